Background: an optimization exercise with open tools, aiming at small area, a short achievable clock period and few clock cycles per item. Do not read the settings as production practice. Function was checked by simulation only, so behaviour that the tests miss may differ from the original. Runs are listed by start time; runs that overlapped did not see each other's results, and the first one shown may already differ from the original design. Some runs may be left out. An edit can pass the tests and still lose a function that they never use. Power is estimated from default activity; no workload was simulated.

<file path="config.mk">
export PLATFORM = sky130hd
export DESIGN_NAME = tcs_rctc
export DESIGN_NICKNAME = tcs_rctc
export VERILOG_FILES = /design/flow/design.v
export SDC_FILE = /design/flow/constraint.sdc
export NUM_CORES = 4
export LEC_CHECK = 0
export CAP_MARGIN = 20
export CORE_MARGIN = 2
export CORE_UTILIZATION = 40
export SLEW_MARGIN = 20
</file>
<file path="constraint.sdc">
create_clock -name core_clock -period 90.0 [get_ports {clk}]
set_input_delay 18.0000 -clock core_clock [delete_from_list [all_inputs] [get_ports {clk}]]
set_output_delay 18.0000 -clock core_clock [all_outputs]
set_load 0.01 [all_outputs]
</file>
<file path="design.v">
module rctc_eval (
    input  wire [4:0]  op,
    input  wire [63:0] a,
    input  wire [3:0]  len,
    output reg  [79:0] res,
    output reg         err,
    output reg  [2:0]  err_code
);
    localparam OP_ENC_ENABLE = 5'd0,  OP_DEC_ENABLE = 5'd1,  OP_ENC_ATIME  = 5'd2,
               OP_DEC_ATIME  = 5'd3,  OP_ENC_WTIME  = 5'd4,  OP_DEC_WTIME  = 5'd5,
               OP_FMT_WTIME  = 5'd6,  OP_ENC_CONFIG = 5'd7,  OP_DEC_CONFIG = 5'd8,
               OP_ENC_THRESH = 5'd9,  OP_DEC_THRESH = 5'd10, OP_ENC_PERS   = 5'd11,
               OP_DEC_PERS   = 5'd12, OP_ENC_GAIN   = 5'd13, OP_DEC_GAIN   = 5'd14,
               OP_DEC_STATUS = 5'd15, OP_DEC_SAMPLE = 5'd16, OP_DERIVE     = 5'd17,
               OP_MKCMD      = 5'd18, OP_TSTEP_JUMP = 5'd19, OP_TSTEP_WALK = 5'd20;
    localparam E_RANGE = 3'd1, E_LENGTH = 3'd2, E_MISSING = 3'd3, E_ILLEGAL = 3'd4;
    localparam F_ATIME = 4'd1, F_WTIME = 4'd2, F_TLOW = 4'd3, F_THIGH = 4'd4,
               F_THRESH = 4'd5, F_PERS = 4'd6, F_GAIN = 4'd7, F_SAMPLE = 4'd8,
               F_ADDR = 4'd9, F_TYPE = 4'd10, F_OP = 4'd11;
    wire [19:0] ms = a[19:0];
    wire [19:0] acount = ms / 20'd240;
    wire        wlong  = ms > 20'd61440;
    wire [19:0] wcount = wlong ? ms / 20'd2880 : ms / 20'd240;
    wire [8:0]  dec_cycles = 9'd256 - {1'b0, a[7:0]};
    wire [8:0]  fmt_count = a[8:0];
    wire [20:0] fmt_short = fmt_count * 21'd240;
    wire [20:0] fmt_ms    = a[9] ? fmt_short * 21'd12 : fmt_short;
    wire signed [17:0] th_low  = a[17:0];
    wire signed [17:0] th_high = a[35:18];
    wire [1:0]         pers_kind  = a[1:0];    
    wire signed [15:0] pers_count = a[17:2];
    reg                pers_ok;
    reg  [3:0]         pers_code;
    always @* begin
        pers_ok   = 1'b1;
        pers_code = 4'd0;
        if (pers_kind == 2'd1 || pers_kind == 2'd3) begin
            pers_code = 4'd0;
        end else if (pers_kind == 2'd2) begin
            pers_ok = 1'b0;
        end else begin
            case (pers_count)
                16'sd0:  pers_code = 4'd0;
                16'sd1:  pers_code = 4'd1;
                16'sd2:  pers_code = 4'd2;
                16'sd3:  pers_code = 4'd3;
                16'sd5:  pers_code = 4'd4;
                16'sd10: pers_code = 4'd5;
                16'sd15: pers_code = 4'd6;
                16'sd20: pers_code = 4'd7;
                16'sd25: pers_code = 4'd8;
                16'sd30: pers_code = 4'd9;
                16'sd35: pers_code = 4'd10;
                16'sd40: pers_code = 4'd11;
                16'sd45: pers_code = 4'd12;
                16'sd50: pers_code = 4'd13;
                16'sd55: pers_code = 4'd14;
                16'sd60: pers_code = 4'd15;
                default: pers_ok = 1'b0;
            endcase
        end
    end
    reg [7:0] pers_value;
    always @* begin
        case (a[3:0])
            4'd0:  pers_value = 8'd0;
            4'd1:  pers_value = 8'd1;
            4'd2:  pers_value = 8'd2;
            4'd3:  pers_value = 8'd3;
            4'd4:  pers_value = 8'd5;
            default: pers_value = ({4'd0, a[3:0]} - 8'd3) * 8'd5;
        endcase
    end
    wire signed [15:0] gain_mult = a[15:0];
    reg        gain_ok;
    reg  [1:0] gain_code;
    always @* begin
        gain_ok   = 1'b1;
        gain_code = 2'd0;
        case (gain_mult)
            16'sd1:  gain_code = 2'd0;
            16'sd4:  gain_code = 2'd1;
            16'sd16: gain_code = 2'd2;
            16'sd60: gain_code = 2'd3;
            default: gain_ok = 1'b0;
        endcase
    end
    reg [5:0] gain_value;
    always @* begin
        case (a[1:0])
            2'd0: gain_value = 6'd1;
            2'd1: gain_value = 6'd4;
            2'd2: gain_value = 6'd16;
            default: gain_value = 6'd60;
        endcase
    end
    wire [15:0] s_clear = a[15:0];
    wire [15:0] s_red   = a[31:16];
    wire [15:0] s_green = a[47:32];
    wire [15:0] s_blue  = a[63:48];
    wire        s_zero  = (s_clear == 16'd0);
    wire [23:0] rgb_r = s_zero ? 24'd0 : ({8'd0, s_red}   * 24'd255) / {8'd0, s_clear};
    wire [23:0] rgb_g = s_zero ? 24'd0 : ({8'd0, s_green} * 24'd255) / {8'd0, s_clear};
    wire [23:0] rgb_b = s_zero ? 24'd0 : ({8'd0, s_blue}  * 24'd255) / {8'd0, s_clear};
    wire signed [15:0] cmd_addr    = a[15:0];
    wire               cmd_present = a[16];
    wire [1:0]         cmd_type    = a[18:17];
    wire               cmd_iscmd   = a[19];
    wire [15:0] t_low    = a[15:0];
    wire [15:0] t_high   = a[31:16];
    wire [15:0] t_sample = a[47:32];
    wire        t_up     = t_sample > t_high;
    wire        t_down   = t_sample < t_low;
    wire [1:0]  t_dir    = t_up ? 2'b01 : (t_down ? 2'b11 : 2'b00);
    wire signed [17:0] t_range = $signed({2'b00, t_high}) - $signed({2'b00, t_low});
    wire signed [17:0] t_half  = (t_range < 0) ? -((-t_range) >>> 1) : (t_range >>> 1);
    wire signed [17:0] t_step_walk = t_up ? t_half : -t_half;
    wire signed [17:0] t_nl_jump = $signed({2'b00, t_sample}) - t_half;
    wire signed [17:0] t_nh_jump = $signed({2'b00, t_sample}) + t_half;
    wire signed [17:0] t_nl_walk = $signed({2'b00, t_low})  + t_step_walk;
    wire signed [17:0] t_nh_walk = $signed({2'b00, t_high}) + t_step_walk;
    wire signed [17:0] t_nl = (op == OP_TSTEP_JUMP) ? t_nl_jump : t_nl_walk;
    wire signed [17:0] t_nh = (op == OP_TSTEP_JUMP) ? t_nh_jump : t_nh_walk;
    wire signed [17:0] t_nl_c = (t_nl < 0) ? 18'sd0 : t_nl;
    wire signed [17:0] t_nh_c = (t_nh > 18'sd65535) ? 18'sd65535 : t_nh;
    always @* begin
        res      = 80'd0;
        err      = 1'b0;
        err_code = 3'd0;
        case (op)
            OP_ENC_ENABLE: res[7:0] = {3'b000, a[3], a[2], 1'b0, a[1], a[0]};
            OP_DEC_ENABLE: res[3:0] = {a[4], a[3], a[1], a[0]};
            OP_ENC_ATIME: begin
                if (acount > 20'd256 || acount < 20'd1) begin
                    err = 1'b1; err_code = E_RANGE; res[3:0] = F_ATIME;
                end else begin
                    res[7:0] = 8'd0 - acount[7:0];
                end
            end
            OP_DEC_ATIME: begin
                res[8:0]   = dec_cycles;
                res[27:9]  = {dec_cycles, 10'd0};
                res[43:28] = dec_cycles * 16'd240;
            end
            OP_ENC_WTIME: begin
                if (wcount > 20'd256 || wcount == 20'd0) begin
                    err = 1'b1; err_code = E_RANGE; res[3:0] = F_WTIME;
                end else begin
                    res[7:0] = 8'd0 - wcount[7:0];
                    res[8]   = wlong;
                end
            end
            OP_DEC_WTIME: begin
                res[7:0]  = a[7:0];
                res[16:8] = dec_cycles;
            end
            OP_FMT_WTIME:  res[20:0] = fmt_ms;
            OP_ENC_CONFIG: res[7:0] = {6'd0, a[0], 1'b0};
            OP_DEC_CONFIG: res[0] = a[1];
            OP_ENC_THRESH: begin
                if (th_low < 0 || th_low > 18'sd65535) begin
                    err = 1'b1; err_code = E_RANGE; res[3:0] = F_TLOW;
                end else if (th_high < 0 || th_high > 18'sd65535) begin
                    err = 1'b1; err_code = E_RANGE; res[3:0] = F_THIGH;
                end else begin
                    res[31:0] = {th_high[15:0], th_low[15:0]};
                end
            end
            OP_DEC_THRESH: begin
                if (len < 4'd4) begin
                    err = 1'b1; err_code = E_LENGTH; res[3:0] = F_THRESH;
                end else begin
                    res[31:0] = a[31:0];
                end
            end
            OP_ENC_PERS: begin
                if (!pers_ok) begin
                    err = 1'b1; err_code = E_RANGE; res[3:0] = F_PERS;
                end else begin
                    res[7:0] = {4'd0, pers_code};
                end
            end
            OP_DEC_PERS: begin
                res[7:0] = pers_value;
                res[8]   = (a[3:0] == 4'd0);
            end
            OP_ENC_GAIN: begin
                if (!gain_ok) begin
                    err = 1'b1; err_code = E_RANGE; res[3:0] = F_GAIN;
                end else begin
                    res[7:0] = {6'd0, gain_code};
                end
            end
            OP_DEC_GAIN:   res[7:0] = {2'd0, gain_value};
            OP_DEC_STATUS: res[1:0] = {a[4], a[0]};
            OP_DEC_SAMPLE: begin
                if (len < 4'd8) begin
                    err = 1'b1; err_code = E_LENGTH; res[3:0] = F_SAMPLE;
                end else begin
                    res[63:0] = a;
                end
            end
            OP_DERIVE: begin
                res[23:0]  = rgb_r;
                res[47:24] = rgb_g;
                res[71:48] = rgb_b;
                res[72]    = s_zero;
            end
            OP_MKCMD: begin
                if (!cmd_present) begin
                    err = 1'b1; err_code = E_MISSING; res[3:0] = F_ADDR;
                end else if (cmd_addr < 0 || cmd_addr > 16'sd31) begin
                    err = 1'b1; err_code = E_RANGE; res[3:0] = F_ADDR;
                end else if (cmd_type == 2'b10) begin
                    err = 1'b1; err_code = E_RANGE; res[3:0] = F_TYPE;
                end else begin
                    res[7:0] = {cmd_iscmd, cmd_type, cmd_addr[4:0]};
                end
            end
            OP_TSTEP_JUMP, OP_TSTEP_WALK: begin
                if (t_dir == 2'b00) begin
                    res[17:0]  = {2'b00, t_low};
                    res[35:18] = {2'b00, t_high};
                end else begin
                    res[17:0]  = t_nl_c;
                    res[35:18] = t_nh_c;
                end
                res[37:36] = t_dir;
                res[53:38] = t_sample;
            end
            default: begin
                err = 1'b1; err_code = E_ILLEGAL; res[3:0] = F_OP;
            end
        endcase
    end
endmodule
module tcs_rctc (
    input  wire        clk,
    input  wire        rst,
    input  wire        in_valid,
    output wire        in_ready,
    input  wire [4:0]  op,
    input  wire [63:0] a,
    input  wire [3:0]  len,
    output reg         out_valid,
    input  wire        out_ready,
    output reg  [79:0] res,
    output reg         err,
    output reg  [2:0]  err_code
);
    wire [79:0] eval_res;
    wire        eval_err;
    wire [2:0]  eval_code;
    rctc_eval u_eval (
        .op(op), .a(a), .len(len),
        .res(eval_res), .err(eval_err), .err_code(eval_code)
    );
    assign in_ready = !out_valid || out_ready;
    always @(posedge clk) begin
        if (rst) begin
            out_valid <= 1'b0;
        end else if (in_ready) begin
            out_valid <= in_valid;
        end
    end
    always @(posedge clk) begin
        if (in_valid && in_ready) begin
            res      <= eval_res;
            err      <= eval_err;
            err_code <= eval_code;
        end
    end
endmodule
</file>
<file path="run.sh">
#!/bin/bash
# synth_recipe.tcl (not shown) runs the flow's synth.tcl, then flattens the netlist and writes it again
# the make line also repeats each setting of config.mk as NAME=value (left out here)
make -C /OpenROAD-flow-scripts/flow DESIGN_CONFIG=/design/flow/config.mk WORK_HOME=/design/flow/orfs CLKGATE_MAP_FILE= SYNTH_SCRIPT=/design/flow/synth_recipe.tcl finish
</file>
==> summary.txt, run 1 <==
Yosys
  • Largest family of logic cells by synthesized area: compound AO/OA/AOI/OAI gates
  • Simple-gate share of the synthesized area: 22.1%
  • Syn avg cell area: 7.36 µm²
  • Register area share after synthesis: 3.50%
  • Mux share of post-synthesis cell area: 4.60%
  • Ys Warns: 2
  • Cell variety after synth: 133
  • Post-synth EDFFs: 77
  • Cells after Synth: 9071
  • Compound-Gate Fraction of Synth Area: 29.7%
  • Post-synthesis adder-cell area fraction: 28.3%
  • Cell Area, Synth: 66700 µm²
  • Seq cells post-synth: 78
  • XOR/XNOR Fraction of Synth Area: 6.41%
  • FFs w/ async S/R, synth: 0%
  • Predominant post-synthesis flop cell: edfxtp_1

Layout
  • Number of nets in the layout: 10700
  • Utilization after layout: 44.3%
  • Fillers: 16800
  • Area grow syn2layout: 9.91%
  • Register area: 2330 µm²
  • Post-route non-filler standard cell count: 11500
  • Layout cell share with drive strength beyond 1: 9.56%
  • Most frequent cells in the layout: ha_1, nor2_1, nand2_1
  • Multi-input logic area: 61400 µm²
  • Commonest non-fill, non-tap cell in the layout: ha_1

Placed design
  • Pre-CTS WS: -0.112 ns
  • # port buffers: 153
  • GPL Wtd Cong: 0.984
  • Dpl cells: 11400
  • Hpwl dp: 200000 µm

Timing
  • Final hold viol count: 0
  • Max Clk Rate: 11.7 MHz
  • Worst-margin pin slew: 1.14 ns
  • Final period util: 95.0%
  • Final setup viols: 0
  • Tmin final: 85.49 ns
  • Skew final: 0.0212 ns
  • Rel. slew slack: 24.0%
  • Slew Limit Fails: 0
  • Final WS setup: 4.51 ns

Outcome
  • Outcome: complete, no violations

Route
  • # DRC: 0
  • Post-route ant nets: 0
  • Number of DRC markers in iteration 0: 6082
  • Drt wl/cell: 21.6 µm
  • DR vias: 70800
  • Via density per instance: 6.17
  • WL final: 248000 µm
  • Drt pass-1 iters: 8

Floorplanning
  • Initial Util: 40.3%
  • Die span in x: 412 µm
  • Num ports: 163
  • Die Ht: 412 µm
  • Rows: 149
  • Die area: 170000 µm²
  • Area of the core: 165000 µm²

Worst setup path
  • CP arrival: 85.64 ns
  • WS Path Type: input pin to register
  • Setup crit end kind: register
  • CP peak stage delay: 0.71 ns
  • Critical path's slowest cell: clkdlybuf4s50_1
  • Cells on worst reg2reg path: 3
  • Critical Path Start Type: input pin
  • Most common cell on crit path: o21a_1
  • Crit Path Max Fanout: 20
  • Critical path data required time: 90.15 ns

GRT
  • Largest net degree at the start of global routing: 58
  • Number of global-route vias before repair: 66800
  • GRT Total Usage: 28.3%
  • Initial antenna violation count: 9
  • First-pass GRT wire length: 382000 µm
  • Total grt overflow: 0

Clocking
  • Clk sink count: 78
  • CTS tree: done
  • CTS buffer count: 9
  • Count of hold-fix buffers inserted at cts: 0
  • Clk slew on worst S/H paths: 0.09 ns
  • H-tree depth: 3
  • Clock Tree Root: clkbuf_16
  • Max Root-Sink Buffers: 2
  • Worst-Skew Late Latency: 0.48 ns

Worst hold path
  • Worst hold stages: 2
  • Worst Hold Class: register to register

Run
  • Count of maximum capacitance violations: 0
[worst max-delay path: cells and delay by family]
kind,cells,cell delay (ns)
and+or+nand+nor,53,9.82
AOI/OAI and AO/OA,213,41.70
muxes,8,2.25
xor gates and xnor gates,1,0.16
adders and majority gates,28,9.53
buffers and inverters,20,4.00
[stage by stage]
step           instance area (µm²)  hold slack, ns  setup TNS [ns]
2_1_floorplan                66700           0.593               0
3_3_place_gp                 72200           0.518               0
3_5_place_dp                 72200           0.528          -0.112
4_1_cts                      72500           0.542               0
5_1_grt                      73300           0.575          -0.150
6_report                     73300           0.533               0
[synth_stat cells, drive strengths merged, types with 26 or more instances]
| cell type | number | area share [%] |
|---|---|---|
| nor3 | 565 | 4.3 |
| a21boi | 51 | 0.60 |
| nand3 | 172 | 1.3 |
| nand2b | 105 | 0.98 |
| nor2 | 792 | 4.5 |
| o211ai | 79 | 0.91 |
| a21oi | 537 | 4.1 |
| mux2i | 71 | 1.1 |
| or3 | 92 | 0.86 |
| inv | 654 | 3.7 |
| mux2 | 208 | 3.5 |
| a22oi | 38 | 0.43 |
| ha | 1115 | 21 |
| o2111ai | 27 | 0.36 |
| and3 | 54 | 0.51 |
| fa | 245 | 7.4 |
| nor2b | 128 | 1.2 |
| a31oi | 107 | 1.0 |
| nand4 | 73 | 0.68 |
| nor4 | 49 | 0.56 |
| nor3b | 26 | 0.30 |
| xnor2 | 350 | 4.6 |
| and2 | 81 | 0.77 |
| o21ai | 582 | 4.4 |
| xor2 | 135 | 1.8 |
| o221ai | 34 | 0.45 |
| o31a | 26 | 0.35 |
| or2 | 78 | 0.73 |
| clkbuf | 203 | 1.1 |
| buf | 72 | 0.60 |
| o21a | 490 | 5.5 |
| a222oi | 31 | 0.47 |
| o22ai | 32 | 0.31 |
| o31ai | 190 | 2.2 |
| nand2 | 733 | 4.1 |
| o21bai | 59 | 0.67 |
| a221oi | 29 | 0.40 |
| a211oi | 64 | 0.76 |
| a21o | 225 | 2.5 |
| edfxtp | 77 | 3.5 |
[registers in the layout (all words and copies together) (netlist names)]
register and flops:
err 1, res 73, out_valid 1, err_code 3
[final cells by class]
type,count,share of cell area (%)
Multi-Input combinational cell,8066,83.7
Antenna cell,1,0.00341
Clock buffer,9,0.307
Inverter,658,3.42
Clock inverter,7,0.143
Timing Repair Buffer,477,5.47
Sequential cell,78,3.18
Tap cell,2189,3.74
[final timing paths]
check / to / slack [ns] / startpoint
setup / recovery: res[0]$_DFFE_PP_ / 4.51 / a[22]
hold / removal: out_valid$_SDFFE_PP0N_ / 0.53 / out_valid$_SDFFE_PP0N_
setup reg to reg: res[51]$_DFFE_PP_ / 87.83 / out_valid$_SDFFE_PP0N_
hold reg to reg: out_valid$_SDFFE_PP0N_ / 0.53 / out_valid$_SDFFE_PP0N_
[cell families (layout without fill, tap and decap cells)]
group	after synthesis	after routing
and+or+nand+nor	3046	3046
other	1	8
AOI/OAI and AO/OA	2887	2887
adders and majority gates	1362	1362
buffers and inverters	933	1151
muxes	279	279
DFF	78	78
xor gates and xnor gates	485	485
[per-layer routing]
layer  GRT usage (%)  routed length [µm]  vias to the layer above
met5               0                  14                        -
met4            10.4               10300                        2
met3            3.20               17200                      415
met2            46.3              111000                     2405
met1            38.1              110000                    33900
li1                -                   -                    34100
[repair_timing]
item / 4_1_cts / 5_1_grt
resized for setup: 0 / 189
setup buffers: 0 / 31
endpoints found under the setup margin: 0 / 5
Testbench counts, summed over its fixed seeds: cycles 24,008, items 24,000.
Power of run 1 is left out: the tool's default activity adds up to more than one toggle a clock period on the data nets, which glitch-free logic cannot reach.
==> inputs of run 2 (changes only) <==
==> design.v (replaced) <==
module rctc_eval (
    input  wire [4:0]  op,
    input  wire [63:0] a,
    input  wire        len_lt4,    
    input  wire        len_lt8,    
    output reg  [72:0] res,        
    output reg         err,
    output reg  [2:0]  err_code
);
    localparam E_RANGE = 3'd1, E_LENGTH = 3'd2, E_MISSING = 3'd3, E_ILLEGAL = 3'd4;
    wire [19:0] ms    = a[19:0];
    wire        wlong = (op == 5'd4) && (ms > 20'd61440);
    wire [15:0] y     = wlong ? {2'b00, ms[19:6]} : ms[19:4];
    wire [32:0] y15p  = ({17'd0, y} + 33'd1) * 33'h1111;
    wire [16:0] z     = y15p[32:16];                    
    wire [20:0] z3p   = {11'd0, z[9:0]} * 21'd683;      
    wire [7:0]  cnt   = wlong ? z3p[18:11] : z[7:0];    
    wire        at_bad = (ms < 20'd240) || (ms >= 20'd61680);
    wire        wt_bad = wlong ? (ms >= 20'd740160) : (ms < 20'd240);
    wire [8:0]  dec_cycles = 9'd256 - {1'b0, a[7:0]};
    wire [8:0]  m15_in = (op == 5'd3) ? dec_cycles : a[8:0];
    wire [12:0] m15    = {m15_in, 4'd0} - {4'd0, m15_in};      
    wire [14:0] m45    = {1'b0, m15, 1'b0} + {2'b0, m15};       
    wire [20:0] fmt_ms = a[9] ? {m45, 6'd0} : {4'd0, m15, 4'd0};
    reg        pers_ok;
    reg  [3:0] pers_code;
    always @* begin
        pers_ok   = 1'b1;
        pers_code = 4'd0;
        if (a[1:0] == 2'd2) begin
            pers_ok = 1'b0;
        end else if (a[1:0] == 2'd0) begin
            case (a[17:2])
                16'd0:  pers_code = 4'd0;
                16'd1:  pers_code = 4'd1;
                16'd2:  pers_code = 4'd2;
                16'd3:  pers_code = 4'd3;
                16'd5:  pers_code = 4'd4;
                16'd10: pers_code = 4'd5;
                16'd15: pers_code = 4'd6;
                16'd20: pers_code = 4'd7;
                16'd25: pers_code = 4'd8;
                16'd30: pers_code = 4'd9;
                16'd35: pers_code = 4'd10;
                16'd40: pers_code = 4'd11;
                16'd45: pers_code = 4'd12;
                16'd50: pers_code = 4'd13;
                16'd55: pers_code = 4'd14;
                16'd60: pers_code = 4'd15;
                default: pers_ok = 1'b0;
            endcase
        end
    end
    reg [5:0] pers_value;
    always @* begin
        case (a[3:0])
            4'd0:  pers_value = 6'd0;
            4'd1:  pers_value = 6'd1;
            4'd2:  pers_value = 6'd2;
            4'd3:  pers_value = 6'd3;
            4'd4:  pers_value = 6'd5;
            4'd5:  pers_value = 6'd10;
            4'd6:  pers_value = 6'd15;
            4'd7:  pers_value = 6'd20;
            4'd8:  pers_value = 6'd25;
            4'd9:  pers_value = 6'd30;
            4'd10: pers_value = 6'd35;
            4'd11: pers_value = 6'd40;
            4'd12: pers_value = 6'd45;
            4'd13: pers_value = 6'd50;
            4'd14: pers_value = 6'd55;
            default: pers_value = 6'd60;
        endcase
    end
    reg        gain_ok;
    reg  [1:0] gain_code;
    always @* begin
        gain_ok   = 1'b1;
        gain_code = 2'd0;
        case (a[15:0])
            16'd1:  gain_code = 2'd0;
            16'd4:  gain_code = 2'd1;
            16'd16: gain_code = 2'd2;
            16'd60: gain_code = 2'd3;
            default: gain_ok = 1'b0;
        endcase
    end
    reg [5:0] gain_value;
    always @* begin
        case (a[1:0])
            2'd0: gain_value = 6'd1;
            2'd1: gain_value = 6'd4;
            2'd2: gain_value = 6'd16;
            default: gain_value = 6'd60;
        endcase
    end
    wire [15:0] t_low    = a[15:0];
    wire [15:0] t_high   = a[31:16];
    wire [15:0] t_sample = a[47:32];
    wire        t_up     = t_sample > t_high;
    wire        t_down   = t_sample < t_low;
    wire [16:0] t_range  = {1'b0, t_high} - {1'b0, t_low};             
    wire [16:0] t_rr     = t_range + {16'd0, t_range[16]};
    wire [17:0] t_half   = {t_rr[16], t_rr[16], t_rr[16:1]};           
    wire        t_jump   = (op == 5'd19);
    wire        t_sub_l  = t_jump | ~t_up;      
    wire        t_sub_h  = ~t_jump & ~t_up;     
    wire [17:0] t_bl     = {2'b00, t_jump ? t_sample : t_low};
    wire [17:0] t_bh     = {2'b00, t_jump ? t_sample : t_high};
    wire [17:0] t_nl     = t_sub_l ? t_bl - t_half : t_bl + t_half;
    wire [17:0] t_nh     = t_sub_h ? t_bh - t_half : t_bh + t_half;
    wire [17:0] t_nl_c   = t_nl[17] ? 18'd0 : t_nl;
    wire [17:0] t_nh_c   = (!t_nh[17] && t_nh[16]) ? 18'd65535 : t_nh;
    always @* begin
        res      = 73'd0;
        err      = 1'b0;
        err_code = 3'd0;
        case (op)
            5'd0: res[7:0] = {3'b000, a[3], a[2], 1'b0, a[1], a[0]};
            5'd1: res[3:0] = {a[4], a[3], a[1], a[0]};
            5'd2: begin
                if (at_bad) begin
                    err = 1'b1; err_code = E_RANGE; res[3:0] = 4'd1;
                end else begin
                    res[7:0] = 8'd0 - cnt;
                end
            end
            5'd3: begin
                res[8:0]   = dec_cycles;
                res[27:9]  = {dec_cycles, 10'd0};
                res[43:28] = {m15[11:0], 4'd0};
            end
            5'd4: begin
                if (wt_bad) begin
                    err = 1'b1; err_code = E_RANGE; res[3:0] = 4'd2;
                end else begin
                    res[7:0] = 8'd0 - cnt;
                    res[8]   = wlong;
                end
            end
            5'd5: begin
                res[7:0]  = a[7:0];
                res[16:8] = dec_cycles;
            end
            5'd6:  res[20:0] = fmt_ms;
            5'd7:  res[7:0] = {6'd0, a[0], 1'b0};
            5'd8:  res[0] = a[1];
            5'd9: begin
                if (a[17:16] != 2'b00) begin
                    err = 1'b1; err_code = E_RANGE; res[3:0] = 4'd3;
                end else if (a[35:34] != 2'b00) begin
                    err = 1'b1; err_code = E_RANGE; res[3:0] = 4'd4;
                end else begin
                    res[31:0] = {a[33:18], a[15:0]};
                end
            end
            5'd10: begin
                if (len_lt4) begin
                    err = 1'b1; err_code = E_LENGTH; res[3:0] = 4'd5;
                end else begin
                    res[31:0] = a[31:0];
                end
            end
            5'd11: begin
                if (!pers_ok) begin
                    err = 1'b1; err_code = E_RANGE; res[3:0] = 4'd6;
                end else begin
                    res[3:0] = pers_code;
                end
            end
            5'd12: begin
                res[5:0] = pers_value;
                res[8]   = (a[3:0] == 4'd0);
            end
            5'd13: begin
                if (!gain_ok) begin
                    err = 1'b1; err_code = E_RANGE; res[3:0] = 4'd7;
                end else begin
                    res[1:0] = gain_code;
                end
            end
            5'd14: res[5:0] = gain_value;
            5'd15: res[1:0] = {a[4], a[0]};
            5'd16: begin
                if (len_lt8) begin
                    err = 1'b1; err_code = E_LENGTH; res[3:0] = 4'd8;
                end else begin
                    res[63:0] = a;
                end
            end
            5'd17: res[72] = 1'b1;
            5'd18: begin
                if (!a[16]) begin
                    err = 1'b1; err_code = E_MISSING; res[3:0] = 4'd9;
                end else if (a[15:5] != 11'd0) begin
                    err = 1'b1; err_code = E_RANGE; res[3:0] = 4'd9;
                end else if (a[18:17] == 2'b10) begin
                    err = 1'b1; err_code = E_RANGE; res[3:0] = 4'd10;
                end else begin
                    res[7:0] = {a[19], a[18:17], a[4:0]};
                end
            end
            5'd19, 5'd20: begin
                if (!t_up && !t_down) begin
                    res[17:0]  = {2'b00, t_low};
                    res[35:18] = {2'b00, t_high};
                end else begin
                    res[17:0]  = t_nl_c;
                    res[35:18] = t_nh_c;
                end
                res[37:36] = t_up ? 2'b01 : (t_down ? 2'b11 : 2'b00);
                res[53:38] = t_sample;
            end
            default: begin
                err = 1'b1; err_code = E_ILLEGAL; res[3:0] = 4'd11;
            end
        endcase
    end
endmodule
module rctc_divk #(parameter K = 4) (
    input  wire [15:0] c,
    input  wire [15:0] r_in,
    input  wire [23:0] xq_in,
    output reg  [15:0] r_out,
    output reg  [23:0] xq_out
);
    integer i;
    reg [17:0] t;
    reg        b;
    always @* begin
        r_out  = r_in;
        xq_out = xq_in;
        for (i = 0; i < K; i = i + 1) begin
            b = xq_out[23];
            t = {1'b0, r_out, b} - {2'b00, c};
            xq_out = {xq_out[22:0], ~t[17]};
            r_out  = t[17] ? {r_out[14:0], b} : t[15:0];
        end
    end
endmodule
module tcs_rctc (
    input  wire        clk,
    input  wire        rst,
    input  wire        in_valid,
    output wire        in_ready,
    input  wire [4:0]  op,
    input  wire [63:0] a,
    input  wire [3:0]  len,
    output reg         out_valid,
    input  wire        out_ready,
    output wire [79:0] res,
    output reg         err,
    output reg  [2:0]  err_code
);
    localparam K = 4;
    reg        v1;
    reg [4:0]  op1;
    reg [63:0] a1;
    reg        lt4_1, lt8_1;
    reg        vs;
    reg [4:0]  ops;
    reg [63:0] as;
    reg        lt4_s, lt8_s;
    reg        dv;           
    reg [2:0]  rem;          
    reg        rdy;
    reg [72:0] r2;
    assign in_ready = rdy;
    assign res = {7'd0, r2};
    wire lt4_in = (len < 4'd4);
    wire lt8_in = (len < 4'd8);
    wire [72:0] e_res;
    wire        e_err;
    wire [2:0]  e_code;
    rctc_eval u_eval (
        .op(op1), .a(a1), .len_lt4(lt4_1), .len_lt8(lt8_1),
        .res(e_res), .err(e_err), .err_code(e_code)
    );
    wire [15:0] c = a1[15:0];
    wire        is_div = (op1 == 5'd17) && (c != 16'd0);
    wire [23:0] x0 = {a1[31:16], 8'd0} - {8'd0, a1[31:16]};    
    wire [23:0] x1 = {a1[47:32], 8'd0} - {8'd0, a1[47:32]};
    wire [23:0] x2 = {a1[63:48], 8'd0} - {8'd0, a1[63:48]};
    wire sel8  = (x0[23:8] < c) && (x1[23:8] < c) && (x2[23:8] < c);
    wire sel16 = ({8'd0, x0[23:16]} < c) && ({8'd0, x1[23:16]} < c) && ({8'd0, x2[23:16]} < c);
    function [39:0] init;    
        input [23:0] x;
        input        s8, s16;
        begin
            if (s8)       init = {x[23:8], x[7:0], 16'd0};
            else if (s16) init = {8'd0, x[23:16], x[15:0], 8'd0};
            else          init = {16'd0, x};
        end
    endfunction
    wire [39:0] i0 = init(x0, sel8, sel16);
    wire [39:0] i1 = init(x1, sel8, sel16);
    wire [39:0] i2 = init(x2, sel8, sel16);
    wire [15:0] dr0 = dv ? a1[31:16] : i0[39:24];
    wire [15:0] dr1 = dv ? a1[47:32] : i1[39:24];
    wire [15:0] dr2 = dv ? a1[63:48] : i2[39:24];
    wire [23:0] dq0 = dv ? r2[23:0]  : i0[23:0];
    wire [23:0] dq1 = dv ? r2[47:24] : i1[23:0];
    wire [23:0] dq2 = dv ? r2[71:48] : i2[23:0];
    wire [15:0] nr0, nr1, nr2;
    wire [23:0] nq0, nq1, nq2;
    rctc_divk #(.K(K)) u_d0 (.c(c), .r_in(dr0), .xq_in(dq0), .r_out(nr0), .xq_out(nq0));
    rctc_divk #(.K(K)) u_d1 (.c(c), .r_in(dr1), .xq_in(dq1), .r_out(nr1), .xq_out(nq1));
    rctc_divk #(.K(K)) u_d2 (.c(c), .r_in(dr2), .xq_in(dq2), .r_out(nr2), .xq_out(nq2));
    wire s2_free = !out_valid || out_ready;
    wire done1   = v1 && (!is_div || (dv && rem == 3'd1));
    wire adv     = done1 && s2_free;                
    wire dstep   = v1 && is_div && s2_free;         
    wire s1_free = !v1 || adv;
    wire acc     = in_valid && rdy && !rst;
    wire vs_next = vs ? !s1_free : (acc && !s1_free);
    always @(posedge clk) begin
        if (rst) begin
            v1  <= 1'b0;
            vs  <= 1'b0;
            rdy <= 1'b1;
            out_valid <= 1'b0;
        end else begin
            v1  <= !s1_free || vs || acc;
            vs  <= vs_next;
            rdy <= !vs_next;
            if (adv) out_valid <= 1'b1;
            else if (out_ready) out_valid <= 1'b0;
        end
    end
    always @(posedge clk) begin
        if (!vs) begin
            ops <= op; as <= a; lt4_s <= lt4_in; lt8_s <= lt8_in;
        end
    end
    always @(posedge clk) begin
        if (s1_free) begin
            if (vs) begin
                op1 <= ops; a1 <= as; lt4_1 <= lt4_s; lt8_1 <= lt8_s;
            end else begin
                op1 <= op; a1 <= a; lt4_1 <= lt4_in; lt8_1 <= lt8_in;
            end
            dv <= 1'b0;
        end else if (dstep) begin
            a1[31:16] <= nr0;
            a1[47:32] <= nr1;
            a1[63:48] <= nr2;
            dv <= 1'b1;
            if (!dv) rem <= sel8 ? 3'd1 : (sel16 ? 3'd3 : 3'd5);
            else     rem <= rem - 3'd1;
        end
    end
    always @(posedge clk) begin
        if (s2_free) begin
            if (is_div) begin
                r2       <= {1'b0, nq2, nq1, nq0};
                err      <= 1'b0;
                err_code <= 3'd0;
            end else begin
                r2       <= e_res;
                err      <= e_err;
                err_code <= e_code;
            end
        end
    end
endmodule
==> run 2 against run 1 <==
Against the previous run:
- still clean on timing, DRC and antenna
- critical path depth fell by 310
- via count fell by 47%
- clock-buffer cell count rose by 32
- non-clock buffer count fell by 218
- register-to-register slack got worse by 18 ns
- flip-flop and latch count rose by 160
- clock skew rose by 0.016 ns
- setup slack improved by 65 ns
- utilization rose by 0.53 points
- fmax rose to 4.1 times the previous value
- die area fell by 43%
- area after synthesis fell by 44%
- critical path type unchanged
- largest cell class unchanged
- highest routed layer unchanged
==> summary.txt, run 2 <==
Layout
  • Commonest non-fill, non-tap cell in the layout: ha_1
  • Biggest register: r2
  • Max reg flops: 73
  • Most frequent cells in the layout: ha_1, nor2_1, nand2_1
  • Top flop regs: r2 (73), a1 (64), as (64)
  • Number of nets in the layout: 5361
  • Area grow syn2layout: 11.3%
  • Layout cell share with drive strength beyond 1: 7.43%

Worst setup path
  • CP arrival: 21.33 ns
  • Most common cell on crit path: nand2_1
  • CP Cell Sequence: clkdlybuf4s50_1, nor2b_1, o21a_4, inv_2, buf_4, nand2b_1, a21boi_1, nand2_1, nand2_1, o32a_1, nor2_1, a311oi_1, a21oi_1
  • Cell family with most CP delay: compound AO/OA/AOI/OAI gates
  • WS Path Type: input pin to register
  • Setup crit end kind: register
  • Buf/Inv on CP: 3
  • Reg2reg setup slack: 70.06 ns
  • Critical path's slowest cell: a21boi_1
  • Critical path data required time: 90.44 ns
  • Cells on worst reg2reg path: 65
  • Critical Path Start Type: input pin
  • Crit Path Max Fanout: 52
  • Reg-to-Reg End: a1[46]$_DFFE_PP_
  • Reg2Reg Launch Point: a1[40]$_DFFE_PP_
  • CP peak stage delay: 0.62 ns

Worst hold path
  • Hold Crit Start: lt4_s$_DFF_P_
  • Hold Crit Endpoint: lt4_s$_DFF_P_
  • Worst Hold Class: register to register
  • Worst hold stages: 2

Timing
  • Worst-margin pin slew: 1.17 ns
  • Final period util: 23.2%
  • RSZ-0062 raised after global routing: no
  • Slew Limit Fails: 0
  • Final hold viol count: 0
  • Final setup viols: 0
  • Rel. slew slack: 20.8%
  • Tmin final: 20.89 ns
  • Setup TNS: 0 ns
  • Max Clk Rate: 47.9 MHz
  • Skew final: 0.0367 ns

Placed design
  • # port buffers: 153
  • GPL Wtd Cong: 0.997
  • Hpwl dp: 115000 µm

Outcome
  • Outcome: complete, no violations

Clocking
  • Max Root-Sink Buffers: 3
  • Count of hold-fix buffers inserted at cts: 0
  • Clk sink count: 238
  • Post-CTS Setup Bufs: 0
  • H-tree depth: 2
  • CTS buffer count: 34
  • Clock Tree Root: clkbuf_16
  • CTS tree: done
  • Clk slew on worst S/H paths: 0.05 ns
  • Post-CTS Resized: 0
  • Worst-Skew Late Latency: 0.60 ns

GRT
  • Largest net degree at the start of global routing: 69
  • Total grt overflow: 0
  • First-pass GRT wire length: 223000 µm
  • Initial antenna violation count: 11
  • GRT Total Usage: 30.1%
  • Number of global-route vias before repair: 34900

Yosys
  • Seq cells post-synth: 238
  • Simple-gate share of the synthesized area: 18.5%
  • Post-synth top area share: 17.3%
  • Most area-consuming cells after synthesis: ha_1, edfxtp_1, xnor2_1
  • Cell Area, Synth: 37600 µm²
  • Post-synthesis adder-cell area fraction: 19.9%
  • Area leader, netlist: ha_1
  • Top post-synthesis cells by count: ha_1, nor2_1, nand2_1
  • Syn avg cell area: 8.13 µm²
  • XOR/XNOR Fraction of Synth Area: 7.67%
  • Cells after Synth: 4622
  • Predominant post-synthesis flop cell: edfxtp_1
  • Post-synth EDFFs: 215
  • Top-count cell post-synth: ha_1
  • Compound-Gate Fraction of Synth Area: 24.2%
  • Cell variety after synth: 102
  • Register area share after synthesis: 18.4%
  • FFs w/ async S/R, synth: 0%
  • Largest family of logic cells by synthesized area: compound AO/OA/AOI/OAI gates
  • Ys Warns: 3
  • Mux share of post-synthesis cell area: 6.37%

Floorplanning
  • Initial Util: 40.3%
  • Num ports: 163
  • Rows: 112
  • Die Ht: 311 µm
  • Die span in x: 311 µm
  • Die area: 96400 µm²
  • Area of the core: 93200 µm²

Route
  • Drt pass-1 iters: 9
  • Post-route ant nets: 0
  • Via density per instance: 6.29
  • DR vias: 37700
  • # DRC: 0
  • Number of DRC markers in iteration 0: 4791
  • WL final: 151000 µm
  • Drt wl/cell: 25.2 µm

Run
  • Count of maximum capacitance violations: 0
## run 2: final cells by class
| cell class | instances | area [µm²] |
|---|---|---|
| Clock inverter | 20 | 229 |
| Inverter | 258 | 970 |
| Multi-Input combinational cell | 3924 | 28900 |
| Timing Repair Buffer | 259 | 2330 |
| Tap cell | 1254 | 1570 |
| Fill cell | 9275 | 51400 |
| Antenna cell | 1 | 2.50 |
| Clock buffer | 41 | 877 |
| Sequential cell | 238 | 6920 |
## run 2: worst max path at each step
stage | startpoint | to | slack [ns] | cells past startpoint
final | out_ready | register | 69.11 | 13
after global routing | out_ready | register | 68.77 | 13
after CTS | out_ready | register | 69.08 | 13
after detailed placement | out_ready | register | 68.48 | 13
after global placement | out_ready | register | 68.50 | 13
after floorplan | out_ready | a1[46]$_DFFE_PP_ | 69.68 | 8
## run 2: through the flow
step | hold slack (ns) | std cells | utilization, % | area, µm² | setup slack, ns
after floorplan | 0.423 | 4628 | - | 37600 | 69.68
after global placement | 0.441 | 5933 | 43.7 | 40700 | 68.50
after CTS | 0.461 | 5994 | 44.9 | 41800 | 69.08
after global routing | 0.478 | 5994 | 44.9 | 41800 | 68.77
after detailed placement | 0.448 | 5933 | 43.7 | 40700 | 68.48
final | 0.456 | 5995 | 44.9 | 41800 | 69.11
## run 2: routing by layer
layer,up-vias,wire length (µm),global-route usage (%)
met5,-,60,0
met4,10,7900,14.1
met3,435,15800,6.71
met2,1946,62400,44.6
met1,17800,64800,41.4
li1,17500,-,-
## run 2: worst min-delay path: stages (launching register included)
cell and delay, ns:
dfxtp_1 0.30, nand2_1 0.05, o31ai_1 0.07
## run 2: cells by family (layout without fill, tap and decap cells)
| kind of cell | Yosys count | after routing |
|---|---|---|
| mux | 224 | 224 |
| fa+ha+maj | 569 | 569 |
| compound gates | 1371 | 1371 |
| other cells | 1 | 8 |
| flops | 238 | 238 |
| xor+xnor | 329 | 329 |
| buf+inv | 466 | 578 |
| simple gates | 1424 | 1424 |
Testbench counts for the RTL of run 2, summed over its fixed seeds: cycles 31,894, items 24,000.
Power of run 2 is left out for the same reason.
==> inputs of run 3 (changes only) <==
--- a/design.v
+++ b/design.v
@@ -9,47 +9,55 @@
 );
     localparam E_RANGE = 3'd1, E_LENGTH = 3'd2, E_MISSING = 3'd3, E_ILLEGAL = 3'd4;
-    wire [19:0] ms    = a[19:0];
-    wire        wlong = (op == 5'd4) && (ms > 20'd61440);
-    wire [15:0] y     = wlong ? {2'b00, ms[19:6]} : ms[19:4];
-    wire [32:0] y15p  = ({17'd0, y} + 33'd1) * 33'h1111;
-    wire [16:0] z     = y15p[32:16];                    
-    wire [20:0] z3p   = {11'd0, z[9:0]} * 21'd683;      
-    wire [7:0]  cnt   = wlong ? z3p[18:11] : z[7:0];    
-    wire        at_bad = (ms < 20'd240) || (ms >= 20'd61680);
-    wire        wt_bad = wlong ? (ms >= 20'd740160) : (ms < 20'd240);
+    wire [19:0] ms = a[19:0];
+    wire ms_lt240   = (ms < 20'd240);
+    wire ms_gt61440 = (ms > 20'd61440);
+    wire ms_ge61680 = (ms >= 20'd61680);
+    wire ms_ge740160 = (ms >= 20'd740160);
+    wire [12:0] sv = {1'b0, ms[15:4]} + 13'd1;
+    wire [16:0] s1;
+    wire [20:0] s2;
+    rctc_rca #(17) u_s1 (.a({4'd0, sv}), .b({sv, 4'd0}), .ci(1'b0), .s(s1), .co());
+    rctc_rca #(21) u_s2 (.a({4'd0, s1}), .b({sv, 8'd0}), .ci(1'b0), .s(s2), .co());
+    wire [7:0]  cnt_s = s2[19:12];
+    wire [14:0] lv = {1'b0, ms[19:6]} + 15'd1;
+    wire [26:0] l1, l2, l3, l4;
+    rctc_rca #(27) u_l1 (.a({lv[13:0], 13'd0}), .b(~{1'b0, lv, 11'd0}), .ci(1'b1), .s(l1), .co());
+    rctc_rca #(27) u_l2 (.a(l1), .b(~{4'd0, lv, 8'd0}), .ci(1'b1), .s(l2), .co());
+    rctc_rca #(27) u_l3 (.a(l2), .b(~{6'd0, lv, 6'd0}), .ci(1'b1), .s(l3), .co());
+    rctc_rca #(27) u_l4 (.a(l3), .b({12'd0, lv}), .ci(1'b0), .s(l4), .co());
+    wire [7:0]  cnt_l = l4[25:18];
     wire [8:0]  dec_cycles = 9'd256 - {1'b0, a[7:0]};
-    wire [8:0]  m15_in = (op == 5'd3) ? dec_cycles : a[8:0];
-    wire [12:0] m15    = {m15_in, 4'd0} - {4'd0, m15_in};      
-    wire [14:0] m45    = {1'b0, m15, 1'b0} + {2'b0, m15};       
+    wire [8:0]  m_in = (op == 5'd3) ? dec_cycles : a[8:0];
+    wire [12:0] m15;
+    wire [14:0] m45;
+    rctc_rca #(13) u_m15 (.a({m_in, 4'd0}), .b(~{4'd0, m_in}), .ci(1'b1), .s(m15), .co());
+    rctc_rca #(15) u_m45 (.a({1'b0, m15, 1'b0}), .b({2'd0, m15}), .ci(1'b0), .s(m45), .co());
     wire [20:0] fmt_ms = a[9] ? {m45, 6'd0} : {4'd0, m15, 4'd0};
-    reg        pers_ok;
+    reg        pers_hit;
     reg  [3:0] pers_code;
     always @* begin
-        pers_ok   = 1'b1;
+        pers_hit  = 1'b1;
         pers_code = 4'd0;
-        if (a[1:0] == 2'd2) begin
-            pers_ok = 1'b0;
-        end else if (a[1:0] == 2'd0) begin
-            case (a[17:2])
-                16'd0:  pers_code = 4'd0;
-                16'd1:  pers_code = 4'd1;
-                16'd2:  pers_code = 4'd2;
-                16'd3:  pers_code = 4'd3;
-                16'd5:  pers_code = 4'd4;
-                16'd10: pers_code = 4'd5;
-                16'd15: pers_code = 4'd6;
-                16'd20: pers_code = 4'd7;
-                16'd25: pers_code = 4'd8;
-                16'd30: pers_code = 4'd9;
-                16'd35: pers_code = 4'd10;
-                16'd40: pers_code = 4'd11;
-                16'd45: pers_code = 4'd12;
-                16'd50: pers_code = 4'd13;
-                16'd55: pers_code = 4'd14;
-                16'd60: pers_code = 4'd15;
-                default: pers_ok = 1'b0;
-            endcase
-        end
+        case (a[7:2])
+            6'd0:  pers_code = 4'd0;
+            6'd1:  pers_code = 4'd1;
+            6'd2:  pers_code = 4'd2;
+            6'd3:  pers_code = 4'd3;
+            6'd5:  pers_code = 4'd4;
+            6'd10: pers_code = 4'd5;
+            6'd15: pers_code = 4'd6;
+            6'd20: pers_code = 4'd7;
+            6'd25: pers_code = 4'd8;
+            6'd30: pers_code = 4'd9;
+            6'd35: pers_code = 4'd10;
+            6'd40: pers_code = 4'd11;
+            6'd45: pers_code = 4'd12;
+            6'd50: pers_code = 4'd13;
+            6'd55: pers_code = 4'd14;
+            6'd60: pers_code = 4'd15;
+            default: pers_hit = 1'b0;
+        endcase
     end
+    wire       pers_ok = a[0] || (!a[1] && pers_hit && (a[17:8] == 10'd0));
     reg [5:0] pers_value;
     always @* begin
@@ -73,17 +81,18 @@
         endcase
     end
-    reg        gain_ok;
+    reg        gain_hit;
     reg  [1:0] gain_code;
     always @* begin
-        gain_ok   = 1'b1;
+        gain_hit  = 1'b1;
         gain_code = 2'd0;
-        case (a[15:0])
-            16'd1:  gain_code = 2'd0;
-            16'd4:  gain_code = 2'd1;
-            16'd16: gain_code = 2'd2;
-            16'd60: gain_code = 2'd3;
-            default: gain_ok = 1'b0;
+        case (a[5:0])
+            6'd1:  gain_code = 2'd0;
+            6'd4:  gain_code = 2'd1;
+            6'd16: gain_code = 2'd2;
+            6'd60: gain_code = 2'd3;
+            default: gain_hit = 1'b0;
         endcase
     end
+    wire gain_ok = gain_hit && (a[15:6] == 10'd0);
     reg [5:0] gain_value;
     always @* begin
@@ -98,18 +107,25 @@
     wire [15:0] t_high   = a[31:16];
     wire [15:0] t_sample = a[47:32];
-    wire        t_up     = t_sample > t_high;
-    wire        t_down   = t_sample < t_low;
-    wire [16:0] t_range  = {1'b0, t_high} - {1'b0, t_low};             
-    wire [16:0] t_rr     = t_range + {16'd0, t_range[16]};
-    wire [17:0] t_half   = {t_rr[16], t_rr[16], t_rr[16:1]};           
-    wire        t_jump   = (op == 5'd19);
-    wire        t_sub_l  = t_jump | ~t_up;      
-    wire        t_sub_h  = ~t_jump & ~t_up;     
-    wire [17:0] t_bl     = {2'b00, t_jump ? t_sample : t_low};
-    wire [17:0] t_bh     = {2'b00, t_jump ? t_sample : t_high};
-    wire [17:0] t_nl     = t_sub_l ? t_bl - t_half : t_bl + t_half;
-    wire [17:0] t_nh     = t_sub_h ? t_bh - t_half : t_bh + t_half;
-    wire [17:0] t_nl_c   = t_nl[17] ? 18'd0 : t_nl;
-    wire [17:0] t_nh_c   = (!t_nh[17] && t_nh[16]) ? 18'd65535 : t_nh;
+    wire        hi_ge_s, s_ge_lo;
+    rctc_rca #(16) u_cu (.a(t_high),   .b(~t_sample), .ci(1'b1), .s(), .co(hi_ge_s));
+    rctc_rca #(16) u_cd (.a(t_sample), .b(~t_low),    .ci(1'b1), .s(), .co(s_ge_lo));
+    wire        t_up   = !hi_ge_s;                  
+    wire        t_down = hi_ge_s && !s_ge_lo;       
+    wire [15:0] t_rl;
+    wire        t_rc;
+    rctc_rca #(16) u_rg (.a(t_high), .b(~t_low), .ci(1'b1), .s(t_rl), .co(t_rc));
+    wire        t_neg  = !t_rc;                     
+    wire [17:0] t_hf   = {t_neg, t_neg, t_neg, t_rl[15:1]};    
+    wire        t_corr = t_neg & t_rl[0];           
+    wire        t_jump = !op[2];                    
+    wire        t_sub_l = t_jump | ~t_up;           
+    wire        t_sub_h = ~t_jump & ~t_up;          
+    wire [17:0] t_bl   = {2'b00, t_jump ? t_sample : t_low};
+    wire [17:0] t_bh   = {2'b00, t_jump ? t_sample : t_high};
+    wire [17:0] t_nl, t_nh;
+    rctc_rca #(18) u_nl (.a(t_bl), .b(t_hf ^ {18{t_sub_l}}), .ci(t_sub_l ^ t_corr), .s(t_nl), .co());
+    rctc_rca #(18) u_nh (.a(t_bh), .b(t_hf ^ {18{t_sub_h}}), .ci(t_sub_h ^ t_corr), .s(t_nh), .co());
+    wire [17:0] t_nl_c = t_nl[17] ? 18'd0 : t_nl;
+    wire [17:0] t_nh_c = (!t_nh[17] && t_nh[16]) ? 18'd65535 : t_nh;
     always @* begin
         res      = 73'd0;
@@ -120,8 +136,8 @@
             5'd1: res[3:0] = {a[4], a[3], a[1], a[0]};
             5'd2: begin
-                if (at_bad) begin
+                if (ms_lt240 || ms_ge61680) begin
                     err = 1'b1; err_code = E_RANGE; res[3:0] = 4'd1;
                 end else begin
-                    res[7:0] = 8'd0 - cnt;
+                    res[7:0] = 8'd0 - cnt_s;
                 end
             end
@@ -132,9 +148,9 @@
             end
             5'd4: begin
-                if (wt_bad) begin
+                if (ms_gt61440 ? ms_ge740160 : ms_lt240) begin
                     err = 1'b1; err_code = E_RANGE; res[3:0] = 4'd2;
                 end else begin
-                    res[7:0] = 8'd0 - cnt;
-                    res[8]   = wlong;
+                    res[7:0] = 8'd0 - (ms_gt61440 ? cnt_l : cnt_s);
+                    res[8]   = ms_gt61440;
                 end
             end
@@ -166,5 +182,5 @@
                     err = 1'b1; err_code = E_RANGE; res[3:0] = 4'd6;
                 end else begin
-                    res[3:0] = pers_code;
+                    res[3:0] = a[0] ? 4'd0 : pers_code;
                 end
             end
@@ -209,5 +225,5 @@
                     res[35:18] = t_nh_c;
                 end
-                res[37:36] = t_up ? 2'b01 : (t_down ? 2'b11 : 2'b00);
+                res[37:36] = {t_down, t_up | t_down};
                 res[53:38] = t_sample;
             end
@@ -218,4 +234,22 @@
     end
 endmodule
+module rctc_rca #(parameter W = 16) (
+    input  wire [W-1:0] a,
+    input  wire [W-1:0] b,
+    input  wire         ci,
+    output wire [W-1:0] s,
+    output wire         co
+);
+    wire [W:0] c;
+    assign c[0] = ci;
+    genvar i;
+    generate
+        for (i = 0; i < W; i = i + 1) begin : g_bit
+            assign s[i]   = a[i] ^ b[i] ^ c[i];
+            assign c[i+1] = (a[i] & b[i]) | (c[i] & (a[i] ^ b[i]));
+        end
+    endgenerate
+    assign co = c[W];
+endmodule
 module rctc_divk #(parameter K = 4) (
     input  wire [15:0] c,
@@ -307,9 +341,11 @@
     rctc_divk #(.K(K)) u_d1 (.c(c), .r_in(dr1), .xq_in(dq1), .r_out(nr1), .xq_out(nq1));
     rctc_divk #(.K(K)) u_d2 (.c(c), .r_in(dr2), .xq_in(dq2), .r_out(nr2), .xq_out(nq2));
+    wire last    = dv && (rem == 3'd1);                  
+    wire busy    = v1 && is_div && !last;                
+    wire done1   = v1 && !busy;                          
     wire s2_free = !out_valid || out_ready;
-    wire done1   = v1 && (!is_div || (dv && rem == 3'd1));
-    wire adv     = done1 && s2_free;                
-    wire dstep   = v1 && is_div && s2_free;         
-    wire s1_free = !v1 || adv;
+    wire adv     = done1 && s2_free;                     
+    wire s1_free = !v1 || (done1 && !out_valid) || (done1 && out_ready);
+    wire s1_ch_en = !v1 || (is_div && dv) || !out_valid || out_ready;
     wire acc     = in_valid && rdy && !rst;
     wire vs_next = vs ? !s1_free : (acc && !s1_free);
@@ -324,6 +360,5 @@
             vs  <= vs_next;
             rdy <= !vs_next;
-            if (adv) out_valid <= 1'b1;
-            else if (out_ready) out_valid <= 1'b0;
+            out_valid <= adv || (out_valid && !out_ready);
         end
     end
@@ -333,16 +368,28 @@
         end
     end
+    wire [4:0]  op_n  = vs ? ops : op;
+    wire [63:0] a_n   = vs ? as : a;
+    wire        lt4_n = vs ? lt4_s : lt4_in;
+    wire        lt8_n = vs ? lt8_s : lt8_in;
     always @(posedge clk) begin
         if (s1_free) begin
-            if (vs) begin
-                op1 <= ops; a1 <= as; lt4_1 <= lt4_s; lt8_1 <= lt8_s;
+            op1 <= op_n; a1[15:0] <= a_n[15:0]; lt4_1 <= lt4_n; lt8_1 <= lt8_n;
+        end
+    end
+    always @(posedge clk) begin
+        if (s1_ch_en) begin
+            if (busy) begin
+                a1[31:16] <= nr0;
+                a1[47:32] <= nr1;
+                a1[63:48] <= nr2;
             end else begin
-                op1 <= op; a1 <= a; lt4_1 <= lt4_in; lt8_1 <= lt8_in;
+                a1[63:16] <= a_n[63:16];
             end
+        end
+    end
+    always @(posedge clk) begin
+        if (s1_free) begin
             dv <= 1'b0;
-        end else if (dstep) begin
-            a1[31:16] <= nr0;
-            a1[47:32] <= nr1;
-            a1[63:48] <= nr2;
+        end else if (v1 && is_div && s2_free) begin
             dv <= 1'b1;
             if (!dv) rem <= sel8 ? 3'd1 : (sel16 ? 3'd3 : 3'd5);
==> run 3 against run 2 <==
Against the previous run:
- still clean on timing, DRC and antenna
- utilization rose by 0.42 points
- die area fell by 13%
- critical path type unchanged
- hold slack improved by 0.0095 ns
==> summary.txt, run 3 <==
Route
  • Drt wl/cell: 24.2 µm
  • Number of DRC markers in iteration 0: 3649
  • Met3 wire length: 13400 µm
  • # DRC: 0
  • Drt pass-1 iters: 9
  • Post-route ant nets: 0
  • Via density per instance: 6.16
  • DR vias: 30700
  • WL met1: 54400 µm
  • WL final: 121000 µm
  • DR WL met2: 48700 µm
  • Top Layer Used: met4

Worst setup path
  • Reg2Reg Launch Point: a1[40]$_DFFE_PP_
  • Setup crit end kind: register
  • Reg-to-Reg End: a1[62]$_DFFE_PP_
  • Critical path data required time: 90.52 ns
  • WS Path Type: input pin to register
  • CP arrival: 21.15 ns
  • Crit Path Max Fanout: 32
  • Reg2reg setup slack: 69.73 ns
  • Cells on worst reg2reg path: 66
  • Critical Path Start Type: input pin

Clocking
  • Clk slew on worst S/H paths: 0.06 ns
  • Clk sink count: 238
  • CTS tree: done
  • Count of hold-fix buffers inserted at cts: 0
  • Post-CTS Resized: 0
  • Clock Tree Root: clkbuf_16
  • Post-CTS Setup Bufs: 0
  • CTS buffer count: 34
  • H-tree depth: 2
  • Worst-Skew Late Latency: 0.60 ns
  • Max Root-Sink Buffers: 3

Placed design
  • Hpwl dp: 91600 µm
  • GPL Wtd Cong: 1.00
  • # port buffers: 153
  • DP Area: 35300 µm²

Worst hold path
  • Worst hold stages: 1
  • Worst Hold Class: register to register
  • Hold Crit Endpoint: as[52]$_DFF_P_
  • Hold Crit Start: as[52]$_DFF_P_

Layout
  • Biggest register: r2
  • Multi-input logic area: 24800 µm²
  • Diodes inserted: 0
  • Fillers: 7919
  • Max reg flops: 73
  • Most frequent cells in the layout: ha_1, nand2_1, a21oi_1
  • Layout cell share with drive strength beyond 1: 10.1%
  • Number of nets in the layout: 4477
  • Register area: 6280 µm²
  • Commonest non-fill, non-tap cell in the layout: ha_1
  • Top flop regs: r2 (73), a1 (64), as (64)
  • Area grow syn2layout: 12.1%
  • Finished Cell Area: 36500 µm²

Outcome
  • Outcome: complete, no violations

Floorplanning
  • Num ports: 163
  • Die Ht: 289 µm
  • Area of the core: 80500 µm²
  • Die area: 83700 µm²
  • Initial Util: 40.4%
  • Rows: 104
  • Die span in x: 289 µm

Power
  • Worst IR Drop VDD: 0.0278 mV
  • Pwr/cell area: 34.3 nW/µm²
  • Leak Pwr: 15.4 nW

Yosys
  • Cells after Synth: 3809
  • Register area share after synthesis: 19.3%
  • Top post-synthesis cells by count: ha_1, nand2_1, a21oi_1, nor2_1, xnor2_1
  • FFs w/ async S/R, synth: 0%
  • Post-synth top area share: 14.6%
  • Cell variety after synth: 98
  • Ys Warns: 3
  • Predominant post-synthesis flop cell: edfxtp_1
  • Top-count cell post-synth: ha_1
  • Cell Area, Synth: 32600 µm²
  • Area leader, netlist: ha_1
  • Seq cells post-synth: 238
  • Post-synth EDFFs: 151
  • Most area-consuming cells after synthesis: ha_1, edfxtp_1, fa_1
  • Syn avg cell area: 8.55 µm²

Timing
  • Tmin final: 20.64 ns
  • Setup TNS: 0 ns
  • Final hold viol count: 0
  • Max Clk Rate: 48.5 MHz
  • Slew Limit Fails: 0
  • Final setup viols: 0
  • Final period util: 22.9%
  • RSZ-0062 raised after global routing: no
  • Rel. slew slack: 26.9%
  • Worst-margin pin slew: 1.08 ns
  • Skew final: 0.0546 ns

GRT
  • Initial antenna violation count: 0
  • Largest net degree at the start of global routing: 74
  • GRT Total Usage: 28.5%
  • Number of global-route vias before repair: 28800
  • First-pass GRT wire length: 181000 µm
  • Total grt overflow: 0

Run
  • Count of maximum capacitance violations: 0
run 3: cell count changes after synthesis, sizes merged, moves of 70 or more:
cell | before | now
a211oi | 110 | 38
fa | 49 | 119
ha | 520 | 379
mux2 | 110 | 189
nor2 | 379 | 266
o21ai | 294 | 209
run 3: area by class of cell:
cell class / count / share of cell area [%]
clock buffer: 42 / 2.56
clock inverter: 20 / 0.669
inverter: 215 / 2.21
multi-input combinational: 3184 / 67.9
sequential: 238 / 17.2
tap: 1060 / 3.63
timing repair buffer: 229 / 5.76
run 3: metal layers:
| metal | vias to the layer above | GRT usage, % |
|---|---|---|
| met5 | - | 0.0568 |
| met4 | 0 | 9.18 |
| li1 | 14200 | - |
| met3 | 230 | 6.01 |
| met1 | 14700 | 42.1 |
| met2 | 1566 | 40.7 |
run 3: per-stage QoR:
| stage | util (%) | std cells | setup WS, ns | power [mW] | hold WS (ns) |
|---|---|---|---|---|---|
| CTS | 45.3 | 4988 | 69.35 | 1.24 | 0.469 |
| detailed placement | 43.8 | 4926 | 68.73 | 1.09 | 0.456 |
| floorplan | - | 3815 | 69.84 | 0.890 | 0.423 |
| global route | 45.3 | 4988 | 68.82 | 1.37 | 0.482 |
| finish | 45.3 | 4988 | 69.36 | 1.25 | 0.466 |
| global placement | 43.8 | 4926 | 68.78 | 1.08 | 0.452 |
run 3: worst max-delay path by stage:
| stage | startpoint | cells past startpoint | slack (ns) | to |
|---|---|---|---|---|
| after floorplan | out_ready | 2 | 69.84 | a1[16]$_DFFE_PP_ |
| after global placement | out_ready | 11 | 68.78 | u_eval.pers_code[1]$_DFF_P_ |
| after detailed placement | out_ready | 11 | 68.73 | u_eval.pers_code[1]$_DFF_P_ |
| after CTS | out_ready | 11 | 69.35 | u_eval.pers_code[1]$_DFF_P_ |
| after global routing | a1[40]$_DFFE_PP_ | 66 | 68.82 | a1[62]$_DFFE_PP_ |
| final | out_ready | 11 | 69.36 | u_eval.pers_code[1]$_DFF_P_ |
run 3: logic make-up (layout without fill, tap and decap cells):
family / after synthesis / in the layout / synth area share [%]
multiplexers: 249 / 249 / 8.38
buffers and inverters: 393 / 506 / 4.82
adder cells (fa/ha/maj): 498 / 498 / 21.9
XOR/XNOR: 301 / 301 / 8.10
AND/OR/NAND/NOR: 1047 / 1047 / 15.1
flip-flops: 238 / 238 / 19.3
AO/OA/AOI/OAI: 1082 / 1082 / 22.4
other: 1 / 7 / 0.0115
run 3: worst max-delay path: stages:
cell and delay, ns:
clkdlybuf4s50_1 0.40, nor2b_1 0.11, buf_4 0.19, nand2_1 0.07, nand2_1 0.39, inv_2 0.42
a21boi_1 0.76, nand2_1 0.30, nor3_1 0.20, o21ai_0 0.12, a21oi_1 0.19
run 3: power breakdown:
group | switching [mW] | total (mW) | internal (mW)
sequential | 0.0133 | 0.139 | 0.126
clock | 0.0587 | 0.145 | 0.0864
combinational | 0.547 | 0.968 | 0.421
total | 0.619 | 1.25 | 0.633
Testbench counts for the RTL of run 3, summed over its fixed seeds: cycles 31,894, items 24,000.
==> inputs of run 4 (changes only) <==
--- a/design.v
+++ b/design.v
@@ -20,11 +20,4 @@
     rctc_rca #(21) u_s2 (.a({4'd0, s1}), .b({sv, 8'd0}), .ci(1'b0), .s(s2), .co());
     wire [7:0]  cnt_s = s2[19:12];
-    wire [14:0] lv = {1'b0, ms[19:6]} + 15'd1;
-    wire [26:0] l1, l2, l3, l4;
-    rctc_rca #(27) u_l1 (.a({lv[13:0], 13'd0}), .b(~{1'b0, lv, 11'd0}), .ci(1'b1), .s(l1), .co());
-    rctc_rca #(27) u_l2 (.a(l1), .b(~{4'd0, lv, 8'd0}), .ci(1'b1), .s(l2), .co());
-    rctc_rca #(27) u_l3 (.a(l2), .b(~{6'd0, lv, 6'd0}), .ci(1'b1), .s(l3), .co());
-    rctc_rca #(27) u_l4 (.a(l3), .b({12'd0, lv}), .ci(1'b0), .s(l4), .co());
-    wire [7:0]  cnt_l = l4[25:18];
     wire [8:0]  dec_cycles = 9'd256 - {1'b0, a[7:0]};
     wire [8:0]  m_in = (op == 5'd3) ? dec_cycles : a[8:0];
@@ -34,74 +27,25 @@
     rctc_rca #(15) u_m45 (.a({1'b0, m15, 1'b0}), .b({2'd0, m15}), .ci(1'b0), .s(m45), .co());
     wire [20:0] fmt_ms = a[9] ? {m45, 6'd0} : {4'd0, m15, 4'd0};
-    reg        pers_hit;
-    reg  [3:0] pers_code;
-    always @* begin
-        pers_hit  = 1'b1;
-        pers_code = 4'd0;
-        case (a[7:2])
-            6'd0:  pers_code = 4'd0;
-            6'd1:  pers_code = 4'd1;
-            6'd2:  pers_code = 4'd2;
-            6'd3:  pers_code = 4'd3;
-            6'd5:  pers_code = 4'd4;
-            6'd10: pers_code = 4'd5;
-            6'd15: pers_code = 4'd6;
-            6'd20: pers_code = 4'd7;
-            6'd25: pers_code = 4'd8;
-            6'd30: pers_code = 4'd9;
-            6'd35: pers_code = 4'd10;
-            6'd40: pers_code = 4'd11;
-            6'd45: pers_code = 4'd12;
-            6'd50: pers_code = 4'd13;
-            6'd55: pers_code = 4'd14;
-            6'd60: pers_code = 4'd15;
-            default: pers_hit = 1'b0;
-        endcase
-    end
+    wire [5:0] pc = a[7:2];
+    wire [3:0] pers_code =
+        (pc == 6'd0)  ? 4'd0  : (pc == 6'd1)  ? 4'd1  : (pc == 6'd2)  ? 4'd2  :
+        (pc == 6'd3)  ? 4'd3  : (pc == 6'd5)  ? 4'd4  : (pc == 6'd10) ? 4'd5  :
+        (pc == 6'd15) ? 4'd6  : (pc == 6'd20) ? 4'd7  : (pc == 6'd25) ? 4'd8  :
+        (pc == 6'd30) ? 4'd9  : (pc == 6'd35) ? 4'd10 : (pc == 6'd40) ? 4'd11 :
+        (pc == 6'd45) ? 4'd12 : (pc == 6'd50) ? 4'd13 : (pc == 6'd55) ? 4'd14 : 4'd15;
+    wire pers_hit = (pc <= 6'd3) || (pc == 6'd5) || (pc == 6'd10) || (pc == 6'd15) ||
+                    (pc == 6'd20) || (pc == 6'd25) || (pc == 6'd30) || (pc == 6'd35) ||
+                    (pc == 6'd40) || (pc == 6'd45) || (pc == 6'd50) || (pc == 6'd55) ||
+                    (pc == 6'd60);
     wire       pers_ok = a[0] || (!a[1] && pers_hit && (a[17:8] == 10'd0));
-    reg [5:0] pers_value;
-    always @* begin
-        case (a[3:0])
-            4'd0:  pers_value = 6'd0;
-            4'd1:  pers_value = 6'd1;
-            4'd2:  pers_value = 6'd2;
-            4'd3:  pers_value = 6'd3;
-            4'd4:  pers_value = 6'd5;
-            4'd5:  pers_value = 6'd10;
-            4'd6:  pers_value = 6'd15;
-            4'd7:  pers_value = 6'd20;
-            4'd8:  pers_value = 6'd25;
-            4'd9:  pers_value = 6'd30;
-            4'd10: pers_value = 6'd35;
-            4'd11: pers_value = 6'd40;
-            4'd12: pers_value = 6'd45;
-            4'd13: pers_value = 6'd50;
-            4'd14: pers_value = 6'd55;
-            default: pers_value = 6'd60;
-        endcase
-    end
-    reg        gain_hit;
-    reg  [1:0] gain_code;
-    always @* begin
-        gain_hit  = 1'b1;
-        gain_code = 2'd0;
-        case (a[5:0])
-            6'd1:  gain_code = 2'd0;
-            6'd4:  gain_code = 2'd1;
-            6'd16: gain_code = 2'd2;
-            6'd60: gain_code = 2'd3;
-            default: gain_hit = 1'b0;
-        endcase
-    end
-    wire gain_ok = gain_hit && (a[15:6] == 10'd0);
-    reg [5:0] gain_value;
-    always @* begin
-        case (a[1:0])
-            2'd0: gain_value = 6'd1;
-            2'd1: gain_value = 6'd4;
-            2'd2: gain_value = 6'd16;
-            default: gain_value = 6'd60;
-        endcase
-    end
+    wire [3:0] pk = a[3:0];
+    wire [5:0] pers_value = (pk <= 4'd3) ? {2'd0, pk} : (pk == 4'd4) ? 6'd5 :
+                            {pk - 4'd3, 2'd0} + {2'd0, pk - 4'd3};
+    wire [5:0] gm = a[5:0];
+    wire [1:0] gain_code = (gm == 6'd4) ? 2'd1 : (gm == 6'd16) ? 2'd2 : (gm == 6'd60) ? 2'd3 : 2'd0;
+    wire       gain_ok   = ((gm == 6'd1) || (gm == 6'd4) || (gm == 6'd16) || (gm == 6'd60)) &&
+                           (a[15:6] == 10'd0);
+    wire [5:0] gain_value = (a[1:0] == 2'd0) ? 6'd1 : (a[1:0] == 2'd1) ? 6'd4 :
+                            (a[1:0] == 2'd2) ? 6'd16 : 6'd60;
     wire [15:0] t_low    = a[15:0];
     wire [15:0] t_high   = a[31:16];
@@ -151,5 +95,5 @@
                     err = 1'b1; err_code = E_RANGE; res[3:0] = 4'd2;
                 end else begin
-                    res[7:0] = 8'd0 - (ms_gt61440 ? cnt_l : cnt_s);
+                    res[7:0] = ms_gt61440 ? 8'd0 : 8'd0 - cnt_s;    
                     res[8]   = ms_gt61440;
                 end
@@ -273,4 +217,16 @@
     end
 endmodule
+module rctc_x255 (
+    input  wire [15:0] x,
+    output wire [23:0] y
+);
+    wire       nz = (x[7:0] != 8'd0);
+    wire [7:0] lo, mid, hi_dec;
+    wire       mid_c;
+    rctc_rca #(8) u_lo  (.a(~x[7:0]), .b(8'd0),     .ci(1'b1), .s(lo),     .co());
+    rctc_rca #(8) u_mid (.a(x[7:0]),  .b(~x[15:8]), .ci(!nz),  .s(mid),    .co(mid_c));
+    rctc_rca #(8) u_dec (.a(x[15:8]), .b(8'hFF),    .ci(1'b0), .s(hi_dec), .co());
+    assign y = {mid_c ? x[15:8] : hi_dec, mid, lo};
+endmodule
 module tcs_rctc (
     input  wire        clk,
@@ -311,11 +267,16 @@
         .res(e_res), .err(e_err), .err_code(e_code)
     );
-    wire [15:0] c = a1[15:0];
-    wire        is_div = (op1 == 5'd17) && (c != 16'd0);
-    wire [23:0] x0 = {a1[31:16], 8'd0} - {8'd0, a1[31:16]};    
-    wire [23:0] x1 = {a1[47:32], 8'd0} - {8'd0, a1[47:32]};
-    wire [23:0] x2 = {a1[63:48], 8'd0} - {8'd0, a1[63:48]};
-    wire sel8  = (x0[23:8] < c) && (x1[23:8] < c) && (x2[23:8] < c);
-    wire sel16 = ({8'd0, x0[23:16]} < c) && ({8'd0, x1[23:16]} < c) && ({8'd0, x2[23:16]} < c);
+    wire [19:0] ms1     = a1[19:0];
+    wire        wt      = (op1 == 5'd4);
+    wire        wt_long = wt && (dv || ((ms1 > 20'd61440) && (ms1 < 20'd737280)));
+    wire        is_div  = ((op1 == 5'd17) && (a1[15:0] != 16'd0)) || wt_long;
+    wire [15:0] c  = wt ? 16'd2880 : a1[15:0];
+    wire [23:0] m0, x1, x2;
+    rctc_x255 u_x0 (.x(a1[31:16]), .y(m0));    
+    rctc_x255 u_x1 (.x(a1[47:32]), .y(x1));
+    rctc_x255 u_x2 (.x(a1[63:48]), .y(x2));
+    wire [23:0] x0 = wt ? {4'd0, ms1} : m0;
+    wire sel8  = wt || ((a1[31:16] <= a1[15:0]) && (a1[47:32] <= a1[15:0]) && (a1[63:48] <= a1[15:0]));
+    wire sel16 = (a1[15:8] != 8'd0);
     function [39:0] init;    
         input [23:0] x;
@@ -399,5 +360,9 @@
     always @(posedge clk) begin
         if (s2_free) begin
-            if (is_div) begin
+            if (is_div && wt && last) begin
+                r2       <= {64'd0, 1'b1, 8'd0 - nq0[7:0]};    
+                err      <= 1'b0;
+                err_code <= 3'd0;
+            end else if (is_div) begin
                 r2       <= {1'b0, nq2, nq1, nq0};
                 err      <= 1'b0;
--- a/config.mk
+++ b/config.mk
@@ -8,4 +8,5 @@
 export CAP_MARGIN = 20
 export CORE_MARGIN = 2
-export CORE_UTILIZATION = 40
+export CORE_UTILIZATION = 55
+export PLACE_DENSITY = 0.7
 export SLEW_MARGIN = 20
==> run 4 against run 3 <==
Against the previous run:
- register-to-register slack improved by 0.96 ns
- clock skew down 0.038 ns
- synthesized cell count down 8.6%
- largest cell class unchanged
- hold slack lost 0.0056 ns
- area after synthesis fell by 9.3%
- final area down 10%
==> summary.txt, run 4 <==
Floorplanning
  • Die area: 55600 µm²
  • Initial Util: 55.9%
  • Num ports: 163
  • Rows: 84
  • Die span in x: 236 µm
  • Area of the core: 52900 µm²
  • Die Ht: 236 µm

Timing
  • Max Clk Rate: 50.7 MHz
  • Final hold viol count: 0
  • Rel. slew slack: 26.3%
  • Worst-margin pin slew: 1.10 ns
  • Slew Limit Fails: 0
  • Skew final: 0.0166 ns
  • Tmin final: 19.73 ns
  • Final period util: 21.9%
  • Setup TNS: 0 ns
  • RSZ-0062 raised after global routing: no
  • Final setup viols: 0

Worst setup path
  • Critical Path Start Type: register
  • Critical path's slowest cell: clkdlybuf4s50_1
  • Buf/Inv on CP: 1
  • Worst path depth: 1
  • Reg2Reg Launch Point: a1[16]$_DFFE_PP_
  • Crit Path Max Fanout: 2
  • CP arrival: 1.73 ns
  • Cells on worst reg2reg path: 67
  • Critical path data required time: 72.00 ns
  • CP peak stage delay: 0.62 ns
  • Cell family with most CP delay: buffers and inverters
  • Worst setup startpoint: r2[44]$_SDFFCE_PP0N_
  • Setup crit end kind: output port
  • WS Path Type: register to output port
  • CP Cell Sequence: clkdlybuf4s50_1

Worst hold path
  • Worst hold stages: 2
  • Hold Crit Start: lt4_s$_DFF_P_
  • Worst Hold Class: register to register

Layout
  • Finished Cell Area: 32800 µm²
  • Max reg flops: 73
  • Most frequent cells in the layout: nand2_1, ha_1, nor2_1
  • Layout cell share with drive strength beyond 1: 9.70%
  • Number of nets in the layout: 4077
  • Commonest non-fill, non-tap cell in the layout: nand2_1
  • Biggest register: r2
  • Top flop regs: r2 (73), a1 (64), as (64)
  • Fillers: 4598
  • Area grow syn2layout: 10.9%

Route
  • Post-route ant nets: 0
  • # DRC: 0
  • Via density per instance: 6.88
  • WL met1: 46400 µm
  • WL final: 116000 µm
  • Drt pass-1 iters: 10
  • DR vias: 29500
  • Top Layer Used: met5
  • Drt wl/cell: 27.1 µm
  • DR WL met2: 47000 µm
  • Number of DRC markers in iteration 0: 4137
  • Met3 wire length: 15900 µm

Yosys
  • Register area share after synthesis: 20.5%
  • Predominant post-synthesis flop cell: edfxtp_1
  • Cell Area, Synth: 29500 µm²
  • FFs w/ async S/R, synth: 0%
  • Cell variety after synth: 96
  • Compound-Gate Fraction of Synth Area: 22.8%
  • Syn avg cell area: 8.48 µm²
  • Mux share of post-synthesis cell area: 8.53%
  • Ys Warns: 3
  • Post-synth top area share: 15.4%
  • Simple-gate share of the synthesized area: 15.8%
  • Post-synthesis adder-cell area fraction: 21.2%
  • Cells after Synth: 3482
  • XOR/XNOR Fraction of Synth Area: 6.32%
  • Seq cells post-synth: 227
  • Top-count cell post-synth: nand2_1
  • Largest family of logic cells by synthesized area: compound AO/OA/AOI/OAI gates
  • Area leader, netlist: edfxtp_1
  • Top post-synthesis cells by count: nand2_1, ha_1, nor2_1
  • Most area-consuming cells after synthesis: edfxtp_1, ha_1, fa_1
  • Post-synth EDFFs: 151

GRT
  • First-pass GRT wire length: 173000 µm
  • Number of global-route vias before repair: 28600
  • Total grt overflow: 0
  • Largest net degree at the start of global routing: 75
  • Initial antenna violation count: 8
  • GRT Total Usage: 40.4%

Clocking
  • Post-CTS Resized: 0
  • CTS tree: done
  • Clock Tree Root: clkbuf_16
  • Max Root-Sink Buffers: 3
  • Worst-Skew Late Latency: 0.60 ns
  • CTS buffer count: 28
  • Clk sink count: 227
  • H-tree depth: 1
  • Post-CTS Setup Bufs: 0
  • Clk slew on worst S/H paths: 0.06 ns
  • Count of hold-fix buffers inserted at cts: 0

Run
  • Count of maximum capacitance violations: 0

Outcome
  • Outcome: complete, no violations

Placed design
  • Hpwl dp: 87400 µm
  • # port buffers: 153
  • GPL Wtd Cong: 1.01
  • DP Area: 31900 µm²
## run 4: cell count changes after synthesis, moves of 11 or more
cell / previous run / this run
mux2_2: 189 / 165
buf_1: 17 / 31
nand3_1: 80 / 62
xnor2_1: 213 / 152
dfxtp_1: 87 / 76
o21a_1: 53 / 41
inv_1: 212 / 165
a21oi_2: 18 / 2
ha_1: 379 / 326
a21o_1: 88 / 64
xor2_1: 88 / 61
## run 4: layout make-up
| cell class | count | area, µm² | share of cell area, % |
|---|---|---|---|
| Antenna cell | 6 | 15.0 | 0.0458 |
| Clock buffer | 44 | 845 | 2.58 |
| Clock inverter | 7 | 42.5 | 0.130 |
| Inverter | 169 | 636 | 1.94 |
| Multi-Input combinational cell | 2907 | 22200 | 67.7 |
| Sequential cell | 227 | 6060 | 18.5 |
| Tap cell | 688 | 861 | 2.63 |
| Timing Repair Buffer | 232 | 2120 | 6.48 |
## run 4: layer usage
layer	global-route usage, %	vias up
met3	12.2	416
met2	58.7	1990
li1	-	13000
met4	19.1	4
met1	54.9	14100
met5	0.0866	-
## run 4: logic make-up after synthesis
group           count (synthesis)
xor+xnor                      213
fa+ha+maj                     435
flops                         227
mux                           230
simple gates                 1012
compound gates               1010
buf+inv                       354
other cells                     1
## run 4: worst paths after layout
| check | to | slack (ns) |
|---|---|---|
| worst max-delay path | res[44] | 70.27 |
| worst min-delay path | lt4_s$_DFF_P_ | 0.46 |
| worst max register to register | r2[4]$_DFFE_PN_ | 70.69 |
| worst min register to register | lt4_s$_DFF_P_ | 0.46 |
## run 4: through the flow
| stage | setup WS, ns | hold WS [ns] | utilization (%) | instances |
|---|---|---|---|---|
| global route | 69.44 | 0.481 | 61.9 | 4274 |
| detailed placement | 69.81 | 0.450 | 60.3 | 4223 |
| CTS | 70.30 | 0.464 | 61.9 | 4274 |
| floorplan | 69.69 | 0.423 | - | 3488 |
| finish | 70.27 | 0.460 | 62.0 | 4280 |
| global placement | 69.83 | 0.442 | 60.3 | 4223 |
Testbench counts for the RTL of run 4, summed over its fixed seeds: cycles 32,073, items 24,000.
Power of run 4 is not shown: the default activity estimate is doubtful for this run.
==> inputs of run 5 (changes only) <==
--- a/design.v
+++ b/design.v
@@ -51,13 +51,9 @@
     wire [15:0] t_high   = a[31:16];
     wire [15:0] t_sample = a[47:32];
-    wire        hi_ge_s, s_ge_lo;
-    rctc_rca #(16) u_cu (.a(t_high),   .b(~t_sample), .ci(1'b1), .s(), .co(hi_ge_s));
-    rctc_rca #(16) u_cd (.a(t_sample), .b(~t_low),    .ci(1'b1), .s(), .co(s_ge_lo));
-    wire        t_up   = !hi_ge_s;                  
-    wire        t_down = hi_ge_s && !s_ge_lo;       
-    wire [15:0] t_rl;
-    wire        t_rc;
-    rctc_rca #(16) u_rg (.a(t_high), .b(~t_low), .ci(1'b1), .s(t_rl), .co(t_rc));
-    wire        t_neg  = !t_rc;                     
+    wire        t_up   = (t_sample > t_high);
+    wire        t_down = !t_up && (t_sample < t_low);
+    wire        t_neg  = (t_high < t_low);              
+    wire [15:0] t_rl;                                   
+    rctc_rca #(16) u_rg (.a(t_high), .b(~t_low), .ci(1'b1), .s(t_rl), .co());
     wire [17:0] t_hf   = {t_neg, t_neg, t_neg, t_rl[15:1]};    
     wire        t_corr = t_neg & t_rl[0];           
@@ -221,11 +217,5 @@
     output wire [23:0] y
 );
-    wire       nz = (x[7:0] != 8'd0);
-    wire [7:0] lo, mid, hi_dec;
-    wire       mid_c;
-    rctc_rca #(8) u_lo  (.a(~x[7:0]), .b(8'd0),     .ci(1'b1), .s(lo),     .co());
-    rctc_rca #(8) u_mid (.a(x[7:0]),  .b(~x[15:8]), .ci(!nz),  .s(mid),    .co(mid_c));
-    rctc_rca #(8) u_dec (.a(x[15:8]), .b(8'hFF),    .ci(1'b0), .s(hi_dec), .co());
-    assign y = {mid_c ? x[15:8] : hi_dec, mid, lo};
+    assign y = {x, 8'd0} - {8'd0, x};
 endmodule
 module tcs_rctc (
==> flow/run.sh (new file) <==
#!/bin/bash
# The standard layout (standard.sh, unchanged synthesis); the port buffers that the
# standard flow inserts at global placement use sky130_fd_sc_hd__buf_1.
set -e
export BUFFER_PORTS_ARGS="-buffer_cell sky130_fd_sc_hd__buf_1"
bash standard.sh > standard.log 2>&1
==> standard.sh (new file) <==
#!/bin/bash
# synth_recipe.tcl (not shown) runs the flow's synth.tcl, then flattens the netlist and writes it again
# the make line also repeats each setting of config.mk as NAME=value (left out here)
make -C /OpenROAD-flow-scripts/flow DESIGN_CONFIG=/design/flow/config.mk WORK_HOME=/design/flow/orfs CLKGATE_MAP_FILE= SYNTH_SCRIPT=/design/flow/synth_recipe.tcl "${@:-finish}"
removed: run.sh
==> run 5 against run 4 <==
Against the previous run:
- global-route usage fell by 1.9 points
- critical path type unchanged
- wire length fell by 2.7%
- area after synthesis rose by 3.0%
- highest routed layer unchanged
- setup slack improved by 0.41 ns
- hold slack improved by 0.012 ns
- sequential share of layout area barely moved
- final cell count rose by 4.5%
- die area rose by 3.0%
- flip-flop and latch count did not move
- fmax rose by 2.1%
- utilization fell by 2.3 points
==> summary.txt, run 5 <==
Yosys
  • Predominant post-synthesis flop cell: edfxtp_1
  • Cells after Synth: 3680
  • Register area share after synthesis: 19.9%
  • Syn avg cell area: 8.27 µm²
  • Post-synth EDFFs: 151
  • Cell Area, Synth: 30400 µm²
  • FFs w/ async S/R, synth: 0%
  • Seq cells post-synth: 227
  • Top post-synthesis cells by count: nand2_1, ha_1, nor2_1
  • Post-synth top area share: 14.9%
  • Area leader, netlist: edfxtp_1
  • Top-count cell post-synth: nand2_1
  • Most area-consuming cells after synthesis: edfxtp_1, ha_1, mux2_2
  • Ys Warns: 3
  • Cell variety after synth: 92

Route
  • WL final: 113000 µm
  • Via density per instance: 6.70
  • Drt pass-1 iters: 8
  • DR vias: 30000
  • Post-route ant nets: 0
  • # DRC: 0
  • Drt wl/cell: 25.2 µm
  • Number of DRC markers in iteration 0: 4173

Floorplanning
  • Die Ht: 239 µm
  • Area of the core: 54900 µm²
  • Die area: 57200 µm²
  • Num ports: 163
  • Rows: 86
  • Die span in x: 239 µm
  • Initial Util: 55.4%

Power
  • Register share of total power: 10.6%
  • Clk pwr share: 9.6%
  • Psw: 0.645 mW
  • Gate power share: 79.8%
  • Pwr/cell area: 39.2 nW/µm²
  • Leak Pwr: 13.8 nW
  • Internal: 0.638 mW
  • Sw Share: 50.3%
  • Worst IR Drop VDD: 0.0463 mV

Run
  • Count of maximum capacitance violations: 0

Clocking
  • Clk sink count: 227
  • CTS tree: done
  • Post-CTS Resized: 0
  • CTS buffer count: 28
  • Max Root-Sink Buffers: 3
  • Clock Tree Root: clkbuf_16
  • Post-CTS Setup Bufs: 0
  • Clk slew on worst S/H paths: 0.07 ns
  • Count of hold-fix buffers inserted at cts: 0
  • Worst-Skew Late Latency: 0.61 ns
  • H-tree depth: 1

Layout
  • Commonest non-fill, non-tap cell in the layout: nand2_1
  • Layout cell share with drive strength beyond 1: 10.1%
  • Most frequent cells in the layout: nand2_1, ha_1, nor2_1
  • Number of nets in the layout: 4227
  • Top flop regs: r2 (73), a1 (64), as (64)
  • Area grow syn2layout: 7.62%
  • Biggest register: r2
  • Diodes inserted: 0
  • Fillers: 5077
  • Max reg flops: 73

Worst setup path
  • Crit Path Max Fanout: 2
  • Setup crit end kind: output port
  • Critical path data required time: 72.00 ns
  • Cell family with most CP delay: flip-flops
  • Reg2reg setup slack: 72.25 ns
  • Critical Path Start Type: register
  • CP Cell Sequence: buf_1
  • CP peak stage delay: 0.52 ns
  • Critical path's slowest cell: edfxtp_1
  • WS Path Type: register to output port
  • Buf/Inv on CP: 1
  • CP arrival: 1.33 ns

Placed design
  • # port buffers: 153
  • Hpwl dp: 84600 µm
  • GPL Wtd Cong: 1.05

GRT
  • Total grt overflow: 0
  • Initial antenna violation count: 2
  • First-pass GRT wire length: 169000 µm
  • Largest net degree at the start of global routing: 73
  • GRT Total Usage: 38.6%
  • Number of global-route vias before repair: 27600

Timing
  • Worst-margin pin slew: 1.08 ns
  • Min Hold Slack: 0.472 ns
  • RSZ-0062 raised after global routing: no
  • Rel. slew slack: 28.1%
  • Max Clk Rate: 51.7 MHz
  • Slew Limit Fails: 0
  • Final period util: 21.5%
  • Final hold viol count: 0
  • Final setup viols: 0
  • Skew final: 0.0514 ns
  • Setup TNS: 0 ns
  • Tmin final: 19.33 ns

Outcome
  • Outcome: complete, no violations

Worst hold path
  • Worst Hold Class: register to register
[run 5: cell count changes after synthesis, moves of 16 or more]
| cell | before | now |
|---|---|---|
| buf_1 | 31 | 15 |
| clkbuf_1 | 127 | 160 |
| nor3_1 | 85 | 105 |
| a22oi_1 | 68 | 36 |
| nor2_1 | 275 | 296 |
| mux2_2 | 165 | 183 |
| o21a_1 | 41 | 59 |
| xor2_1 | 61 | 101 |
| fa_1 | 109 | 84 |
| a311oi_1 | 4 | 30 |
| a211oi_1 | 44 | 26 |
[run 5: cell type report]
cell class	instances	area, µm²	share of cell area [%]
well taps	704	881	2.69
inverters	182	684	2.09
repair buffers	235	1190	3.63
clock inverters	23	265	0.810
flip-flops and latches	227	6060	18.5
multi-input cells	3074	22900	70.0
clock buffers	29	726	2.22
[run 5: power by group through the flow]
stage / Combinational (mW) / Sequential [mW] / Clock, mW
2_1_floorplan: 0.800 / 0.131 / 0
3_3_place_gp: 0.981 / 0.137 / 0
3_5_place_dp: 0.997 / 0.137 / 0
4_1_cts: 1.00 / 0.135 / 0.124
5_1_grt: 1.13 / 0.136 / 0.128
6_report: 1.02 / 0.136 / 0.123
[run 5: final timing paths]
path	startpoint	end	cells past startpoint
setup / recovery	r2[1]$_DFFE_PN_	res[1]	1
setup reg to reg	a1[16]$_DFFE_PP_	r2[6]$_DFFE_PN_	68
hold reg to reg	as[24]$_DFF_P_	as[24]$_DFF_P_	1
hold / removal	as[24]$_DFF_P_	as[24]$_DFF_P_	1
[run 5: per-stage QoR]
stage	utilization (%)	instances	worst slack (ns)	total power, mW	cell area, µm²
CTS	59.7	4474	70.71	1.26	32700
global placement	57.9	4422	70.24	1.12	31800
detailed placement	57.9	4422	70.25	1.13	31800
global route	59.7	4474	70.67	1.39	32700
floorplan	-	3686	69.73	0.931	30400
finish	59.7	4474	70.67	1.28	32700
[run 5: cell families after synthesis]
logic type	Yosys count	synth area share [%]
DFF	227	19.9
buffers and inverters	385	5.01
muxes	233	8.43
adders and majority gates	402	18.6
and+or+nand+nor	1125	17.4
AOI/OAI and AO/OA	1044	23.0
other	1	0.0123
xor gates and xnor gates	263	7.57
[run 5: layer usage]
layer,GRT usage (%),vias up,wire [µm]
li1,-,13800,-
met1,54.9,14100,47000
met2,54.6,1807,45100
met3,11.4,323,15600
met4,14.5,2,4890
met5,0.260,-,13
Testbench counts for the RTL of run 5, summed over its fixed seeds: cycles 32,073, items 24,000.
==> inputs of run 6 (changes only) <==
==> flow/run.sh (replaced) <==
#!/bin/bash
# The standard layout (standard.sh, unchanged synthesis); the port buffers that the
# standard flow inserts at global placement use sky130_fd_sc_hd__buf_1, and ORFS's timing
# repair is asked to leave setup slack of at least SETUP_SLACK_MARGIN ns at the design's
# clock period, so that it works on the paths that set the achieved period.
set -e
export BUFFER_PORTS_ARGS="-buffer_cell sky130_fd_sc_hd__buf_1"
export SETUP_SLACK_MARGIN=70.5
bash standard.sh > standard.log 2>&1
==> run 6 against run 5 <==
Against the previous run:
- via count up 0.43%
- global-route usage down 0.70 points
- final area down 0.15%
- largest cell class unchanged
==> summary.txt, run 6 <==
Worst setup path
  • CP arrival: 1.32 ns
  • CP peak stage delay: 0.52 ns
  • Buf/Inv on CP: 1
  • Worst path depth: 1
  • CP Cell Sequence: buf_1
  • Critical path data required time: 72.00 ns
  • Reg2reg setup slack: 71.73 ns
  • Reg-to-Reg End: r2[6]$_DFFE_PN_
  • Cell family with most CP delay: flip-flops
  • Crit Path Max Fanout: 2
  • Setup crit end kind: output port
  • WS Path Type: register to output port
  • Critical path's slowest cell: edfxtp_1
  • Reg2Reg Launch Point: a1[4]$_DFFE_PN_
  • Cells on worst reg2reg path: 65
  • Critical Path Start Type: register

Timing
  • Slew Limit Fails: 0
  • Final period util: 21.5%
  • RSZ-0062 raised after global routing: no
  • Tmin final: 19.32 ns
  • Final setup viols: 0
  • Skew final: 0.0169 ns
  • Max Clk Rate: 51.8 MHz
  • Worst-margin pin slew: 1.11 ns
  • Final WS setup: 70.68 ns
  • Setup TNS: 0 ns
  • Final hold viol count: 0
  • Rel. slew slack: 25.0%

Clocking
  • CTS buffer count: 28
  • Clk slew on worst S/H paths: 0.07 ns
  • Post-CTS Setup Bufs: 0
  • Count of hold-fix buffers inserted at cts: 0
  • Post-CTS Resized: 0
  • Max Root-Sink Buffers: 3
  • CTS tree: done
  • H-tree depth: 1
  • Clock Tree Root: clkbuf_16
  • Worst-Skew Late Latency: 0.62 ns
  • Clk sink count: 227

Worst hold path
  • Hold Crit Start: lt8_s$_DFF_P_
  • Worst hold stages: 2
  • Hold Crit Endpoint: lt8_s$_DFF_P_
  • Worst Hold Class: register to register

Outcome
  • Outcome: complete, no violations

Layout
  • Commonest non-fill, non-tap cell in the layout: nand2_1
  • Area grow syn2layout: 7.47%
  • Multi-input logic area: 22900 µm²
  • Post-route non-filler standard cell count: 4474
  • Max reg flops: 73
  • Fillers: 5004
  • Most frequent cells in the layout: nand2_1, ha_1, nor2_1
  • Top flop regs: r2 (73), a1 (64), as (64)
  • Register area: 6060 µm²
  • Number of nets in the layout: 4225
  • Biggest register: r2
  • Layout cell share with drive strength beyond 1: 10.0%

Yosys
  • Syn avg cell area: 8.27 µm²
  • Post-synth top area share: 14.9%
  • FFs w/ async S/R, synth: 0%
  • Most area-consuming cells after synthesis: edfxtp_1, ha_1, mux2_2
  • Post-synth EDFFs: 151
  • Top post-synthesis cells by count: nand2_1, ha_1, nor2_1
  • Seq cells post-synth: 227
  • Cells after Synth: 3680
  • Cell Area, Synth: 30400 µm²
  • Area leader, netlist: edfxtp_1
  • Register area share after synthesis: 19.9%
  • Predominant post-synthesis flop cell: edfxtp_1
  • Cell variety after synth: 92
  • Ys Warns: 3
  • Top-count cell post-synth: nand2_1

Floorplanning
  • Area of the core: 54900 µm²
  • Initial Util: 55.4%
  • Rows: 86
  • Num ports: 163
  • Die span in x: 239 µm
  • Die area: 57200 µm²
  • Die Ht: 239 µm

Route
  • Number of DRC markers in iteration 0: 4296
  • Via density per instance: 6.72
  • Post-route ant nets: 0
  • DR vias: 30100
  • WL final: 111000 µm
  • Drt wl/cell: 24.9 µm
  • # DRC: 0
  • Drt pass-1 iters: 9

GRT
  • Number of global-route vias before repair: 27400
  • GRT Total Usage: 37.9%
  • Total grt overflow: 0
  • Largest net degree at the start of global routing: 76
  • Initial antenna violation count: 0
  • First-pass GRT wire length: 166000 µm

Placed design
  • GPL Wtd Cong: 1.06
  • Dpl cells: 4420
  • Pre-CTS WS: 70.36 ns
  • Hpwl dp: 83500 µm
  • # port buffers: 153

Power
  • Worst IR Drop VDD: 0.0437 mV
  • Total power: 1.28 mW
  • Leak Pwr: 13.8 nW
  • Pwr/cell area: 39.2 nW/µm²

Run
  • Count of maximum capacitance violations: 0
==> run 6: changes by cell type in the layout (fill, tap and decap cells not counted), moves of 2 or more <==
cell,previous run,this run
clkinv_4,6,1
clkbuf_1,0,3
diode_2,0,2
bufinv_16,4,0
clkinvlp_4,1,3
clkbuf_8,0,2
clkbuf_16,29,31
buf_4,82,80
==> run 6: area by class of cell <==
| type | count | share of cell area, % |
|---|---|---|
| clock inverter | 16 | 0.379 |
| inverter | 182 | 2.10 |
| sequential | 227 | 18.5 |
| tap | 704 | 2.69 |
| clock buffer | 36 | 2.49 |
| timing repair buffer | 233 | 3.59 |
| multi-input combinational | 3074 | 70.2 |
| antenna | 2 | 0.0153 |
==> run 6: metal layers <==
layer,GRT usage [%],vias up,part of all wire [%]
met5,0,-,0
met4,14.9,0,4.6
met3,9.44,346,14
met2,53.9,2003,40
met1,54.5,14000,42
li1,-,13700,-
==> run 6: per-stage QoR <==
| step | area, µm² | utilization [%] | hold slack (ns) |
|---|---|---|---|
| 2_1_floorplan | 30500 | - | 0.423 |
| 3_3_place_gp | 31800 | 57.9 | 0.443 |
| 3_5_place_dp | 31800 | 57.9 | 0.444 |
| 4_1_cts | 32700 | 59.6 | 0.463 |
| 5_1_grt | 32700 | 59.6 | 0.482 |
| 6_report | 32700 | 59.6 | 0.470 |
==> run 6: kinds of logic (layout without fill, tap and decap cells) <==
| logic type | Yosys count | in the layout | synth area share (%) |
|---|---|---|---|
| AO/OA/AOI/OAI | 1044 | 1044 | 23.0 |
| adder cells (fa/ha/maj) | 402 | 402 | 18.6 |
| XOR/XNOR | 263 | 263 | 7.57 |
| other | 1 | 9 | 0.0123 |
| multiplexers | 233 | 233 | 8.43 |
| flip-flops | 227 | 227 | 19.9 |
| buffers and inverters | 385 | 467 | 5.01 |
| AND/OR/NAND/NOR | 1125 | 1125 | 17.4 |
==> run 6: how the worst max path moves through the flow <==
stage / startpoint / to / slack (ns)
2_1_floorplan: out_ready / a1[16]$_DFFE_PP_ / 70.02
3_3_place_gp: out_ready / r2[53]$_SDFFCE_PP0N_ / 70.38
3_5_place_dp: out_ready / r2[59]$_SDFFCE_PP0N_ / 70.36
4_1_cts: r2[47]$_SDFFCE_PP0N_ / res[47] / 70.71
5_1_grt: a1[4]$_DFFE_PN_ / r2[6]$_DFFE_PN_ / 70.67
6_report: r2[22]$_SDFFCE_PP0N_ / res[22] / 70.68
==> run 6: power by group <==
part,total (mW),internal (mW),switching (mW)
combinational,1.03,0.446,0.583
clock,0.118,0.0648,0.0528
sequential,0.136,0.121,0.0150
total,1.28,0.632,0.650
==> inputs of run 7 (changes only) <==
--- a/design.v
+++ b/design.v
@@ -268,17 +268,19 @@
     wire [23:0] x0 = wt ? {4'd0, ms1} : m0;
     wire sel8  = wt || ((a1[31:16] <= a1[15:0]) && (a1[47:32] <= a1[15:0]) && (a1[63:48] <= a1[15:0]));
+    wire sel12 = (a1[15:12] != 4'd0);
     wire sel16 = (a1[15:8] != 8'd0);
     function [39:0] init;    
         input [23:0] x;
-        input        s8, s16;
+        input        s8, s12, s16;
         begin
             if (s8)       init = {x[23:8], x[7:0], 16'd0};
+            else if (s12) init = {4'd0, x[23:12], x[11:0], 12'd0};
             else if (s16) init = {8'd0, x[23:16], x[15:0], 8'd0};
             else          init = {16'd0, x};
         end
     endfunction
-    wire [39:0] i0 = init(x0, sel8, sel16);
-    wire [39:0] i1 = init(x1, sel8, sel16);
-    wire [39:0] i2 = init(x2, sel8, sel16);
+    wire [39:0] i0 = init(x0, sel8, sel12, sel16);
+    wire [39:0] i1 = init(x1, sel8, sel12, sel16);
+    wire [39:0] i2 = init(x2, sel8, sel12, sel16);
     wire [15:0] dr0 = dv ? a1[31:16] : i0[39:24];
     wire [15:0] dr1 = dv ? a1[47:32] : i1[39:24];
@@ -344,5 +346,5 @@
         end else if (v1 && is_div && s2_free) begin
             dv <= 1'b1;
-            if (!dv) rem <= sel8 ? 3'd1 : (sel16 ? 3'd3 : 3'd5);
+            if (!dv) rem <= sel8 ? 3'd1 : sel12 ? 3'd2 : sel16 ? 3'd3 : 3'd5;
             else     rem <= rem - 3'd1;
         end
==> flow/run.sh (replaced) <==
#!/bin/bash
# The standard layout (standard.sh, unchanged synthesis); the port buffers that the
# standard flow inserts at global placement use sky130_fd_sc_hd__buf_1.
set -e
export BUFFER_PORTS_ARGS="-buffer_cell sky130_fd_sc_hd__buf_1"
bash standard.sh > standard.log 2>&1
--- a/config.mk
+++ b/config.mk
@@ -9,4 +9,6 @@
 export CORE_MARGIN = 2
 export CORE_UTILIZATION = 55
+export CTS_BUF_LIST = sky130_fd_sc_hd__clkbuf_4 sky130_fd_sc_hd__clkbuf_8
+export CTS_CLUSTER_SIZE = 16
 export PLACE_DENSITY = 0.7
 export SLEW_MARGIN = 20
==> run 7 against run 6 <==
Against the previous run:
- still clean
- final area increased by 2.2%
- flip-flop and latch count is the same
- fmax is 3.2% lower
- via count increased by 4.1%
- area after synthesis up 1.5%
- register-to-register slack worse by 0.13 ns
- critical path depth rose by 3
- sequential share of layout area is 0.40 points lower
- final cell count up 4.7%
- non-clock buffer count is 18 higher
- hold slack better by 0.00062 ns
- die area up 1.5%
- critical endpoint is now r2[56]$_SDFFCE_PP0N_
==> summary.txt, run 7 <==
Worst setup path
  • CP arrival: 20.30 ns
  • Reg2reg setup slack: 71.60 ns
  • Critical path data required time: 90.34 ns
  • Cells on worst reg2reg path: 58
  • Critical Path Start Type: input pin
  • CP peak stage delay: 0.85 ns
  • Crit Path Max Fanout: 47
  • Critical path's slowest cell: clkinv_2
  • Worst setup path end: r2[56]$_SDFFCE_PP0N_
  • Setup crit end kind: register
  • WS Path Type: input pin to register
  • Reg2Reg Launch Point: a1[14]$_DFFE_PN_
  • CP Cell Sequence: buf_1, nor2b_1, clkinv_2, buf_4
  • Reg-to-Reg End: r2[4]$_DFFE_PN_
  • Worst setup startpoint: out_ready

Yosys
  • Largest family of logic cells by synthesized area: compound AO/OA/AOI/OAI gates
  • Predominant post-synthesis flop cell: edfxtp_1
  • FFs w/ async S/R, synth: 0%
  • Top post-synthesis cells by count: nand2_1, nor2_1, ha_1
  • Cells after Synth: 3804
  • Post-synthesis adder-cell area fraction: 18.3%
  • Area leader, netlist: edfxtp_1
  • Mux share of post-synthesis cell area: 7.53%
  • Most area-consuming cells after synthesis: edfxtp_1, ha_1, mux2_2
  • Top-count cell post-synth: nand2_1
  • Simple-gate share of the synthesized area: 17.1%
  • Cell Area, Synth: 30900 µm²
  • Compound-Gate Fraction of Synth Area: 24.6%
  • Syn avg cell area: 8.12 µm²
  • XOR/XNOR Fraction of Synth Area: 7.77%
  • Ys Warns: 3
  • Post-synth EDFFs: 151
  • Post-synth top area share: 14.7%
  • Register area share after synthesis: 19.6%
  • Cell variety after synth: 105
  • Seq cells post-synth: 227

Clocking
  • Count of hold-fix buffers inserted at cts: 0
  • CTS buffer count: 45
  • Post-CTS Resized: 0
  • Post-CTS Setup Bufs: 0
  • Clock Tree Root: clkbuf_8
  • CTS tree: done
  • Worst-Skew Late Latency: 0.67 ns
  • H-tree depth: 2
  • Clk slew on worst S/H paths: 0.06 ns
  • Clk sink count: 227
  • Max Root-Sink Buffers: 3

Route
  • Post-route ant nets: 0
  • Drt wl/cell: 25.4 µm
  • Via density per instance: 6.68
  • DR vias: 31300
  • Drt pass-1 iters: 7
  • Number of DRC markers in iteration 0: 4559
  • WL final: 119000 µm
  • # DRC: 0

GRT
  • GRT Total Usage: 40.3%
  • Total grt overflow: 0
  • First-pass GRT wire length: 176000 µm
  • Largest net degree at the start of global routing: 80
  • Number of global-route vias before repair: 28400
  • Initial antenna violation count: 3

Worst hold path
  • Worst Hold Class: register to register

Floorplanning
  • Num ports: 163
  • Rows: 86
  • Initial Util: 55.9%
  • Die span in x: 241 µm
  • Area of the core: 55300 µm²
  • Die Ht: 241 µm
  • Die area: 58100 µm²

Timing
  • Tmin final: 19.96 ns
  • Max Clk Rate: 50.1 MHz
  • Slew Limit Fails: 0
  • Worst-margin pin slew: 1.05 ns
  • Final hold viol count: 0
  • Setup TNS: 0 ns
  • Skew final: 0.0376 ns
  • Final period util: 22.2%
  • Rel. slew slack: 29.3%
  • Final setup viols: 0
  • RSZ-0062 raised after global routing: no

Layout
  • Commonest non-fill, non-tap cell in the layout: nand2_1
  • Number of nets in the layout: 4375
  • Top flop regs: r2 (73), a1 (64), as (64)
  • Area grow syn2layout: 8.19%
  • Max reg flops: 73
  • Most frequent cells in the layout: nand2_1, nor2_1, ha_1
  • Fillers: 5180
  • Layout cell share with drive strength beyond 1: 10.6%
  • Biggest register: r2

Placed design
  • # port buffers: 153
  • GPL Wtd Cong: 1.03
  • Hpwl dp: 89700 µm

Outcome
  • Outcome: complete, no violations

Run
  • Count of maximum capacitance violations: 0
==> run 7: cell types whose count changed after synthesis, moves of 21 or more <==
| cell | change |
|---|---|
| o22ai_1 | +22 |
| nor2_1 | +27 |
| o21ai_0 | +21 |
| xor2_1 | -25 |
| a21oi_1 | +39 |
| nand2_1 | +40 |
| xnor2_1 | +36 |
| a211oi_1 | +26 |
==> run 7: worst min path at each step <==
| stage | start | to | cells past startpoint |
|---|---|---|---|
| after detailed placement | as[51]$_DFF_P_ | as[51]$_DFF_P_ | 1 |
| after floorplan | lt4_s$_DFF_P_ | lt4_s$_DFF_P_ | 2 |
| after global placement | lt4_s$_DFF_P_ | lt4_s$_DFF_P_ | 2 |
| after CTS | as[51]$_DFF_P_ | as[51]$_DFF_P_ | 1 |
| final | as[10]$_DFF_P_ | as[10]$_DFF_P_ | 1 |
| after global routing | as[51]$_DFF_P_ | as[51]$_DFF_P_ | 1 |
==> run 7: metal layers <==
layer	GRT usage, %	part of all wire, %	vias up
li1	-	-	14200
met3	10.2	13	319
met1	57.7	42	14800
met5	0	0	-
met4	15.7	4.3	0
met2	57.5	40	1986
==> run 7: logic make-up after synthesis <==
group	after synthesis
buf+inv	404
xor+xnor	274
simple gates	1146
fa+ha+maj	402
mux	211
compound gates	1139
flops	227
other cells	1
==> run 7: cell type report <==
class / count / area (µm²) / share of cell area (%)
multi-input cells: 3179 / 23400 / 69.9
well taps: 748 / 936 / 2.80
clock inverters: 20 / 249 / 0.745
repair buffers: 251 / 1320 / 3.96
inverters: 192 / 722 / 2.16
clock buffers: 61 / 752 / 2.25
flip-flops and latches: 227 / 6060 / 18.1
diodes: 6 / 15.0 / 0.0449
==> run 7: through the flow <==
stage / instances / hold slack (ns) / cell area [µm²] / setup WS [ns] / util (%)
after global placement: 4597 / 0.443 / 32400 / 69.52 / 58.6
after floorplan: 3810 / 0.423 / 30900 / 69.69 / -
after global routing: 4680 / 0.478 / 33400 / 70.06 / 60.4
final: 4684 / 0.470 / 33400 / 70.04 / 60.4
after CTS: 4678 / 0.470 / 33400 / 70.20 / 60.4
after detailed placement: 4597 / 0.459 / 32400 / 69.51 / 58.6
==> run 7: critical path: cells and delay by family <==
kind	cells	cell delay, ns
buffers and inverters	3	1.49
and+or+nand+nor	1	0.75
Testbench counts for the RTL of run 7, summed over its fixed seeds: cycles 30,797, items 24,000.
Power of run 7 is not shown: the default activity estimate is doubtful for this run.
==> inputs of run 8 (changes only) <==
--- a/config.mk
+++ b/config.mk
@@ -9,6 +9,4 @@
 export CORE_MARGIN = 2
 export CORE_UTILIZATION = 55
-export CTS_BUF_LIST = sky130_fd_sc_hd__clkbuf_4 sky130_fd_sc_hd__clkbuf_8
-export CTS_CLUSTER_SIZE = 16
 export PLACE_DENSITY = 0.7
 export SLEW_MARGIN = 20
==> run 8 against run 7 <==
Against the previous run:
- still clean
- final area decreased by 0.10%
- clock skew up 0.0046 ns
- register-to-register slack got worse by 0.05 ns
- fmax decreased by 0.30%
- via count shrank 0.71%
- critical path type unchanged
- critical endpoint is now r2[66]$_SDFFCE_PP0N_
- highest routed layer unchanged
==> summary.txt, run 8 <==
Worst setup path
  • Reg2reg setup slack: 71.55 ns
  • CP arrival: 20.31 ns
  • Crit Path Max Fanout: 47
  • WS Path Type: input pin to register
  • Reg-to-Reg End: r2[4]$_DFFE_PN_
  • Cells on worst reg2reg path: 58
  • Critical Path Start Type: input pin
  • Reg2Reg Launch Point: a1[14]$_DFFE_PN_
  • Setup crit end kind: register
  • Critical path data required time: 90.29 ns

Yosys
  • Seq cells post-synth: 227
  • Ys Warns: 3
  • Cell variety after synth: 105
  • Syn avg cell area: 8.12 µm²
  • Most area-consuming cells after synthesis: edfxtp_1, ha_1, mux2_2
  • Top post-synthesis cells by count: nand2_1, nor2_1, ha_1
  • Area leader, netlist: edfxtp_1
  • Predominant post-synthesis flop cell: edfxtp_1
  • Post-synth EDFFs: 151
  • Post-synth top area share: 14.7%
  • Top-count cell post-synth: nand2_1
  • FFs w/ async S/R, synth: 0%
  • Register area share after synthesis: 19.6%
  • Cells after Synth: 3804
  • Cell Area, Synth: 30900 µm²

Route
  • DR vias: 31100
  • Drt pass-1 iters: 8
  • Number of DRC markers in iteration 0: 4368
  • Post-route ant nets: 0
  • # DRC: 0
  • Drt wl/cell: 25.6 µm
  • Via density per instance: 6.69
  • WL final: 119000 µm

Clocking
  • Clock Tree Root: clkbuf_16
  • CTS tree: done
  • Clk slew on worst S/H paths: 0.06 ns
  • CTS buffer count: 29
  • H-tree depth: 1
  • Post-CTS Setup Bufs: 0
  • Worst-Skew Late Latency: 0.62 ns
  • Max Root-Sink Buffers: 3
  • Count of hold-fix buffers inserted at cts: 0
  • Post-CTS Resized: 0
  • Clk sink count: 227

Layout
  • Area grow syn2layout: 8.08%
  • Max reg flops: 73
  • Diodes inserted: 0
  • Layout cell share with drive strength beyond 1: 9.97%
  • Top flop regs: r2 (73), a1 (64), as (64)
  • Most frequent cells in the layout: nand2_1, nor2_1, ha_1
  • Biggest register: r2
  • Commonest non-fill, non-tap cell in the layout: nand2_1
  • Utilization after layout: 60.4%
  • Fillers: 5158
  • Number of nets in the layout: 4359
  • Post-route non-filler standard cell count: 4650

Floorplanning
  • Die area: 58100 µm²
  • Initial Util: 55.9%
  • Area of the core: 55300 µm²
  • Num ports: 163
  • Rows: 86
  • Die Ht: 241 µm
  • Die span in x: 241 µm

Worst hold path
  • Hold Crit Start: as[15]$_DFF_P_
  • Worst hold stages: 1
  • Worst Hold Class: register to register
  • Hold Crit Endpoint: as[15]$_DFF_P_

Timing
  • Slew Limit Fails: 0
  • Worst-margin pin slew: 1.05 ns
  • Min Hold Slack: 0.470 ns
  • Final setup viols: 0
  • Tmin final: 20.02 ns
  • Max Clk Rate: 50.0 MHz
  • Final period util: 22.2%
  • Skew final: 0.0422 ns
  • Final hold viol count: 0
  • Rel. slew slack: 30.0%
  • RSZ-0062 raised after global routing: no
  • Setup TNS: 0 ns

Placed design
  • GPL Wtd Cong: 1.03
  • Hpwl dp: 89700 µm
  • Dpl cells: 4597
  • # port buffers: 153

GRT
  • First-pass GRT wire length: 176000 µm
  • Initial antenna violation count: 1
  • Total grt overflow: 0
  • Number of global-route vias before repair: 28200
  • GRT Total Usage: 40.2%
  • Largest net degree at the start of global routing: 80

Run
  • Count of maximum capacitance violations: 0

Outcome
  • Outcome: complete, no violations
-- run 8: stage by stage --
step	worst slack (ns)	area [µm²]
global route	70.01	33400
CTS	70.15	33400
floorplan	69.69	30900
global placement	69.52	32400
detailed placement	69.51	32400
finish	69.98	33400
-- run 8: worst max path at each step --
stage | end | slack [ns] | cells past startpoint | from
finish | r2[66]$_SDFFCE_PP0N_ | 69.98 | 4 | out_ready
global route | r2[66]$_SDFFCE_PP0N_ | 70.01 | 4 | out_ready
CTS | r2[66]$_SDFFCE_PP0N_ | 70.15 | 4 | out_ready
detailed placement | r2[50]$_SDFFCE_PP0N_ | 69.51 | 4 | out_ready
global placement | r2[50]$_SDFFCE_PP0N_ | 69.52 | 4 | out_ready
floorplan | a1[0]$_DFFE_PN_ | 69.69 | 2 | out_ready
-- run 8: kinds of logic (layout without fill, tap and decap cells) --
kind of cell,count (synthesis),in the layout,share of synthesized area [%]
DFF,227,227,19.6
xor gates and xnor gates,274,274,7.77
other,1,7,0.0121
AOI/OAI and AO/OA,1139,1139,24.6
buffers and inverters,404,496,5.13
and+or+nand+nor,1146,1146,17.1
adders and majority gates,402,402,18.3
muxes,211,211,7.53
-- run 8: final cells by class --
| type | instances | area, µm² | share of cell area (%) |
|---|---|---|---|
| Clock buffer | 34 | 764 | 2.29 |
| Clock inverter | 19 | 218 | 0.652 |
| Inverter | 192 | 722 | 2.16 |
| Multi-Input combinational cell | 3179 | 23400 | 70.0 |
| Sequential cell | 227 | 6060 | 18.2 |
| Tap cell | 748 | 936 | 2.80 |
| Timing Repair Buffer | 251 | 1320 | 3.96 |
-- run 8: critical path, cell delays in order --
cell,delay (ns)
buf_1,0.07
nor2b_1,0.75
clkinv_2,0.85
buf_4,0.58
-- run 8: metal layers --
layer,wire length [µm],global-route usage [%],vias to the layer above
met5,0,0,-
met4,5340,15.1,0
met3,15800,10.1,309
met2,47800,57.5,1987
met1,50000,57.9,14600
li1,-,-,14200
Power of run 8 is not shown: the default activity estimate is doubtful for this run.
==> inputs of run 9 (changes only) <==
==> flow/run.sh (replaced) <==
#!/bin/bash
# The standard layout (standard.sh, unchanged synthesis); the port buffers that the
# standard flow inserts at global placement use sky130_fd_sc_hd__buf_1, and ORFS's timing
# repair is asked to leave setup slack of at least SETUP_SLACK_MARGIN ns at the design's
# clock period, so that it works on the paths that set the achieved period.
set -e
export BUFFER_PORTS_ARGS="-buffer_cell sky130_fd_sc_hd__buf_1"
export SETUP_SLACK_MARGIN=70.8
bash standard.sh > standard.log 2>&1
==> run 9 against run 8 <==
Against the previous run:
- still clean
- clock-buffer cell count rose by 1
- final cell count fell by 0.22%
- sequential share of layout area rose by 0.063 points
- area after synthesis did not move
- fmax rose by 3.9%
- via count fell by 0.21%
- critical endpoint is now res[0]
- highest routed layer unchanged
==> summary.txt, run 9 <==
Floorplanning
  • Die Ht: 241 µm
  • Die area: 58100 µm²
  • Initial Util: 55.9%
  • Rows: 86
  • Die span in x: 241 µm
  • Num ports: 163
  • Area of the core: 55300 µm²

Yosys
  • Mux share of post-synthesis cell area: 7.53%
  • Compound-Gate Fraction of Synth Area: 24.6%
  • Post-synthesis adder-cell area fraction: 18.3%
  • Top-count cell post-synth: nand2_1
  • Post-synth top area share: 14.7%
  • Ys Warns: 3
  • XOR/XNOR Fraction of Synth Area: 7.77%
  • Most area-consuming cells after synthesis: edfxtp_1, ha_1, mux2_2
  • Cells after Synth: 3804
  • Area leader, netlist: edfxtp_1
  • Syn avg cell area: 8.12 µm²
  • Top post-synthesis cells by count: nand2_1, nor2_1, ha_1
  • Largest family of logic cells by synthesized area: compound AO/OA/AOI/OAI gates
  • Post-synth EDFFs: 151
  • Seq cells post-synth: 227
  • Predominant post-synthesis flop cell: edfxtp_1
  • FFs w/ async S/R, synth: 0%
  • Cell Area, Synth: 30900 µm²
  • Register area share after synthesis: 19.6%
  • Cell variety after synth: 105
  • Simple-gate share of the synthesized area: 17.1%

Timing
  • Final hold viol count: 0
  • Final setup viols: 0
  • Max Clk Rate: 51.9 MHz
  • Tmin final: 19.27 ns
  • Skew final: 0.0353 ns
  • Slew Limit Fails: 0
  • Min Hold Slack: 0.470 ns
  • Worst-margin pin slew: 0.997 ns
  • Rel. slew slack: 32.9%
  • RSZ-0062 raised after global routing: yes
  • Setup TNS: 0 ns
  • Final period util: 21.4%

Worst setup path
  • Critical path data required time: 72.00 ns
  • CP arrival: 1.27 ns
  • Critical path's slowest cell: edfxtp_1
  • CP Cell Sequence: buf_1
  • Buf/Inv on CP: 1
  • Cell family with most CP delay: flip-flops
  • Crit Path Max Fanout: 2
  • CP peak stage delay: 0.50 ns
  • Setup crit end kind: output port
  • Critical Path Start Type: register
  • WS Path Type: register to output port

Route
  • Via density per instance: 6.69
  • Drt pass-1 iters: 8
  • Drt wl/cell: 24.7 µm
  • # DRC: 0
  • Post-route ant nets: 0
  • Number of DRC markers in iteration 0: 4692
  • WL final: 115000 µm
  • DR vias: 31000

Placed design
  • DP Area: 32300 µm²
  • # port buffers: 153
  • Hpwl dp: 86300 µm
  • Dpl cells: 4580
  • GPL Wtd Cong: 1.10

GRT
  • Number of global-route vias before repair: 27800
  • Total grt overflow: 0
  • Largest net degree at the start of global routing: 74
  • First-pass GRT wire length: 169000 µm
  • GRT Total Usage: 38.4%
  • Initial antenna violation count: 1

Clocking
  • Max Root-Sink Buffers: 3
  • H-tree depth: 1
  • Clk slew on worst S/H paths: 0.08 ns
  • Clk sink count: 227
  • Clock Tree Root: clkbuf_16
  • Count of hold-fix buffers inserted at cts: 0
  • CTS tree: done
  • CTS buffer count: 27
  • Worst-Skew Late Latency: 0.59 ns

Outcome
  • Outcome: complete, no violations

Layout
  • Max reg flops: 73
  • Top flop regs: r2 (73), a1 (64), as (64)
  • Fillers: 5171
  • Layout cell share with drive strength beyond 1: 9.77%
  • Number of nets in the layout: 4350
  • Post-route non-filler standard cell count: 4640
  • Biggest register: r2
  • Commonest non-fill, non-tap cell in the layout: nand2_1
  • Most frequent cells in the layout: nand2_1, nor2_1, ha_1
  • Area grow syn2layout: 7.71%
  • Finished Cell Area: 33300 µm²

Run
  • Count of maximum capacitance violations: 0

Worst hold path
  • Worst Hold Class: register to register
## run 9: cell counts after synthesis
No cell type changed its count.
## run 9: cell type report
cell class | instances | area, µm² | share of cell area, %
Multi-Input combinational cell | 3179 | 23400 | 70.2
Sequential cell | 227 | 6060 | 18.2
Timing Repair Buffer | 244 | 1260 | 3.79
Tap cell | 748 | 936 | 2.81
Clock buffer | 35 | 779 | 2.34
Inverter | 192 | 724 | 2.18
Clock inverter | 14 | 141 | 0.425
Antenna cell | 1 | 2.50 | 0.00752
## run 9: path summary, 6_finish.rpt
kind	from	to	slack, ns	cells past startpoint
min reg2reg	lt4_s$_DFF_P_	lt4_s$_DFF_P_	0.47	2
max reg2reg	a1[14]$_DFFE_PN_	a1[55]$_DFFE_PP_	72.58	54
min	lt4_s$_DFF_P_	lt4_s$_DFF_P_	0.47	2
max	r2[0]$_DFFE_PN_	res[0]	70.73	1
## run 9: kinds of logic after synthesis
kind of cell / count (synthesis)
AND/OR/NAND/NOR: 1146
AO/OA/AOI/OAI: 1139
buffers and inverters: 404
adder cells (fa/ha/maj): 402
XOR/XNOR: 274
flip-flops: 227
multiplexers: 211
other: 1
## run 9: what timing repair did
item	CTS	global route
gates resized for setup	0	2
hold endpoints to repair	0	0
cloned	0	0
endpoints found under the setup margin	43	5
setup buffers	8	2
## run 9: layer usage
layer	vias to the layer above	track usage, %	routed length [µm]	part of all wire, %
li1	14200	-	-	-
met1	14400	54.7	47300	41
met2	2060	55.2	45700	40
met3	391	9.46	15600	14
met4	0	16.1	5930	5.2
met5	-	0	0	0
## run 9: per-stage QoR
| step | setup slack (ns) | utilization (%) |
|---|---|---|
| after CTS | 70.76 | 60.1 |
| final | 70.73 | 60.2 |
| after global placement | 70.19 | 58.4 |
| after detailed placement | 70.17 | 58.4 |
| after floorplan | 70.03 | - |
| after global routing | 70.75 | 60.2 |
Power of run 9 is not shown: the default activity estimate is doubtful for this run.
==> inputs of run 10 (changes only) <==
--- a/config.mk
+++ b/config.mk
@@ -8,5 +8,5 @@
 export CAP_MARGIN = 20
 export CORE_MARGIN = 2
-export CORE_UTILIZATION = 55
-export PLACE_DENSITY = 0.7
+export CORE_UTILIZATION = 65
+export PLACE_DENSITY = 0.78
 export SLEW_MARGIN = 20
==> run 10 against run 9 <==
Against the previous run:
- final cell count fell by 2.8%
- highest routed layer is now met5
- largest cell class unchanged
- die area fell by 15%
- clock-buffer cell count rose by 2
- via count rose by 6.5%
- final area barely moved
- critical path type unchanged
- synthesized cell count did not move
- hold slack got worse by 0.012 ns
- fmax barely moved
==> summary.txt, run 10 <==
Timing
  • Setup TNS: 0 ns
  • Final setup viols: 0
  • Final hold viol count: 0
  • Final period util: 21.4%
  • Slew Limit Fails: 0
  • Worst-margin pin slew: 1.25 ns
  • Rel. slew slack: 16.2%
  • Skew final: 0.0227 ns
  • Tmin final: 19.27 ns
  • Max Clk Rate: 51.9 MHz
  • RSZ-0062 raised after global routing: yes

Yosys
  • Cell Area, Synth: 30900 µm²
  • Top post-synthesis cells by count: nand2_1, nor2_1, ha_1
  • FFs w/ async S/R, synth: 0%
  • Post-synth EDFFs: 151
  • Top-count cell post-synth: nand2_1
  • Register area share after synthesis: 19.6%
  • XOR/XNOR Fraction of Synth Area: 7.77%
  • Area leader, netlist: edfxtp_1
  • Most area-consuming cells after synthesis: edfxtp_1, ha_1, mux2_2
  • Simple-gate share of the synthesized area: 17.1%
  • Post-synthesis adder-cell area fraction: 18.3%
  • Cell variety after synth: 105
  • Mux share of post-synthesis cell area: 7.53%
  • Cells after Synth: 3804
  • Compound-Gate Fraction of Synth Area: 24.6%
  • Predominant post-synthesis flop cell: edfxtp_1
  • Seq cells post-synth: 227
  • Post-synth top area share: 14.7%
  • Largest family of logic cells by synthesized area: compound AO/OA/AOI/OAI gates
  • Syn avg cell area: 8.12 µm²
  • Ys Warns: 3

Route
  • WL final: 125000 µm
  • Via density per instance: 7.32
  • Drt pass-1 iters: 10
  • Post-route ant nets: 0
  • Drt wl/cell: 27.6 µm
  • # DRC: 0
  • DR vias: 33000
  • Number of DRC markers in iteration 0: 5720

Outcome
  • Outcome: complete, no violations

Clocking
  • Worst-Skew Late Latency: 0.62 ns
  • H-tree depth: 1
  • CTS tree: done
  • Max Root-Sink Buffers: 3
  • Clk slew on worst S/H paths: 0.08 ns
  • Count of hold-fix buffers inserted at cts: 0
  • Clk sink count: 227
  • Clock Tree Root: clkbuf_16
  • CTS buffer count: 28

Layout
  • Commonest non-fill, non-tap cell in the layout: nand2_1
  • Utilization after layout: 71.1%
  • Most frequent cells in the layout: nand2_1, nor2_1, ha_1
  • Max reg flops: 73
  • Number of nets in the layout: 4357
  • Layout cell share with drive strength beyond 1: 10.2%
  • Area grow syn2layout: 7.64%
  • Biggest register: r2
  • Fillers: 3607
  • Top flop regs: r2 (73), a1 (64), as (64)
  • Post-route non-filler standard cell count: 4509

Worst setup path
  • CP arrival: 1.27 ns
  • Setup crit end kind: output port
  • Critical path's slowest cell: edfxtp_1
  • Crit Path Max Fanout: 2
  • Buf/Inv on CP: 1
  • WS Path Type: register to output port
  • Critical path data required time: 72.00 ns
  • CP peak stage delay: 0.49 ns
  • Cell family with most CP delay: flip-flops
  • CP Cell Sequence: buf_1
  • Critical Path Start Type: register

Run
  • Count of maximum capacitance violations: 0

Floorplanning
  • Die span in x: 222 µm
  • Num ports: 163
  • Initial Util: 66.1%
  • Die Ht: 222 µm
  • Area of the core: 46800 µm²
  • Die area: 49300 µm²
  • Rows: 79

Placed design
  • Hpwl dp: 93100 µm
  • Dpl cells: 4437
  • GPL Wtd Cong: 1.06
  • # port buffers: 153

GRT
  • Largest net degree at the start of global routing: 79
  • Initial antenna violation count: 4
  • Total grt overflow: 0
  • Number of global-route vias before repair: 31600
  • GRT Total Usage: 48.5%
  • First-pass GRT wire length: 185000 µm

Worst hold path
  • Worst Hold Class: register to register
## run 10: logic make-up (layout without fill, tap and decap cells)
kind of cell / after synthesis / after routing
flops: 227 / 227
simple gates: 1146 / 1146
xor+xnor: 274 / 274
fa+ha+maj: 402 / 402
buf+inv: 404 / 494
other cells: 1 / 9
mux: 211 / 211
compound gates: 1139 / 1139
## run 10: what timing repair did
item | CTS | global route
resized for setup | 4 | 9
pin swaps | 1 | 0
setup buffers | 12 | 5
endpoints found under the setup margin | 57 | 20
## run 10: stage by stage
stage               hold WS (ns)  setup slack [ns]  area, µm²
floorplan                  0.423             70.03      30900
CTS                        0.460             70.75      33200
global route               0.488             70.72      33300
finish                     0.458             70.73      33300
detailed placement         0.446             70.14      32100
global placement           0.438             70.20      32100
## run 10: layer usage
layer	vias up	GRT usage (%)	share of wire, %
met1	15300	63.6	37
met2	2820	69.2	40
li1	14200	-	-
met3	720	16.1	16
met4	4	28.9	7.4
met5	-	0	0.029
## run 10: area by class of cell
type / count / area [µm²] / share of cell area (%)
diodes: 2 / 5.00 / 0.0150
clock buffers: 37 / 840 / 2.52
clock inverters: 15 / 170 / 0.512
inverters: 192 / 728 / 2.19
multi-input cells: 3179 / 23400 / 70.2
flip-flops and latches: 227 / 6060 / 18.2
well taps: 607 / 759 / 2.28
repair buffers: 250 / 1340 / 4.02
## run 10: final timing paths
path | start | to | slack, ns | depth (start not counted)
setup / recovery | r2[3]$_DFFE_PN_ | res[3] | 70.73 | 1
hold / removal | lt4_s$_DFF_P_ | lt4_s$_DFF_P_ | 0.46 | 2
setup reg to reg | a1[9]$_DFFE_PN_ | a1[55]$_DFFE_PP_ | 71.62 | 52
hold reg to reg | lt4_s$_DFF_P_ | lt4_s$_DFF_P_ | 0.46 | 2
Power of run 10 is not shown: the default activity estimate is doubtful for this run.
==> inputs of run 11 (changes only) <==
--- a/flow/run.sh
+++ b/flow/run.sh
@@ -6,4 +6,4 @@
 set -e
 export BUFFER_PORTS_ARGS="-buffer_cell sky130_fd_sc_hd__buf_1"
-export SETUP_SLACK_MARGIN=70.8
+export SETUP_SLACK_MARGIN=71.0
 bash standard.sh > standard.log 2>&1
--- a/config.mk
+++ b/config.mk
@@ -8,5 +8,5 @@
 export CAP_MARGIN = 20
 export CORE_MARGIN = 2
-export CORE_UTILIZATION = 65
-export PLACE_DENSITY = 0.78
+export CORE_UTILIZATION = 55
+export PLACE_DENSITY = 0.7
 export SLEW_MARGIN = 20
==> run 11 against run 10 <==
Against the previous run:
- non-clock buffer count rose by 67
- clock-buffer cell count fell by 2
- critical endpoint is now res[0]
- first-iteration DRC count fell by 16%
- global-route usage fell by 9.9 points
- critical path type unchanged
==> summary.txt, run 11 <==
Worst setup path
  • Worst path depth: 1
  • CP arrival: 1.26 ns
  • Cells on worst reg2reg path: 59
  • CP peak stage delay: 0.49 ns
  • WS Path Type: register to output port
  • Crit Path Max Fanout: 2
  • CP Cell Sequence: buf_1
  • Buf/Inv on CP: 1
  • Critical path's slowest cell: edfxtp_1
  • Cell family with most CP delay: flip-flops
  • Setup crit end kind: output port
  • Critical path data required time: 72.00 ns
  • Critical Path Start Type: register

Clocking
  • Clock Tree Root: clkbuf_16
  • Max Root-Sink Buffers: 3
  • Worst-Skew Late Latency: 0.59 ns
  • Clk slew on worst S/H paths: 0.08 ns
  • H-tree depth: 1
  • CTS buffer count: 27
  • Clk sink count: 227
  • CTS tree: done

Placed design
  • Dpl cells: 4580
  • Hpwl dp: 86300 µm
  • GPL Wtd Cong: 1.10
  • # port buffers: 153

Yosys
  • Post-synth top area share: 14.7%
  • FFs w/ async S/R, synth: 0%
  • Area leader, netlist: edfxtp_1
  • Register area share after synthesis: 19.6%
  • Predominant post-synthesis flop cell: edfxtp_1
  • Cell Area, Synth: 30900 µm²
  • Post-synth EDFFs: 151
  • Top-count cell post-synth: nand2_1
  • Ys Warns: 3
  • Cell variety after synth: 105
  • Most area-consuming cells after synthesis: edfxtp_1, ha_1, mux2_2
  • Seq cells post-synth: 227
  • Top post-synthesis cells by count: nand2_1, nor2_1, ha_1
  • Cells after Synth: 3804
  • Syn avg cell area: 8.12 µm²

Timing
  • Final hold viol count: 0
  • Final setup viols: 0
  • Setup TNS: 0 ns
  • Final period util: 21.4%
  • Skew final: 0.0338 ns
  • Worst-margin pin slew: 1.02 ns
  • Max Clk Rate: 51.9 MHz
  • Tmin final: 19.26 ns
  • Slew Limit Fails: 0
  • Min Hold Slack: 0.472 ns
  • RSZ-0062 raised after global routing: yes
  • Rel. slew slack: 31.8%

Worst hold path
  • Worst Hold Class: register to register
  • Worst hold stages: 1

Layout
  • Layout cell share with drive strength beyond 1: 13.4%
  • Area grow syn2layout: 9.93%
  • Register area: 6070 µm²
  • Max reg flops: 73
  • Most frequent cells in the layout: nand2_1, nor2_1, ha_1
  • Biggest register: r2
  • Fillers: 5092
  • Commonest non-fill, non-tap cell in the layout: nand2_1
  • Multi-input logic area: 23400 µm²
  • Post-route non-filler standard cell count: 4712
  • Top flop regs: r2 (73), a1 (64), as (64)
  • Diodes inserted: 0
  • Number of nets in the layout: 4423

Floorplanning
  • Num ports: 163
  • Die span in x: 241 µm
  • Die area: 58100 µm²
  • Die Ht: 241 µm
  • Area of the core: 55300 µm²
  • Rows: 86
  • Initial Util: 55.9%

GRT
  • GRT Total Usage: 38.6%
  • Largest net degree at the start of global routing: 74
  • First-pass GRT wire length: 170000 µm
  • Initial antenna violation count: 1
  • Number of global-route vias before repair: 28100
  • Total grt overflow: 0

Route
  • DR vias: 31300
  • Post-route ant nets: 0
  • Via density per instance: 6.64
  • Drt wl/cell: 24.6 µm
  • Number of DRC markers in iteration 0: 4791
  • Drt pass-1 iters: 10
  • # DRC: 0
  • WL final: 116000 µm

Outcome
  • Outcome: complete, no violations

Run
  • Count of maximum capacitance violations: 0
==> run 11: cell counts after synthesis <==
No cell type changed its count.
==> run 11: cell families (layout without fill, tap and decap cells) <==
group           Yosys count  count (layout)  synth area share (%)
fa+ha+maj               402             402                  18.3
other cells               1               7                0.0121
flops                   227             227                  19.6
simple gates           1146            1146                  17.1
compound gates         1139            1139                  24.6
buf+inv                 404             558                  5.13
xor+xnor                274             274                  7.77
mux                     211             211                  7.53
==> run 11: cell type report <==
cell class,instances,share of cell area (%)
repair buffers,317,5.74
inverters,192,2.13
clock inverters,14,0.416
multi-input cells,3179,68.8
flip-flops and latches,227,17.9
well taps,748,2.76
clock buffers,35,2.30
==> run 11: final timing paths <==
path                                       from         endpoint  slack [ns]
worst max-delay path            r2[0]$_DFFE_PN_           res[0]       70.74
worst min-delay path             as[14]$_DFF_P_   as[14]$_DFF_P_        0.47
worst max register to register  a1[9]$_DFFE_PN_  r2[4]$_DFFE_PN_       72.64
worst min register to register   as[14]$_DFF_P_   as[14]$_DFF_P_        0.47
==> run 11: repair_timing <==
item,4_1_cts,5_1_grt
gates cloned,0,0
setup buffers,54,29
setup endpoints to repair,188,80
resized for setup,18,72
pin swaps,0,0
hold buffers,0,0
==> run 11: metal layers <==
| metal | global-route usage, % | share of wire (%) | up-vias |
|---|---|---|---|
| met3 | 9.50 | 14 | 381 |
| met4 | 16.2 | 5.1 | 2 |
| met5 | 0 | 0.020 | - |
| met2 | 55.5 | 40 | 2048 |
| met1 | 54.8 | 41 | 14600 |
| li1 | - | - | 14300 |
==> run 11: metrics by stage <==
stage / utilization [%] / cell area (µm²) / worst slack (ns)
CTS: 60.8 / 33600 / 70.76
finish: 61.4 / 34000 / 70.74
detailed placement: 58.4 / 32300 / 70.17
global placement: 58.4 / 32300 / 70.19
floorplan: - / 30900 / 70.03
global route: 61.4 / 34000 / 70.75
Power of run 11 is not shown: the default activity estimate is doubtful for this run.
==> inputs of run 12 (changes only) <==
--- a/design.v
+++ b/design.v
@@ -199,15 +199,40 @@
     output reg  [23:0] xq_out
 );
+    function [16:0] bk;
+        input [16:0] g_in, p_in;
+        reg   [16:0] G, P;
+        integer d, i;
+        begin
+            G = g_in; P = p_in;
+            for (d = 1; d < 17; d = d * 2)
+                for (i = 2 * d - 1; i < 17; i = i + 2 * d) begin
+                    G[i] = G[i] | (P[i] & G[i - d]);
+                    P[i] = P[i] & P[i - d];
+                end
+            for (d = 8; d >= 1; d = d / 2)
+                for (i = 3 * d - 1; i < 17; i = i + 2 * d) begin
+                    G[i] = G[i] | (P[i] & G[i - d]);
+                    P[i] = P[i] & P[i - d];
+                end
+            bk = G;
+        end
+    endfunction
     integer i;
-    reg [17:0] t;
     reg        b;
+    reg [16:0] u, nc, g, p, cy, s;
     always @* begin
         r_out  = r_in;
         xq_out = xq_in;
         for (i = 0; i < K; i = i + 1) begin
-            b = xq_out[23];
-            t = {1'b0, r_out, b} - {2'b00, c};
-            xq_out = {xq_out[22:0], ~t[17]};
-            r_out  = t[17] ? {r_out[14:0], b} : t[15:0];
+            b  = xq_out[23];
+            u  = {r_out, b};
+            nc = {1'b1, ~c};
+            p  = u ^ nc;
+            g  = u & nc;
+            g[0] = g[0] | p[0];                  
+            cy = bk(g, p);
+            s  = p ^ {cy[15:0], 1'b1};
+            xq_out = {xq_out[22:0], cy[16]};      
+            r_out  = cy[16] ? s[15:0] : u[15:0];
         end
     end
--- a/flow/run.sh
+++ b/flow/run.sh
@@ -6,4 +6,4 @@
 set -e
 export BUFFER_PORTS_ARGS="-buffer_cell sky130_fd_sc_hd__buf_1"
-export SETUP_SLACK_MARGIN=71.0
+export SETUP_SLACK_MARGIN=70.8
 bash standard.sh > standard.log 2>&1
==> run 12 against run 11 <==
Against the previous run:
- still clean
- register-to-register slack worse by 0.94 ns
- global-route usage increased by 4.6 points
- via count is 3.4% lower
- final area fell by 1.8%
- hold slack about the same
- area after synthesis down 1.8%
- critical path type unchanged
- highest routed layer unchanged
==> summary.txt, run 12 <==
Clocking
  • Max Root-Sink Buffers: 3
  • Worst-Skew Late Latency: 0.62 ns
  • H-tree depth: 1
  • Count of hold-fix buffers inserted at cts: 0
  • Clock Tree Root: clkbuf_16
  • Clk slew on worst S/H paths: 0.07 ns
  • CTS buffer count: 29
  • CTS tree: done
  • Clk sink count: 227

Timing
  • Skew final: 0.0176 ns
  • Final setup viols: 0
  • Setup TNS: 0 ns
  • Min Hold Slack: 0.472 ns
  • Tmin final: 19.33 ns
  • Slew Limit Fails: 0
  • RSZ-0062 raised after global routing: yes
  • Max Clk Rate: 51.7 MHz
  • Rel. slew slack: 24.0%
  • Worst-margin pin slew: 1.13 ns
  • Final hold viol count: 0
  • Final period util: 21.5%

Worst hold path
  • Hold Crit Start: as[26]$_DFF_P_
  • Worst Hold Class: register to register
  • Hold Crit Endpoint: as[26]$_DFF_P_
  • Worst hold stages: 1

GRT
  • First-pass GRT wire length: 184000 µm
  • Initial antenna violation count: 3
  • Largest net degree at the start of global routing: 75
  • Number of global-route vias before repair: 29100
  • Total grt overflow: 0
  • GRT Total Usage: 43.2%

Floorplanning
  • Die Ht: 239 µm
  • Num ports: 163
  • Die span in x: 239 µm
  • Initial Util: 55.3%
  • Area of the core: 54900 µm²
  • Rows: 86
  • Die area: 57100 µm²

Yosys
  • FFs w/ async S/R, synth: 0%
  • Cell variety after synth: 101
  • Area leader, netlist: edfxtp_1
  • Seq cells post-synth: 227
  • Predominant post-synthesis flop cell: edfxtp_1
  • Cells after Synth: 3503
  • Register area share after synthesis: 20.0%
  • Post-synth EDFFs: 151
  • Syn avg cell area: 8.66 µm²
  • Post-synth top area share: 14.9%
  • Top post-synthesis cells by count: nand2_1, ha_1, nor2_1
  • Most area-consuming cells after synthesis: edfxtp_1, ha_1, fa_1
  • Cell Area, Synth: 30300 µm²
  • Top-count cell post-synth: nand2_1
  • Ys Warns: 3

Route
  • Via density per instance: 6.90
  • Drt pass-1 iters: 10
  • Drt wl/cell: 28.6 µm
  • WL final: 125000 µm
  • Post-route ant nets: 0
  • Number of DRC markers in iteration 0: 3968
  • DR vias: 30200
  • # DRC: 0

Layout
  • Top flop regs: r2 (73), a1 (64), as (64)
  • Layout cell share with drive strength beyond 1: 12.0%
  • Number of nets in the layout: 4204
  • Post-route non-filler standard cell count: 4379
  • Most frequent cells in the layout: nand2_1, ha_1, nor2_1
  • Area grow syn2layout: 9.86%
  • Diodes inserted: 0
  • Fillers: 4781
  • Biggest register: r2
  • Commonest non-fill, non-tap cell in the layout: nand2_1
  • Max reg flops: 73

Worst setup path
  • Crit Path Max Fanout: 2
  • Critical path's slowest cell: edfxtp_1
  • Critical path data required time: 72.00 ns
  • WS Path Type: register to output port
  • Setup crit end kind: output port
  • CP Cell Sequence: buf_1
  • Reg2reg setup slack: 71.70 ns
  • Critical Path Start Type: register
  • Cells on worst reg2reg path: 61
  • Worst setup startpoint: r2[25]$_SDFFCE_PP0N_
  • CP peak stage delay: 0.52 ns
  • Reg-to-Reg End: r2[6]$_DFFE_PN_
  • Buf/Inv on CP: 1
  • Reg2Reg Launch Point: a1[5]$_DFFE_PN_
  • Cell family with most CP delay: flip-flops
  • CP arrival: 1.33 ns

Placed design
  • Dpl cells: 4271
  • GPL Wtd Cong: 1.07
  • Hpwl dp: 94900 µm
  • # port buffers: 153

Outcome
  • Outcome: complete, no violations

Run
  • Count of maximum capacitance violations: 0
[run 12: cell count changes in the layout (fill, tap and decap cells not counted), sizes merged, moves of 44 or more]
cell / before / now
fa: 84 / 168
mux2i: 46 / 103
o21ai: 227 / 172
nand2: 401 / 328
xnor2: 198 / 140
a21oi: 314 / 270
[run 12: layout make-up]
class                      count  area (µm²)  area share [%]
clock buffer                  35         798            2.39
clock inverter                18         170           0.510
inverter                     205         783            2.35
multi-input combinational   2877       22800            68.4
sequential                   227        6060            18.2
tap                          704         881            2.64
timing repair buffer         312        1840            5.51
timing repair inverter         1        5.00          0.0150
[run 12: cell families after synthesis]
kind of cell,synth area share (%)
compound gates,21.0
xor+xnor,6.29
fa+ha+maj,23.7
buf+inv,5.34
flops,20.0
mux,8.07
other cells,0.0124
simple gates,15.6
[run 12: repair_timing]
item / 4_1_cts / 5_1_grt
gates resized for setup: 9 / 35
setup buffers: 32 / 22
endpoints found under the hold margin: 0 / 0
endpoints found under the setup margin: 94 / 65
gates cloned: 1 / 0
[run 12: metal layers]
layer / vias to the layer above / global-route usage, % / part of all wire (%) / wire length, µm
met3: 436 / 12.0 / 13 / 16400
met4: 8 / 21.4 / 5.9 / 7340
li1: 13100 / - / - / -
met1: 14600 / 58.9 / 40 / 49800
met2: 2065 / 62.7 / 41 / 51700
met5: - / 0 / 0.042 / 53
[run 12: worst max-delay path by stage]
| stage | end | slack [ns] | cells past startpoint |
|---|---|---|---|
| finish | res[25] | 70.67 | 1 |
| floorplan | err$_SDFFCE_PP0N_ | 70.29 | 2 |
| global placement | r2[48]$_SDFFCE_PP0N_ | 69.96 | 4 |
| detailed placement | r2[58]$_SDFFCE_PP0N_ | 69.92 | 4 |
| global route | res[25] | 70.68 | 1 |
| CTS | res[3] | 70.70 | 1 |
[run 12: through the flow]
step,setup slack (ns),area (µm²),util (%)
3_3_place_gp,69.96,31900,58.1
3_5_place_dp,69.92,31900,58.1
5_1_grt,70.68,33300,60.8
2_1_floorplan,70.29,30400,-
6_report,70.67,33300,60.8
4_1_cts,70.70,33100,60.3
Testbench counts for the RTL of run 12, summed over its fixed seeds: cycles 30,797, items 24,000.
Power of run 12 is not shown: the default activity estimate is doubtful for this run.
==> inputs of run 13 (changes only) <==
--- a/design.v
+++ b/design.v
@@ -199,40 +199,15 @@
     output reg  [23:0] xq_out
 );
-    function [16:0] bk;
-        input [16:0] g_in, p_in;
-        reg   [16:0] G, P;
-        integer d, i;
-        begin
-            G = g_in; P = p_in;
-            for (d = 1; d < 17; d = d * 2)
-                for (i = 2 * d - 1; i < 17; i = i + 2 * d) begin
-                    G[i] = G[i] | (P[i] & G[i - d]);
-                    P[i] = P[i] & P[i - d];
-                end
-            for (d = 8; d >= 1; d = d / 2)
-                for (i = 3 * d - 1; i < 17; i = i + 2 * d) begin
-                    G[i] = G[i] | (P[i] & G[i - d]);
-                    P[i] = P[i] & P[i - d];
-                end
-            bk = G;
-        end
-    endfunction
     integer i;
+    reg [17:0] t;
     reg        b;
-    reg [16:0] u, nc, g, p, cy, s;
     always @* begin
         r_out  = r_in;
         xq_out = xq_in;
         for (i = 0; i < K; i = i + 1) begin
-            b  = xq_out[23];
-            u  = {r_out, b};
-            nc = {1'b1, ~c};
-            p  = u ^ nc;
-            g  = u & nc;
-            g[0] = g[0] | p[0];                  
-            cy = bk(g, p);
-            s  = p ^ {cy[15:0], 1'b1};
-            xq_out = {xq_out[22:0], cy[16]};      
-            r_out  = cy[16] ? s[15:0] : u[15:0];
+            b = xq_out[23];
+            t = {1'b0, r_out, b} - {2'b00, c};
+            xq_out = {xq_out[22:0], ~t[17]};
+            r_out  = t[17] ? {r_out[14:0], b} : t[15:0];
         end
     end
--- a/config.mk
+++ b/config.mk
@@ -9,4 +9,6 @@
 export CORE_MARGIN = 2
 export CORE_UTILIZATION = 55
+export CTS_CLUSTER_DIAMETER = 100
+export CTS_CLUSTER_SIZE = 20
 export PLACE_DENSITY = 0.7
 export SLEW_MARGIN = 20
==> run 13 against run 12 <==
Against the previous run:
- hold slack about the same
- first-iteration DRC count up 19%
- clock skew up 0.010 ns
- final cell count up 5.6%
- non-clock buffer count down 68
- area after synthesis up 1.8%
- flip-flop and latch count unchanged
- wire length down 9.0%
- via count up 2.5%
- die area up 1.8%
- synthesized cell count up 8.6%
- register-to-register slack better by 0.82 ns
==> summary.txt, run 13 <==
Outcome
  • Outcome: complete, no violations

Route
  • Drt pass-1 iters: 9
  • DR vias: 31000
  • WL final: 114000 µm
  • # DRC: 0
  • Number of DRC markers in iteration 0: 4736
  • Via density per instance: 6.69
  • Post-route ant nets: 0
  • Drt wl/cell: 24.7 µm

Yosys
  • Cell variety after synth: 105
  • Post-synth top area share: 14.7%
  • Seq cells post-synth: 227
  • Cells after Synth: 3804
  • Top-count cell post-synth: nand2_1
  • Area leader, netlist: edfxtp_1
  • Post-synth EDFFs: 151
  • Most area-consuming cells after synthesis: edfxtp_1, ha_1, mux2_2
  • Predominant post-synthesis flop cell: edfxtp_1
  • Register area share after synthesis: 19.6%
  • FFs w/ async S/R, synth: 0%
  • Cell Area, Synth: 30900 µm²
  • Syn avg cell area: 8.12 µm²
  • Top post-synthesis cells by count: nand2_1, nor2_1, ha_1
  • Ys Warns: 3

Worst setup path
  • CP peak stage delay: 0.50 ns
  • Setup crit end kind: output port
  • CP arrival: 1.22 ns
  • WS Path Type: register to output port
  • Critical Path Start Type: register
  • Cell family with most CP delay: flip-flops
  • CP Cell Sequence: buf_1
  • Buf/Inv on CP: 1
  • Critical path data required time: 72.00 ns
  • Crit Path Max Fanout: 2
  • Critical path's slowest cell: edfxtp_1

Timing
  • Final setup viols: 0
  • Setup TNS: 0 ns
  • Slew Limit Fails: 0
  • Max Clk Rate: 52.0 MHz
  • RSZ-0062 raised after global routing: yes
  • Final hold viol count: 0
  • Rel. slew slack: 32.0%
  • Worst-margin pin slew: 1.02 ns
  • Tmin final: 19.22 ns
  • Skew final: 0.0278 ns
  • Final period util: 21.4%

Worst hold path
  • Worst Hold Class: register to register

GRT
  • First-pass GRT wire length: 168000 µm
  • Initial antenna violation count: 4
  • Largest net degree at the start of global routing: 74
  • Total grt overflow: 0
  • Number of global-route vias before repair: 27600
  • GRT Total Usage: 38.2%

Placed design
  • # port buffers: 153
  • Hpwl dp: 86300 µm
  • GPL Wtd Cong: 1.10
  • Dpl cells: 4580
  • DP Area: 32300 µm²

Floorplanning
  • Die area: 58100 µm²
  • Die Ht: 241 µm
  • Initial Util: 55.9%
  • Num ports: 163
  • Rows: 86
  • Die span in x: 241 µm
  • Area of the core: 55300 µm²

Clocking
  • Max Root-Sink Buffers: 3
  • Clk sink count: 227
  • CTS tree: done
  • Worst-Skew Late Latency: 0.56 ns
  • Clock Tree Root: clkbuf_16
  • Count of hold-fix buffers inserted at cts: 0
  • H-tree depth: 1
  • CTS buffer count: 18
  • Clk slew on worst S/H paths: 0.08 ns

Layout
  • Area grow syn2layout: 6.65%
  • Max reg flops: 73
  • Most frequent cells in the layout: nand2_1, nor2_1, ha_1
  • Number of nets in the layout: 4341
  • Layout cell share with drive strength beyond 1: 9.32%
  • Post-route non-filler standard cell count: 4624
  • Commonest non-fill, non-tap cell in the layout: nand2_1
  • Biggest register: r2
  • Utilization after layout: 59.6%
  • Top flop regs: r2 (73), a1 (64), as (64)
  • Finished Cell Area: 32900 µm²

Run
  • Count of maximum capacitance violations: 0
==> run 13: worst paths after layout <==
path	start	endpoint	slack, ns	cells after the start
worst max-delay path	r2[0]$_DFFE_PN_	res[0]	70.78	1
worst min-delay path	lt4_s$_DFF_P_	lt4_s$_DFF_P_	0.47	2
worst max register to register	a1[9]$_DFFE_PN_	a1[55]$_DFFE_PP_	72.52	55
worst min register to register	lt4_s$_DFF_P_	lt4_s$_DFF_P_	0.47	2
==> run 13: kinds of logic after synthesis <==
kind of cell | after synthesis | share of synthesized area, %
and+or+nand+nor | 1146 | 17.1
AOI/OAI and AO/OA | 1139 | 24.6
DFF | 227 | 19.6
xor gates and xnor gates | 274 | 7.77
other | 1 | 0.0121
adders and majority gates | 402 | 18.3
buffers and inverters | 404 | 5.13
muxes | 211 | 7.53
==> run 13: worst min-delay path: cells and delay by family (launching register included) <==
kind	cells	cell delay, ns
and+or+nand+nor	1	0.05
DFF	1	0.31
AOI/OAI and AO/OA	1	0.08
==> run 13: final cells by class <==
type,count,area [µm²]
Sequential cell,227,6060
Multi-Input combinational cell,3179,23400
Timing Repair Buffer,244,1260
Tap cell,748,936
Fill cell,5216,22400
Clock inverter,7,91.3
Inverter,192,724
Antenna cell,2,5.00
Clock buffer,25,498
==> run 13: metrics by stage <==
stage	setup slack (ns)	hold WS, ns
floorplan	70.03	0.423
global placement	70.19	0.444
detailed placement	70.17	0.444
CTS	70.79	0.475
global route	70.79	0.491
finish	70.78	0.472
==> run 13: routing by layer <==
layer	routed length (µm)	track usage (%)
met4	5600	15.3
met2	45700	54.8
met3	15600	9.36
met5	10	0
met1	47100	54.6
==> run 13: timing repair <==
action,CTS,global route
setup buffers,9,1
setup endpoints to repair,44,4
resized for setup,0,2
Testbench counts for the RTL of run 13, summed over its fixed seeds: cycles 30,797, items 24,000.
Power of run 13 is not shown: the default activity estimate is doubtful for this run.

## separate check: timing with driven ports
Ports are ideal in the flow. The routed layouts listed here were re-timed in OpenROAD.
Step 1 (the two cells are an assumption about what drives the block):
set clk [get_ports {clk}]
set_driving_cell -lib_cell sky130_fd_sc_hd__clkbuf_16 $clk
set_driving_cell -lib_cell sky130_fd_sc_hd__buf_2 [delete_from_list [all_inputs] $clk]
Step 2 times the ports against the registers' clock, not the clock port: input delays grow and output delays shrink by t, the midpoint of the rising clock arrivals with the driver on.
Slacks: ideal / step 1 / step 2; pairs: ideal / step 1.
run | t (ns) | setup WS [ns] | hold slack, ns | slew at the worst register clock pin (ns)
run 1 | 0.524 | 4.514 / 4.555 / 4.030 | 0.533 / 0.533 / 0.533 | 0.11 / 0.11
run 2 | 0.647 | 69.111 / 69.161 / 68.514 | 0.456 / 0.456 / 0.456 | 0.07 / 0.07
run 3 | 0.635 | 69.363 / 69.406 / 68.770 | 0.466 / 0.466 / 0.466 | 0.07 / 0.07
run 4 | 0.652 | 70.268 / 70.204 / 69.764 | 0.460 / 0.460 / 0.460 | 0.07 / 0.07
run 5 | 0.642 | 70.674 / 70.613 / 70.204 | 0.472 / 0.472 / 0.472 | 0.07 / 0.07
run 6 | 0.669 | 70.683 / 70.622 / 70.330 | 0.470 / 0.470 / 0.470 | 0.07 / 0.07
run 7 | 0.718 | 70.042 / 70.085 / 69.367 | 0.470 / 0.470 / 0.470 | 0.08 / 0.08
run 8 | 0.657 | 69.982 / 70.023 / 69.367 | 0.470 / 0.470 / 0.470 | 0.07 / 0.07
run 9 | 0.638 | 70.733 / 70.670 / 70.389 | 0.470 / 0.470 / 0.470 | 0.08 / 0.08
run 10 | 0.671 | 70.725 / 70.662 / 70.498 | 0.458 / 0.458 / 0.458 | 0.08 / 0.08
run 11 | 0.638 | 70.741 / 70.677 / 70.507 | 0.472 / 0.472 / 0.472 | 0.08 / 0.08
run 12 | 0.674 | 70.674 / 70.609 / 70.196 | 0.472 / 0.472 / 0.472 | 0.07 / 0.07
run 13 | 0.611 | 70.780 / 70.716 / 70.391 | 0.472 / 0.472 / 0.472 | 0.09 / 0.09
After both steps every run listed still meets setup and hold. For run 7, which loses most, drivers alone change the setup slack by +0.043 ns; drivers and shift together by -0.675 ns.
